This is an optimization exercise on Yosys and OpenROAD, whose aim is small area, a short achievable clock period and few clock cycles, not a production implementation. RTL that was checked went through simulation tests only; none was proved equivalent to the original. Order is by start time. A run may have started before the one above it ended, and the first run may already hold edits. Some runs may be left out. An edit can pass the tests and still lose a function that they never use. The RTL of runs 3 to 6, 9 and 10 was laid out without a check of its function. Power and IR drop assume default switching activity. The clock port is modelled as an ideal driver; clocking choices that lean on that would not hold on a real chip.

File: flow/design.v
module spf #(
    parameter integer CAP_LOG2 = 7,        
    parameter [7:0]   STX      = 8'h02,
    parameter [7:0]   ETX      = 8'h03,
    parameter [7:0]   POS_TYPE = 8'h01
) (
    input  wire        clk,
    input  wire        rst,
    input  wire        cmd_valid,
    output wire        cmd_ready,
    input  wire [31:0] cmd_data,
    output wire        rsp_valid,
    input  wire        rsp_ready,
    output wire [31:0] rsp_data
);
    localparam integer CAP = 1 << CAP_LOG2;
    localparam integer AW  = CAP_LOG2;        
    localparam integer CW  = CAP_LOG2 + 1;    
    localparam [3:0] OP_APPEND  = 4'h1;
    localparam [3:0] OP_SCAN    = 4'h2;
    localparam [3:0] OP_PEEK    = 4'h3;
    localparam [3:0] OP_CONSUME = 4'h4;
    localparam [3:0] OP_READF   = 4'h5;
    localparam [3:0] OP_RDREG   = 4'h6;
    localparam [3:0] OP_WRCTRL  = 4'h7;
    localparam [3:0] RC_OK    = 4'h0;
    localparam [3:0] RC_OOR   = 4'h1;
    localparam [3:0] RC_ILL   = 4'h2;
    localparam [3:0] RC_NFY   = 4'h3;
    localparam [3:0] RC_FOK   = 4'h4;
    localparam [3:0] RC_CSM   = 4'h5;
    localparam [2:0] S_IDLE   = 3'd0;   
    localparam [2:0] S_EXEC   = 3'd1;   
    localparam [2:0] S_SEARCH = 3'd2;   
    localparam [2:0] S_HDR    = 3'd3;   
    localparam [2:0] S_ETX    = 3'd4;   
    localparam [2:0] S_COPY   = 3'd5;   
    localparam [2:0] S_RESP   = 3'd6;   
    reg  [2:0]    state;
    reg  [31:0]   cmd_q;
    reg  [31:0]   rsp_q;
    reg  [7:0]    mem [0:CAP-1];
    reg  [AW-1:0] rp;
    reg  [CW-1:0] cnt;
    reg  [15:0]   resync_cnt;
    reg           retain;
    reg           frame_valid;
    reg  [7:0]    fbuf [0:CAP-1];    
    reg  [CW-1:0] s_off;             
    reg  [7:0]    flen;              
    reg  [8:0]    cidx;              
    reg  [7:0]    sum;               
    reg           csum_ok;           
    wire [3:0]  op     = cmd_q[31:28];
    wire        rsv_nz = |cmd_q[27:16];
    wire [15:0] arg    = cmd_q[15:0];
    reg  [9:0]  rd_off;
    always @(*) begin
        case (state)
            S_SEARCH: rd_off = {{(10-CW){1'b0}}, s_off};
            S_HDR:    rd_off = {{(10-CW){1'b0}}, s_off} + 10'd3;
            S_ETX:    rd_off = {{(10-CW){1'b0}}, s_off} + {2'b0, flen} + 10'd5;
            S_COPY:   rd_off = {{(10-CW){1'b0}}, s_off} + {1'b0, cidx};
            default:  rd_off = arg[9:0];    
        endcase
    end
    wire [AW-1:0] rd_addr = rp + rd_off[AW-1:0];
    wire [7:0]    rd_byte = mem[rd_addr];
    wire [7:0]    fb_byte = fbuf[arg[AW-1:0]];
    wire [7:0]    fb_status = fbuf[1];
    wire [7:0]    fb_type   = fbuf[2];
    wire [7:0]    fb_len    = fbuf[3];
    wire [27:0]   frame_info = frame_valid ? {3'b000, 1'b1, fb_status, fb_type, fb_len} : 28'd0;
    wire [10:0] s_ext      = {{(11-CW){1'b0}}, s_off};
    wire [10:0] cnt_ext    = {{(11-CW){1'b0}}, cnt};
    wire [10:0] hdr_end    = s_ext + 11'd4;
    wire [10:0] frame_end  = s_ext + {3'b0, rd_byte} + 11'd6;    
    wire [10:0] frame_end_q = s_ext + {3'b0, flen} + 11'd6;
    assign cmd_ready = (state == S_IDLE) && !rst;
    assign rsp_valid = (state == S_RESP) && !rst;
    assign rsp_data  = rsp_q;
    wire cmd_fire = cmd_valid && cmd_ready;
    always @(posedge clk) begin
        if (rst) begin
            state       <= S_IDLE;
            rp          <= {AW{1'b0}};
            cnt         <= {CW{1'b0}};
            resync_cnt  <= 16'd0;
            retain      <= 1'b0;
            frame_valid <= 1'b0;
        end else begin
            case (state)
                S_IDLE: begin
                    if (cmd_fire) begin
                        cmd_q <= cmd_data;
                        state <= S_EXEC;
                    end
                end
                S_EXEC: begin
                    state <= S_RESP;
                    rsp_q <= {RC_ILL, 28'd0};
                    case (op)
                        OP_APPEND: begin
                            if (!rsv_nz && arg[15:8] == 8'd0) begin
                                mem[rp + cnt[AW-1:0]] <= arg[7:0];
                                if (cnt == CAP[CW-1:0])
                                    rp <= rp + 1'b1;
                                else
                                    cnt <= cnt + 1'b1;
                                rsp_q <= {RC_OK, 28'd0};
                            end
                        end
                        OP_SCAN: begin
                            if (cmd_q[27:0] == 28'd0) begin
                                frame_valid <= 1'b0;
                                s_off       <= {CW{1'b0}};
                                state       <= S_SEARCH;
                            end
                        end
                        OP_PEEK: begin
                            if (!rsv_nz) begin
                                if (arg >= {{(16-CW){1'b0}}, cnt})
                                    rsp_q <= {RC_OOR, 28'd0};
                                else
                                    rsp_q <= {RC_OK, 20'd0, rd_byte};
                            end
                        end
                        OP_CONSUME: begin
                            if (!rsv_nz) begin
                                if (arg > {{(16-CW){1'b0}}, cnt}) begin
                                    rsp_q <= {RC_OOR, 28'd0};
                                end else begin
                                    rp    <= rp + arg[AW-1:0];
                                    cnt   <= cnt - arg[CW-1:0];
                                    rsp_q <= {RC_OK, 28'd0};
                                end
                            end
                        end
                        OP_READF: begin
                            if (!rsv_nz) begin
                                if (!frame_valid || arg >= {8'd0, fb_len} + 16'd6)
                                    rsp_q <= {RC_OOR, 28'd0};
                                else
                                    rsp_q <= {RC_OK, 20'd0, fb_byte};
                            end
                        end
                        OP_RDREG: begin
                            if (!rsv_nz) begin
                                case (arg)
                                    16'd0: rsp_q <= {RC_OK, 12'd0, {(16-CW){1'b0}}, cnt};
                                    16'd1: rsp_q <= {RC_OK, 12'd0, CAP[15:0]};
                                    16'd2: rsp_q <= {RC_OK, 12'd0, resync_cnt};
                                    16'd3: rsp_q <= {RC_OK, 27'd0, retain};
                                    16'd4: rsp_q <= {RC_OK, frame_info};
                                    16'd5: rsp_q <= {RC_OK, 4'd4, POS_TYPE, ETX, STX};
                                    default: rsp_q <= {RC_ILL, 28'd0};
                                endcase
                            end
                        end
                        OP_WRCTRL: begin
                            if (!rsv_nz && arg[15:1] == 15'd0) begin
                                retain <= arg[0];
                                rsp_q  <= {RC_OK, 28'd0};
                            end
                        end
                        default: ;
                    endcase
                end
                S_SEARCH: begin
                    if (s_off == cnt) begin
                        if (retain && cnt != {CW{1'b0}}) begin
                            rp  <= rp + cnt[AW-1:0] - 1'b1;
                            cnt <= {{(CW-1){1'b0}}, 1'b1};
                        end else begin
                            rp  <= rp + cnt[AW-1:0];
                            cnt <= {CW{1'b0}};
                        end
                        rsp_q <= {RC_NFY, 28'd0};
                        state <= S_RESP;
                    end else if (rd_byte == STX) begin
                        state <= S_HDR;
                    end else begin
                        s_off <= s_off + 1'b1;
                    end
                end
                S_HDR: begin
                    if (cnt_ext < hdr_end) begin
                        rsp_q <= {RC_NFY, 28'd0};
                        state <= S_RESP;
                    end else if (frame_end > CAP[10:0]) begin
                        rp         <= rp + s_off[AW-1:0] + 1'b1;
                        cnt        <= cnt - s_off - 1'b1;
                        resync_cnt <= resync_cnt + 1'b1;
                        s_off      <= {CW{1'b0}};
                        state      <= S_SEARCH;
                    end else if (cnt_ext < frame_end) begin
                        rsp_q <= {RC_NFY, 28'd0};
                        state <= S_RESP;
                    end else begin
                        flen  <= rd_byte;
                        state <= S_ETX;
                    end
                end
                S_ETX: begin
                    if (rd_byte != ETX) begin
                        rp         <= rp + s_off[AW-1:0] + 1'b1;
                        cnt        <= cnt - s_off - 1'b1;
                        resync_cnt <= resync_cnt + 1'b1;
                        s_off      <= {CW{1'b0}};
                        state      <= S_SEARCH;
                    end else begin
                        cidx    <= 9'd0;
                        sum     <= 8'd0;
                        csum_ok <= 1'b0;
                        state   <= S_COPY;
                    end
                end
                S_COPY: begin
                    fbuf[cidx[AW-1:0]] <= rd_byte;
                    if (cidx >= 9'd1 && cidx <= {1'b0, flen} + 9'd3)
                        sum <= sum + rd_byte;
                    if (cidx == {1'b0, flen} + 9'd4)
                        csum_ok <= (sum == rd_byte);
                    if (cidx == {1'b0, flen} + 9'd5) begin
                        rp  <= rp + frame_end_q[AW-1:0];
                        cnt <= cnt - frame_end_q[CW-1:0];
                        if (csum_ok) begin
                            frame_valid <= 1'b1;
                            rsp_q <= {RC_FOK, 3'b000, 1'b1, fb_status, fb_type, flen};
                        end else begin
                            rsp_q <= {RC_CSM, 28'd0};
                        end
                        state <= S_RESP;
                    end else begin
                        cidx <= cidx + 1'b1;
                    end
                end
                S_RESP: begin
                    if (rsp_ready)
                        state <= S_IDLE;
                end
                default: state <= S_IDLE;
            endcase
        end
    end
endmodule
File: flow/constraint.sdc
create_clock -name core_clock -period 12.0 [get_ports {clk}]
set_input_delay 2.4000 -clock core_clock [delete_from_list [all_inputs] [get_ports {clk}]]
set_output_delay 2.4000 -clock core_clock [all_outputs]
set_load 0.01 [all_outputs]
File: flow/run.sh
#!/bin/bash
# synth_recipe.tcl (not shown) runs the flow's synth.tcl, then flattens the netlist and writes it again
# the make line also repeats each setting of config.mk as NAME=value (left out here)
make -C /OpenROAD-flow-scripts/flow DESIGN_CONFIG=/design/flow/config.mk WORK_HOME=/design/flow/orfs CLKGATE_MAP_FILE= SYNTH_SCRIPT=/design/flow/synth_recipe.tcl finish
File: flow/config.mk
export PLATFORM = sky130hd
export DESIGN_NAME = spf
export DESIGN_NICKNAME = spf
export VERILOG_FILES = /design/flow/design.v
export SDC_FILE = /design/flow/constraint.sdc
export NUM_CORES = 4
export LEC_CHECK = 0
export CAP_MARGIN = 20
export CORE_MARGIN = 2
export CORE_UTILIZATION = 40
export SLEW_MARGIN = 20
==> flow_metrics.tcl, run 1 <==
set metrics [dict create \
    die_y_microns 481 \
    post_drt_wl_per_cell_microns 28.6 \
    period_needed_ns 11.19 \
    rr_startpoint "state[1]" \
    end_kind "register" \
    grt_util_all_layers 0.199 \
    ys_async_sr_fraction 0 \
    postCtsSetupBuffers 0 \
    crit_end "s_off[3]" \
    setup.worst_path.class "reg -> reg" \
    slew_viol_final 0 \
    die_area_sq_um 231000 \
    cts.repair.resized 0 \
    grt_pass1_wl_microns 336000 \
    cts_tree "done" \
    fin_nets 5086 \
    ctsHoldBuffers 0 \
    syn_area_per_cell_sq_um 19.1 \
    io_buffers 66 \
    final_cell_mix "edfxtp_1 (2143), mux4_2 (616), nor2_1 (358)" \
    cts-buffers-inserted 208 \
    hold_viol_final 0 \
    layout-area-overhead-vs-synth_pct 12.2 \
    post_drt_via_cell_ratio 5.81 \
    h-tree-depth 4 \
    period_share 0.932 \
    drive_gt1_frac 0.215 \
    finalNonFillerCells 8088 \
    io_pins 70 \
    yosys_warnings 1 \
    cts_buffer_depth 3 \
    r2r_end "s_off[3]" \
    critical_path.max_stage_delay_ns 1.23 \
    clkLatencyLatePin_ns 0.87 \
    yosysSeqAreaShare 0.717 \
    grt_start_max_net_pins 137 \
    rsz0062_at_grt "no" \
    crit_path_start "state[1]" \
    r2r_slack_ns 0.81 \
    slew_headroom 0.0624 \
    firstDrtPassIters 6 \
    dp_hpwl_microns 146000 \
    syn_inst 4764 \
    cp_slowest_cell "fa_4" \
    netlist_area_sq_um 91000 \
    max_freq_mhz 89.4 \
    ys_types 89 \
    clkSlewWorstSetupHoldPaths_ns 0.07 \
    setup_viol 0 \
    routed_wl_microns 232000 \
    vias 47000 \
    fp.dieW_microns 481 \
    final_common_cell "edfxtp_1" \
    fin_util 0.450 \
    clock_sinks 2186 \
    reg2reg_depth 31 \
    fin_setup_tns_ns 0 \
    grt_pass1_vias 46500 \
    synth-main-ff-cell "edfxtp_1" \
    placementRows 175 \
    start_kind "register" \
    placedCellCount 7705 \
    antenna_found_initial 9 \
    path_max_fanout 49 \
    drc 0 \
    max_cap_violations 0 \
    cts-root-buf "clkbuf_16" \
    synth-seq-cells 2186 \
    hp-start "retain" \
    tightestPinTransition_ns 1.37 \
    synth-edff-count 2143 \
    drt_iter0_markers 5611 \
    cp.required_ns 12.53 \
    ant_nets 0 \
    core_area_sq_um 227000 \
    worst_clock_skew_ns 0.0657 \
    overflow 0 \
    initial_core_util 0.401 \
    crit_arrival_ns 11.72 \
    routabilityCongestion 0.857 \
    hold_path_class "reg -> reg" \
    status "timing/DRC/antenna clean" \
]
## layout make-up
cell class / count / area (sq um)
flip-flops and latches: 2186 / 65200
diodes: 2 / 5.00
well taps: 3009 / 3760
inverters: 71 / 277
clock inverters: 124 / 1160
repair buffers: 180 / 1590
fillers: 19200 / 125000
multi-input cells: 2261 / 24600
clock buffers: 255 / 5520
## cells in the mapped netlist (all sizes together) (46+ instances only)
cell type | n | share of area
nand2 | 241 | 0.0099
buf | 120 | 0.0072
nand3 | 64 | 0.0035
a21oi | 96 | 0.0053
edfxtp | 2143 | 0.71
inv | 70 | 0.0029
mux4 | 616 | 0.15
clkbuf | 128 | 0.0053
nor3 | 51 | 0.0028
mux2i | 51 | 0.0057
ha | 132 | 0.018
a21o | 46 | 0.0038
o21ai | 57 | 0.0031
nor2 | 360 | 0.015
xnor2 | 77 | 0.0075
## through the flow
step / hold slack [ns] / instance area (sq um) / setup slack, ns
floorplan: 0.479 / 91000 / 0.707
global placement: 0.516 / 95400 / 1.17
detailed placement: 0.525 / 95400 / 1.03
CTS: 0.541 / 102000 / 0.841
global route: 0.574 / 102000 / 0.205
finish: 0.537 / 102000 / 0.815
## worst min path at each step
stage / end / slack, ns / cells after the start
finish: retain / 0.54 / 2
global route: retain / 0.57 / 2
CTS: retain / 0.54 / 2
detailed placement: retain / 0.53 / 2
global placement: retain / 0.52 / 2
floorplan: retain / 0.48 / 2
## flip-flops by register name, indices dropped and copies added (netlist names), named ones only
signal	count
flen	8
frame_valid	1
retain	1
sum	8
csum_ok	1
rp	7
s_off	8
resync_cnt	16
cmd_q	32
cidx	9
rsp_q	29
fbuf	1024
cnt	8
mem	1024
state	3
## critical path, delay by kind of cell, from the launching register on
family	cells	cell delay, ns
compound gates	11	4.02
fa+ha+maj	5	2.55
flops	1	0.43
mux	3	0.55
buf+inv	3	0.81
simple gates	8	2.30
xor+xnor	1	0.11
## cells by family (layout without fill, tap and decap cells)
kind of cell,after synthesis,in the layout,share of synthesized area
AND/OR/NAND/NOR,927,927,0.0464
adder cells (fa/ha/maj),143,143,0.0205
other,1,5,0.0000412
XOR/XNOR,109,109,0.0107
buffers and inverters,319,630,0.0154
multiplexers,694,694,0.162
flip-flops,2186,2186,0.717
AO/OA/AOI/OAI,385,385,0.0288
## layer usage
metal / wire, microns / GRT usage
met1: 101000 / 0.298
met2: 106000 / 0.299
met3: 20700 / 0.0446
met4: 4490 / 0.0430
met5: 32 / 0
Testbench counts, summed over its fixed seeds: cycles 509,473.
Power of run 1 is not shown: the default activity estimate is doubtful for this run.
==> run 2: changes to the inputs <==
==> flow/design.v (replaced) <==
module spf (
    input  wire        clk,
    input  wire        rst,
    input  wire        cmd_valid,
    output wire        cmd_ready,
    input  wire [31:0] cmd_data,
    output wire        rsp_valid,
    input  wire        rsp_ready,
    output wire [31:0] rsp_data
);
    localparam [7:0] STX      = 8'h02;
    localparam [7:0] ETX      = 8'h03;
    localparam [7:0] POS_TYPE = 8'h01;
    localparam integer LM = 2;             
    localparam integer M  = 1 << LM;       
    localparam integer LB = 7 - LM;        
    localparam integer B  = 1 << LB;       
    localparam [3:0] RC_OK  = 4'h0;
    localparam [3:0] RC_OOR = 4'h1;
    localparam [3:0] RC_ILL = 4'h2;
    localparam [3:0] RC_NFY = 4'h3;
    localparam [3:0] RC_FOK = 4'h4;
    localparam [3:0] RC_CSM = 4'h5;
    localparam [1:0] ST_IDLE = 2'd0;
    localparam [1:0] ST_RESP = 2'd1;
    localparam [1:0] ST_WAIT = 2'd2;
    localparam [1:0] WK_APP   = 2'd0;      
    localparam [1:0] WK_PEEK  = 2'd1;      
    localparam [1:0] WK_READF = 2'd2;      
    localparam [1:0] WK_SCAN  = 2'd3;      
    localparam [2:0] E_SRCH = 3'd0;        
    localparam [2:0] E_H1   = 3'd1;        
    localparam [2:0] E_H2   = 3'd2;        
    localparam [2:0] E_H3   = 3'd3;        
    localparam [2:0] E_PAY  = 3'd4;        
    localparam [2:0] E_CK   = 3'd5;        
    localparam [2:0] E_ETX  = 3'd6;        
    localparam [2:0] E_DONE = 3'd7;        
    function [LM-1:0] slot_of;
        input [6:0] x;
        slot_of = {x[LM-2:0], 1'b0} + x[6:LB];
    endfunction
    reg  [LM-1:0] phs;                      
    reg  [1:0]    st;
    reg  [1:0]    wk;
    reg  [31:0]   rsp_q;
    reg  [7:0]    q8;                       
    reg  [7:0]    rpv;                      
    reg  [7:0]    wpv;                      
    reg  [15:0]   resync_cnt;
    reg           retain;
    reg           fv;                       
    reg  [6:0]    fs;                       
    reg  [7:0]    h_st, h_ty, h_len;
    reg  [LM:0]   cp;                       
    reg           pv;                       
    reg  [6:0]    pa;
    reg  [7:0]    pd;
    reg  [2:0]    eph;
    reg  [7:0]    e_base;                   
    reg  [7:0]    e_cur;                    
    reg  [7:0]    e_s;                      
    reg  [7:0]    e_nstx;                   
    reg           e_nv;
    reg  [7:0]    e_st, e_ty, e_len, e_sum;
    reg  [6:0]    e_rem;
    reg           e_ok;
    reg  [7:0]    e_r;                      
    wire [7:0]    cnt = wpv - rpv;
    wire          wr_now = pv && (phs == slot_of(pa));
    wire          copying = (cp != {(LM+1){1'b0}});
    wire [8*B-1:0] wtap;
    wire [8*B-1:0] ftap;
    genvar gb;
    generate
        for (gb = 0; gb < B; gb = gb + 1) begin : g_bank
            reg [8*M-1:0] wl;
            reg [8*M-1:0] fl;
            wire wwe = wr_now && (pa[LB-1:0] == gb);
            always @(posedge clk) begin
                wl <= {(wwe ? pd : wl[7:0]), wl[8*M-1:8]};
                fl <= {(copying ? wl[7:0] : fl[7:0]), fl[8*M-1:8]};
            end
            assign wtap[gb*8 +: 8] = wl[7:0];
            assign ftap[gb*8 +: 8] = fl[7:0];
        end
    endgenerate
    wire [3:0]  i_op  = cmd_data[31:28];
    wire        i_rsv = |cmd_data[27:16];
    wire [15:0] i_arg = cmd_data[15:0];
    wire app_ok    = (i_op == 4'h1) && !i_rsv && (i_arg[15:8] == 8'd0);
    wire scan_ok   = (i_op == 4'h2) && (cmd_data[27:0] == 28'd0);
    wire peek_ok   = (i_op == 4'h3) && !i_rsv;
    wire cons_ok   = (i_op == 4'h4) && !i_rsv;
    wire readf_ok  = (i_op == 4'h5) && !i_rsv;
    wire rdreg_ok  = (i_op == 4'h6) && !i_rsv && (i_arg < 16'd6);
    wire wrctrl_ok = (i_op == 4'h7) && !i_rsv && (i_arg[15:1] == 15'd0);
    wire fire    = cmd_valid && (st == ST_IDLE);
    wire waiting = (st == ST_WAIT);
    wire        peek_wait = waiting && (wk == WK_PEEK);
    wire [6:0]  w_idx = peek_wait ? q8[6:0] : e_cur[6:0];
    reg  [7:0]  w_byte;
    integer     k;
    always @(*) begin
        w_byte = 8'd0;
        for (k = 0; k < B; k = k + 1)
            w_byte = w_byte | (wtap[k*8 +: 8] & {8{w_idx[LB-1:0] == k}});
    end
    wire [6:0]  rf_in = fs + i_arg[6:0];                
    wire [6:0]  f_idx = (st == ST_IDLE) ? rf_in : q8[6:0];
    reg  [7:0]  f_byte;
    always @(*) begin
        f_byte = 8'd0;
        for (k = 0; k < B; k = k + 1)
            f_byte = f_byte | (ftap[k*8 +: 8] & {8{f_idx[LB-1:0] == k}});
    end
    wire        f_here = !copying && (phs == slot_of(f_idx));
    wire        e_byp   = pv && (pa == e_cur[6:0]);
    wire [7:0]  e_byte  = e_byp ? pd : w_byte;
    wire        e_ready = (eph == E_DONE) || (e_cur == wpv);
    wire        e_avail = !peek_wait && (eph != E_DONE) && (e_cur != wpv) &&
                          (phs == slot_of(e_cur[6:0]));
    wire        e_isstx = (e_byte == STX);
    wire [7:0]  e_srel  = e_s - e_base;
    wire [9:0]  e_fit   = {2'b00, e_srel} + {2'b00, e_byte} + 10'd6;
    wire        e_tv    = e_nv || e_isstx;
    wire [7:0]  e_tgt   = e_nv ? e_nstx : e_cur;
    wire [31:0] scan_rsp = (eph != E_DONE) ? {RC_NFY, 28'd0} :
                           e_ok ? {RC_FOK, 3'b000, 1'b1, e_st, e_ty, e_len} :
                                  {RC_CSM, 28'd0};
    wire pfree   = !pv || wr_now;
    wire do_app  = pfree && ((fire && app_ok) || (waiting && wk == WK_APP));
    wire [7:0] app_byte = waiting ? q8 : cmd_data[7:0];
    wire evict   = do_app && cnt[7];
    wire do_scan = e_ready && ((fire && scan_ok) || (waiting && wk == WK_SCAN));
    wire cons_in = fire && cons_ok && (i_arg <= {8'd0, cnt});
    wire restart = evict || cons_in;
    wire [7:0] rp_new = evict ? rpv + 8'd1 : rpv + i_arg[7:0];
    wire [8:0]  flen6 = {1'b0, h_len} + 9'd6;
    assign cmd_ready = (st == ST_IDLE) && !rst;
    assign rsp_valid = (st == ST_RESP) && !rst;
    assign rsp_data  = rsp_q;
    always @(posedge clk) begin
        if (rst) begin
            phs        <= {LM{1'b0}};
            st         <= ST_IDLE;
            rpv        <= 8'd0;
            wpv        <= 8'd0;
            resync_cnt <= 16'd0;
            retain     <= 1'b0;
            fv         <= 1'b0;
            cp         <= {(LM+1){1'b0}};
            pv         <= 1'b0;
            eph        <= E_SRCH;
            e_base     <= 8'd0;
            e_cur      <= 8'd0;
            e_r        <= 8'd0;
        end else begin
            phs <= phs + 1'b1;
            if (copying)
                cp <= cp - 1'b1;
            if (do_app) begin
                pv  <= 1'b1;
                pa  <= wpv[6:0];
                pd  <= app_byte;
                wpv <= wpv + 8'd1;
            end else if (wr_now) begin
                pv  <= 1'b0;
            end
            if (e_avail) begin
                case (eph)
                    E_SRCH: begin
                        if (e_isstx) begin
                            e_s  <= e_cur;
                            e_nv <= 1'b0;
                            eph  <= E_H1;
                        end
                        e_cur <= e_cur + 8'd1;
                    end
                    default: begin
                        if (!e_nv && e_isstx) begin
                            e_nv   <= 1'b1;
                            e_nstx <= e_cur;
                        end
                        e_cur <= e_cur + 8'd1;
                        case (eph)
                            E_H1: begin
                                e_st  <= e_byte;
                                e_sum <= e_byte;
                                eph   <= E_H2;
                            end
                            E_H2: begin
                                e_ty  <= e_byte;
                                e_sum <= e_sum + e_byte;
                                eph   <= E_H3;
                            end
                            E_H3: begin
                                e_len <= e_byte;
                                e_sum <= e_sum + e_byte;
                                e_rem <= e_byte[6:0];
                                eph   <= (e_byte == 8'd0) ? E_CK : E_PAY;
                            end
                            E_PAY: begin
                                e_sum <= e_sum + e_byte;
                                e_rem <= e_rem - 7'd1;
                                if (e_rem == 7'd1)
                                    eph <= E_CK;
                            end
                            E_CK: begin
                                e_ok <= (e_sum == e_byte);
                                eph  <= E_ETX;
                            end
                            default: begin    
                                eph <= E_DONE;
                            end
                        endcase
                        if ((eph == E_H3 && e_fit > 10'd128) ||
                            (eph == E_ETX && e_byte != ETX)) begin
                            e_base <= e_s + 8'd1;
                            e_r    <= e_r + 8'd1;
                            e_nv   <= 1'b0;
                            if (e_tv) begin
                                e_s   <= e_tgt;
                                e_cur <= e_tgt + 8'd1;
                                eph   <= E_H1;
                            end else begin
                                eph   <= E_SRCH;
                            end
                        end
                    end
                endcase
            end
            if (restart) begin
                eph    <= E_SRCH;
                e_base <= rp_new;
                e_cur  <= rp_new;
                e_r    <= 8'd0;
                rpv    <= rp_new;
            end
            if (do_scan) begin
                resync_cnt <= resync_cnt + {8'd0, e_r};
                e_r        <= 8'd0;
                fv         <= (eph == E_DONE) && e_ok;
                if (eph == E_DONE) begin
                    rpv    <= e_cur;
                    e_base <= e_cur;
                    eph    <= E_SRCH;
                    if (e_ok) begin
                        h_st  <= e_st;
                        h_ty  <= e_ty;
                        h_len <= e_len;
                        fs    <= e_s[6:0];
                        cp    <= M[LM:0];
                    end
                end else if (eph == E_SRCH) begin
                    if (retain && (wpv != e_base)) begin
                        rpv    <= wpv - 8'd1;
                        e_base <= wpv - 8'd1;
                    end else begin
                        rpv    <= wpv;
                        e_base <= wpv;
                    end
                end else begin
                    rpv <= e_base;
                end
            end
            case (st)
                ST_IDLE: begin
                    if (fire) begin
                        st    <= ST_RESP;
                        rsp_q <= {RC_ILL, 28'd0};
                        case (i_op)
                            4'h1: if (app_ok) begin
                                rsp_q <= {RC_OK, 28'd0};
                                if (!pfree) begin
                                    st <= ST_WAIT;
                                    wk <= WK_APP;
                                    q8 <= cmd_data[7:0];
                                end
                            end
                            4'h2: if (scan_ok) begin
                                rsp_q <= scan_rsp;
                                if (!e_ready) begin
                                    st <= ST_WAIT;
                                    wk <= WK_SCAN;
                                end
                            end
                            4'h3: if (peek_ok) begin
                                if (i_arg >= {8'd0, cnt}) begin
                                    rsp_q <= {RC_OOR, 28'd0};
                                end else begin
                                    st <= ST_WAIT;
                                    wk <= WK_PEEK;
                                    q8 <= {1'b0, rpv[6:0] + i_arg[6:0]};
                                end
                            end
                            4'h4: if (cons_ok) begin
                                if (i_arg > {8'd0, cnt})
                                    rsp_q <= {RC_OOR, 28'd0};
                                else
                                    rsp_q <= {RC_OK, 28'd0};
                            end
                            4'h5: if (readf_ok) begin
                                if (!fv || i_arg >= {7'd0, flen6}) begin
                                    rsp_q <= {RC_OOR, 28'd0};
                                end else if (i_arg[6:2] == 5'd0) begin
                                    case (i_arg[1:0])
                                        2'd0: rsp_q <= {RC_OK, 20'd0, STX};
                                        2'd1: rsp_q <= {RC_OK, 20'd0, h_st};
                                        2'd2: rsp_q <= {RC_OK, 20'd0, h_ty};
                                        default: rsp_q <= {RC_OK, 20'd0, h_len};
                                    endcase
                                end else if (f_here) begin
                                    rsp_q <= {RC_OK, 20'd0, f_byte};
                                end else begin
                                    st <= ST_WAIT;
                                    wk <= WK_READF;
                                    q8 <= {1'b0, rf_in};
                                end
                            end
                            4'h6: if (rdreg_ok) begin
                                case (i_arg[2:0])
                                    3'd0: rsp_q <= {RC_OK, 20'd0, cnt};
                                    3'd1: rsp_q <= {RC_OK, 28'd128};
                                    3'd2: rsp_q <= {RC_OK, 12'd0, resync_cnt};
                                    3'd3: rsp_q <= {RC_OK, 27'd0, retain};
                                    3'd4: rsp_q <= fv ? {RC_OK, 3'b000, 1'b1, h_st, h_ty, h_len}
                                                      : {RC_OK, 28'd0};
                                    default: rsp_q <= {RC_OK, 4'd4, POS_TYPE, ETX, STX};
                                endcase
                            end
                            4'h7: if (wrctrl_ok) begin
                                retain <= i_arg[0];
                                rsp_q  <= {RC_OK, 28'd0};
                            end
                            default: ;
                        endcase
                    end
                end
                ST_WAIT: begin
                    case (wk)
                        WK_APP: if (pfree) st <= ST_RESP;
                        WK_SCAN: if (e_ready) begin
                            rsp_q <= scan_rsp;
                            st    <= ST_RESP;
                        end
                        WK_PEEK: begin
                            if (pv && pa == q8[6:0]) begin
                                rsp_q <= {RC_OK, 20'd0, pd};
                                st    <= ST_RESP;
                            end else if (phs == slot_of(q8[6:0])) begin
                                rsp_q <= {RC_OK, 20'd0, w_byte};
                                st    <= ST_RESP;
                            end
                        end
                        default: if (f_here) begin    
                            rsp_q <= {RC_OK, 20'd0, f_byte};
                            st    <= ST_RESP;
                        end
                    endcase
                end
                default: begin    
                    if (rsp_ready)
                        st <= ST_IDLE;
                end
            endcase
        end
    end
endmodule
==> flow_metrics.tcl, run 2 <==
set metrics [dict create \
    yosys_warnings 1 \
    slew_headroom 0.177 \
    synth-main-ff-cell "dfxtp_1" \
    final_common_cell "dfxtp_1" \
    grt_pass1_vias 42600 \
    firstDrtPassIters 6 \
    slew_viol_final 0 \
    final_cell_mix "dfxtp_1 (2114), nand2_1 (987), mux2_2 (268)" \
    ys_async_sr_fraction 0 \
    synth_common_cells "dfxtp_1 (2117), nand2_1 (987), mux2_2 (268), nor2_1 (215), clkbuf_1 (180)" \
    cp_slowest_cell "mux2i_1" \
    rr_startpoint "wk[0]" \
    netlist_area_sq_um 68000 \
    reg2reg_depth 24 \
    crit_end "e_s[0]" \
    critical_path.max_stage_delay_ns 0.75 \
    core_area_sq_um 169000 \
    drt_iter0_markers 5678 \
    overflow 0 \
    yosysSeqAreaShare 0.686 \
    hold_viol_final 0 \
    syn_area_per_cell_sq_um 11.8 \
    drive_gt1_frac 0.139 \
    dp_hpwl_microns 208000 \
    cts_tree "done" \
    finalNonFillerCells 8320 \
    worst_clock_skew_ns 0.0488 \
    clkSlewWorstSetupHoldPaths_ns 0.07 \
    dp_slack_ns 3.46 \
    initial_core_util 0.402 \
    post_drt_via_cell_ratio 5.51 \
    setup.worst_path.class "reg -> reg" \
    postCtsSetupBuffers 0 \
    grt_util_all_layers 0.314 \
    end_kind "register" \
    cts.repair.resized 0 \
    h-tree-depth 4 \
    yosys.area.top_type "dfxtp_1" \
    fp.dieW_microns 416 \
    yosysTopAreaCellShare 0.623 \
    start_kind "register" \
    period_needed_ns 8.36 \
    leakagePower_nw 31.7 \
    hold_slack_ns 0.295 \
    tightestPinTransition_ns 1.23 \
    io_pins 70 \
    grt_pass1_wl_microns 371000 \
    setup_viol 0 \
    r2r_end "e_s[0]" \
    placedCellCount 7921 \
    max_cap_violations 0 \
    fin_setup_tns_ns 0 \
    ir_drop_uv 153 \
    ys_top_cells_by_area "dfxtp_1 (62%), edfxtp_1 (6.3%), nand2_1 (5.4%)" \
    max_freq_mhz 120 \
    drc 0 \
    yosysMostFrequentCell "dfxtp_1" \
    grt_start_max_net_pins 98 \
    cts_buffer_depth 3 \
    routed_wl_microns 277000 \
    cp.required_ns 12.51 \
    fillCellCount 15400 \
    layout-area-overhead-vs-synth_pct 16.1 \
    r2r_slack_ns 3.64 \
    die_y_microns 416 \
    power_density_nw_per_um2 200 \
    synth-seq-cells 2259 \
    seq_area_sq_um 46600 \
    cp_cell_sequence "and4bb_2, buf_4, mux2_2, mux2i_1, o2111ai_1, nand4b_1, nor3_1, buf_4, nand2_1, o21ai_1, buf_4, ha_1, inv_1, ha_1, fa_1, a21o_1, a21oi_1, xor2_1, o2111a_1, o21ai_0, and3_1, or2_1, nor2_1, a211oi_2" \
    crit_path_start "wk[0]" \
    hold_path_class "reg -> reg" \
    crit_top_cell "buf_4" \
    io_buffers 66 \
    rsz0062_at_grt "no" \
    vias 45800 \
    ctsHoldBuffers 0 \
    fin_util 0.467 \
    syn_inst 5754 \
    crit_arrival_ns 8.87 \
    post_drt_wl_per_cell_microns 33.3 \
    period_share 0.696 \
    multi_input_area_sq_um 20100 \
    routabilityCongestion 1.06 \
    cts-buffers-inserted 210 \
    cts-root-buf "clkbuf_16" \
    placementRows 151 \
    synth-edff-count 142 \
    fin_nets 6048 \
    status "timing/DRC/antenna clean" \
    path_max_fanout 31 \
    worst_slack_ns 3.64 \
    clkLatencyLatePin_ns 0.88 \
    antenna_found_initial 44 \
    die_area_sq_um 173000 \
    ys_types 99 \
    clock_sinks 2259 \
    ant_nets 0 \
]
-- run 2: logic make-up (layout without fill, tap and decap cells) --
kind of cell             Yosys count  in the layout  synth area share
AO/OA/AOI/OAI                    783            783            0.0804
XOR/XNOR                         144            144            0.0190
adder cells (fa/ha/maj)           99             99            0.0190
buffers and inverters            356            694            0.0215
flip-flops                      2259           2259             0.686
multiplexers                     337            337            0.0546
other                              1             11         0.0000552
AND/OR/NAND/NOR                 1775           1775             0.119
-- run 2: how the worst min path moves through the flow --
stage | end | slack, ns | startpoint | depth (start not counted)
6_report | g_bank[14].wl[3] | 0.30 | g_bank[14].wl[11] | 0
5_1_grt | g_bank[14].wl[3] | 0.29 | g_bank[14].wl[11] | 0
4_1_cts | g_bank[14].wl[3] | 0.29 | g_bank[14].wl[11] | 0
3_5_place_dp | g_bank[0].fl[0] | 0.31 | g_bank[0].fl[8] | 0
3_3_place_gp | g_bank[9].wl[23] | 0.31 | g_bank[9].wl[31] | 0
2_1_floorplan | g_bank[0].fl[0] | 0.31 | g_bank[0].fl[8] | 0
-- run 2: per-layer routing --
metal  global-route usage  vias to the layer above  part of all wire
met1                0.447                    22900              0.45
met5                    0                        -           0.00025
met3               0.0593                      488             0.077
li1                     -                    20200                 -
met2                0.464                     2182              0.43
met4                0.132                       10             0.045
-- run 2: layout make-up --
class | instances | share of cell area
Antenna cell | 8 | 0.000254
Timing Repair Buffer | 210 | 0.0222
Multi-Input combinational cell | 3141 | 0.254
Clock inverter | 93 | 0.0160
Sequential cell | 2259 | 0.591
Tap cell | 2218 | 0.0352
Clock buffer | 298 | 0.0767
Inverter | 93 | 0.00442
-- run 2: through the flow --
stage	cell area [sq um]	total power [mW]
floorplan	68000	8.50
global placement	71500	9.03
detailed placement	71600	9.02
CTS	78900	15.8
global route	78900	16.2
finish	78900	15.8
-- run 2: report_power, final --
group	switching, mW	internal, mW	total [mW]
Sequential	0.0723	7.63	7.70
Combinational	0.962	0.222	1.18
Clock	2.93	3.94	6.88
-- run 2: worst max-delay path: cells and delay by family (launching register included) --
kind | cells | cell delay [ns]
multiplexers | 2 | 1.21
adder cells (fa/ha/maj) | 3 | 0.76
flip-flops | 1 | 0.67
XOR/XNOR | 1 | 0.11
AND/OR/NAND/NOR | 7 | 2.12
buffers and inverters | 4 | 1.03
AO/OA/AOI/OAI | 7 | 2.02
Testbench counts for the RTL of run 2, summed over its fixed seeds: cycles 295,223.
==> run 3: changes to the inputs <==
--- a/flow/design.v
+++ b/flow/design.v
@@ -53,9 +53,9 @@
     reg  [6:0]    fs;                       
     reg  [7:0]    h_st, h_ty, h_len;
     reg  [LM:0]   cp;                       
-    reg           pv;                       
-    reg  [6:0]    pa;
-    reg  [7:0]    pd;
+    reg           pv0, pv1;
+    reg  [5:0]    pa0, pa1;                 
+    reg  [7:0]    pd0, pd1;
     reg  [2:0]    eph;
     reg  [7:0]    e_base;                   
     reg  [7:0]    e_cur;                    
@@ -67,7 +67,8 @@
     reg           e_ok;
     reg  [7:0]    e_r;                      
     wire [7:0]    cnt = wpv - rpv;
-    wire          wr_now = pv && (phs == slot_of(pa));
+    wire          wr0 = pv0 && (phs == slot_of({pa0, 1'b0}));
+    wire          wr1 = pv1 && (phs == slot_of({pa1, 1'b1}));
     wire          copying = (cp != {(LM+1){1'b0}});
     wire [8*B-1:0] wtap;
     wire [8*B-1:0] ftap;
@@ -76,10 +77,13 @@
         for (gb = 0; gb < B; gb = gb + 1) begin : g_bank
             reg [8*M-1:0] wl;
             reg [8*M-1:0] fl;
-            wire wwe = wr_now && (pa[LB-1:0] == gb);
+            wire       wwe = (gb % 2 == 0) ? (wr0 && (pa0[LB-2:0] == gb / 2))
+                                           : (wr1 && (pa1[LB-2:0] == gb / 2));
+            wire [7:0] wdt = (gb % 2 == 0) ? pd0 : pd1;
+            wire [7:0] wtop = wwe ? wdt : wl[7:0];
             always @(posedge clk) begin
-                wl <= {(wwe ? pd : wl[7:0]), wl[8*M-1:8]};
-                fl <= {(copying ? wl[7:0] : fl[7:0]), fl[8*M-1:8]};
+                wl <= {wtop, wl[8*M-1:8]};
+                fl <= {(copying ? wtop : fl[7:0]), fl[8*M-1:8]};
             end
             assign wtap[gb*8 +: 8] = wl[7:0];
             assign ftap[gb*8 +: 8] = fl[7:0];
@@ -115,11 +119,15 @@
             f_byte = f_byte | (ftap[k*8 +: 8] & {8{f_idx[LB-1:0] == k}});
     end
     wire        f_here = !copying && (phs == slot_of(f_idx));
-    wire        e_byp   = pv && (pa == e_cur[6:0]);
-    wire [7:0]  e_byte  = e_byp ? pd : w_byte;
+    wire        b0_hit  = pv0 && (pa0 == w_idx[6:1]);
+    wire        b1_hit  = pv1 && (pa1 == w_idx[6:1]);
+    wire        w_byp   = w_idx[0] ? b1_hit : b0_hit;
+    wire [7:0]  w_bypd  = w_idx[0] ? pd1 : pd0;
+    wire        e_byp   = w_byp;
+    wire [7:0]  e_byte  = e_byp ? w_bypd : w_byte;
     wire        e_ready = (eph == E_DONE) || (e_cur == wpv);
     wire        e_avail = !peek_wait && (eph != E_DONE) && (e_cur != wpv) &&
-                          (phs == slot_of(e_cur[6:0]));
+                          (e_byp || (phs == slot_of(e_cur[6:0])));
     wire        e_isstx = (e_byte == STX);
     wire [7:0]  e_srel  = e_s - e_base;
     wire [9:0]  e_fit   = {2'b00, e_srel} + {2'b00, e_byte} + 10'd6;
@@ -128,7 +136,7 @@
     wire [31:0] scan_rsp = (eph != E_DONE) ? {RC_NFY, 28'd0} :
                            e_ok ? {RC_FOK, 3'b000, 1'b1, e_st, e_ty, e_len} :
                                   {RC_CSM, 28'd0};
-    wire pfree   = !pv || wr_now;
+    wire pfree   = wpv[0] ? (!pv1 || wr1) : (!pv0 || wr0);
     wire do_app  = pfree && ((fire && app_ok) || (waiting && wk == WK_APP));
     wire [7:0] app_byte = waiting ? q8 : cmd_data[7:0];
     wire evict   = do_app && cnt[7];
@@ -150,7 +158,8 @@
             retain     <= 1'b0;
             fv         <= 1'b0;
             cp         <= {(LM+1){1'b0}};
-            pv         <= 1'b0;
+            pv0        <= 1'b0;
+            pv1        <= 1'b0;
             eph        <= E_SRCH;
             e_base     <= 8'd0;
             e_cur      <= 8'd0;
@@ -159,13 +168,21 @@
             phs <= phs + 1'b1;
             if (copying)
                 cp <= cp - 1'b1;
-            if (do_app) begin
-                pv  <= 1'b1;
-                pa  <= wpv[6:0];
-                pd  <= app_byte;
+            if (do_app)
                 wpv <= wpv + 8'd1;
-            end else if (wr_now) begin
-                pv  <= 1'b0;
+            if (do_app && !wpv[0]) begin
+                pv0 <= 1'b1;
+                pa0 <= wpv[6:1];
+                pd0 <= app_byte;
+            end else if (wr0) begin
+                pv0 <= 1'b0;
+            end
+            if (do_app && wpv[0]) begin
+                pv1 <= 1'b1;
+                pa1 <= wpv[6:1];
+                pd1 <= app_byte;
+            end else if (wr1) begin
+                pv1 <= 1'b0;
             end
             if (e_avail) begin
                 case (eph)
@@ -345,8 +362,8 @@
                             st    <= ST_RESP;
                         end
                         WK_PEEK: begin
-                            if (pv && pa == q8[6:0]) begin
-                                rsp_q <= {RC_OK, 20'd0, pd};
+                            if (w_byp) begin
+                                rsp_q <= {RC_OK, 20'd0, w_bypd};
                                 st    <= ST_RESP;
                             end else if (phs == slot_of(q8[6:0])) begin
                                 rsp_q <= {RC_OK, 20'd0, w_byte};
--- a/flow/config.mk
+++ b/flow/config.mk
@@ -5,7 +5,9 @@
 export SDC_FILE = /design/flow/constraint.sdc
 export NUM_CORES = 4
 export LEC_CHECK = 0
+export ABC_CLOCK_PERIOD_IN_PS = 5000
 export CAP_MARGIN = 20
 export CORE_MARGIN = 2
 export CORE_UTILIZATION = 40
+export SETUP_SLACK_MARGIN = 5
 export SLEW_MARGIN = 20
==> flow_metrics.tcl, run 3 <==
set metrics [dict create \
    h-tree-depth 4 \
    drive_gt1_frac 0.213 \
    post_drt_via_cell_ratio 5.46 \
    crit_arrival_ns 7.57 \
    yosysTopAreaCellShare 0.623 \
    layout-area-overhead-vs-synth_pct 17.4 \
    hold_slack_ns 0.270 \
    yosysMostFrequentCell "dfxtp_1" \
    antenna_found_initial 12 \
    vias 42700 \
    placementRows 151 \
    crit_path_start "cmd_data[0]" \
    io_pins 70 \
    fp.dieW_microns 416 \
    routed_wl_microns 245000 \
    grt_start_max_net_pins 135 \
    setup_viol 0 \
    clkSlewWorstSetupHoldPaths_ns 0.07 \
    ys_top_cells_by_area "dfxtp_1 (62%), mux2_2 (8.8%), edfxtp_1 (6.8%)" \
    worst_clock_skew_ns 0.0867 \
    grt_pass1_wl_microns 335000 \
    path_buf_inv 4 \
    period_needed_ns 6.96 \
    max_freq_mhz 144 \
    fin_nets 5554 \
    slew_viol_final 0 \
    cts_buffer_depth 3 \
    overflow 0 \
    yosys.area.top_type "dfxtp_1" \
    grt_pass1_vias 40500 \
    netlist_area_sq_um 68100 \
    synth_common_cells "dfxtp_1 (2118), mux2_2 (531), nor2_1 (209), nand2_1 (208), edfxtp_1 (155)" \
    synth-edff-count 155 \
    die_area_sq_um 173000 \
    slew_headroom 0.135 \
    tightestPinTransition_ns 1.29 \
    grt_util_all_layers 0.277 \
    die_y_microns 416 \
    core_area_sq_um 169000 \
    cp.required_ns 12.61 \
    rsz0062_at_grt "yes" \
    syn_inst 5168 \
    fin_util 0.472 \
    ys_async_sr_fraction 0 \
    final_common_cell "dfxtp_1" \
    max_cap_violations 0 \
    yosysSeqAreaShare 0.691 \
    syn_area_per_cell_sq_um 13.2 \
    end_kind "register" \
    firstDrtPassIters 8 \
    power_density_nw_per_um2 193 \
    ctsHoldBuffers 0 \
    final_cell_mix "dfxtp_1 (2113), mux2_2 (530), clkbuf_16 (214)" \
    clkLatencyLatePin_ns 0.89 \
    cp_slowest_cell "or3_4" \
    yosys_warnings 1 \
    cts-root-buf "clkbuf_16" \
    dp_hpwl_microns 178000 \
    routabilityCongestion 1.12 \
    start_kind "input port" \
    status "timing/DRC/antenna clean" \
    setup.worst_path.class "in -> reg" \
    io_buffers 66 \
    synth-seq-cells 2273 \
    initial_core_util 0.402 \
    period_share 0.580 \
    post_drt_wl_per_cell_microns 31.3 \
    hold_path_class "reg -> reg" \
    drc 0 \
    cts-buffers-inserted 209 \
    ant_nets 0 \
    synth-main-ff-cell "dfxtp_1" \
    path_max_fanout 11 \
    cp_cell_sequence "clkdlybuf4s50_1, buf_4, ha_1, fa_1, a21o_1, a21oi_1, xnor2_1, buf_4, nor2b_1, a21oi_1, nor2_2, buf_6, a22o_1, a221oi_1, nand4_1, or3_4, a221oi_1, o21ai_0" \
    rr_startpoint "q8[1]" \
    ys_types 102 \
    clock_sinks 2273 \
    critical_path.max_stage_delay_ns 0.60 \
    cts_tree "done" \
    leakagePower_nw 31.5 \
    hp-start "g_bank[16].wl[16]" \
    fin_setup_tns_ns 0 \
    drt_iter0_markers 4922 \
    crit_family "compound AO/OA/AOI/OAI gates" \
    ir_drop_uv 141 \
    hold_viol_final 0 \
]
run 3: cell count changes in the layout (fill, tap and decap cells not counted), sizes merged, moves of 25 or more:
cell,before,now
buf,145,183
a22oi,165,108
nand4,96,65
nand2,987,208
nand3,77,102
mux2,268,533
o21ai,172,139
run 3: area by class of cell:
type,count,area [sq um]
inverters,98,368
clock buffers,295,6060
repair buffers,251,2260
clock inverters,94,1160
multi-input cells,2587,20200
fillers,15000,89400
well taps,2218,2780
diodes,8,20.0
flip-flops and latches,2273,47100
run 3: routing by layer:
layer,GRT usage,wire (microns),up-vias
met1,0.373,106000,21300
met5,0,20,-
met2,0.418,105000,1981
met3,0.0602,19000,532
li1,-,-,18900
met4,0.145,15000,2
run 3: report_power, final:
part	total [mW]	internal (mW)	switching, mW
combinational	0.933	0.319	0.615
clock	6.79	3.88	2.91
sequential	7.74	7.70	0.0374
total	15.5	11.9	3.56
run 3: worst paths after layout:
path,cells after the start,end,slack (ns)
setup / recovery,18,rsp_q[4],5.04
hold / removal,0,g_bank[16].wl[8],0.27
setup reg to reg,21,rpv[7],5.19
hold reg to reg,0,g_bank[16].wl[8],0.27
run 3: metrics by stage:
step,cell area [sq um],worst slack (ns),instances,power [mW]
after floorplan,68100,5.33,5170,8.43
after global placement,71900,3.24,7378,8.79
after detailed placement,72200,3.54,7392,8.80
after CTS,79700,4.97,7800,15.5
after global routing,79900,4.85,7816,15.9
final,79900,5.04,7824,15.5
run 3: what timing repair did:
action	CTS	global route
cloned	4	1
pin swaps	3	8
resized for setup	20	24
setup buffers	15	15
endpoints found under the setup margin	51	47
run 3: kinds of logic after synthesis:
group / share of synthesized area
other: 0.0000551
adder cells (fa/ha/maj): 0.0192
XOR/XNOR: 0.0186
multiplexers: 0.0973
buffers and inverters: 0.0188
AO/OA/AOI/OAI: 0.0762
AND/OR/NAND/NOR: 0.0783
flip-flops: 0.691
==> run 4: changes to the inputs <==
--- a/flow/design.v
+++ b/flow/design.v
@@ -66,6 +66,8 @@
     reg  [6:0]    e_rem;
     reg           e_ok;
     reg  [7:0]    e_r;                      
+    reg  [8:0]    e_flim;                   
+    reg  [6:0]    ridx;                     
     wire [7:0]    cnt = wpv - rpv;
     wire          wr0 = pv0 && (phs == slot_of({pa0, 1'b0}));
     wire          wr1 = pv1 && (phs == slot_of({pa1, 1'b1}));
@@ -102,7 +104,7 @@
     wire fire    = cmd_valid && (st == ST_IDLE);
     wire waiting = (st == ST_WAIT);
     wire        peek_wait = waiting && (wk == WK_PEEK);
-    wire [6:0]  w_idx = peek_wait ? q8[6:0] : e_cur[6:0];
+    wire [6:0]  w_idx = ridx;
     reg  [7:0]  w_byte;
     integer     k;
     always @(*) begin
@@ -127,10 +129,9 @@
     wire [7:0]  e_byte  = e_byp ? w_bypd : w_byte;
     wire        e_ready = (eph == E_DONE) || (e_cur == wpv);
     wire        e_avail = !peek_wait && (eph != E_DONE) && (e_cur != wpv) &&
-                          (e_byp || (phs == slot_of(e_cur[6:0])));
+                          (e_byp || (phs == slot_of(ridx)));
     wire        e_isstx = (e_byte == STX);
-    wire [7:0]  e_srel  = e_s - e_base;
-    wire [9:0]  e_fit   = {2'b00, e_srel} + {2'b00, e_byte} + 10'd6;
+    wire        e_fitbad = e_flim[8] || (e_byte > e_flim[7:0]);
     wire        e_tv    = e_nv || e_isstx;
     wire [7:0]  e_tgt   = e_nv ? e_nstx : e_cur;
     wire [31:0] scan_rsp = (eph != E_DONE) ? {RC_NFY, 28'd0} :
@@ -145,6 +146,86 @@
     wire restart = evict || cons_in;
     wire [7:0] rp_new = evict ? rpv + 8'd1 : rpv + i_arg[7:0];
     wire [8:0]  flen6 = {1'b0, h_len} + 9'd6;
+    reg  [2:0]  eph_n;
+    reg  [7:0]  e_base_n, e_cur_n, e_s_n, e_nstx_n, e_r_n;
+    reg         e_nv_n;
+    reg  [8:0]  e_flim_n;
+    reg  [6:0]  ridx_n;
+    wire [7:0]  e_cur1  = e_cur + 8'd1;
+    wire [7:0]  e_s1    = e_s + 8'd1;
+    wire [7:0]  e_tgt1  = e_tgt + 8'd1;
+    wire        e_resync = (eph == E_H3 && e_fitbad) || (eph == E_ETX && e_byte != ETX);
+    wire        peek_start = fire && peek_ok && (i_arg < {8'd0, cnt});
+    wire        peek_done  = peek_wait && (w_byp || phs == slot_of(ridx));
+    wire [6:0]  peek_addr  = rpv[6:0] + i_arg[6:0];
+    always @(*) begin
+        eph_n    = eph;
+        e_base_n = e_base;
+        e_cur_n  = e_cur;
+        e_s_n    = e_s;
+        e_nv_n   = e_nv;
+        e_nstx_n = e_nstx;
+        e_r_n    = e_r;
+        e_flim_n = e_flim;
+        if (e_avail) begin
+            e_cur_n = e_cur1;
+            if (eph == E_SRCH) begin
+                if (e_isstx) begin
+                    e_s_n    = e_cur;
+                    e_nv_n   = 1'b0;
+                    eph_n    = E_H1;
+                    e_flim_n = 9'd122 - {1'b0, e_cur - e_base};
+                end
+            end else begin
+                if (!e_nv && e_isstx) begin
+                    e_nv_n   = 1'b1;
+                    e_nstx_n = e_cur;
+                end
+                case (eph)
+                    E_H1:    eph_n = E_H2;
+                    E_H2:    eph_n = E_H3;
+                    E_H3:    eph_n = (e_byte == 8'd0) ? E_CK : E_PAY;
+                    E_PAY:   if (e_rem == 7'd1) eph_n = E_CK;
+                    E_CK:    eph_n = E_ETX;
+                    default: eph_n = E_DONE;
+                endcase
+                if (e_resync) begin
+                    e_base_n = e_s1;
+                    e_r_n    = e_r + 8'd1;
+                    e_nv_n   = 1'b0;
+                    if (e_tv) begin
+                        e_s_n    = e_tgt;
+                        e_cur_n  = e_tgt1;
+                        eph_n    = E_H1;
+                        e_flim_n = 9'd122 - {1'b0, e_tgt - e_s1};
+                    end else begin
+                        eph_n    = E_SRCH;
+                    end
+                end
+            end
+        end
+        if (restart) begin
+            eph_n    = E_SRCH;
+            e_base_n = rp_new;
+            e_cur_n  = rp_new;
+            e_r_n    = 8'd0;
+        end
+        if (do_scan) begin
+            e_r_n = 8'd0;
+            if (eph == E_DONE) begin
+                e_base_n = e_cur;
+                eph_n    = E_SRCH;
+            end else if (eph == E_SRCH) begin
+                e_base_n = (retain && (wpv != e_base)) ? wpv - 8'd1 : wpv;
+            end
+        end
+        if (peek_start)
+            ridx_n = peek_addr;
+        else if (peek_wait && !peek_done)
+            ridx_n = ridx;
+        else
+            ridx_n = e_cur_n[6:0];
+    end
     assign cmd_ready = (st == ST_IDLE) && !rst;
     assign rsp_valid = (st == ST_RESP) && !rst;
     assign rsp_data  = rsp_q;
@@ -164,6 +245,7 @@
             e_base     <= 8'd0;
             e_cur      <= 8'd0;
             e_r        <= 8'd0;
+            ridx       <= 7'd0;
         end else begin
             phs <= phs + 1'b1;
             if (copying)
@@ -184,84 +266,45 @@
             end else if (wr1) begin
                 pv1 <= 1'b0;
             end
+            eph    <= eph_n;
+            e_base <= e_base_n;
+            e_cur  <= e_cur_n;
+            e_s    <= e_s_n;
+            e_nv   <= e_nv_n;
+            e_nstx <= e_nstx_n;
+            e_r    <= e_r_n;
+            e_flim <= e_flim_n;
+            ridx   <= ridx_n;
             if (e_avail) begin
                 case (eph)
-                    E_SRCH: begin
-                        if (e_isstx) begin
-                            e_s  <= e_cur;
-                            e_nv <= 1'b0;
-                            eph  <= E_H1;
-                        end
-                        e_cur <= e_cur + 8'd1;
-                    end
-                    default: begin
-                        if (!e_nv && e_isstx) begin
-                            e_nv   <= 1'b1;
-                            e_nstx <= e_cur;
-                        end
-                        e_cur <= e_cur + 8'd1;
-                        case (eph)
-                            E_H1: begin
-                                e_st  <= e_byte;
-                                e_sum <= e_byte;
-                                eph   <= E_H2;
-                            end
-                            E_H2: begin
-                                e_ty  <= e_byte;
-                                e_sum <= e_sum + e_byte;
-                                eph   <= E_H3;
-                            end
-                            E_H3: begin
-                                e_len <= e_byte;
-                                e_sum <= e_sum + e_byte;
-                                e_rem <= e_byte[6:0];
-                                eph   <= (e_byte == 8'd0) ? E_CK : E_PAY;
-                            end
-                            E_PAY: begin
-                                e_sum <= e_sum + e_byte;
-                                e_rem <= e_rem - 7'd1;
-                                if (e_rem == 7'd1)
-                                    eph <= E_CK;
-                            end
-                            E_CK: begin
-                                e_ok <= (e_sum == e_byte);
-                                eph  <= E_ETX;
-                            end
-                            default: begin    
-                                eph <= E_DONE;
-                            end
-                        endcase
-                        if ((eph == E_H3 && e_fit > 10'd128) ||
-                            (eph == E_ETX && e_byte != ETX)) begin
-                            e_base <= e_s + 8'd1;
-                            e_r    <= e_r + 8'd1;
-                            e_nv   <= 1'b0;
-                            if (e_tv) begin
-                                e_s   <= e_tgt;
-                                e_cur <= e_tgt + 8'd1;
-                                eph   <= E_H1;
-                            end else begin
-                                eph   <= E_SRCH;
-                            end
-                        end
+                    E_H1: begin
+                        e_st  <= e_byte;
+                        e_sum <= e_byte;
+                    end
+                    E_H2: begin
+                        e_ty  <= e_byte;
+                        e_sum <= e_sum + e_byte;
                     end
+                    E_H3: begin
+                        e_len <= e_byte;
+                        e_sum <= e_sum + e_byte;
+                        e_rem <= e_byte[6:0];
+                    end
+                    E_PAY: begin
+                        e_sum <= e_sum + e_byte;
+                        e_rem <= e_rem - 7'd1;
+                    end
+                    E_CK: e_ok <= (e_sum == e_byte);
+                    default: ;
                 endcase
             end
-            if (restart) begin
-                eph    <= E_SRCH;
-                e_base <= rp_new;
-                e_cur  <= rp_new;
-                e_r    <= 8'd0;
-                rpv    <= rp_new;
-            end
+            if (restart)
+                rpv <= rp_new;
             if (do_scan) begin
                 resync_cnt <= resync_cnt + {8'd0, e_r};
-                e_r        <= 8'd0;
                 fv         <= (eph == E_DONE) && e_ok;
                 if (eph == E_DONE) begin
-                    rpv    <= e_cur;
-                    e_base <= e_cur;
-                    eph    <= E_SRCH;
+                    rpv <= e_cur;
                     if (e_ok) begin
                         h_st  <= e_st;
                         h_ty  <= e_ty;
@@ -270,13 +313,7 @@
                         cp    <= M[LM:0];
                     end
                 end else if (eph == E_SRCH) begin
-                    if (retain && (wpv != e_base)) begin
-                        rpv    <= wpv - 8'd1;
-                        e_base <= wpv - 8'd1;
-                    end else begin
-                        rpv    <= wpv;
-                        e_base <= wpv;
-                    end
+                    rpv <= (retain && (wpv != e_base)) ? wpv - 8'd1 : wpv;
                 end else begin
                     rpv <= e_base;
                 end
==> flow/flow/run.sh (new file) <==
#!/bin/bash
set -euo pipefail
bash standard.sh SETUP_SLACK_MARGIN=6.6 finish > standard.log 2>&1
==> flow/standard.sh (new file) <==
#!/bin/bash
# synth_recipe.tcl (not shown) runs the flow's synth.tcl, then flattens the netlist and writes it again
# the make line also repeats each setting of config.mk as NAME=value (left out here)
make -C /OpenROAD-flow-scripts/flow DESIGN_CONFIG=/design/flow/config.mk WORK_HOME=/design/flow/orfs CLKGATE_MAP_FILE= SYNTH_SCRIPT=/design/flow/synth_recipe.tcl "${@:-finish}"
--- a/flow/config.mk
+++ b/flow/config.mk
@@ -9,5 +9,4 @@
 export CAP_MARGIN = 20
 export CORE_MARGIN = 2
 export CORE_UTILIZATION = 40
-export SETUP_SLACK_MARGIN = 5
 export SLEW_MARGIN = 20
removed: flow/run.sh
==> flow_metrics.tcl, run 4 <==
set metrics [dict create \
    hold_path_depth 0 \
    cp_slowest_cell "or4_4" \
    dp_hpwl_microns 145000 \
    grt_pass1_vias 38100 \
    ys_types 100 \
    yosys_warnings 1 \
    power_density_nw_per_um2 200 \
    post_drt_via_cell_ratio 5.26 \
    initial_core_util 0.402 \
    drc 0 \
    synth-edff-count 164 \
    cts_buffer_depth 3 \
    io_pins 70 \
    slew_headroom 0.200 \
    setup_viol 0 \
    hold_viol_final 0 \
    slew_viol_final 0 \
    fin_area_sq_um 80600 \
    worst_clock_skew_ns 0.0476 \
    synth_fa_ha_area_frac 0.0198 \
    crit_family "compound AO/OA/AOI/OAI gates" \
    start_kind "input port" \
    leakagePower_nw 31.9 \
    core_area_sq_um 167000 \
    max_freq_mhz 171 \
    reg2reg_depth 19 \
    r2r_end "ridx[4]" \
    end_kind "register" \
    path_buf_inv 2 \
    overflow 0 \
    synth-seq-cells 2289 \
    path_max_fanout 3 \
    status "timing/DRC/antenna clean" \
    fp.dieW_microns 413 \
    routed_wl_microns 213000 \
    max_cap_violations 0 \
    hp-start "g_bank[11].fl[27]" \
    h-tree-depth 4 \
    clkSlewWorstSetupHoldPaths_ns 0.06 \
    antenna_found_initial 5 \
    synth-main-ff-cell "dfxtp_1" \
    yosys.area.top_type "dfxtp_1" \
    period_share 0.488 \
    synth_comb_area_leader "multiplexers" \
    routabilityCongestion 0.946 \
    netlist_area_sq_um 67000 \
    tightestPinTransition_ns 1.20 \
    grt_pass1_wl_microns 293000 \
    period_needed_ns 5.85 \
    grt_start_max_net_pins 62 \
    cts-buffers-inserted 210 \
    clock_sinks 2289 \
    fin_setup_tns_ns 0 \
    layout-area-overhead-vs-synth_pct 20.4 \
    die_y_microns 413 \
    grt_util_all_layers 0.244 \
    synth_common_cells "dfxtp_1 (2125), mux2_2 (538), nor2_1 (200), edfxtp_1 (164), nand2_1 (154)" \
    clkLatencyLatePin_ns 0.86 \
    placementRows 150 \
    fin_nets 5384 \
    fin_util 0.484 \
    ys_async_sr_fraction 0 \
    syn_area_per_cell_sq_um 13.6 \
    synth_xor_area_frac 0.0200 \
    drive_gt1_frac 0.252 \
    die_area_sq_um 171000 \
    r2r_slack_ns 6.56 \
    yosys-mux-area-fraction 0.0999 \
    vias 40200 \
    rr_startpoint "ridx[0]" \
    cp_cell_sequence "buf_6, or4_4, or3_4, nor2_4, nand3_4, o22ai_4, nand2b_4, o21ai_2, inv_1, ha_1, a21o_1, a21oi_2, o21bai_1, a21oi_2, o21bai_1, a21oi_2, xor2_2, mux2_4, o32a_1, o21a_1, a221oi_2" \
    yosysSeqAreaShare 0.709 \
    cts-root-buf "clkbuf_16" \
    crit_arrival_ns 6.60 \
    yosysTopAreaCellShare 0.635 \
    cp.required_ns 12.74 \
    synth-compound-area-share 0.0726 \
    ys_top_cells_by_area "dfxtp_1 (64%), mux2_2 (9.0%), edfxtp_1 (7.4%)" \
    crit_top_cell "a21oi_2" \
    hold_end "g_bank[11].fl[19]" \
    hold_path_class "reg -> reg" \
    yosys.area_share.simple 0.0599 \
    critical_path.max_stage_delay_ns 0.52 \
    firstDrtPassIters 6 \
    io_buffers 66 \
    post_drt_wl_per_cell_microns 27.9 \
    ir_drop_uv 147 \
    ant_nets 0 \
    placement.cell_area_sq_um 70700 \
    rsz0062_at_grt "yes" \
    setup.worst_path.class "in -> reg" \
    yosysMostFrequentCell "dfxtp_1" \
    final_cell_mix "dfxtp_1 (2120), mux2_2 (537), clkbuf_16 (216)" \
    syn_inst 4914 \
    final_common_cell "dfxtp_1" \
    hold_slack_ns 0.296 \
    cts_tree "done" \
    drt_iter0_markers 3712 \
    power.total_mw 16.1 \
]
run 4: final cells by class:
| type | count | area (sq um) |
|---|---|---|
| fillers | 14600 | 86000 |
| flip-flops and latches | 2289 | 47500 |
| multi-input cells | 2333 | 19600 |
| clock buffers | 298 | 6090 |
| repair buffers | 307 | 2930 |
| well taps | 2204 | 2760 |
| clock inverters | 93 | 1360 |
| inverters | 106 | 417 |
| diodes | 2 | 5.00 |
run 4: how the worst max path moves through the flow:
| stage | from | end | slack, ns | depth (start not counted) |
|---|---|---|---|---|
| finish | cmd_data[9] | rpv[7] | 6.15 | 21 |
| global route | cmd_data[9] | rpv[7] | 6.01 | 21 |
| CTS | cmd_data[9] | rpv[7] | 6.27 | 21 |
| detailed placement | cmd_data[0] | rsp_q[2] | 4.53 | 15 |
| global placement | cmd_data[1] | rsp_q[1] | 4.42 | 13 |
| floorplan | cmd_data[12] | rpv[7] | 5.66 | 21 |
run 4: routing by layer:
metal | part of all wire | GRT usage | wire length [microns] | vias to the layer above
li1 | - | - | - | 18000
met1 | 0.44 | 0.333 | 94100 | 20000
met2 | 0.43 | 0.366 | 91300 | 1661
met3 | 0.069 | 0.0432 | 14600 | 454
met4 | 0.061 | 0.132 | 13000 | 8
met5 | 0.00025 | 0 | 53 | -
run 4: metrics by stage:
stage	setup slack, ns	std cells
6_report	6.15	7632
5_1_grt	6.01	7630
3_5_place_dp	4.53	7095
4_1_cts	6.27	7578
2_1_floorplan	5.66	4916
3_3_place_gp	4.42	7094
run 4: repair_timing:
| item | 4_1_cts | 5_1_grt |
|---|---|---|
| gates resized for setup | 187 | 103 |
| endpoints found under the setup margin | 117 | 138 |
| hold buffers | 0 | 0 |
| setup buffers | 85 | 47 |
| pin swaps | 63 | 76 |
| gates cloned | 7 | 5 |
run 4: kinds of logic after synthesis:
| group | Yosys count |
|---|---|
| fa+ha+maj | 101 |
| compound gates | 678 |
| buf+inv | 299 |
| mux | 599 |
| simple gates | 796 |
| flops | 2289 |
| xor+xnor | 151 |
| other cells | 1 |
run 4: power by group:
group	internal (mW)	switching (mW)
Clock	4.07	2.95
Sequential	7.75	0.0454
Combinational	0.471	0.860
==> run 5: changes to the inputs <==
--- a/flow/design.v
+++ b/flow/design.v
@@ -28,14 +28,16 @@
     localparam [1:0] WK_PEEK  = 2'd1;      
     localparam [1:0] WK_READF = 2'd2;      
     localparam [1:0] WK_SCAN  = 2'd3;      
-    localparam [2:0] E_SRCH = 3'd0;        
-    localparam [2:0] E_H1   = 3'd1;        
-    localparam [2:0] E_H2   = 3'd2;        
-    localparam [2:0] E_H3   = 3'd3;        
-    localparam [2:0] E_PAY  = 3'd4;        
-    localparam [2:0] E_CK   = 3'd5;        
-    localparam [2:0] E_ETX  = 3'd6;        
-    localparam [2:0] E_DONE = 3'd7;        
+    localparam [3:0] E_SRCH = 4'd0;        
+    localparam [3:0] E_H1   = 4'd1;        
+    localparam [3:0] E_H2   = 4'd2;        
+    localparam [3:0] E_H3   = 4'd3;        
+    localparam [3:0] E_PAY  = 4'd4;        
+    localparam [3:0] E_CK   = 4'd5;        
+    localparam [3:0] E_ETX  = 4'd6;        
+    localparam [3:0] E_DONE = 4'd7;        
+    localparam [3:0] E_XC1  = 4'd8;        
+    localparam [3:0] E_XC2  = 4'd9;        
     function [LM-1:0] slot_of;
         input [6:0] x;
         slot_of = {x[LM-2:0], 1'b0} + x[6:LB];
@@ -56,7 +58,7 @@
     reg           pv0, pv1;
     reg  [5:0]    pa0, pa1;                 
     reg  [7:0]    pd0, pd1;
-    reg  [2:0]    eph;
+    reg  [3:0]    eph;
     reg  [7:0]    e_base;                   
     reg  [7:0]    e_cur;                    
     reg  [7:0]    e_s;                      
@@ -128,7 +130,7 @@
     wire        e_byp   = w_byp;
     wire [7:0]  e_byte  = e_byp ? w_bypd : w_byte;
     wire        e_ready = (eph == E_DONE) || (e_cur == wpv);
-    wire        e_avail = !peek_wait && (eph != E_DONE) && (e_cur != wpv) &&
+    wire        e_avail = !peek_wait && (eph != E_DONE) && !eph[3] && (e_cur != wpv) &&
                           (e_byp || (phs == slot_of(ridx)));
     wire        e_isstx = (e_byte == STX);
     wire        e_fitbad = e_flim[8] || (e_byte > e_flim[7:0]);
@@ -141,12 +143,13 @@
     wire do_app  = pfree && ((fire && app_ok) || (waiting && wk == WK_APP));
     wire [7:0] app_byte = waiting ? q8 : cmd_data[7:0];
     wire evict   = do_app && cnt[7];
+    reg  drop_pend;
     wire do_scan = e_ready && ((fire && scan_ok) || (waiting && wk == WK_SCAN));
     wire cons_in = fire && cons_ok && (i_arg <= {8'd0, cnt});
-    wire restart = evict || cons_in;
-    wire [7:0] rp_new = evict ? rpv + 8'd1 : rpv + i_arg[7:0];
+    wire restart = drop_pend;
+    wire [7:0] rp_new = rpv + q8;
     wire [8:0]  flen6 = {1'b0, h_len} + 9'd6;
-    reg  [2:0]  eph_n;
+    reg  [3:0]  eph_n;
     reg  [7:0]  e_base_n, e_cur_n, e_s_n, e_nstx_n, e_r_n;
     reg         e_nv_n;
     reg  [8:0]  e_flim_n;
@@ -158,6 +161,11 @@
     wire        peek_start = fire && peek_ok && (i_arg < {8'd0, cnt});
     wire        peek_done  = peek_wait && (w_byp || phs == slot_of(ridx));
     wire [6:0]  peek_addr  = rpv[6:0] + i_arg[6:0];
+    wire [6:0]  x_addr     = e_s[6:0] + e_len[6:0] + 7'd5;
+    wire [7:0]  x_have     = wpv - e_s;
+    wire        x_present  = {1'b0, x_have} > {1'b0, e_len} + 9'd5;
+    wire        x_avail    = !peek_wait && (w_byp || phs == slot_of(ridx));
+    wire [3:0]  x_next     = (e_len == 8'd0) ? E_CK : E_PAY;
     always @(*) begin
         eph_n    = eph;
         e_base_n = e_base;
@@ -184,7 +192,7 @@
                 case (eph)
                     E_H1:    eph_n = E_H2;
                     E_H2:    eph_n = E_H3;
-                    E_H3:    eph_n = (e_byte == 8'd0) ? E_CK : E_PAY;
+                    E_H3:    eph_n = E_XC1;
                     E_PAY:   if (e_rem == 7'd1) eph_n = E_CK;
                     E_CK:    eph_n = E_ETX;
                     default: eph_n = E_DONE;
@@ -204,6 +212,25 @@
                 end
             end
         end
+        else if (eph == E_XC1 && !peek_wait) begin
+            eph_n = x_present ? E_XC2 : x_next;
+        end else if (eph == E_XC2 && x_avail) begin
+            if (e_byte == ETX) begin
+                eph_n = x_next;
+            end else begin
+                e_base_n = e_s1;
+                e_r_n    = e_r + 8'd1;
+                e_nv_n   = 1'b0;
+                if (e_nv) begin
+                    e_s_n    = e_nstx;
+                    e_cur_n  = e_nstx + 8'd1;
+                    eph_n    = E_H1;
+                    e_flim_n = 9'd122 - {1'b0, e_nstx - e_s1};
+                end else begin
+                    eph_n    = E_SRCH;
+                end
+            end
+        end
         if (restart) begin
             eph_n    = E_SRCH;
             e_base_n = rp_new;
@@ -223,6 +250,8 @@
             ridx_n = peek_addr;
         else if (peek_wait && !peek_done)
             ridx_n = ridx;
+        else if (eph_n == E_XC2)
+            ridx_n = x_addr;
         else
             ridx_n = e_cur_n[6:0];
     end
@@ -240,6 +269,7 @@
             fv         <= 1'b0;
             cp         <= {(LM+1){1'b0}};
             pv0        <= 1'b0;
+            drop_pend  <= 1'b0;
             pv1        <= 1'b0;
             eph        <= E_SRCH;
             e_base     <= 8'd0;
@@ -300,6 +330,11 @@
             end
             if (restart)
                 rpv <= rp_new;
+            drop_pend <= evict || cons_in;
+            if (evict)
+                q8 <= 8'd1;
+            else if (cons_in)
+                q8 <= i_arg[7:0];
             if (do_scan) begin
                 resync_cnt <= resync_cnt + {8'd0, e_r};
                 fv         <= (eph == E_DONE) && e_ok;
==> flow/flow/run.sh (replaced) <==
#!/bin/bash
set -euo pipefail
export CTS_ARGS="-sink_clustering_enable -repair_clock_nets -dont_use_dummy_load -sink_clustering_size 30 -sink_clustering_max_diameter 100"
bash standard.sh SETUP_SLACK_MARGIN=6.6 finish > standard.log 2>&1
==> flow_metrics.tcl, run 5 <==
set metrics [dict create \
    yosysTopAreaCellShare 0.621 \
    syn_inst 5123 \
    power_density_nw_per_um2 170 \
    drc 0 \
    start_kind "input port" \
    cts_tree "done" \
    cp_cell_sequence "buf_8, buf_12, clkinv_8, buf_12, and3_4, buf_6" \
    ctsHoldBuffers 0 \
    hold_path_depth 0 \
    cp_num_cells 6 \
    core_area_sq_um 170000 \
    crit_top_cell "buf_12" \
    cp.required_ns 9.60 \
    cp_slowest_cell "and3_4" \
    yosys_warnings 1 \
    dp_slack_ns 4.56 \
    post_drt_wl_per_cell_microns 30.1 \
    synth-seq-cells 2291 \
    hold_slack_ns 0.272 \
    grt_pass1_vias 38200 \
    dp_hpwl_microns 162000 \
    synth-main-ff-cell "dfxtp_1" \
    io_pins 70 \
    ant_nets 0 \
    period_needed_ns 5.51 \
    max_freq_mhz 182 \
    path_buf_inv 5 \
    firstDrtPassIters 6 \
    die_area_sq_um 175000 \
    routabilityCongestion 0.979 \
    overflow 0 \
    io_buffers 66 \
    critical_path.max_stage_delay_ns 0.21 \
    fin_nets 5453 \
    fp.dieW_microns 418 \
    path_max_fanout 4 \
    tightestPinTransition_ns 1.29 \
    worst_slack_ns 6.49 \
    max_cap_violations 0 \
    r2r_end "ridx[4]" \
    fin_util 0.451 \
    cts-buffers-inserted 90 \
    h-tree-depth 3 \
    hold_viol_final 0 \
    syn_area_per_cell_sq_um 13.4 \
    synth_common_cells "dfxtp_1 (2127), mux2_2 (540), nand2_1 (195), nor2_1 (187), edfxtp_1 (164)" \
    grt_start_max_net_pins 63 \
    drive_gt1_frac 0.196 \
    ys_async_sr_fraction 0 \
    antenna_found_initial 16 \
    status "timing/DRC/antenna clean" \
    yosysMostFrequentCell "dfxtp_1" \
    cts-root-buf "clkbuf_16" \
    crit_end "rsp_valid" \
    reg2reg_depth 21 \
    vias 40900 \
    crit_family "buffers and inverters" \
    layout-area-overhead-vs-synth_pct 11.7 \
    leakagePower_nw 29.7 \
    slew_viol_final 0 \
    ys_types 99 \
    cts_buffer_depth 3 \
    synth-edff-count 164 \
    post_drt_via_cell_ratio 5.46 \
    grt_util_all_layers 0.251 \
    routed_wl_microns 225000 \
    grt_pass1_wl_microns 307000 \
    drt_iter0_markers 4656 \
    placement.cell_area_sq_um 72400 \
    rr_startpoint "ridx[3]" \
    placementRows 151 \
    ys_top_cells_by_area "dfxtp_1 (62%), mux2_2 (8.9%), edfxtp_1 (7.2%)" \
    clkLatencyLatePin_ns 0.77 \
    r2r_slack_ns 6.65 \
    slew_headroom 0.141 \
    setup_viol 0 \
    yosys.area.top_type "dfxtp_1" \
    fin_area_sq_um 76600 \
    yosysSeqAreaShare 0.693 \
    ir_drop_uv 107 \
    crit_path_start "rst" \
    crit_arrival_ns 3.11 \
    final_cell_mix "dfxtp_1 (2121), mux2_2 (540), nand2_1 (192)" \
    worst_clock_skew_ns 0.0797 \
    die_y_microns 418 \
    initial_core_util 0.404 \
    netlist_area_sq_um 68600 \
    hold_path_class "reg -> reg" \
    period_share 0.459 \
    clkSlewWorstSetupHoldPaths_ns 0.11 \
    end_kind "primary output" \
    clock_sinks 2291 \
    setup.worst_path.class "in -> out" \
    rsz0062_at_grt "yes" \
    final_common_cell "dfxtp_1" \
    fin_setup_tns_ns 0 \
]
## run 5: worst register-to-register path, cell delays in order (launching register included)
cell and delay (ns):
dfxtp_2 0.34, buf_8 0.17, buf_16 0.30, nor2b_2 0.20
buf_6 0.19, a22oi_1 0.38, o32ai_2 0.18, nor4_2 0.56
a32oi_1 0.19, buf_4 0.27, ha_1 0.35, o21ai_0 0.11
o211ai_1 0.19, o311ai_1 0.15, a21oi_2 0.19, inv_2 0.09
buf_4 0.14, buf_4 0.13, a2bb2oi_4 0.27, mux2_2 0.40
a211oi_4 0.33, a211oi_4 0.11
## run 5: worst min-delay path by stage
stage	from	to
2_1_floorplan	g_bank[0].fl[8]	g_bank[0].fl[0]
5_1_grt	g_bank[14].fl[28]	g_bank[14].fl[20]
3_3_place_gp	g_bank[29].fl[26]	g_bank[29].fl[18]
4_1_cts	g_bank[27].fl[18]	g_bank[27].fl[10]
6_report	g_bank[27].fl[18]	g_bank[27].fl[10]
3_5_place_dp	g_bank[13].wl[10]	g_bank[13].wl[2]
## run 5: area by class of cell
type                    instances  area (sq um)
clock buffers                  90          2250
repair buffers                259          2590
diodes                          7          17.5
well taps                    2218          2780
multi-input cells            2513         20900
flip-flops and latches       2291         47500
fillers                     15200         93300
inverters                     122           482
## run 5: where the power goes
part	switching (mW)	internal, mW
Clock	2.20	1.35
Sequential	0.0858	7.77
Combinational	1.03	0.548
Total	3.32	9.67
## run 5: routing by layer
layer,part of all wire,global-route usage,vias to the layer above
li1,-,-,18300
met1,0.44,0.351,20500
met2,0.43,0.380,1725
met3,0.076,0.0462,422
met4,0.048,0.105,8
met5,0.00027,0,-
## run 5: timing repair
| item | CTS | global route |
|---|---|---|
| cloned | 3 | 3 |
| setup endpoints to repair | 132 | 135 |
| pin swaps | 46 | 20 |
| gates resized for setup | 164 | 60 |
| setup buffers | 56 | 20 |
## run 5: per-stage QoR
| stage | power, mW | std cells |
|---|---|---|
| 4_1_cts | 12.9 | 7470 |
| 3_3_place_gp | 9.40 | 7319 |
| 6_report | 13.0 | 7500 |
| 3_5_place_dp | 9.42 | 7321 |
| 5_1_grt | 13.4 | 7493 |
| 2_1_floorplan | 8.86 | 5125 |
## run 5: kinds of logic (layout without fill, tap and decap cells)
kind of cell / after synthesis / after routing / synth area share
flip-flops: 2291 / 2291 / 0.693
AND/OR/NAND/NOR: 851 / 851 / 0.0626
AO/OA/AOI/OAI: 727 / 727 / 0.0759
multiplexers: 613 / 613 / 0.0997
buffers and inverters: 321 / 471 / 0.0194
XOR/XNOR: 179 / 179 / 0.0229
adder cells (fa/ha/maj): 140 / 140 / 0.0267
other: 1 / 10 / 0.0000547
==> run 6: changes to the inputs <==
--- a/flow/design.v
+++ b/flow/design.v
@@ -255,11 +255,14 @@
         else
             ridx_n = e_cur_n[6:0];
     end
-    assign cmd_ready = (st == ST_IDLE) && !rst;
-    assign rsp_valid = (st == ST_RESP) && !rst;
+    reg  rst_q;
+    always @(posedge clk)
+        rst_q <= rst;
+    assign cmd_ready = (st == ST_IDLE) && !rst && !rst_q;
+    assign rsp_valid = (st == ST_RESP) && !rst && !rst_q;
     assign rsp_data  = rsp_q;
     always @(posedge clk) begin
-        if (rst) begin
+        if (rst_q) begin
             phs        <= {LM{1'b0}};
             st         <= ST_IDLE;
             rpv        <= 8'd0;
==> flow/flow/run.sh (replaced) <==
#!/bin/bash
set -euo pipefail
export CTS_ARGS="-sink_clustering_enable -repair_clock_nets -dont_use_dummy_load -sink_clustering_size 30 -sink_clustering_max_diameter 100"
bash standard.sh SETUP_SLACK_MARGIN=7.0 finish > standard.log 2>&1
==> flow_metrics.tcl, run 6 <==
set metrics [dict create \
    cts_tree "done" \
    final_common_cell "dfxtp_1" \
    routed_wl_microns 219000 \
    hold_path_class "reg -> reg" \
    io_buffers 66 \
    fin_setup_tns_ns 0 \
    synth-main-ff-cell "dfxtp_1" \
    yosys.area.top_type "dfxtp_1" \
    r2r_slack_ns 7.07 \
    leakagePower_nw 30.3 \
    power_density_nw_per_um2 166 \
    initial_core_util 0.404 \
    max_cap_violations 0 \
    grt_pass1_wl_microns 303000 \
    r2r_end "e_base[4]" \
    dp_slack_ns 4.33 \
    layout-area-overhead-vs-synth_pct 13.6 \
    yosysMostFrequentCell "dfxtp_1" \
    fp.dieW_microns 418 \
    slew_headroom 0.209 \
    period_needed_ns 5.54 \
    yosysTopAreaCellShare 0.622 \
    crit_top_cell "buf_6" \
    cp.required_ns 12.47 \
    cts_buffer_depth 3 \
    io_pins 70 \
    hold_slack_ns 0.250 \
    path_max_fanout 4 \
    hold_viol_final 0 \
    cp_cell_sequence "buf_6, buf_6, ha_4, fa_2, a21o_1, a21oi_4, xnor2_4, mux2i_2, buf_6, buf_12, nand2_8, nor2_4, buf_6, buf_4, a22oi_2, nand4_1, or4_4, a222oi_1, o21ai_1" \
    post_drt_wl_per_cell_microns 28.9 \
    antenna_found_initial 21 \
    synth-seq-cells 2292 \
    grt_util_all_layers 0.246 \
    fin_nets 5525 \
    ys_types 96 \
    worst_clock_skew_ns 0.104 \
    yosysSeqAreaShare 0.694 \
    tightestPinTransition_ns 1.18 \
    synth_common_cells "dfxtp_1 (2128), mux2_2 (556), nor2_1 (190), nand2_1 (185), edfxtp_1 (164)" \
    hold_end "g_bank[13].fl[21]" \
    clock_sinks 2292 \
    drive_gt1_frac 0.221 \
    ir_drop_uv 133 \
    routabilityCongestion 0.973 \
    ctsHoldBuffers 0 \
    syn_area_per_cell_sq_um 13.4 \
    cts-root-buf "clkbuf_16" \
    clkLatencyLatePin_ns 0.77 \
    yosys_warnings 1 \
    syn_inst 5123 \
    max_freq_mhz 180 \
    netlist_area_sq_um 68500 \
    crit_arrival_ns 6.01 \
    power.total_mw 12.9 \
    ant_nets 0 \
    worst_slack_ns 6.46 \
    ys_async_sr_fraction 0 \
    reg2reg_depth 19 \
    rr_startpoint "ridx[3]" \
    final_cell_mix "dfxtp_1 (2121), mux2_2 (550), buf_4 (183)" \
    critical_path.max_stage_delay_ns 0.61 \
    die_y_microns 418 \
    synth-edff-count 164 \
    die_area_sq_um 175000 \
    cts-buffers-inserted 91 \
    fin_util 0.458 \
    overflow 0 \
    vias 40800 \
    grt_pass1_vias 38500 \
    firstDrtPassIters 5 \
    setup_viol 0 \
    hp-start "g_bank[13].fl[29]" \
    post_drt_via_cell_ratio 5.39 \
    setup.worst_path.class "in -> reg" \
    h-tree-depth 3 \
    drc 0 \
    clkSlewWorstSetupHoldPaths_ns 0.11 \
    start_kind "input port" \
    ys_top_cells_by_area "dfxtp_1 (62%), mux2_2 (9.1%), edfxtp_1 (7.2%)" \
    period_share 0.462 \
    slew_viol_final 0 \
    grt_start_max_net_pins 61 \
    dp_hpwl_microns 152000 \
    drt_iter0_markers 4092 \
    rsz0062_at_grt "yes" \
    core_area_sq_um 170000 \
    status "timing/DRC/antenna clean" \
    cp_slowest_cell "or4_4" \
    placementRows 151 \
    end_kind "register" \
    hold_path_depth 0 \
]
==> run 6: repair_timing <==
| item | in CTS | in global routing |
|---|---|---|
| hold endpoints to repair | 0 | 0 |
| setup buffers | 92 | 55 |
| pin swaps | 73 | 78 |
| gates cloned | 13 | 0 |
| resized for setup | 261 | 95 |
| endpoints found under the setup margin | 166 | 130 |
==> run 6: stage by stage <==
| step | std cells | cell area, sq um |
|---|---|---|
| 3_3_place_gp | 7314 | 72300 |
| 6_report | 7570 | 77800 |
| 4_1_cts | 7510 | 76900 |
| 5_1_grt | 7565 | 77700 |
| 3_5_place_dp | 7314 | 72300 |
| 2_1_floorplan | 5125 | 68800 |
==> run 6: routing by layer <==
| layer | vias up | share of wire | GRT usage |
|---|---|---|---|
| li1 | 18300 | - | - |
| met1 | 20500 | 0.46 | 0.352 |
| met2 | 1631 | 0.43 | 0.377 |
| met3 | 382 | 0.069 | 0.0355 |
| met4 | 4 | 0.044 | 0.0911 |
| met5 | - | 0.00012 | 0 |
==> run 6: worst max path at each step <==
stage	from	to	slack (ns)	cells after the start
3_5_place_dp	cmd_data[1]	rsp_q[3]	4.33	14
2_1_floorplan	cmd_data[0]	rsp_q[0]	6.23	12
4_1_cts	cmd_data[0]	rsp_q[5]	6.54	18
5_1_grt	cmd_data[0]	rsp_q[3]	6.38	19
3_3_place_gp	cmd_data[1]	rsp_q[3]	4.41	14
6_report	cmd_data[0]	rsp_q[2]	6.46	19
==> run 6: where the power goes <==
group	switching, mW	total [mW]	internal [mW]
Sequential	0.0795	7.84	7.76
Clock	2.21	3.58	1.37
Combinational	0.908	1.48	0.574
Total	3.20	12.9	9.70
==> run 6: layout make-up <==
cell class	instances	area (sq um)
diodes	5	12.5
repair buffers	330	3470
multi-input cells	2519	21200
inverters	115	459
well taps	2218	2780
clock buffers	91	2280
flip-flops and latches	2292	47500
fillers	15300	91900
==> run 6: worst max-delay path, delay by kind of cell <==
kind	cells	cell delay, ns
compound gates	5	1.08
xor+xnor	1	0.16
mux	1	0.11
fa+ha+maj	2	0.56
simple gates	4	0.88
buf+inv	6	0.81
==> run 6: kinds of logic (layout without fill, tap and decap cells) <==
logic type / count (synthesis) / count (layout) / share of synthesized area
DFF: 2292 / 2292 / 0.694
and+or+nand+nor: 876 / 876 / 0.0648
AOI/OAI and AO/OA: 684 / 685 / 0.0693
muxes: 625 / 625 / 0.102
buffers and inverters: 315 / 536 / 0.0185
xor gates and xnor gates: 190 / 190 / 0.0245
adders and majority gates: 140 / 140 / 0.0268
other: 1 / 8 / 0.0000548
==> run 7: changes to the inputs <==
--- a/flow/design.v
+++ b/flow/design.v
@@ -114,8 +114,11 @@
         for (k = 0; k < B; k = k + 1)
             w_byte = w_byte | (wtap[k*8 +: 8] & {8{w_idx[LB-1:0] == k}});
     end
+    reg  [6:0]  rf_nxi;                                 
+    reg  [6:0]  rf_nxa;                                 
     wire [6:0]  rf_in = fs + i_arg[6:0];                
-    wire [6:0]  f_idx = (st == ST_IDLE) ? rf_in : q8[6:0];
+    wire        rf_seq = (i_arg[6:0] == rf_nxi);
+    wire [6:0]  f_idx = (st == ST_IDLE) ? rf_nxa : q8[6:0];
     reg  [7:0]  f_byte;
     always @(*) begin
         f_byte = 8'd0;
@@ -348,6 +351,8 @@
                         h_ty  <= e_ty;
                         h_len <= e_len;
                         fs    <= e_s[6:0];
+                        rf_nxi <= 7'd4;
+                        rf_nxa <= e_s[6:0] + 7'd4;
                         cp    <= M[LM:0];
                     end
                 end else if (eph == E_SRCH) begin
@@ -393,6 +398,8 @@
                                     rsp_q <= {RC_OK, 28'd0};
                             end
                             4'h5: if (readf_ok) begin
+                                rf_nxi <= i_arg[6:0] + 7'd1;
+                                rf_nxa <= rf_in + 7'd1;
                                 if (!fv || i_arg >= {7'd0, flen6}) begin
                                     rsp_q <= {RC_OOR, 28'd0};
                                 end else if (i_arg[6:2] == 5'd0) begin
@@ -402,7 +409,7 @@
                                         2'd2: rsp_q <= {RC_OK, 20'd0, h_ty};
                                         default: rsp_q <= {RC_OK, 20'd0, h_len};
                                     endcase
-                                end else if (f_here) begin
+                                end else if (rf_seq && f_here) begin
                                     rsp_q <= {RC_OK, 20'd0, f_byte};
                                 end else begin
                                     st <= ST_WAIT;
==> flow_metrics.tcl, run 7 <==
set metrics [dict create \
    post_drt_via_cell_ratio 5.25 \
    slew_headroom 0.219 \
    ant_nets 0 \
    placementRows 152 \
    final_common_cell "dfxtp_1" \
    die_area_sq_um 177000 \
    maxUsedRoutingLayer "met5" \
    fp.dieW_microns 420 \
    setup.worst_path.class "in -> out" \
    tightestPinTransition_ns 1.17 \
    rr_startpoint "ridx[0]" \
    yosys_warnings 1 \
    worst_slack_ns 6.72 \
    grt_util_all_layers 0.229 \
    grt_pass1_vias 38800 \
    clkLatencyLatePin_ns 0.79 \
    drt_iter0_markers 3762 \
    period_share 0.440 \
    vias 40600 \
    grt_start_max_net_pins 117 \
    synth-main-ff-cell "dfxtp_1" \
    fillCellCount 15600 \
    syn_area_per_cell_sq_um 13.3 \
    slew_viol_final 0 \
    dp_hpwl_microns 144000 \
    rsz0062_at_grt "yes" \
    cts-root-buf "clkbuf_16" \
    h-tree-depth 3 \
    ys_async_sr_fraction 0 \
    placement.cell_area_sq_um 73600 \
    cts_tree "done" \
    antenna_found_initial 5 \
    end_kind "primary output" \
    yosys.area.top_type "dfxtp_1" \
    cp.required_ns 9.60 \
    max_freq_mhz 189 \
    clkSlewWorstSetupHoldPaths_ns 0.10 \
    clock_sinks 2306 \
    post_drt_wl_per_cell_microns 26.7 \
    synth-edff-count 178 \
    routed-wl-met3_microns 12700 \
    fin_setup_tns_ns 0 \
    crit_arrival_ns 2.88 \
    hold_viol_final 0 \
    leakagePower_nw 30.2 \
    path_max_fanout 2 \
    max_cap_violations 0 \
    worst_clock_skew_ns 0.121 \
    ys_types 94 \
    status "timing/DRC/antenna clean" \
    drc 0 \
    hold_path_depth 0 \
    start_kind "input port" \
    power_density_nw_per_um2 174 \
    cts_buffer_depth 3 \
    grt_pass1_wl_microns 288000 \
    r2r_end "ridx[2]" \
    netlist_area_sq_um 69300 \
    hold_path_class "reg -> reg" \
    io_buffers 66 \
    routed_wl_microns 206000 \
    synth_common_cells "dfxtp_1 (2128), mux2_2 (555), nor2_1 (199), nand2_1 (186), edfxtp_1 (178)" \
    syn_inst 5220 \
    seq_area_sq_um 48000 \
    ys_top_cells_by_area "dfxtp_1 (61%), mux2_2 (9.0%), edfxtp_1 (7.7%)" \
    hold_end "g_bank[5].fl[2]" \
    die_y_microns 420 \
    yosysMostFrequentCell "dfxtp_1" \
    multi_input_area_sq_um 21000 \
    fin_nets 5591 \
    core_area_sq_um 172000 \
    synth-seq-cells 2306 \
    layout-area-overhead-vs-synth_pct 11.7 \
    period_needed_ns 5.28 \
    r2r_slack_ns 6.98 \
    reg2reg_depth 15 \
    setup_viol 0 \
    dp_slack_ns 5.15 \
    yosysTopAreaCellShare 0.615 \
    hp-start "g_bank[5].fl[10]" \
    ir_drop_uv 162 \
    routabilityCongestion 1.01 \
    wl_met2_microns 92100 \
    ctsHoldBuffers 0 \
    overflow 0 \
    fin_area_sq_um 77400 \
    final_cell_mix "dfxtp_1 (2119), mux2_2 (555), buf_4 (185)" \
    initial_core_util 0.403 \
    met1_length_microns 91900 \
    cts-buffers-inserted 92 \
    firstDrtPassIters 8 \
    yosysSeqAreaShare 0.692 \
    drive_gt1_frac 0.197 \
    io_pins 70 \
]
[run 7: report_power, final]
group          switching (mW)  internal, mW  total (mW)
Combinational            1.18         0.739        1.92
Sequential             0.0856          7.83        7.92
Clock                    2.23          1.38        3.61
Total                    3.50          9.95        13.4
[run 7: cell type report]
cell class,count,share of cell area
Inverter,123,0.00616
Sequential cell,2306,0.620
Multi-Input combinational cell,2590,0.271
Clock buffer,92,0.0297
Tap cell,2310,0.0373
Antenna cell,1,0.0000323
Timing Repair Buffer,295,0.0358
[run 7: logic make-up (layout without fill, tap and decap cells)]
kind of cell | Yosys count | in the layout | synth area share
AO/OA/AOI/OAI | 745 | 745 | 0.0734
XOR/XNOR | 205 | 205 | 0.0259
adder cells (fa/ha/maj) | 147 | 147 | 0.0277
buffers and inverters | 327 | 510 | 0.0187
flip-flops | 2306 | 2306 | 0.692
multiplexers | 602 | 602 | 0.0977
other | 1 | 4 | 0.0000541
AND/OR/NAND/NOR | 887 | 888 | 0.0647
[run 7: worst max path at each step]
stage                     start        end  slack (ns)  cells past startpoint
floorplan           cmd_data[0]      wk[0]        6.78                     13
global placement    cmd_data[1]    ridx[4]        4.87                     11
detailed placement  cmd_data[1]    h_st[4]        5.15                      9
CTS                         rst  rsp_valid        6.67                      3
global route                rst  cmd_ready        6.70                      4
finish                      rst  rsp_valid        6.72                      3
[run 7: worst max-delay path, cell delays in order]
cell and delay (ns):
buf_8 0.10, nor4b_4 0.21, buf_2 0.17
[run 7: through the flow]
step           power, mW  instances  utilization  hold WS, ns
2_1_floorplan       9.24       5222            -        0.310
6_report            13.4       7717        0.450        0.267
3_3_place_gp        9.79       7529        0.428        0.310
3_5_place_dp        9.81       7530        0.428        0.312
5_1_grt             13.9       7716        0.450        0.273
4_1_cts             13.4       7673        0.446        0.263
[run 7: routing by layer]
| metal | GRT usage | up-vias |
|---|---|---|
| met2 | 0.362 | 1468 |
| li1 | - | 18600 |
| met1 | 0.312 | 20100 |
| met3 | 0.0342 | 400 |
| met5 | 0 | - |
| met4 | 0.0934 | 2 |
[run 7: timing repair]
| item | in CTS | in global routing |
|---|---|---|
| pin swaps | 23 | 37 |
| gates resized for setup | 102 | 78 |
| endpoints found under the setup margin | 185 | 139 |
| setup buffers | 48 | 39 |
| cloned | 3 | 4 |
Testbench counts for the RTL of run 7, summed over its fixed seeds: cycles 284,629.
==> run 8: changes to the inputs <==
==> flow/flow/run.sh (replaced) <==
#!/bin/bash
set -euo pipefail
export CTS_ARGS="-sink_clustering_enable -repair_clock_nets -dont_use_dummy_load -sink_clustering_size 20 -sink_clustering_max_diameter 80"
bash standard.sh SETUP_SLACK_MARGIN=7.0 finish > standard.log 2>&1
==> flow_metrics.tcl, run 8 <==
set metrics [dict create \
    status "timing/DRC/antenna clean" \
    synth_xor_area_frac 0.0259 \
    cp.required_ns 9.60 \
    yosys_warnings 1 \
    max_freq_mhz 189 \
    overflow 0 \
    yosysMostFrequentCell "dfxtp_1" \
    max_cap_violations 0 \
    seq_area_sq_um 48000 \
    syn_area_per_cell_sq_um 13.3 \
    initial_core_util 0.403 \
    yosys.area.top_type "dfxtp_1" \
    synth-seq-cells 2306 \
    grt_util_all_layers 0.230 \
    r2r_end "ridx[2]" \
    rsz0062_at_grt "yes" \
    yosys-mux-area-fraction 0.0977 \
    ys_types 94 \
    dp_hpwl_microns 144000 \
    fin_area_sq_um 78400 \
    synth_comb_area_leader "multiplexers" \
    hold_path_class "reg -> reg" \
    io_pins 70 \
    drive_gt1_frac 0.200 \
    synth_fa_ha_area_frac 0.0277 \
    yosys.area_share.simple 0.0647 \
    netlist_area_sq_um 69300 \
    h-tree-depth 4 \
    synth-main-ff-cell "dfxtp_1" \
    ant_nets 0 \
    vias 40900 \
    grt_start_max_net_pins 117 \
    reg2reg_depth 16 \
    layout-area-overhead-vs-synth_pct 13.2 \
    hold_end "g_bank[20].fl[13]" \
    setup_viol 0 \
    slew_viol_final 0 \
    firstDrtPassIters 6 \
    path_buf_inv 2 \
    post_drt_via_cell_ratio 5.28 \
    final_common_cell "dfxtp_1" \
    routabilityCongestion 1.01 \
    fillCellCount 15500 \
    final_cell_mix "dfxtp_1 (2119), mux2_2 (554), nand2_1 (184)" \
    hp-start "g_bank[20].fl[21]" \
    synth_common_cells "dfxtp_1 (2128), mux2_2 (555), nor2_1 (199), nand2_1 (186), edfxtp_1 (178)" \
    die_y_microns 420 \
    worst_clock_skew_ns 0.0822 \
    drc 0 \
    post_drt_wl_per_cell_microns 26.7 \
    ctsHoldBuffers 0 \
    dp_slack_ns 5.15 \
    rr_startpoint "ridx[3]" \
    yosysTopAreaCellShare 0.615 \
    io_buffers 66 \
    cts-buffers-inserted 144 \
    start_kind "input port" \
    cp_slowest_cell "nor4b_4" \
    cts_buffer_depth 3 \
    worst_slack_ns 6.72 \
    cts-root-buf "clkbuf_16" \
    tightestPinTransition_ns 1.15 \
    power_density_nw_per_um2 183 \
    fin_nets 5624 \
    ir_drop_uv 168 \
    period_share 0.440 \
    crit_family "buffers and inverters" \
    hold_path_depth 0 \
    cts_tree "done" \
    core_area_sq_um 172000 \
    slew_headroom 0.231 \
    placement.cell_area_sq_um 73600 \
    yosysSeqAreaShare 0.692 \
    die_area_sq_um 177000 \
    multi_input_area_sq_um 21000 \
    placementRows 152 \
    clock_sinks 2306 \
    period_needed_ns 5.28 \
    cp_cell_sequence "buf_8, nor4b_4, buf_2" \
    critical_path.max_stage_delay_ns 0.21 \
    path_max_fanout 2 \
    clkSlewWorstSetupHoldPaths_ns 0.07 \
    drt_iter0_markers 3952 \
    crit_arrival_ns 2.88 \
    ys_async_sr_fraction 0 \
    clkLatencyLatePin_ns 0.83 \
    antenna_found_initial 5 \
    grt_pass1_vias 39400 \
    routed_wl_microns 207000 \
    r2r_slack_ns 6.95 \
    synth-edff-count 178 \
    fin_setup_tns_ns 0 \
    fp.dieW_microns 420 \
    end_kind "primary output" \
    synth-compound-area-share 0.0734 \
    grt_pass1_wl_microns 290000 \
    ys_top_cells_by_area "dfxtp_1 (61%), mux2_2 (9.0%), edfxtp_1 (7.7%)" \
    syn_inst 5220 \
    hold_viol_final 0 \
    leakagePower_nw 30.7 \
    setup.worst_path.class "in -> out" \
]
run 8: changes by cell type in the layout (fill, tap and decap cells not counted), moves of 3 or more:
cell / before / now
buf_6: 19 / 12
a21oi_1: 154 / 157
buf_12: 14 / 9
buf_4: 185 / 177
buf_8: 5 / 8
a21oi_2: 5 / 2
clkbuf_16: 96 / 146
run 8: worst max path at each step:
stage,from,endpoint,cells after the start
global route,rst,cmd_ready,4
CTS,rst,rsp_valid,3
global placement,cmd_data[1],ridx[4],11
finish,rst,rsp_valid,3
floorplan,cmd_data[0],wk[0],13
detailed placement,cmd_data[1],h_st[4],9
run 8: kinds of logic after synthesis:
kind of cell | count (synthesis)
adders and majority gates | 147
muxes | 602
and+or+nand+nor | 887
xor gates and xnor gates | 205
other | 1
buffers and inverters | 327
DFF | 2306
AOI/OAI and AO/OA | 745
run 8: timing repair:
item | in CTS | in global routing
endpoints found under the setup margin | 180 | 113
pin swaps | 26 | 21
gates resized for setup | 100 | 56
setup buffers | 45 | 25
gates cloned | 3 | 2
run 8: layout make-up:
type                            count  share of cell area
Timing Repair Buffer              276              0.0323
Clock buffer                      144              0.0459
Inverter                          123             0.00608
Tap cell                         2310              0.0368
Multi-Input combinational cell   2590               0.267
Antenna cell                        2           0.0000638
Sequential cell                  2306               0.612
run 8: routing by layer:
layer / vias up / wire length [microns] / track usage
met1: 20200 / 91400 / 0.314
met2: 1575 / 91500 / 0.359
met3: 462 / 13600 / 0.0385
met5: - / 0 / 0
li1: 18700 / - / -
met4: 0 / 10600 / 0.104
run 8: metrics by stage:
step / hold slack (ns) / cells / total power, mW / utilization
finish: 0.272 / 7751 / 14.3 / 0.456
floorplan: 0.310 / 5222 / 9.24 / -
CTS: 0.274 / 7722 / 14.3 / 0.453
global route: 0.269 / 7749 / 14.8 / 0.456
global placement: 0.310 / 7529 / 9.79 / 0.428
detailed placement: 0.312 / 7530 / 9.81 / 0.428
run 8: power breakdown:
part / leakage (nW) / switching (mW) / total, mW / internal, mW
Sequential: 18.8 / 0.0865 / 7.91 / 7.83
Combinational: 10.1 / 1.17 / 1.90 / 0.727
Clock: 1.77 / 2.38 / 4.51 / 2.12
Total: 30.7 / 3.64 / 14.3 / 10.7
==> run 9: changes to the inputs <==
--- a/flow/design.v
+++ b/flow/design.v
@@ -261,13 +261,16 @@
     reg  rst_q;
     always @(posedge clk)
         rst_q <= rst;
-    assign cmd_ready = (st == ST_IDLE) && !rst && !rst_q;
-    assign rsp_valid = (st == ST_RESP) && !rst && !rst_q;
+    reg  rdy_ok, rsp_ok;
+    assign cmd_ready = rdy_ok && !rst;
+    assign rsp_valid = rsp_ok && !rst;
     assign rsp_data  = rsp_q;
     always @(posedge clk) begin
         if (rst_q) begin
             phs        <= {LM{1'b0}};
             st         <= ST_IDLE;
+            rdy_ok     <= !rst;
+            rsp_ok     <= 1'b0;
             rpv        <= 8'd0;
             wpv        <= 8'd0;
             resync_cnt <= 16'd0;
@@ -364,13 +367,13 @@
             case (st)
                 ST_IDLE: begin
                     if (fire) begin
-                        st    <= ST_RESP;
+                        begin st <= ST_RESP; rdy_ok <= 1'b0; rsp_ok <= 1'b1; end
                         rsp_q <= {RC_ILL, 28'd0};
                         case (i_op)
                             4'h1: if (app_ok) begin
                                 rsp_q <= {RC_OK, 28'd0};
                                 if (!pfree) begin
-                                    st <= ST_WAIT;
+                                    begin st <= ST_WAIT; rdy_ok <= 1'b0; rsp_ok <= 1'b0; end
                                     wk <= WK_APP;
                                     q8 <= cmd_data[7:0];
                                 end
@@ -378,7 +381,7 @@
                             4'h2: if (scan_ok) begin
                                 rsp_q <= scan_rsp;
                                 if (!e_ready) begin
-                                    st <= ST_WAIT;
+                                    begin st <= ST_WAIT; rdy_ok <= 1'b0; rsp_ok <= 1'b0; end
                                     wk <= WK_SCAN;
                                 end
                             end
@@ -386,7 +389,7 @@
                                 if (i_arg >= {8'd0, cnt}) begin
                                     rsp_q <= {RC_OOR, 28'd0};
                                 end else begin
-                                    st <= ST_WAIT;
+                                    begin st <= ST_WAIT; rdy_ok <= 1'b0; rsp_ok <= 1'b0; end
                                     wk <= WK_PEEK;
                                     q8 <= {1'b0, rpv[6:0] + i_arg[6:0]};
                                 end
@@ -412,7 +415,7 @@
                                 end else if (rf_seq && f_here) begin
                                     rsp_q <= {RC_OK, 20'd0, f_byte};
                                 end else begin
-                                    st <= ST_WAIT;
+                                    begin st <= ST_WAIT; rdy_ok <= 1'b0; rsp_ok <= 1'b0; end
                                     wk <= WK_READF;
                                     q8 <= {1'b0, rf_in};
                                 end
@@ -438,31 +441,35 @@
                 end
                 ST_WAIT: begin
                     case (wk)
-                        WK_APP: if (pfree) st <= ST_RESP;
+                        WK_APP: if (pfree) begin st <= ST_RESP; rdy_ok <= 1'b0; rsp_ok <= 1'b1; end
                         WK_SCAN: if (e_ready) begin
                             rsp_q <= scan_rsp;
-                            st    <= ST_RESP;
+                            begin st <= ST_RESP; rdy_ok <= 1'b0; rsp_ok <= 1'b1; end
                         end
                         WK_PEEK: begin
                             if (w_byp) begin
                                 rsp_q <= {RC_OK, 20'd0, w_bypd};
-                                st    <= ST_RESP;
+                                begin st <= ST_RESP; rdy_ok <= 1'b0; rsp_ok <= 1'b1; end
                             end else if (phs == slot_of(q8[6:0])) begin
                                 rsp_q <= {RC_OK, 20'd0, w_byte};
-                                st    <= ST_RESP;
+                                begin st <= ST_RESP; rdy_ok <= 1'b0; rsp_ok <= 1'b1; end
                             end
                         end
                         default: if (f_here) begin    
                             rsp_q <= {RC_OK, 20'd0, f_byte};
-                            st    <= ST_RESP;
+                            begin st <= ST_RESP; rdy_ok <= 1'b0; rsp_ok <= 1'b1; end
                         end
                     endcase
                 end
                 default: begin    
                     if (rsp_ready)
-                        st <= ST_IDLE;
+                        begin st <= ST_IDLE; rdy_ok <= 1'b1; rsp_ok <= 1'b0; end
                 end
             endcase
+            if (rst) begin
+                rdy_ok <= 1'b0;
+                rsp_ok <= 1'b0;
+            end
         end
     end
 endmodule
==> flow_metrics.tcl, run 9 <==
set metrics [dict create \
    cts_tree "done" \
    die_y_microns 422 \
    dp_hpwl_microns 159000 \
    end_kind "primary output" \
    drt_iter0_markers 4916 \
    clkLatencyLatePin_ns 0.82 \
    synth-compound-area-share 0.0747 \
    antenna_found_initial 20 \
    fp.dieW_microns 422 \
    ir_drop_uv 248 \
    crit_family "buffers and inverters" \
    yosysMostFrequentCell "dfxtp_1" \
    synth_xor_area_frac 0.0251 \
    final_common_cell "dfxtp_1" \
    tightestPinTransition_ns 1.28 \
    synth_comb_area_leader "multiplexers" \
    worst_clock_skew_ns 0.0935 \
    yosys_warnings 1 \
    yosys.area_share.simple 0.0691 \
    critical_path.max_stage_delay_ns 0.11 \
    reg2reg_depth 12 \
    vias 42100 \
    ant_nets 0 \
    path_buf_inv 2 \
    cts-root-buf "clkbuf_16" \
    cts-buffers-inserted 144 \
    status "timing/DRC/antenna clean" \
    overflow 0 \
    finalNonFillerCells 7823 \
    yosysSeqAreaShare 0.688 \
    clkSlewWorstSetupHoldPaths_ns 0.07 \
    hp-start "g_bank[4].fl[22]" \
    grt_pass1_wl_microns 312000 \
    yosys.area.top_type "dfxtp_1" \
    syn_area_per_cell_sq_um 13.2 \
    yosys-mux-area-fraction 0.0950 \
    placementRows 153 \
    cp_slowest_cell "buf_8" \
    ys_async_sr_fraction 0 \
    final_cell_mix "dfxtp_1 (2122), mux2_2 (530), nand3_1 (184)" \
    h-tree-depth 4 \
    slew_viol_final 0 \
    ys_types 107 \
    grt_start_max_net_pins 118 \
    crit_arrival_ns 2.73 \
    setup.worst_path.class "in -> out" \
    placement.cell_area_sq_um 74000 \
    period_share 0.428 \
    drc 0 \
    layout-area-overhead-vs-synth_pct 13.4 \
    grt_util_all_layers 0.248 \
    cp_cell_sequence "buf_8, nor2b_4, buf_6" \
    synth-edff-count 179 \
    ys_top_cells_by_area "dfxtp_1 (61%), mux2_2 (8.6%), edfxtp_1 (7.7%)" \
    routed_wl_microns 227000 \
    synth-seq-cells 2308 \
    rr_startpoint "st[0]" \
    grt_pass1_vias 40000 \
    io_buffers 66 \
    netlist_area_sq_um 69800 \
    syn_inst 5268 \
    path_max_fanout 3 \
    hold_viol_final 0 \
    power_density_nw_per_um2 180 \
    leakagePower_nw 30.8 \
    yosysTopAreaCellShare 0.611 \
    fin_setup_tns_ns 0 \
    synth_common_cells "dfxtp_1 (2129), mux2_2 (531), nor2_1 (200), nand3_1 (187), nand2_1 (183)" \
    rsz0062_at_grt "yes" \
    fin_area_sq_um 79100 \
    synth_fa_ha_area_frac 0.0276 \
    post_drt_via_cell_ratio 5.38 \
    clock_sinks 2308 \
    cp.required_ns 9.60 \
    drive_gt1_frac 0.199 \
    hold_path_class "reg -> reg" \
    initial_core_util 0.402 \
    synth-main-ff-cell "dfxtp_1" \
    die_area_sq_um 178000 \
    power.total_mw 14.2 \
    start_kind "input port" \
    slew_headroom 0.148 \
    max_freq_mhz 195 \
    setup_viol 0 \
    max_cap_violations 0 \
    placedCellCount 7593 \
    crit_path_start "rst" \
    io_pins 70 \
    routabilityCongestion 1.01 \
    post_drt_wl_per_cell_microns 29.0 \
    hold_path_depth 0 \
    firstDrtPassIters 10 \
    fin_nets 5679 \
    cts_buffer_depth 3 \
    cp_num_cells 3 \
    core_area_sq_um 174000 \
    period_needed_ns 5.13 \
]
## run 9: where the power goes
group          internal (mW)  switching [mW]  total, mW
clock                   2.13            2.39       4.51
combinational          0.663            1.13       1.79
sequential              7.83          0.0809       7.91
## run 9: cell type report
type | count | area, sq um
flip-flops and latches | 2308 | 48000
repair buffers | 287 | 2840
inverters | 127 | 484
well taps | 2325 | 2910
fillers | 15500 | 94500
clock buffers | 144 | 3600
diodes | 4 | 10.0
multi-input cells | 2628 | 21200
## run 9: per-stage QoR
step	hold slack, ns	worst slack, ns	util
floorplan	0.310	6.80	-
global placement	0.309	5.42	0.426
detailed placement	0.312	5.60	0.426
CTS	0.255	6.82	0.450
global route	0.262	6.86	0.455
finish	0.255	6.87	0.455
## run 9: worst paths after layout
path | endpoint | slack, ns
worst max-delay path | cmd_ready | 6.87
worst min-delay path | g_bank[4].fl[14] | 0.26
worst max register to register | rsp_q[1] | 6.91
worst min register to register | g_bank[4].fl[14] | 0.26
## run 9: cells by family (layout without fill, tap and decap cells)
group	Yosys count	count (layout)
AOI/OAI and AO/OA	735	735
xor gates and xnor gates	200	200
adders and majority gates	147	147
buffers and inverters	336	558
DFF	2308	2308
muxes	594	594
other	1	7
and+or+nand+nor	947	949
## run 9: what timing repair did
action,in CTS,in global routing
resized for setup,82,79
hold buffers,0,0
endpoints found under the setup margin,183,146
setup buffers,23,48
cloned,6,5
pin swaps,11,18
## run 9: per-layer routing
| metal | vias up | global-route usage | routed length (microns) | share of wire |
|---|---|---|---|---|
| met1 | 20900 | 0.343 | 99200 | 0.44 |
| met4 | 4 | 0.119 | 12300 | 0.054 |
| li1 | 18900 | - | - | - |
| met2 | 1879 | 0.370 | 96500 | 0.43 |
| met5 | - | 0 | 22 | 0.000097 |
| met3 | 468 | 0.0505 | 18600 | 0.082 |
==> run 10: changes to the inputs <==
--- a/flow/design.v
+++ b/flow/design.v
@@ -24,7 +24,6 @@
     localparam [1:0] ST_IDLE = 2'd0;
     localparam [1:0] ST_RESP = 2'd1;
     localparam [1:0] ST_WAIT = 2'd2;
-    localparam [1:0] WK_APP   = 2'd0;      
     localparam [1:0] WK_PEEK  = 2'd1;      
     localparam [1:0] WK_READF = 2'd2;      
     localparam [1:0] WK_SCAN  = 2'd3;      
@@ -142,9 +141,8 @@
     wire [31:0] scan_rsp = (eph != E_DONE) ? {RC_NFY, 28'd0} :
                            e_ok ? {RC_FOK, 3'b000, 1'b1, e_st, e_ty, e_len} :
                                   {RC_CSM, 28'd0};
-    wire pfree   = wpv[0] ? (!pv1 || wr1) : (!pv0 || wr0);
-    wire do_app  = pfree && ((fire && app_ok) || (waiting && wk == WK_APP));
-    wire [7:0] app_byte = waiting ? q8 : cmd_data[7:0];
+    wire do_app  = fire && app_ok;
+    wire [7:0] app_byte = cmd_data[7:0];
     wire evict   = do_app && cnt[7];
     reg  drop_pend;
     wire do_scan = e_ready && ((fire && scan_ok) || (waiting && wk == WK_SCAN));
@@ -372,11 +370,6 @@
                         case (i_op)
                             4'h1: if (app_ok) begin
                                 rsp_q <= {RC_OK, 28'd0};
-                                if (!pfree) begin
-                                    begin st <= ST_WAIT; rdy_ok <= 1'b0; rsp_ok <= 1'b0; end
-                                    wk <= WK_APP;
-                                    q8 <= cmd_data[7:0];
-                                end
                             end
                             4'h2: if (scan_ok) begin
                                 rsp_q <= scan_rsp;
@@ -441,7 +434,6 @@
                 end
                 ST_WAIT: begin
                     case (wk)
-                        WK_APP: if (pfree) begin st <= ST_RESP; rdy_ok <= 1'b0; rsp_ok <= 1'b1; end
                         WK_SCAN: if (e_ready) begin
                             rsp_q <= scan_rsp;
                             begin st <= ST_RESP; rdy_ok <= 1'b0; rsp_ok <= 1'b1; end
==> flow/flow/run.sh (replaced) <==
#!/bin/bash
set -euo pipefail
export CTS_ARGS="-sink_clustering_enable -repair_clock_nets -dont_use_dummy_load -sink_clustering_size 25 -sink_clustering_max_diameter 90"
bash standard.sh SETUP_SLACK_MARGIN=7.0 finish > standard.log 2>&1
--- a/flow/config.mk
+++ b/flow/config.mk
@@ -8,5 +8,5 @@
 export ABC_CLOCK_PERIOD_IN_PS = 5000
 export CAP_MARGIN = 20
 export CORE_MARGIN = 2
-export CORE_UTILIZATION = 40
+export CORE_UTILIZATION = 55
 export SLEW_MARGIN = 20
==> flow_metrics.tcl, run 10 <==
set metrics [dict create \
    cts_buffer_depth 3 \
    setup.worst_path.class "in -> out" \
    pwr-share-clk 0.309 \
    sw_frac_of_total 0.223 \
    vias 41000 \
    seq_area_sq_um 48000 \
    firstDrtPassIters 7 \
    status "timing/DRC/antenna clean" \
    drive_gt1_frac 0.192 \
    grt_pass1_vias 39300 \
    initial_core_util 0.553 \
    core_area_sq_um 125000 \
    ys_types 105 \
    combinationalPowerShare 0.064 \
    ys_async_sr_fraction 0 \
    p_int_mw 9.63 \
    setup_viol 0 \
    die_y_microns 359 \
    antenna_found_initial 12 \
    layout-area-overhead-vs-synth_pct 10.5 \
    routabilityCongestion 0.999 \
    hold_viol_final 0 \
    final_cell_mix "dfxtp_1 (2122), mux2_2 (533), nor2_1 (215)" \
    power_density_nw_per_um2 162 \
    ir_drop_uv 244 \
    slew_headroom 0.173 \
    final_common_cell "dfxtp_1" \
    clock_sinks 2308 \
    post_drt_wl_per_cell_microns 31.4 \
    cts_tree "done" \
    fin_util 0.611 \
    fp.dieW_microns 359 \
    crit_arrival_ns 2.72 \
    synth-main-ff-cell "dfxtp_1" \
    fin_nets 5562 \
    period_needed_ns 5.12 \
    critical_path.max_stage_delay_ns 0.11 \
    cp_cell_sequence "buf_8, nor2b_4, buf_6" \
    hold_slack_ns 0.292 \
    grt_util_all_layers 0.337 \
    hold_path_class "reg -> reg" \
    yosys.area.top_type "dfxtp_1" \
    syn_area_per_cell_sq_um 13.4 \
    drc 0 \
    tightestPinTransition_ns 1.24 \
    worst_clock_skew_ns 0.0752 \
    fillCellCount 9889 \
    synth_common_cells "dfxtp_1 (2129), mux2_2 (536), nor2_1 (237), edfxtp_1 (179), nand2_1 (178)" \
    grt_start_max_net_pins 140 \
    multi_input_area_sq_um 20600 \
    ant_nets 0 \
    yosysMostFrequentCell "dfxtp_1" \
    cts-root-buf "clkbuf_16" \
    leakagePower_nw 30.2 \
    netlist_area_sq_um 69300 \
    cp_slowest_cell "buf_8" \
    synth-edff-count 179 \
    fin_setup_tns_ns 0 \
    start_kind "input port" \
    yosys_warnings 1 \
    syn_inst 5176 \
    path_max_fanout 3 \
    slew_viol_final 0 \
    routed_wl_microns 221000 \
    rsz0062_at_grt "yes" \
    cts-buffers-inserted 106 \
    overflow 0 \
    placementRows 130 \
    seqPwrFrac 0.627 \
    grt_pass1_wl_microns 305000 \
    io_buffers 66 \
    io_pins 70 \
    post_drt_via_cell_ratio 5.83 \
    clkLatencyLatePin_ns 0.76 \
    end_kind "primary output" \
    drt_iter0_markers 4522 \
    die_area_sq_um 129000 \
    period_share 0.427 \
    dp_hpwl_microns 155000 \
    h-tree-depth 3 \
    cp.required_ns 9.60 \
    yosysSeqAreaShare 0.693 \
    yosysTopAreaCellShare 0.615 \
    max_freq_mhz 195 \
    synth-seq-cells 2308 \
    clkSlewWorstSetupHoldPaths_ns 0.10 \
    power_switching_mw 2.77 \
    max_cap_violations 0 \
    power.total_mw 12.4 \
    ys_top_cells_by_area "dfxtp_1 (62%), mux2_2 (8.7%), edfxtp_1 (7.8%)" \
]
-- run 10: power by group through the flow --
stage / Combinational [mW] / Clock, mW / Sequential, mW
after floorplan: 0.523 / 0 / 7.95
after global placement: 0.783 / 0 / 7.95
after detailed placement: 0.783 / 0 / 7.95
after CTS: 0.786 / 3.89 / 7.77
final: 0.793 / 3.83 / 7.77
after global routing: 0.823 / 4.16 / 7.78
-- run 10: through the flow --
stage	cell area [sq um]	setup slack, ns	std cells
after global placement	72400	5.42	6834
after detailed placement	72400	5.37	6835
final	76500	6.88	7030
after CTS	75900	6.84	6991
after global routing	76500	6.86	7027
after floorplan	69400	7.01	5178
-- run 10: metal layers --
layer,GRT usage,part of all wire
met1,0.440,0.41
met2,0.522,0.44
met3,0.0667,0.078
met4,0.196,0.072
met5,0,0.00013
-- run 10: repair_timing --
action	in CTS	in global routing
resized for setup	85	71
setup buffers	44	34
setup endpoints to repair	179	103
hold buffers	0	0
pin swaps	10	14
gates cloned	6	2
-- run 10: worst max-delay path: cells and delay by family --
family	cells	cell delay, ns
and+or+nand+nor	1	0.11
buffers and inverters	2	0.21
-- run 10: final cells by class --
type / instances / area share
sequential: 2308 / 0.628
multi-input combinational: 2555 / 0.269
timing repair buffer: 289 / 0.0353
clock buffer: 106 / 0.0347
tap: 1650 / 0.0270
inverter: 119 / 0.00615
antenna: 3 / 0.0000981
-- run 10: path summary, 6_finish.rpt --
check / start / end / slack [ns] / depth (start not counted)
worst max register to register: ridx[3] / e_base[4] / 7.06 / 20
worst min-delay path: g_bank[16].wl[23] / g_bank[16].wl[15] / 0.29 / 0
worst max-delay path: rst / rsp_valid / 6.88 / 3
worst min register to register: g_bank[16].wl[23] / g_bank[16].wl[15] / 0.29 / 0
-- run 10: cells by family after synthesis --
logic type	after synthesis	share of synthesized area
adders and majority gates	147	0.0277
DFF	2308	0.693
other	1	0.0000541
and+or+nand+nor	879	0.0641
muxes	601	0.0969
buffers and inverters	317	0.0192
AOI/OAI and AO/OA	720	0.0733
xor gates and xnor gates	203	0.0257
==> run 11: changes to the inputs <==
--- a/flow/design.v
+++ b/flow/design.v
@@ -11,10 +11,12 @@
     localparam [7:0] STX      = 8'h02;
     localparam [7:0] ETX      = 8'h03;
     localparam [7:0] POS_TYPE = 8'h01;
-    localparam integer LM = 2;             
+    localparam integer LM = 3;             
     localparam integer M  = 1 << LM;       
     localparam integer LB = 7 - LM;        
     localparam integer B  = 1 << LB;       
+    localparam integer LE = LM - 1;        
+    localparam integer NE = 1 << LE;       
     localparam [3:0] RC_OK  = 4'h0;
     localparam [3:0] RC_OOR = 4'h1;
     localparam [3:0] RC_ILL = 4'h2;
@@ -54,9 +56,9 @@
     reg  [6:0]    fs;                       
     reg  [7:0]    h_st, h_ty, h_len;
     reg  [LM:0]   cp;                       
-    reg           pv0, pv1;
-    reg  [5:0]    pa0, pa1;                 
-    reg  [7:0]    pd0, pd1;
+    reg  [NE-1:0] pv;
+    reg  [6-LE:0] pa [0:NE-1];              
+    reg  [7:0]    pd [0:NE-1];
     reg  [3:0]    eph;
     reg  [7:0]    e_base;                   
     reg  [7:0]    e_cur;                    
@@ -70,8 +72,14 @@
     reg  [8:0]    e_flim;                   
     reg  [6:0]    ridx;                     
     wire [7:0]    cnt = wpv - rpv;
-    wire          wr0 = pv0 && (phs == slot_of({pa0, 1'b0}));
-    wire          wr1 = pv1 && (phs == slot_of({pa1, 1'b1}));
+    wire [NE-1:0] wr;
+    genvar ge;
+    generate
+        for (ge = 0; ge < NE; ge = ge + 1) begin : g_ent
+            wire [6:0] ex = {pa[ge], ge[LE-1:0]};
+            assign wr[ge] = pv[ge] && (phs == slot_of(ex));
+        end
+    endgenerate
     wire          copying = (cp != {(LM+1){1'b0}});
     wire [8*B-1:0] wtap;
     wire [8*B-1:0] ftap;
@@ -80,9 +88,8 @@
         for (gb = 0; gb < B; gb = gb + 1) begin : g_bank
             reg [8*M-1:0] wl;
             reg [8*M-1:0] fl;
-            wire       wwe = (gb % 2 == 0) ? (wr0 && (pa0[LB-2:0] == gb / 2))
-                                           : (wr1 && (pa1[LB-2:0] == gb / 2));
-            wire [7:0] wdt = (gb % 2 == 0) ? pd0 : pd1;
+            wire       wwe = wr[gb % NE] && (pa[gb % NE][LB-LE-1:0] == gb / NE);
+            wire [7:0] wdt = pd[gb % NE];
             wire [7:0] wtop = wwe ? wdt : wl[7:0];
             always @(posedge clk) begin
                 wl <= {wtop, wl[8*M-1:8]};
@@ -125,10 +132,8 @@
             f_byte = f_byte | (ftap[k*8 +: 8] & {8{f_idx[LB-1:0] == k}});
     end
     wire        f_here = !copying && (phs == slot_of(f_idx));
-    wire        b0_hit  = pv0 && (pa0 == w_idx[6:1]);
-    wire        b1_hit  = pv1 && (pa1 == w_idx[6:1]);
-    wire        w_byp   = w_idx[0] ? b1_hit : b0_hit;
-    wire [7:0]  w_bypd  = w_idx[0] ? pd1 : pd0;
+    wire        w_byp   = pv[w_idx[LE-1:0]] && (pa[w_idx[LE-1:0]] == w_idx[6:LE]);
+    wire [7:0]  w_bypd  = pd[w_idx[LE-1:0]];
     wire        e_byp   = w_byp;
     wire [7:0]  e_byte  = e_byp ? w_bypd : w_byte;
     wire        e_ready = (eph == E_DONE) || (e_cur == wpv);
@@ -275,9 +280,8 @@
             retain     <= 1'b0;
             fv         <= 1'b0;
             cp         <= {(LM+1){1'b0}};
-            pv0        <= 1'b0;
+            pv         <= {NE{1'b0}};
             drop_pend  <= 1'b0;
-            pv1        <= 1'b0;
             eph        <= E_SRCH;
             e_base     <= 8'd0;
             e_cur      <= 8'd0;
@@ -289,19 +293,14 @@
                 cp <= cp - 1'b1;
             if (do_app)
                 wpv <= wpv + 8'd1;
-            if (do_app && !wpv[0]) begin
-                pv0 <= 1'b1;
-                pa0 <= wpv[6:1];
-                pd0 <= app_byte;
-            end else if (wr0) begin
-                pv0 <= 1'b0;
-            end
-            if (do_app && wpv[0]) begin
-                pv1 <= 1'b1;
-                pa1 <= wpv[6:1];
-                pd1 <= app_byte;
-            end else if (wr1) begin
-                pv1 <= 1'b0;
+            for (k = 0; k < NE; k = k + 1) begin
+                if (do_app && wpv[LE-1:0] == k) begin
+                    pv[k] <= 1'b1;
+                    pa[k] <= wpv[6:LE];
+                    pd[k] <= app_byte;
+                end else if (wr[k]) begin
+                    pv[k] <= 1'b0;
+                end
             end
             eph    <= eph_n;
             e_base <= e_base_n;
--- a/flow/config.mk
+++ b/flow/config.mk
@@ -8,5 +8,5 @@
 export ABC_CLOCK_PERIOD_IN_PS = 5000
 export CAP_MARGIN = 20
 export CORE_MARGIN = 2
-export CORE_UTILIZATION = 55
+export CORE_UTILIZATION = 65
 export SLEW_MARGIN = 20
==> flow_metrics.tcl, run 11 <==
set metrics [dict create \
    status "timing/DRC/antenna clean" \
    diodes 0 \
    fin_setup_tns_ns 0 \
    period_share 0.426 \
    cts_buffer_depth 3 \
    setup_viol 0 \
    final_common_cell "dfxtp_1" \
    synth-seq-cells 2336 \
    power_density_nw_per_um2 214 \
    ys_async_sr_fraction 0 \
    yosysSeqAreaShare 0.745 \
    drt_iter0_markers 3605 \
    path_max_fanout 3 \
    ys_top_cells_by_area "dfxtp_1 (65%), edfxtp_1 (9.3%), nor2_1 (3.3%)" \
    leakagePower_nw 28.5 \
    core_area_sq_um 100000 \
    slew_headroom 0.193 \
    io_buffers 66 \
    routed_wl_microns 159000 \
    rsz0062_at_grt "yes" \
    cts_tree "done" \
    synth_comb_area_leader "simple AND/OR/NAND/NOR gates" \
    grt_start_max_net_pins 132 \
    period_needed_ns 5.12 \
    grt_pass1_wl_microns 228000 \
    cts-root-buf "clkbuf_16" \
    yosys-mux-area-fraction 0.0395 \
    tightestPinTransition_ns 1.21 \
    slew_viol_final 0 \
    cts-buffers-inserted 107 \
    post_drt_via_cell_ratio 5.67 \
    fp.dieW_microns 321 \
    synth-edff-count 203 \
    yosys.area_share.simple 0.0765 \
    post_drt_wl_per_cell_microns 25.0 \
    placementRows 116 \
    yosysTopAreaCellShare 0.652 \
    syn_area_per_cell_sq_um 13.3 \
    ir_drop_uv 254 \
    ys_types 90 \
    crit_arrival_ns 2.72 \
    drc 0 \
    yosysMostFrequentCell "dfxtp_1" \
    fin_area_sq_um 71500 \
    io_pins 70 \
    synth_common_cells "dfxtp_1 (2133), nor2_1 (584), edfxtp_1 (203), nand2_1 (176), a21oi_1 (158)" \
    ant_nets 0 \
    clkLatencyLatePin_ns 0.74 \
    fin_util 0.715 \
    worst_slack_ns 6.88 \
    yosys_warnings 3 \
    routabilityCongestion 0.970 \
    placement.cell_area_sq_um 67700 \
    synth-main-ff-cell "dfxtp_1" \
    fillCellCount 6617 \
    clkSlewWorstSetupHoldPaths_ns 0.09 \
    max_freq_mhz 195 \
    netlist_area_sq_um 65500 \
    worst_clock_skew_ns 0.107 \
    dp_hpwl_microns 111000 \
    initial_core_util 0.655 \
    hold_path_class "reg -> reg" \
    yosys.area.top_type "dfxtp_1" \
    synth_fa_ha_area_frac 0.0301 \
    final_cell_mix "dfxtp_1 (2127), nor2_1 (573), edfxtp_1 (203)" \
    grt_pass1_vias 34700 \
    setup.worst_path.class "in -> out" \
    end_kind "primary output" \
    max_cap_violations 0 \
    die_y_microns 321 \
    seq_area_sq_um 48800 \
    fin_nets 5258 \
    clock_sinks 2336 \
    placedCellCount 6194 \
    overflow 0 \
    hold_viol_final 0 \
    start_kind "input port" \
    dp_slack_ns 5.32 \
    ctsHoldBuffers 0 \
    synth_xor_area_frac 0.0284 \
    layout-area-overhead-vs-synth_pct 9.26 \
    hold_slack_ns 0.266 \
    finalNonFillerCells 6367 \
    cp.required_ns 9.60 \
    die_area_sq_um 103000 \
    antenna_found_initial 6 \
    power.total_mw 15.3 \
    firstDrtPassIters 8 \
    syn_inst 4917 \
    drive_gt1_frac 0.106 \
    grt_util_all_layers 0.305 \
    multi_input_area_sq_um 16100 \
    synth-compound-area-share 0.0624 \
    h-tree-depth 3 \
    vias 36100 \
]
-- run 11: changes by cell type in the layout (fill, tap and decap cells not counted), moves of 20 or more --
cell and delta:
nand3_1 -42, mux2_2 -382, buf_4 -91, a22oi_1 -51
nor2_1 +358, mux2i_1 -20, nand4_1 -21, edfxtp_1 +24
-- run 11: power breakdown --
group | total, mW | internal [mW] | switching (mW) | leakage [nW]
sequential | 9.85 | 9.37 | 0.477 | 19.3
clock | 3.80 | 1.59 | 2.21 | 1.32
combinational | 1.64 | 0.515 | 1.12 | 7.85
total | 15.3 | 11.5 | 3.81 | 28.5
-- run 11: what timing repair did --
action / in CTS / in global routing
gates resized for setup: 86 / 70
pin swaps: 12 / 27
cloned: 6 / 3
setup buffers: 29 / 28
endpoints found under the setup margin: 162 / 147
hold endpoints to repair: 0 / 0
-- run 11: layout make-up --
cell class | instances | area share
clock buffers | 107 | 0.0374
inverters | 122 | 0.00680
multi-input cells | 2311 | 0.225
flip-flops and latches | 2336 | 0.682
well taps | 1298 | 0.0227
repair buffers | 193 | 0.0258
-- run 11: worst paths after layout --
kind / start / end / slack, ns / depth (start not counted)
max: rst / rsp_valid / 6.88 / 3
min: g_bank[10].fl[44] / g_bank[10].fl[36] / 0.27 / 0
max reg2reg: ridx[0] / ridx[6] / 7.04 / 22
min reg2reg: g_bank[10].fl[44] / g_bank[10].fl[36] / 0.27 / 0
-- run 11: layer usage --
| layer | vias to the layer above | GRT usage | wire length (microns) |
|---|---|---|---|
| met3 | 358 | 0.0528 | 10700 |
| met2 | 1413 | 0.477 | 71200 |
| met5 | - | 0 | 13 |
| met4 | 2 | 0.134 | 7630 |
| met1 | 17500 | 0.423 | 69400 |
| li1 | 16800 | - | - |
-- run 11: cells by family after synthesis --
family	Yosys count
flip-flops	2336
AND/OR/NAND/NOR	1113
AO/OA/AOI/OAI	614
buffers and inverters	275
multiplexers	215
XOR/XNOR	212
adder cells (fa/ha/maj)	151
other	1
-- run 11: worst max-delay path, cell delays in order --
cell,delay (ns)
buf_8,0.10
nor2b_1,0.09
buf_2,0.13
Testbench counts for the RTL of run 11, summed over its fixed seeds: cycles 291,160.
==> run 12: changes to the inputs <==
--- a/flow/config.mk
+++ b/flow/config.mk
@@ -8,5 +8,5 @@
 export ABC_CLOCK_PERIOD_IN_PS = 5000
 export CAP_MARGIN = 20
 export CORE_MARGIN = 2
-export CORE_UTILIZATION = 65
+export CORE_UTILIZATION = 55
 export SLEW_MARGIN = 20
==> flow_metrics.tcl, run 12 <==
set metrics [dict create \
    dp_hpwl_microns 112000 \
    yosysMostFrequentCell "dfxtp_1" \
    leakagePower_nw 28.4 \
    syn_inst 4917 \
    ys_top_cells_by_area "dfxtp_1 (65%), edfxtp_1 (9.3%), nor2_1 (3.3%)" \
    firstDrtPassIters 6 \
    clkLatencyLatePin_ns 0.74 \
    syn_area_per_cell_sq_um 13.3 \
    drc 0 \
    end_kind "primary output" \
    setup.worst_path.class "in -> out" \
    routabilityCongestion 0.923 \
    power_density_nw_per_um2 211 \
    critical_path.max_stage_delay_ns 0.14 \
    path_max_fanout 3 \
    rsz0062_at_grt "yes" \
    period_needed_ns 5.14 \
    synth-main-ff-cell "dfxtp_1" \
    cts_tree "done" \
    overflow 0 \
    layout-area-overhead-vs-synth_pct 9.44 \
    fin_nets 5246 \
    r2r_slack_ns 7.14 \
    hold_viol_final 0 \
    cts-buffers-inserted 106 \
    core_area_sq_um 118000 \
    hold_end "g_bank[4].wl[39]" \
    synth_common_cells "dfxtp_1 (2133), nor2_1 (584), edfxtp_1 (203), nand2_1 (176), a21oi_1 (158)" \
    period_share 0.428 \
    synth-seq-cells 2336 \
    crit_arrival_ns 2.74 \
    hold_path_class "reg -> reg" \
    grt_util_all_layers 0.255 \
    drive_gt1_frac 0.103 \
    antenna_found_initial 5 \
    hp-start "g_bank[4].wl[47]" \
    die_area_sq_um 122000 \
    ant_nets 0 \
    synth_comb_area_leader "simple AND/OR/NAND/NOR gates" \
    yosys-mux-area-fraction 0.0395 \
    cp.required_ns 9.60 \
    fin_setup_tns_ns 0 \
    post_drt_wl_per_cell_microns 23.8 \
    setup_viol 0 \
    vias 35200 \
    rr_startpoint "ridx[0]" \
    slew_viol_final 0 \
    r2r_end "e_base[4]" \
    h-tree-depth 3 \
    cts-root-buf "clkbuf_16" \
    cp_cell_sequence "buf_8, nor2b_1, buf_2" \
    max_freq_mhz 195 \
    placementRows 126 \
    slew_headroom 0.213 \
    synth-edff-count 203 \
    routed_wl_microns 157000 \
    synth_xor_area_frac 0.0284 \
    io_pins 70 \
    grt_start_max_net_pins 74 \
    tightestPinTransition_ns 1.18 \
    final_cell_mix "dfxtp_1 (2126), nor2_1 (571), edfxtp_1 (203)" \
    yosys_warnings 3 \
    cp_slowest_cell "buf_2" \
    status "timing/DRC/antenna clean" \
    start_kind "input port" \
    yosys.area.top_type "dfxtp_1" \
    ir_drop_uv 173 \
    synth_fa_ha_area_frac 0.0301 \
    clock_sinks 2336 \
    fillCellCount 9380 \
    yosysTopAreaCellShare 0.652 \
    grt_pass1_wl_microns 226000 \
    hold_path_depth 0 \
    netlist_area_sq_um 65500 \
    drt_iter0_markers 3035 \
    max_cap_violations 0 \
    ctsHoldBuffers 0 \
    grt_pass1_vias 33400 \
    reg2reg_depth 21 \
    final_common_cell "dfxtp_1" \
    yosysSeqAreaShare 0.745 \
    initial_core_util 0.554 \
    fp.dieW_microns 349 \
    synth-compound-area-share 0.0624 \
    io_buffers 66 \
    yosys.area_share.simple 0.0765 \
    post_drt_via_cell_ratio 5.34 \
    ys_types 90 \
    worst_clock_skew_ns 0.109 \
    ys_async_sr_fraction 0 \
    die_y_microns 349 \
    power.total_mw 15.1 \
    clkSlewWorstSetupHoldPaths_ns 0.09 \
    cts_buffer_depth 3 \
]
[run 12: where the power goes]
part           internal, mW  switching (mW)
combinational         0.504            1.08
clock                  1.57            2.19
sequential             9.37           0.409
[run 12: worst max-delay path: cells and delay by family]
kind	cells	cell delay (ns)
buf+inv	2	0.24
simple gates	1	0.10
[run 12: cell families after synthesis]
kind of cell             Yosys count
AND/OR/NAND/NOR                 1113
XOR/XNOR                         212
flip-flops                      2336
AO/OA/AOI/OAI                    614
multiplexers                     215
other                              1
adder cells (fa/ha/maj)          151
buffers and inverters            275
[run 12: metal layers]
metal / up-vias / global-route usage / share of wire / wire length, microns
met2: 1082 / 0.404 / 0.45 / 70700
met5: - / 0 / 0.000083 / 13
li1: 16800 / - / - / -
met1: 17000 / 0.363 / 0.46 / 71900
met3: 270 / 0.0299 / 0.054 / 8440
met4: 2 / 0.0939 / 0.039 / 6120
[run 12: worst max path at each step]
stage	cells after the start	startpoint	end
after floorplan	8	cmd_data[22]	fs[0]
after global placement	14	cmd_data[0]	q8[6]
after detailed placement	14	cmd_data[0]	q8[3]
after CTS	3	rst	cmd_ready
after global routing	3	rst	cmd_ready
final	3	rst	cmd_ready
[run 12: cell type report]
type / instances / area [sq um] / share of cell area
multi-input combinational: 2311 / 16000 / 0.224
inverter: 122 / 479 / 0.00669
sequential: 2336 / 48800 / 0.681
timing repair buffer: 182 / 1740 / 0.0243
clock buffer: 106 / 2650 / 0.0370
tap: 1536 / 1920 / 0.0268
antenna: 2 / 5.00 / 0.0000699
[run 12: through the flow]
stage                      util  instance area, sq um  setup slack (ns)  cells  hold slack (ns)
after floorplan               -                 65500              7.01   4919            0.310
after global placement    0.576                 68000              5.26   6435            0.310
after detailed placement  0.576                 68000              5.26   6436            0.312
after CTS                 0.603                 71200              6.86   6563            0.294
after global routing      0.607                 71600              6.83   6593            0.293
final                     0.607                 71600              6.86   6595            0.299
[run 12: timing repair]
item,4_1_cts,5_1_grt
pin swaps,11,21
resized for setup,90,45
gates cloned,5,3
setup buffers,16,27
endpoints found under the setup margin,171,151
hold endpoints to repair,0,0
==> run 13: changes to the inputs <==
--- a/flow/design.v
+++ b/flow/design.v
@@ -57,7 +57,9 @@
     reg  [7:0]    h_st, h_ty, h_len;
     reg  [LM:0]   cp;                       
     reg  [NE-1:0] pv;
-    reg  [6-LE:0] pa [0:NE-1];              
+    wire [6-LE:0] wpv_hi  = wpv[6:LE];
+    wire [6-LE:0] wpv_hm1 = wpv[6:LE] - 1'b1;
+    wire [6-LE:0] pa [0:NE-1];              
     reg  [7:0]    pd [0:NE-1];
     reg  [3:0]    eph;
     reg  [7:0]    e_base;                   
@@ -66,16 +68,15 @@
     reg  [7:0]    e_nstx;                   
     reg           e_nv;
     reg  [7:0]    e_st, e_ty, e_len, e_sum;
-    reg  [6:0]    e_rem;
     reg           e_ok;
     reg  [7:0]    e_r;                      
-    reg  [8:0]    e_flim;                   
     reg  [6:0]    ridx;                     
     wire [7:0]    cnt = wpv - rpv;
     wire [NE-1:0] wr;
     genvar ge;
     generate
         for (ge = 0; ge < NE; ge = ge + 1) begin : g_ent
+            assign pa[ge] = (wpv[LE-1:0] > ge) ? wpv_hi : wpv_hm1;
             wire [6:0] ex = {pa[ge], ge[LE-1:0]};
             assign wr[ge] = pv[ge] && (phs == slot_of(ex));
         end
@@ -107,7 +108,8 @@
     wire peek_ok   = (i_op == 4'h3) && !i_rsv;
     wire cons_ok   = (i_op == 4'h4) && !i_rsv;
     wire readf_ok  = (i_op == 4'h5) && !i_rsv;
-    wire rdreg_ok  = (i_op == 4'h6) && !i_rsv && (i_arg < 16'd6);
+    wire i_hi      = |i_arg[15:8];
+    wire rdreg_ok  = (i_op == 4'h6) && !i_rsv && !i_hi && (i_arg[7:0] < 8'd6);
     wire wrctrl_ok = (i_op == 4'h7) && !i_rsv && (i_arg[15:1] == 15'd0);
     wire fire    = cmd_valid && (st == ST_IDLE);
     wire waiting = (st == ST_WAIT);
@@ -120,9 +122,10 @@
         for (k = 0; k < B; k = k + 1)
             w_byte = w_byte | (wtap[k*8 +: 8] & {8{w_idx[LB-1:0] == k}});
     end
-    reg  [6:0]  rf_nxi;                                 
+    wire [6:0]  rf_nxi;                                 
     reg  [6:0]  rf_nxa;                                 
     wire [6:0]  rf_in = fs + i_arg[6:0];                
+    assign      rf_nxi = rf_nxa - fs;
     wire        rf_seq = (i_arg[6:0] == rf_nxi);
     wire [6:0]  f_idx = (st == ST_IDLE) ? rf_nxa : q8[6:0];
     reg  [7:0]  f_byte;
@@ -140,6 +143,7 @@
     wire        e_avail = !peek_wait && (eph != E_DONE) && !eph[3] && (e_cur != wpv) &&
                           (e_byp || (phs == slot_of(ridx)));
     wire        e_isstx = (e_byte == STX);
+    wire [8:0]  e_flim  = 9'd122 - {1'b0, e_s - e_base};
     wire        e_fitbad = e_flim[8] || (e_byte > e_flim[7:0]);
     wire        e_tv    = e_nv || e_isstx;
     wire [7:0]  e_tgt   = e_nv ? e_nstx : e_cur;
@@ -151,23 +155,26 @@
     wire evict   = do_app && cnt[7];
     reg  drop_pend;
     wire do_scan = e_ready && ((fire && scan_ok) || (waiting && wk == WK_SCAN));
-    wire cons_in = fire && cons_ok && (i_arg <= {8'd0, cnt});
+    wire cons_oor  = i_hi || (i_arg[7:0] > cnt);
+    wire peek_oor  = i_hi || (i_arg[7:0] >= cnt);
+    wire cons_in = fire && cons_ok && !cons_oor;
     wire restart = drop_pend;
     wire [7:0] rp_new = rpv + q8;
     wire [8:0]  flen6 = {1'b0, h_len} + 9'd6;
     reg  [3:0]  eph_n;
     reg  [7:0]  e_base_n, e_cur_n, e_s_n, e_nstx_n, e_r_n;
     reg         e_nv_n;
-    reg  [8:0]  e_flim_n;
     reg  [6:0]  ridx_n;
     wire [7:0]  e_cur1  = e_cur + 8'd1;
     wire [7:0]  e_s1    = e_s + 8'd1;
-    wire [7:0]  e_tgt1  = e_tgt + 8'd1;
+    wire [7:0]  e_nstx1 = e_nstx + 8'd1;
+    wire [7:0]  e_tgt1  = e_nv ? e_nstx1 : e_cur1;
     wire        e_resync = (eph == E_H3 && e_fitbad) || (eph == E_ETX && e_byte != ETX);
-    wire        peek_start = fire && peek_ok && (i_arg < {8'd0, cnt});
+    wire        peek_start = fire && peek_ok && !peek_oor;
     wire        peek_done  = peek_wait && (w_byp || phs == slot_of(ridx));
     wire [6:0]  peek_addr  = rpv[6:0] + i_arg[6:0];
-    wire [6:0]  x_addr     = e_s[6:0] + e_len[6:0] + 7'd5;
+    wire [6:0]  pay_end    = e_s[6:0] + e_len[6:0] + 7'd3;    
+    wire [6:0]  x_addr     = pay_end + 7'd2;                    
     wire [7:0]  x_have     = wpv - e_s;
     wire        x_present  = {1'b0, x_have} > {1'b0, e_len} + 9'd5;
     wire        x_avail    = !peek_wait && (w_byp || phs == slot_of(ridx));
@@ -180,7 +187,6 @@
         e_nv_n   = e_nv;
         e_nstx_n = e_nstx;
         e_r_n    = e_r;
-        e_flim_n = e_flim;
         if (e_avail) begin
             e_cur_n = e_cur1;
             if (eph == E_SRCH) begin
@@ -188,7 +194,6 @@
                     e_s_n    = e_cur;
                     e_nv_n   = 1'b0;
                     eph_n    = E_H1;
-                    e_flim_n = 9'd122 - {1'b0, e_cur - e_base};
                 end
             end else begin
                 if (!e_nv && e_isstx) begin
@@ -199,7 +204,7 @@
                     E_H1:    eph_n = E_H2;
                     E_H2:    eph_n = E_H3;
                     E_H3:    eph_n = E_XC1;
-                    E_PAY:   if (e_rem == 7'd1) eph_n = E_CK;
+                    E_PAY:   if (e_cur[6:0] == pay_end) eph_n = E_CK;
                     E_CK:    eph_n = E_ETX;
                     default: eph_n = E_DONE;
                 endcase
@@ -211,8 +216,7 @@
                         e_s_n    = e_tgt;
                         e_cur_n  = e_tgt1;
                         eph_n    = E_H1;
-                        e_flim_n = 9'd122 - {1'b0, e_tgt - e_s1};
-                    end else begin
+                        end else begin
                         eph_n    = E_SRCH;
                     end
                 end
@@ -229,9 +233,8 @@
                 e_nv_n   = 1'b0;
                 if (e_nv) begin
                     e_s_n    = e_nstx;
-                    e_cur_n  = e_nstx + 8'd1;
+                    e_cur_n  = e_nstx1;
                     eph_n    = E_H1;
-                    e_flim_n = 9'd122 - {1'b0, e_nstx - e_s1};
                 end else begin
                     eph_n    = E_SRCH;
                 end
@@ -296,7 +299,6 @@
             for (k = 0; k < NE; k = k + 1) begin
                 if (do_app && wpv[LE-1:0] == k) begin
                     pv[k] <= 1'b1;
-                    pa[k] <= wpv[6:LE];
                     pd[k] <= app_byte;
                 end else if (wr[k]) begin
                     pv[k] <= 1'b0;
@@ -309,7 +311,6 @@
             e_nv   <= e_nv_n;
             e_nstx <= e_nstx_n;
             e_r    <= e_r_n;
-            e_flim <= e_flim_n;
             ridx   <= ridx_n;
             if (e_avail) begin
                 case (eph)
@@ -324,12 +325,8 @@
                     E_H3: begin
                         e_len <= e_byte;
                         e_sum <= e_sum + e_byte;
-                        e_rem <= e_byte[6:0];
-                    end
-                    E_PAY: begin
-                        e_sum <= e_sum + e_byte;
-                        e_rem <= e_rem - 7'd1;
                     end
+                    E_PAY: e_sum <= e_sum + e_byte;
                     E_CK: e_ok <= (e_sum == e_byte);
                     default: ;
                 endcase
@@ -351,7 +348,6 @@
                         h_ty  <= e_ty;
                         h_len <= e_len;
                         fs    <= e_s[6:0];
-                        rf_nxi <= 7'd4;
                         rf_nxa <= e_s[6:0] + 7'd4;
                         cp    <= M[LM:0];
                     end
@@ -378,7 +374,7 @@
                                 end
                             end
                             4'h3: if (peek_ok) begin
-                                if (i_arg >= {8'd0, cnt}) begin
+                                if (peek_oor) begin
                                     rsp_q <= {RC_OOR, 28'd0};
                                 end else begin
                                     begin st <= ST_WAIT; rdy_ok <= 1'b0; rsp_ok <= 1'b0; end
@@ -387,15 +383,14 @@
                                 end
                             end
                             4'h4: if (cons_ok) begin
-                                if (i_arg > {8'd0, cnt})
+                                if (cons_oor)
                                     rsp_q <= {RC_OOR, 28'd0};
                                 else
                                     rsp_q <= {RC_OK, 28'd0};
                             end
                             4'h5: if (readf_ok) begin
-                                rf_nxi <= i_arg[6:0] + 7'd1;
                                 rf_nxa <= rf_in + 7'd1;
-                                if (!fv || i_arg >= {7'd0, flen6}) begin
+                                if (!fv || i_hi || ({1'b0, i_arg[7:0]} >= flen6)) begin
                                     rsp_q <= {RC_OOR, 28'd0};
                                 end else if (i_arg[6:2] == 5'd0) begin
                                     case (i_arg[1:0])
==> flow_metrics.tcl, run 13 <==
set metrics [dict create \
    placement.cell_area_sq_um 66400 \
    crit_arrival_ns 5.74 \
    io_buffers 66 \
    post_drt_via_cell_ratio 5.36 \
    ant_nets 0 \
    synth-edff-count 160 \
    post_drt_wl_per_cell_microns 24.9 \
    fin_nets 5130 \
    status "timing/DRC/antenna clean" \
    final_common_cell "dfxtp_1" \
    ys_async_sr_fraction 0 \
    yosys.area_share.simple 0.0730 \
    firstDrtPassIters 6 \
    drive_gt1_frac 0.127 \
    routabilityCongestion 0.960 \
    io_pins 70 \
    drc 0 \
    initial_core_util 0.556 \
    rsz0062_at_grt "yes" \
    worst_clock_skew_ns 0.0875 \
    dp_hpwl_microns 111000 \
    max_cap_violations 0 \
    synth-main-ff-cell "dfxtp_1" \
    synth_comb_area_leader "simple AND/OR/NAND/NOR gates" \
    syn_area_per_cell_sq_um 13.4 \
    yosysMostFrequentCell "dfxtp_1" \
    ys_top_cells_by_area "dfxtp_1 (67%), edfxtp_1 (7.5%), mux2_2 (3.1%)" \
    dp_slack_ns 5.61 \
    yosys_warnings 2 \
    overflow 0 \
    yosys-mux-area-fraction 0.0421 \
    h-tree-depth 3 \
    fin_util 0.616 \
    grt_pass1_wl_microns 228000 \
    max_freq_mhz 193 \
    synth-compound-area-share 0.0659 \
    synth_fa_ha_area_frac 0.0286 \
    crit_path_start "wpv[1]" \
    r2r_end "ridx[2]" \
    leakagePower_nw 28.2 \
    drt_iter0_markers 3163 \
    power.total_mw 14.3 \
    seqPwrFrac 0.658 \
    layout-area-overhead-vs-synth_pct 10.8 \
    cp_slowest_cell "and4bb_4" \
    cts_tree "done" \
    die_area_sq_um 119000 \
    netlist_area_sq_um 63800 \
    yosysSeqAreaShare 0.745 \
    clock_sinks 2293 \
    hold_path_class "reg -> reg" \
    power_density_nw_per_um2 202 \
    power_switching_mw 3.34 \
    cts-root-buf "clkbuf_16" \
    die_y_microns 345 \
    worst_slack_ns 6.81 \
    slew_viol_final 0 \
    period_share 0.433 \
    antenna_found_initial 9 \
    vias 34700 \
    r2r_slack_ns 6.81 \
    crit_family "simple AND/OR/NAND/NOR gates" \
    sw_frac_of_total 0.234 \
    pwr-share-clk 0.260 \
    synth_common_cells "dfxtp_1 (2133), nor2_1 (528), mux2_2 (177), nand2_1 (161), edfxtp_1 (160)" \
    setup.worst_path.class "reg -> reg" \
    grt_start_max_net_pins 115 \
    grt_pass1_vias 32300 \
    combinationalPowerShare 0.082 \
    cts-buffers-inserted 105 \
    slew_headroom 0.212 \
    cp_num_cells 25 \
    hold_viol_final 0 \
    path_max_fanout 6 \
    yosys.area.top_type "dfxtp_1" \
    clkSlewWorstSetupHoldPaths_ns 0.09 \
    cts_buffer_depth 3 \
    tightestPinTransition_ns 1.18 \
    synth_xor_area_frac 0.0273 \
    cp.required_ns 12.55 \
    setup_viol 0 \
    rr_startpoint "wpv[1]" \
    yosysTopAreaCellShare 0.669 \
    core_area_sq_um 115000 \
    synth-seq-cells 2293 \
    placementRows 124 \
    clkLatencyLatePin_ns 0.74 \
    period_needed_ns 5.19 \
    final_cell_mix "dfxtp_1 (2122), nor2_1 (519), mux2_2 (174)" \
    start_kind "register" \
    routed_wl_microns 161000 \
    reg2reg_depth 25 \
    p_int_mw 10.9 \
    fin_area_sq_um 70700 \
    grt_util_all_layers 0.270 \
    path_buf_inv 6 \
    critical_path.max_stage_delay_ns 0.43 \
    ys_types 101 \
    ir_drop_uv 226 \
    fin_setup_tns_ns 0 \
    crit_end "ridx[2]" \
    fp.dieW_microns 345 \
    end_kind "register" \
    syn_inst 4755 \
]
-- run 13: power by group through the flow --
| stage | Clock [mW] | Combinational, mW | Sequential, mW |
|---|---|---|---|
| floorplan | 0 | 0.703 | 9.42 |
| global placement | 0 | 1.17 | 9.53 |
| detailed placement | 0 | 1.16 | 9.58 |
| CTS | 3.82 | 1.18 | 9.42 |
| global route | 4.07 | 1.29 | 9.52 |
| finish | 3.72 | 1.17 | 9.40 |
-- run 13: how the worst min path moves through the flow --
stage / start / to / cells after the start
detailed placement: g_bank[11].fl[59] / g_bank[11].fl[51] / 0
floorplan: g_bank[0].fl[8] / g_bank[0].fl[0] / 0
CTS: g_bank[10].wl[26] / g_bank[10].wl[18] / 0
finish: g_bank[10].wl[26] / g_bank[10].wl[18] / 0
global placement: g_bank[8].fl[46] / g_bank[8].fl[38] / 0
global route: g_bank[5].wl[44] / g_bank[5].wl[36] / 0
-- run 13: logic make-up (layout without fill, tap and decap cells) --
| group | after synthesis | in the layout |
|---|---|---|
| DFF | 2293 | 2293 |
| and+or+nand+nor | 1021 | 1022 |
| AOI/OAI and AO/OA | 619 | 619 |
| buffers and inverters | 252 | 446 |
| muxes | 230 | 230 |
| xor gates and xnor gates | 199 | 199 |
| adders and majority gates | 140 | 140 |
| other | 1 | 5 |
-- run 13: metal layers --
metal,routed length (microns),global-route usage
met1,73800,0.388
met5,0,0
met2,67300,0.396
met4,8760,0.126
met3,11400,0.0523
-- run 13: per-stage QoR --
step,std cells,hold WS (ns)
after floorplan,4757,0.310
after global placement,6257,0.309
after detailed placement,6258,0.312
after CTS,6432,0.276
after global routing,6464,0.287
final,6466,0.281
-- run 13: cell type report --
class	count	area (sq um)
diodes	2	5.00
flip-flops and latches	2293	47500
inverters	108	453
clock buffers	105	2630
multi-input cells	2213	15900
fillers	8879	44000
well taps	1512	1890
repair buffers	233	2230
-- run 13: what timing repair did --
item,in CTS,in global routing
setup buffers,61,32
setup endpoints to repair,144,112
gates cloned,8,0
endpoints found under the hold margin,0,0
pin swaps,33,36
resized for setup,122,58
hold buffers,0,0
Testbench counts for the RTL of run 13, summed over its fixed seeds: cycles 291,160.
==> run 14: changes to the inputs <==
==> flow/flow/run.sh (replaced) <==
#!/bin/bash
set -euo pipefail
export CTS_ARGS="-sink_clustering_enable -repair_clock_nets -dont_use_dummy_load -sink_clustering_size 28 -sink_clustering_max_diameter 95"
bash standard.sh SETUP_SLACK_MARGIN=6.9 finish > standard.log 2>&1
==> flow_metrics.tcl, run 14 <==
set metrics [dict create \
    status "timing/DRC/antenna clean" \
    hold_viol_final 0 \
    synth-seq-cells 2293 \
    slew_headroom 0.224 \
    synth-edff-count 160 \
    syn_inst 4755 \
    synth-main-ff-cell "dfxtp_1" \
    h-tree-depth 3 \
    drt_iter0_markers 3091 \
    yosys_warnings 2 \
    grt_pass1_vias 32600 \
    grt_util_all_layers 0.266 \
    syn_area_per_cell_sq_um 13.4 \
    die_area_sq_um 119000 \
    end_kind "register" \
    tightestPinTransition_ns 1.16 \
    cp_slowest_cell "nor3_2" \
    max_cap_violations 0 \
    routabilityCongestion 0.963 \
    placementRows 124 \
    power.total_mw 14.1 \
    final_cell_mix "dfxtp_1 (2124), nor2_1 (517), mux2_2 (174)" \
    slew_viol_final 0 \
    max_freq_mhz 187 \
    die_y_microns 345 \
    layout-area-overhead-vs-synth_pct 10.3 \
    cp.required_ns 12.58 \
    fin_setup_tns_ns 0 \
    firstDrtPassIters 6 \
    dp_hpwl_microns 111000 \
    post_drt_wl_per_cell_microns 24.5 \
    leakagePower_nw 28.0 \
    hold_slack_ns 0.288 \
    grt.busiest_layer "met1" \
    ys_top_cells_by_area "dfxtp_1 (67%), edfxtp_1 (7.5%), mux2_2 (3.1%)" \
    yosysTopAreaCellShare 0.669 \
    ys_async_sr_fraction 0 \
    initial_core_util 0.556 \
    ir_drop_uv 205 \
    fin_nets 5122 \
    grtUsageMet3 0.0466 \
    r2r_slack_ns 6.65 \
    clock_sinks 2293 \
    cp_cell_sequence "buf_12, buf_12, buf_4, nor3_2, a221oi_1, a21oi_1, a211o_1, mux2i_4, inv_2, ha_4, a21o_1, a21oi_1, o31ai_1, a221o_1, nand2b_1, o31ai_4, mux2i_1, a221o_1, and4bb_4, buf_6, mux2i_2, a211oi_2" \
    start_kind "register" \
    cts_tree "done" \
    rr_startpoint "ridx[0]" \
    io_buffers 66 \
    final_common_cell "dfxtp_1" \
    cts_buffer_depth 3 \
    setup.worst_path.class "reg -> reg" \
    period_needed_ns 5.35 \
    power_density_nw_per_um2 200 \
    rsz0062_at_grt "yes" \
    ys_types 101 \
    hold_path_class "reg -> reg" \
    yosys.area.top_type "dfxtp_1" \
    ctsHoldBuffers 0 \
    drc 0 \
    ant_nets 0 \
    hp-start "g_bank[6].wl[22]" \
    grt_start_max_net_pins 115 \
    grt_pass1_wl_microns 226000 \
    antenna_found_initial 11 \
    io_pins 70 \
    path_max_fanout 7 \
    cts-buffers-inserted 95 \
    routed_wl_microns 158000 \
    worst_clock_skew_ns 0.108 \
    netlist_area_sq_um 63800 \
    clkLatencyLatePin_ns 0.73 \
    overflow 0 \
    synth_common_cells "dfxtp_1 (2133), nor2_1 (528), mux2_2 (177), nand2_1 (161), edfxtp_1 (160)" \
    fp.dieW_microns 345 \
    crit_arrival_ns 5.93 \
    drive_gt1_frac 0.121 \
    use_met1 0.391 \
    clkSlewWorstSetupHoldPaths_ns 0.10 \
    yosysSeqAreaShare 0.745 \
    cts-root-buf "clkbuf_16" \
    fillCellCount 9007 \
    period_share 0.446 \
    setup_viol 0 \
    globalRouteMet2Util 0.383 \
    crit_path_start "ridx[0]" \
    core_area_sq_um 115000 \
    critical_path.max_stage_delay_ns 0.75 \
    yosysMostFrequentCell "dfxtp_1" \
    post_drt_via_cell_ratio 5.37 \
    vias 34700 \
]
## run 14: cell count changes in the layout (fill, tap and decap cells not counted), sizes merged
cell / delta
clkdlybuf4s50: -2
diode: +3
bufbuf: -1
clkbuf: -9
dlygate4sd2: +1
buf: +3
## run 14: worst paths after layout
check,to,cells after the start
setup / recovery,ridx[2],22
hold / removal,g_bank[6].wl[14],0
setup reg to reg,ridx[2],22
hold reg to reg,g_bank[6].wl[14],0
## run 14: what timing repair did
action / CTS / global route
endpoints found under the hold margin: 0 / 0
endpoints found under the setup margin: 160 / 100
resized for setup: 114 / 37
setup buffers: 65 / 30
gates cloned: 7 / 0
pin swaps: 27 / 28
## run 14: per-stage QoR
stage / setup WS (ns) / instance area (sq um) / cells / utilization
after floorplan: 6.82 / 64100 / 4757 / -
after global placement: 5.44 / 66400 / 6259 / 0.579
after detailed placement: 5.42 / 66400 / 6259 / 0.579
after CTS: 6.77 / 69900 / 6426 / 0.609
after global routing: 6.59 / 70300 / 6456 / 0.613
final: 6.65 / 70300 / 6461 / 0.613
## run 14: worst max-delay path, delay by kind of cell, from the launching register on
family | cells | cell delay (ns)
compound gates | 10 | 2.14
fa+ha+maj | 1 | 0.20
simple gates | 3 | 1.34
mux | 3 | 0.52
flops | 1 | 0.36
buf+inv | 5 | 0.65
## run 14: report_power, final
group / leakage, nW / switching, mW / internal, mW / total (mW)
Sequential: 19.0 / 0.365 / 9.03 / 9.39
Combinational: 7.88 / 0.800 / 0.348 / 1.15
Clock: 1.17 / 2.14 / 1.42 / 3.56
Total: 28.0 / 3.30 / 10.8 / 14.1
## run 14: layout make-up
type                            count  area (sq um)  share of cell area
Inverter                          108           454             0.00646
Sequential cell                  2293         47500               0.676
Timing Repair Buffer              235          2300              0.0328
Multi-Input combinational cell   2213         15800               0.224
Clock buffer                       95          2380              0.0338
Antenna cell                        5          12.5            0.000178
Tap cell                         1512          1890              0.0269
## run 14: cell families after synthesis
| family | share of synthesized area |
|---|---|
| AO/OA/AOI/OAI | 0.0659 |
| XOR/XNOR | 0.0273 |
| adder cells (fa/ha/maj) | 0.0286 |
| buffers and inverters | 0.0182 |
| flip-flops | 0.745 |
| multiplexers | 0.0421 |
| other | 0.0000588 |
| AND/OR/NAND/NOR | 0.0730 |
## run 14: metal layers
metal,vias to the layer above,share of wire
li1,16400,-
met1,16800,0.47
met2,1181,0.41
met3,295,0.068
met4,4,0.052
met5,-,0.00013
==> run 15: changes to the inputs <==
--- a/flow/design.v
+++ b/flow/design.v
@@ -57,9 +57,7 @@
     reg  [7:0]    h_st, h_ty, h_len;
     reg  [LM:0]   cp;                       
     reg  [NE-1:0] pv;
-    wire [6-LE:0] wpv_hi  = wpv[6:LE];
-    wire [6-LE:0] wpv_hm1 = wpv[6:LE] - 1'b1;
-    wire [6-LE:0] pa [0:NE-1];              
+    reg  [6-LE:0] pa [0:NE-1];              
     reg  [7:0]    pd [0:NE-1];
     reg  [3:0]    eph;
     reg  [7:0]    e_base;                   
@@ -76,7 +74,6 @@
     genvar ge;
     generate
         for (ge = 0; ge < NE; ge = ge + 1) begin : g_ent
-            assign pa[ge] = (wpv[LE-1:0] > ge) ? wpv_hi : wpv_hm1;
             wire [6:0] ex = {pa[ge], ge[LE-1:0]};
             assign wr[ge] = pv[ge] && (phs == slot_of(ex));
         end
@@ -299,6 +296,7 @@
             for (k = 0; k < NE; k = k + 1) begin
                 if (do_app && wpv[LE-1:0] == k) begin
                     pv[k] <= 1'b1;
+                    pa[k] <= wpv[6:LE];
                     pd[k] <= app_byte;
                 end else if (wr[k]) begin
                     pv[k] <= 1'b0;
==> flow/flow/run.sh (replaced) <==
#!/bin/bash
set -euo pipefail
export CTS_ARGS="-sink_clustering_enable -repair_clock_nets -dont_use_dummy_load -sink_clustering_size 25 -sink_clustering_max_diameter 90"
bash standard.sh SETUP_SLACK_MARGIN=7.0 finish > standard.log 2>&1
==> flow_metrics.tcl, run 15 <==
set metrics [dict create \
    status "timing/DRC/antenna clean" \
    cts-buffers-inserted 107 \
    tightestPinTransition_ns 1.20 \
    syn_inst 4752 \
    ant_nets 0 \
    initial_core_util 0.552 \
    core_area_sq_um 116000 \
    cp_slowest_cell "edfxtp_1" \
    grt_pass1_wl_microns 224000 \
    critical_path.max_stage_delay_ns 0.56 \
    antenna_found_initial 13 \
    grt_start_max_net_pins 132 \
    sw_frac_of_total 0.249 \
    diodes 0 \
    overflow 0 \
    fin_nets 5094 \
    yosys_warnings 3 \
    cp.required_ns 12.58 \
    post_drt_wl_per_cell_microns 24.6 \
    seq_area_sq_um 48100 \
    rsz0062_at_grt "yes" \
    max_cap_violations 0 \
    clkLatencyLatePin_ns 0.74 \
    fin_area_sq_um 70600 \
    power_density_nw_per_um2 215 \
    clkSlewWorstSetupHoldPaths_ns 0.10 \
    synth-main-ff-cell "dfxtp_1" \
    firstDrtPassIters 8 \
    ir_drop_uv 255 \
    placementRows 125 \
    final_cell_mix "dfxtp_1 (2129), nor2_1 (545), edfxtp_1 (180)" \
    period_needed_ns 5.34 \
    p_int_mw 11.4 \
    path_buf_inv 1 \
    power_switching_mw 3.77 \
    cts-root-buf "clkbuf_16" \
    netlist_area_sq_um 63900 \
    drive_gt1_frac 0.117 \
    routed_wl_microns 158000 \
    grt_pass1_vias 32600 \
    drc 0 \
    yosysTopAreaCellShare 0.668 \
    final_common_cell "dfxtp_1" \
    hold_path_class "reg -> reg" \
    layout-area-overhead-vs-synth_pct 10.5 \
    ys_top_cells_by_area "dfxtp_1 (67%), edfxtp_1 (8.5%), nor2_1 (3.3%)" \
    crit_arrival_ns 5.92 \
    hold_viol_final 0 \
    ctsHoldBuffers 0 \
    h-tree-depth 3 \
    vias 34800 \
    fin_setup_tns_ns 0 \
    drt_iter0_markers 3217 \
    clock_sinks 2313 \
    cts_tree "done" \
    ys_async_sr_fraction 0 \
    worst_clock_skew_ns 0.0915 \
    crit_family "compound AO/OA/AOI/OAI gates" \
    synth-seq-cells 2313 \
    combinationalPowerShare 0.112 \
    synth-edff-count 180 \
    start_kind "register" \
    seqPwrFrac 0.639 \
    yosys.area.top_type "dfxtp_1" \
    slew_headroom 0.202 \
    max_freq_mhz 187 \
    routabilityCongestion 0.955 \
    setup.worst_path.class "reg -> reg" \
    post_drt_via_cell_ratio 5.41 \
    placement.cell_area_sq_um 66600 \
    end_kind "register" \
    syn_area_per_cell_sq_um 13.4 \
    yosysSeqAreaShare 0.753 \
    ys_types 106 \
    multi_input_area_sq_um 15600 \
    grt_util_all_layers 0.262 \
    yosysMostFrequentCell "dfxtp_1" \
    synth_common_cells "dfxtp_1 (2133), nor2_1 (566), edfxtp_1 (180), nand2_1 (157), mux2_2 (155)" \
    path_max_fanout 6 \
    fillCellCount 9059 \
    cts_buffer_depth 3 \
    cp_cell_sequence "buf_6, fa_2, a21o_1, a21oi_2, xnor2_1, nand3b_1, nor3_4, xor2_2, ha_1, a21o_1, a21oi_2, nand4b_1, o211ai_1, o311ai_4, nand2_4, a32oi_2, a2111oi_4, nand2_2, or4_4, o211ai_1" \
    dp_hpwl_microns 111000 \
    io_pins 70 \
    period_share 0.445 \
    power.total_mw 15.2 \
    slew_viol_final 0 \
    io_buffers 66 \
    fp.dieW_microns 345 \
    leakagePower_nw 28.0 \
    die_area_sq_um 119000 \
    setup_viol 0 \
    pwr-share-clk 0.249 \
    die_y_microns 345 \
]
[run 15: changes by cell type in the layout (fill, tap and decap cells not counted), sizes merged, moves of 9 or more]
cell | before | now
nor2 | 530 | 568
buf | 168 | 135
mux2 | 182 | 158
a21oi | 147 | 126
edfxtp | 160 | 180
clkbuf | 97 | 112
xnor2 | 115 | 129
o21ai | 121 | 110
a221oi | 32 | 41
o211ai | 7 | 16
[run 15: layout make-up]
cell class,count,share of cell area
Timing Repair Buffer,203,0.0276
Tap cell,1524,0.0270
Clock buffer,107,0.0379
Inverter,99,0.00539
Sequential cell,2313,0.681
Multi-Input combinational cell,2200,0.221
[run 15: what timing repair did]
item / 4_1_cts / 5_1_grt
setup buffers: 41 / 31
gates cloned: 2 / 6
pin swaps: 34 / 38
resized for setup: 93 / 86
setup endpoints to repair: 148 / 125
[run 15: through the flow]
stage          setup slack (ns)  cells  utilization  hold WS, ns
5_1_grt                    6.56   6446        0.610        0.244
3_5_place_dp               5.28   6259        0.575        0.312
4_1_cts                    6.82   6409        0.604        0.249
2_1_floorplan              7.01   4754            -        0.310
6_report                   6.66   6446        0.610        0.254
3_3_place_gp               5.39   6258        0.575        0.310
[run 15: worst paths after layout]
path	cells past startpoint	to	from	slack [ns]
min reg2reg	0	g_bank[2].wl[16]	g_bank[2].wl[24]	0.25
max	20	ridx[1]	e_s[1]	6.66
max reg2reg	20	ridx[1]	e_s[1]	6.66
min	0	g_bank[2].wl[16]	g_bank[2].wl[24]	0.25
[run 15: kinds of logic after synthesis]
| logic type | after synthesis | share of synthesized area |
|---|---|---|
| AOI/OAI and AO/OA | 597 | 0.0649 |
| xor gates and xnor gates | 206 | 0.0284 |
| adders and majority gates | 134 | 0.0274 |
| buffers and inverters | 243 | 0.0155 |
| DFF | 2313 | 0.753 |
| muxes | 207 | 0.0369 |
| other | 1 | 0.0000587 |
| and+or+nand+nor | 1051 | 0.0741 |
[run 15: worst reg2reg max path, cell delays in order, from the launching register on]
cell       delay [ns]
edfxtp_1         0.56
buf_6            0.20
fa_2             0.40
a21o_1           0.18
a21oi_2          0.13
xnor2_1          0.17
nand3b_1         0.21
nor3_4           0.26
xor2_2           0.33
ha_1             0.32
a21o_1           0.20
a21oi_2          0.16
nand4b_1         0.11
o211ai_1         0.29
o311ai_4         0.29
nand2_4          0.19
a32oi_2          0.14
a2111oi_4        0.37
nand2_2          0.18
or4_4            0.45
o211ai_1         0.11
[run 15: power groups by stage]
stage               Clock (mW)  Combinational [mW]  Sequential [mW]
floorplan                    0                1.04             9.69
global placement             0                1.62             9.82
detailed placement           0                1.62             9.89
CTS                       3.88                1.68             9.71
global route              4.14                1.88             9.84
finish                    3.78                1.70             9.69
[run 15: layer usage]
| metal | vias up | part of all wire | routed length, microns | global-route usage |
|---|---|---|---|---|
| li1 | 16300 | - | - | - |
| met1 | 16800 | 0.46 | 72300 | 0.377 |
| met3 | 340 | 0.070 | 11100 | 0.0454 |
| met5 | - | 0.000076 | 12 | 0 |
| met4 | 2 | 0.046 | 7260 | 0.106 |
| met2 | 1344 | 0.43 | 67600 | 0.393 |
Testbench counts for the RTL of run 15, summed over its fixed seeds: cycles 291,160.
==> run 16: changes to the inputs <==
--- a/flow/design.v
+++ b/flow/design.v
@@ -66,6 +66,7 @@
     reg  [7:0]    e_nstx;                   
     reg           e_nv;
     reg  [7:0]    e_st, e_ty, e_len, e_sum;
+    reg  [6:0]    e_rem;                    
     reg           e_ok;
     reg  [7:0]    e_r;                      
     reg  [6:0]    ridx;                     
@@ -81,6 +82,7 @@
     wire          copying = (cp != {(LM+1){1'b0}});
     wire [8*B-1:0] wtap;
     wire [8*B-1:0] ftap;
+    wire [8*B-1:0] ftap2;                   
     genvar gb;
     generate
         for (gb = 0; gb < B; gb = gb + 1) begin : g_bank
@@ -95,6 +97,7 @@
             end
             assign wtap[gb*8 +: 8] = wl[7:0];
             assign ftap[gb*8 +: 8] = fl[7:0];
+            assign ftap2[gb*8 +: 8] = fl[(M/2)*8 +: 8];
         end
     endgenerate
     wire [3:0]  i_op  = cmd_data[31:28];
@@ -125,13 +128,21 @@
     assign      rf_nxi = rf_nxa - fs;
     wire        rf_seq = (i_arg[6:0] == rf_nxi);
     wire [6:0]  f_idx = (st == ST_IDLE) ? rf_nxa : q8[6:0];
-    reg  [7:0]  f_byte;
+    reg  [7:0]  f_byte, f_byte2;
     always @(*) begin
         f_byte = 8'd0;
+        f_byte2 = 8'd0;
         for (k = 0; k < B; k = k + 1)
-            f_byte = f_byte | (ftap[k*8 +: 8] & {8{f_idx[LB-1:0] == k}});
+        begin
+            f_byte  = f_byte  | (ftap[k*8 +: 8]  & {8{f_idx[LB-1:0] == k}});
+            f_byte2 = f_byte2 | (ftap2[k*8 +: 8] & {8{f_idx[LB-1:0] == k}});
+        end
     end
-    wire        f_here = !copying && (phs == slot_of(f_idx));
+    wire        f_at0  = (phs == slot_of(f_idx));
+    wire [LM-1:0] phs2 = phs + (M / 2);
+    wire        f_at2  = (phs2 == slot_of(f_idx));
+    wire        f_here = !copying && (f_at0 || f_at2);
+    wire [7:0]  f_val  = f_at0 ? f_byte : f_byte2;
     wire        w_byp   = pv[w_idx[LE-1:0]] && (pa[w_idx[LE-1:0]] == w_idx[6:LE]);
     wire [7:0]  w_bypd  = pd[w_idx[LE-1:0]];
     wire        e_byp   = w_byp;
@@ -170,8 +181,7 @@
     wire        peek_start = fire && peek_ok && !peek_oor;
     wire        peek_done  = peek_wait && (w_byp || phs == slot_of(ridx));
     wire [6:0]  peek_addr  = rpv[6:0] + i_arg[6:0];
-    wire [6:0]  pay_end    = e_s[6:0] + e_len[6:0] + 7'd3;    
-    wire [6:0]  x_addr     = pay_end + 7'd2;                    
+    wire [6:0]  x_addr     = e_s[6:0] + e_len[6:0] + 7'd5;    
     wire [7:0]  x_have     = wpv - e_s;
     wire        x_present  = {1'b0, x_have} > {1'b0, e_len} + 9'd5;
     wire        x_avail    = !peek_wait && (w_byp || phs == slot_of(ridx));
@@ -201,7 +211,7 @@
                     E_H1:    eph_n = E_H2;
                     E_H2:    eph_n = E_H3;
                     E_H3:    eph_n = E_XC1;
-                    E_PAY:   if (e_cur[6:0] == pay_end) eph_n = E_CK;
+                    E_PAY:   if (e_rem == 7'd1) eph_n = E_CK;
                     E_CK:    eph_n = E_ETX;
                     default: eph_n = E_DONE;
                 endcase
@@ -323,8 +333,12 @@
                     E_H3: begin
                         e_len <= e_byte;
                         e_sum <= e_sum + e_byte;
+                        e_rem <= e_byte[6:0];
+                    end
+                    E_PAY: begin
+                        e_sum <= e_sum + e_byte;
+                        e_rem <= e_rem - 7'd1;
                     end
-                    E_PAY: e_sum <= e_sum + e_byte;
                     E_CK: e_ok <= (e_sum == e_byte);
                     default: ;
                 endcase
@@ -398,7 +412,7 @@
                                         default: rsp_q <= {RC_OK, 20'd0, h_len};
                                     endcase
                                 end else if (rf_seq && f_here) begin
-                                    rsp_q <= {RC_OK, 20'd0, f_byte};
+                                    rsp_q <= {RC_OK, 20'd0, f_val};
                                 end else begin
                                     begin st <= ST_WAIT; rdy_ok <= 1'b0; rsp_ok <= 1'b0; end
                                     wk <= WK_READF;
@@ -440,7 +454,7 @@
                             end
                         end
                         default: if (f_here) begin    
-                            rsp_q <= {RC_OK, 20'd0, f_byte};
+                            rsp_q <= {RC_OK, 20'd0, f_val};
                             begin st <= ST_RESP; rdy_ok <= 1'b0; rsp_ok <= 1'b1; end
                         end
                     endcase
==> flow_metrics.tcl, run 16 <==
set metrics [dict create \
    status "timing/DRC/antenna clean" \
    seqPwrFrac 0.649 \
    r2r_slack_ns 7.00 \
    cts_buffer_depth 3 \
    hold_path_class "reg -> reg" \
    combinationalPowerShare 0.100 \
    hp-start "g_bank[7].wl[25]" \
    synth-main-ff-cell "dfxtp_1" \
    yosys.area_share.simple 0.0795 \
    overflow 0 \
    grt_start_max_net_pins 68 \
    synth-compound-area-share 0.0705 \
    rsz0062_at_grt "yes" \
    setup_viol 0 \
    routabilityCongestion 0.955 \
    ctsHoldBuffers 0 \
    path_max_fanout 3 \
    fp.dieW_microns 349 \
    layout-area-overhead-vs-synth_pct 9.98 \
    setup.worst_path.class "in -> out" \
    fillCellCount 9381 \
    cts_tree "done" \
    hold_path_depth 0 \
    cp.required_ns 9.60 \
    end_kind "primary output" \
    firstDrtPassIters 6 \
    fin_util 0.610 \
    syn_area_per_cell_sq_um 13.2 \
    rr_startpoint "e_s[0]" \
    dp_hpwl_microns 120000 \
    clock_sinks 2320 \
    sw_frac_of_total 0.249 \
    max_cap_violations 0 \
    ir_drop_uv 166 \
    synth_comb_area_leader "simple AND/OR/NAND/NOR gates" \
    fin_setup_tns_ns 0 \
    power_density_nw_per_um2 209 \
    placementRows 126 \
    period_share 0.428 \
    vias 36700 \
    routed_wl_microns 173000 \
    core_area_sq_um 118000 \
    clkSlewWorstSetupHoldPaths_ns 0.10 \
    final_common_cell "dfxtp_1" \
    ys_types 96 \
    drc 0 \
    period_needed_ns 5.14 \
    initial_core_util 0.554 \
    yosys-mux-area-fraction 0.0402 \
    power_switching_mw 3.74 \
    hold_viol_final 0 \
    crit_arrival_ns 2.74 \
    final_cell_mix "dfxtp_1 (2126), nor2_1 (567), edfxtp_1 (187)" \
    synth_xor_area_frac 0.0265 \
    fin_nets 5273 \
    die_area_sq_um 122000 \
    ys_async_sr_fraction 0 \
    synth-seq-cells 2320 \
    ys_top_cells_by_area "dfxtp_1 (65%), edfxtp_1 (8.6%), nor2_1 (3.3%)" \
    clkLatencyLatePin_ns 0.74 \
    p_int_mw 11.3 \
    grt_util_all_layers 0.281 \
    post_drt_via_cell_ratio 5.53 \
    r2r_end "e_r[4]" \
    yosys_warnings 3 \
    synth_fa_ha_area_frac 0.0266 \
    slew_headroom 0.249 \
    worst_clock_skew_ns 0.105 \
    leakagePower_nw 28.5 \
    io_buffers 66 \
    start_kind "input port" \
    drt_iter0_markers 3671 \
    yosysTopAreaCellShare 0.653 \
    syn_inst 4953 \
    cts-buffers-inserted 105 \
    synth_common_cells "dfxtp_1 (2133), nor2_1 (575), edfxtp_1 (187), nand2_1 (176), mux2_2 (150)" \
    die_y_microns 349 \
    post_drt_wl_per_cell_microns 26.0 \
    pwr-share-clk 0.251 \
    cts-root-buf "clkbuf_16" \
    netlist_area_sq_um 65400 \
    h-tree-depth 3 \
    grt_pass1_wl_microns 245000 \
    synth-edff-count 187 \
    grt_pass1_vias 34800 \
    io_pins 70 \
    max_freq_mhz 195 \
    yosysSeqAreaShare 0.739 \
    antenna_found_initial 3 \
    ant_nets 0 \
    reg2reg_depth 27 \
    yosys.area.top_type "dfxtp_1" \
    drive_gt1_frac 0.109 \
    hold_end "g_bank[7].wl[17]" \
    slew_viol_final 0 \
    yosysMostFrequentCell "dfxtp_1" \
    tightestPinTransition_ns 1.12 \
]
[run 16: cell families after synthesis]
| family | count (synthesis) |
|---|---|
| flops | 2320 |
| xor+xnor | 198 |
| compound gates | 651 |
| other cells | 1 |
| simple gates | 1134 |
| mux | 226 |
| buf+inv | 289 |
| fa+ha+maj | 134 |
[run 16: worst max-delay path: stages]
cell and delay, ns:
buf_8 0.10, nor2b_1 0.10, buf_2 0.14
[run 16: timing repair]
| action | in CTS | in global routing |
|---|---|---|
| gates resized for setup | 101 | 45 |
| setup buffers | 36 | 14 |
| cloned | 8 | 2 |
| setup endpoints to repair | 167 | 109 |
| pin swaps | 33 | 23 |
[run 16: how the worst max path moves through the flow]
stage           startpoint        end  cells after the start
2_1_floorplan  cmd_data[0]      q8[2]                     14
3_3_place_gp   cmd_data[1]    ridx[1]                     14
3_5_place_dp   cmd_data[1]    ridx[1]                     14
4_1_cts                rst  rsp_valid                      3
5_1_grt             e_s[0]    ridx[0]                     24
6_report               rst  cmd_ready                      3
[run 16: final cells by class]
class	instances	area, sq um	area share
multi-input combinational	2347	16400	0.228
clock buffer	105	2630	0.0365
sequential	2320	48300	0.672
antenna	1	2.50	0.0000348
inverter	114	453	0.00630
timing repair buffer	216	2150	0.0299
tap	1536	1920	0.0267
[run 16: metal layers]
metal | GRT usage | vias to the layer above | share of wire
li1 | - | 17100 | -
met1 | 0.409 | 18000 | 0.46
met2 | 0.423 | 1279 | 0.43
met3 | 0.0440 | 312 | 0.066
met4 | 0.108 | 2 | 0.043
met5 | 0 | - | 0.000075
[run 16: per-stage QoR]
stage          setup slack [ns]  hold WS [ns]  std cells  instance area, sq um  total power [mW]
2_1_floorplan              6.97         0.310       4955                 65500              10.6
3_3_place_gp               5.54         0.310       6473                 68100              11.3
3_5_place_dp               5.54         0.312       6473                 68100              11.4
4_1_cts                    6.86         0.261       6622                 71600              15.1
5_1_grt                    6.80         0.269       6638                 71900              15.7
6_report                   6.86         0.276       6639                 71900              15.0
[run 16: power groups by stage]
stage,clock network [mW],registers [mW],logic (mW)
floorplan,0,9.72,0.875
global placement,0,9.88,1.47
detailed placement,0,9.92,1.47
CTS,3.86,9.76,1.52
global route,4.13,9.89,1.65
finish,3.77,9.75,1.50
Testbench counts for the RTL of run 16, summed over its fixed seeds: cycles 287,388.
==> run 17: changes to the inputs <==
--- a/flow/design.v
+++ b/flow/design.v
@@ -66,9 +66,10 @@
     reg  [7:0]    e_nstx;                   
     reg           e_nv;
     reg  [7:0]    e_st, e_ty, e_len, e_sum;
-    reg  [6:0]    e_rem;                    
+    reg  [6:0]    e_rem;
     reg           e_ok;
     reg  [7:0]    e_r;                      
+    reg  [8:0]    e_flim;                   
     reg  [6:0]    ridx;                     
     wire [7:0]    cnt = wpv - rpv;
     wire [NE-1:0] wr;
@@ -108,8 +109,7 @@
     wire peek_ok   = (i_op == 4'h3) && !i_rsv;
     wire cons_ok   = (i_op == 4'h4) && !i_rsv;
     wire readf_ok  = (i_op == 4'h5) && !i_rsv;
-    wire i_hi      = |i_arg[15:8];
-    wire rdreg_ok  = (i_op == 4'h6) && !i_rsv && !i_hi && (i_arg[7:0] < 8'd6);
+    wire rdreg_ok  = (i_op == 4'h6) && !i_rsv && (i_arg < 16'd6);
     wire wrctrl_ok = (i_op == 4'h7) && !i_rsv && (i_arg[15:1] == 15'd0);
     wire fire    = cmd_valid && (st == ST_IDLE);
     wire waiting = (st == ST_WAIT);
@@ -122,10 +122,9 @@
         for (k = 0; k < B; k = k + 1)
             w_byte = w_byte | (wtap[k*8 +: 8] & {8{w_idx[LB-1:0] == k}});
     end
-    wire [6:0]  rf_nxi;                                 
+    reg  [6:0]  rf_nxi;                                 
     reg  [6:0]  rf_nxa;                                 
     wire [6:0]  rf_in = fs + i_arg[6:0];                
-    assign      rf_nxi = rf_nxa - fs;
     wire        rf_seq = (i_arg[6:0] == rf_nxi);
     wire [6:0]  f_idx = (st == ST_IDLE) ? rf_nxa : q8[6:0];
     reg  [7:0]  f_byte, f_byte2;
@@ -138,8 +137,8 @@
             f_byte2 = f_byte2 | (ftap2[k*8 +: 8] & {8{f_idx[LB-1:0] == k}});
         end
     end
-    wire        f_at0  = (phs == slot_of(f_idx));
     wire [LM-1:0] phs2 = phs + (M / 2);
+    wire        f_at0  = (phs == slot_of(f_idx));
     wire        f_at2  = (phs2 == slot_of(f_idx));
     wire        f_here = !copying && (f_at0 || f_at2);
     wire [7:0]  f_val  = f_at0 ? f_byte : f_byte2;
@@ -151,7 +150,6 @@
     wire        e_avail = !peek_wait && (eph != E_DONE) && !eph[3] && (e_cur != wpv) &&
                           (e_byp || (phs == slot_of(ridx)));
     wire        e_isstx = (e_byte == STX);
-    wire [8:0]  e_flim  = 9'd122 - {1'b0, e_s - e_base};
     wire        e_fitbad = e_flim[8] || (e_byte > e_flim[7:0]);
     wire        e_tv    = e_nv || e_isstx;
     wire [7:0]  e_tgt   = e_nv ? e_nstx : e_cur;
@@ -163,25 +161,23 @@
     wire evict   = do_app && cnt[7];
     reg  drop_pend;
     wire do_scan = e_ready && ((fire && scan_ok) || (waiting && wk == WK_SCAN));
-    wire cons_oor  = i_hi || (i_arg[7:0] > cnt);
-    wire peek_oor  = i_hi || (i_arg[7:0] >= cnt);
-    wire cons_in = fire && cons_ok && !cons_oor;
+    wire cons_in = fire && cons_ok && (i_arg <= {8'd0, cnt});
     wire restart = drop_pend;
     wire [7:0] rp_new = rpv + q8;
     wire [8:0]  flen6 = {1'b0, h_len} + 9'd6;
     reg  [3:0]  eph_n;
     reg  [7:0]  e_base_n, e_cur_n, e_s_n, e_nstx_n, e_r_n;
     reg         e_nv_n;
+    reg  [8:0]  e_flim_n;
     reg  [6:0]  ridx_n;
     wire [7:0]  e_cur1  = e_cur + 8'd1;
     wire [7:0]  e_s1    = e_s + 8'd1;
-    wire [7:0]  e_nstx1 = e_nstx + 8'd1;
-    wire [7:0]  e_tgt1  = e_nv ? e_nstx1 : e_cur1;
+    wire [7:0]  e_tgt1  = e_tgt + 8'd1;
     wire        e_resync = (eph == E_H3 && e_fitbad) || (eph == E_ETX && e_byte != ETX);
-    wire        peek_start = fire && peek_ok && !peek_oor;
+    wire        peek_start = fire && peek_ok && (i_arg < {8'd0, cnt});
     wire        peek_done  = peek_wait && (w_byp || phs == slot_of(ridx));
     wire [6:0]  peek_addr  = rpv[6:0] + i_arg[6:0];
-    wire [6:0]  x_addr     = e_s[6:0] + e_len[6:0] + 7'd5;    
+    wire [6:0]  x_addr     = e_s[6:0] + e_len[6:0] + 7'd5;
     wire [7:0]  x_have     = wpv - e_s;
     wire        x_present  = {1'b0, x_have} > {1'b0, e_len} + 9'd5;
     wire        x_avail    = !peek_wait && (w_byp || phs == slot_of(ridx));
@@ -194,6 +190,7 @@
         e_nv_n   = e_nv;
         e_nstx_n = e_nstx;
         e_r_n    = e_r;
+        e_flim_n = e_flim;
         if (e_avail) begin
             e_cur_n = e_cur1;
             if (eph == E_SRCH) begin
@@ -201,6 +198,7 @@
                     e_s_n    = e_cur;
                     e_nv_n   = 1'b0;
                     eph_n    = E_H1;
+                    e_flim_n = 9'd122 - {1'b0, e_cur - e_base};
                 end
             end else begin
                 if (!e_nv && e_isstx) begin
@@ -223,7 +221,8 @@
                         e_s_n    = e_tgt;
                         e_cur_n  = e_tgt1;
                         eph_n    = E_H1;
-                        end else begin
+                        e_flim_n = 9'd122 - {1'b0, e_tgt - e_s1};
+                    end else begin
                         eph_n    = E_SRCH;
                     end
                 end
@@ -240,8 +239,9 @@
                 e_nv_n   = 1'b0;
                 if (e_nv) begin
                     e_s_n    = e_nstx;
-                    e_cur_n  = e_nstx1;
+                    e_cur_n  = e_nstx + 8'd1;
                     eph_n    = E_H1;
+                    e_flim_n = 9'd122 - {1'b0, e_nstx - e_s1};
                 end else begin
                     eph_n    = E_SRCH;
                 end
@@ -319,6 +319,7 @@
             e_nv   <= e_nv_n;
             e_nstx <= e_nstx_n;
             e_r    <= e_r_n;
+            e_flim <= e_flim_n;
             ridx   <= ridx_n;
             if (e_avail) begin
                 case (eph)
@@ -360,6 +361,7 @@
                         h_ty  <= e_ty;
                         h_len <= e_len;
                         fs    <= e_s[6:0];
+                        rf_nxi <= 7'd4;
                         rf_nxa <= e_s[6:0] + 7'd4;
                         cp    <= M[LM:0];
                     end
@@ -386,7 +388,7 @@
                                 end
                             end
                             4'h3: if (peek_ok) begin
-                                if (peek_oor) begin
+                                if (i_arg >= {8'd0, cnt}) begin
                                     rsp_q <= {RC_OOR, 28'd0};
                                 end else begin
                                     begin st <= ST_WAIT; rdy_ok <= 1'b0; rsp_ok <= 1'b0; end
@@ -395,14 +397,15 @@
                                 end
                             end
                             4'h4: if (cons_ok) begin
-                                if (cons_oor)
+                                if (i_arg > {8'd0, cnt})
                                     rsp_q <= {RC_OOR, 28'd0};
                                 else
                                     rsp_q <= {RC_OK, 28'd0};
                             end
                             4'h5: if (readf_ok) begin
+                                rf_nxi <= i_arg[6:0] + 7'd1;
                                 rf_nxa <= rf_in + 7'd1;
-                                if (!fv || i_hi || ({1'b0, i_arg[7:0]} >= flen6)) begin
+                                if (!fv || i_arg >= {7'd0, flen6}) begin
                                     rsp_q <= {RC_OOR, 28'd0};
                                 end else if (i_arg[6:2] == 5'd0) begin
                                     case (i_arg[1:0])
==> flow_metrics.tcl, run 17 <==
set metrics [dict create \
    status "timing/DRC/antenna clean" \
    tightestPinTransition_ns 1.12 \
    placementRows 127 \
    synth-edff-count 203 \
    grt.busiest_layer "met2" \
    rr_startpoint "ridx[2]" \
    antenna_found_initial 8 \
    synth-main-ff-cell "dfxtp_1" \
    ir_drop_uv 158 \
    dp_slack_ns 4.98 \
    post_drt_via_cell_ratio 5.47 \
    rsz0062_at_grt "yes" \
    overflow 0 \
    multi_input_area_sq_um 17000 \
    firstDrtPassIters 6 \
    worst_clock_skew_ns 0.0738 \
    io_buffers 66 \
    ys_top_cells_by_area "dfxtp_1 (64%), edfxtp_1 (9.2%), mux2_2 (3.4%)" \
    ys_types 91 \
    final_common_cell "dfxtp_1" \
    hold_path_class "reg -> reg" \
    routabilityCongestion 0.955 \
    start_kind "input port" \
    slew_headroom 0.252 \
    netlist_area_sq_um 66300 \
    grt_start_max_net_pins 65 \
    syn_inst 4926 \
    seq_area_sq_um 48800 \
    yosysMostFrequentCell "dfxtp_1" \
    die_y_microns 351 \
    slew_viol_final 0 \
    hp-start "g_bank[2].wl[30]" \
    fillCellCount 9460 \
    critical_path.max_stage_delay_ns 0.14 \
    final_cell_mix "dfxtp_1 (2127), nor2_1 (397), edfxtp_1 (203)" \
    cts_tree "done" \
    ys_async_sr_fraction 0 \
    ant_nets 0 \
    drive_gt1_frac 0.118 \
    dp_hpwl_microns 121000 \
    use_met1 0.405 \
    clock_sinks 2336 \
    io_pins 70 \
    grtUsageMet3 0.0449 \
    grt_util_all_layers 0.276 \
    leakagePower_nw 28.8 \
    synth_common_cells "dfxtp_1 (2133), nor2_1 (404), edfxtp_1 (203), mux2_2 (202), nand2_1 (201)" \
    globalRouteMet2Util 0.423 \
    synth-seq-cells 2336 \
    clkLatencyLatePin_ns 0.74 \
    cts-root-buf "clkbuf_16" \
    vias 36600 \
    power_density_nw_per_um2 191 \
    clkSlewWorstSetupHoldPaths_ns 0.09 \
    max_cap_violations 0 \
    initial_core_util 0.553 \
    routed_wl_microns 172000 \
    yosys_warnings 3 \
    end_kind "primary output" \
    cts-buffers-inserted 107 \
    period_needed_ns 5.13 \
    syn_area_per_cell_sq_um 13.5 \
    cts_buffer_depth 3 \
    max_freq_mhz 195 \
    core_area_sq_um 120000 \
    cp_slowest_cell "buf_2" \
    path_max_fanout 4 \
    yosys.area.top_type "dfxtp_1" \
    fin_nets 5253 \
    setup_viol 0 \
    setup.worst_path.class "in -> out" \
    crit_path_start "rst" \
    drt_iter0_markers 3477 \
    die_area_sq_um 123000 \
    fp.dieW_microns 351 \
    hold_viol_final 0 \
    drc 0 \
    period_share 0.428 \
    ctsHoldBuffers 0 \
    h-tree-depth 3 \
    cp.required_ns 9.60 \
    yosysTopAreaCellShare 0.644 \
    crit_family "buffers and inverters" \
    fin_setup_tns_ns 0 \
    path_buf_inv 2 \
    layout-area-overhead-vs-synth_pct 10.1 \
    grt_pass1_wl_microns 244000 \
    grt_pass1_vias 34600 \
    post_drt_wl_per_cell_microns 25.7 \
    cp_cell_sequence "buf_8, nor2b_1, buf_2" \
    worst_slack_ns 6.87 \
    crit_arrival_ns 2.73 \
    yosysSeqAreaShare 0.736 \
]
-- run 17: cell types whose count changed in the layout (fill, tap and decap cells not counted), moves of 17 or more --
cell and delta:
nand3_1 +17, nor3_1 -17, mux2_2 +53, buf_4 -18, nand2_1 +21, xnor2_1 +24, nor2_1 -170, o21ai_0 +29
-- run 17: cell families after synthesis --
kind of cell	count (synthesis)	synth area share
and+or+nand+nor	975	0.0692
AOI/OAI and AO/OA	684	0.0712
buffers and inverters	295	0.0180
xor gates and xnor gates	213	0.0281
DFF	2336	0.736
other	1	0.0000566
muxes	270	0.0473
adders and majority gates	152	0.0299
-- run 17: repair_timing --
item / 4_1_cts / 5_1_grt
pin swaps: 21 / 15
setup buffers: 42 / 18
endpoints found under the setup margin: 211 / 144
gates resized for setup: 109 / 64
cloned: 7 / 0
-- run 17: final timing paths --
check,cells after the start,slack [ns],end
min,0,0.27,g_bank[2].wl[22]
max reg2reg,19,7.03,ridx[0]
max,3,6.87,cmd_ready
min reg2reg,0,0.27,g_bank[2].wl[22]
-- run 17: cell type report --
| class | instances | area share |
|---|---|---|
| Sequential cell | 2336 | 0.669 |
| Multi-Input combinational cell | 2300 | 0.233 |
| Timing Repair Buffer | 200 | 0.0275 |
| Antenna cell | 2 | 0.0000686 |
| Clock buffer | 107 | 0.0367 |
| Tap cell | 1612 | 0.0276 |
| Inverter | 121 | 0.00635 |
-- run 17: through the flow --
stage / total power, mW / hold WS [ns] / std cells / instance area (sq um) / utilization
after global placement: 10.3 / 0.310 / 6502 / 68900 / 0.575
after floorplan: 9.75 / 0.310 / 4928 / 66400 / -
after CTS: 14.0 / 0.265 / 6658 / 72500 / 0.605
after detailed placement: 10.3 / 0.312 / 6502 / 69000 / 0.576
final: 13.9 / 0.270 / 6678 / 73000 / 0.609
after global routing: 14.5 / 0.275 / 6676 / 73000 / 0.609
-- run 17: power by group --
group          leakage [nW]  switching, mW  internal (mW)  total [mW]
Combinational          8.08          0.697          0.320        1.02
Sequential             19.4          0.309           8.80        9.11
Clock                  1.32           2.23           1.59        3.82
-- run 17: metal layers --
| metal | vias up | routed length, microns |
|---|---|---|
| met5 | - | 0 |
| met4 | 0 | 5400 |
| met3 | 295 | 10700 |
| met2 | 1243 | 74900 |
| met1 | 17900 | 80600 |
| li1 | 17100 | - |
Testbench counts for the RTL of run 17, summed over its fixed seeds: cycles 287,388.

[static timing again, ports no longer ideal]
How much do the figures lean on ideal ports? The routed layouts below were timed once more, with nothing changed but the port constraints. Step 1 assumes that a clkbuf_16 drives the clock port and a buf_2 every other input. Step 2 moves the port delays by t, midway between the first and last clock arrival at a register: inputs arrive t later, outputs are due t later. That takes back most of the time a late clock gives input paths. a / b / c = ideal ports / drivers / drivers and shift; a / b = the first two.
run	t (ns)	slack for setup (ns)	clock arrival spread, ns	slew at the worst register clock pin (ns)	pins driven straight from the clock port
run 1	0.927	0.815 / 0.815 / 0.815	0.066 / 0.066	0.07 / 0.07	1
run 2	0.948	3.644 / 3.644 / 3.644	0.051 / 0.051	0.07 / 0.07	1
run 3	0.937	5.042 / 5.097 / 4.160	0.086 / 0.086	0.07 / 0.07	1
run 4	0.913	6.147 / 6.186 / 5.273	0.050 / 0.050	0.07 / 0.07	1
run 5	0.808	6.492 / 6.444 / 5.916	0.102 / 0.101	0.12 / 0.12	1
run 6	0.805	6.459 / 6.510 / 5.705	0.109 / 0.110	0.12 / 0.12	1
run 7	0.814	6.717 / 6.671 / 6.255	0.121 / 0.121	0.12 / 0.12	1
run 8	0.861	6.717 / 6.671 / 6.296	0.111 / 0.111	0.09 / 0.09	1
run 9	0.863	6.868 / 6.831 / 6.238	0.100 / 0.100	0.09 / 0.09	1
run 10	0.791	6.877 / 6.837 / 6.337	0.075 / 0.075	0.10 / 0.10	1
run 11	0.763	6.882 / 6.837 / 6.347	0.115 / 0.115	0.11 / 0.11	1
run 12	0.758	6.864 / 6.824 / 6.372	0.111 / 0.110	0.10 / 0.10	1
run 13	0.766	6.806 / 6.806 / 6.186	0.091 / 0.091	0.11 / 0.11	1
run 14	0.754	6.652 / 6.652 / 6.234	0.113 / 0.113	0.11 / 0.11	1
run 15	0.769	6.658 / 6.658 / 6.089	0.093 / 0.092	0.10 / 0.10	1
run 16	0.763	6.861 / 6.821 / 6.351	0.106 / 0.106	0.11 / 0.11	1
run 17	0.775	6.869 / 6.829 / 6.251	0.075 / 0.075	0.10 / 0.10	1
After both steps setup and hold are still met in every run listed. For run 3, which loses most, drivers alone change the setup slack by +0.055 ns; drivers and shift together by -0.882 ns.
